Context: an optimization exercise on an open-source flow, tuned for small area, a short achievable clock period and few clock cycles per item. The choices shown serve that exercise and are no tape-out recipe. Where RTL was checked, it was by simulation tests only, not by an equivalence proof against the original. The runs stand in the order in which they began. Some may have run side by side, so a run need not build on the results above it, and the first need not be the original design. The series may have gaps, and a smaller design here may also do less where the tests do not look. No functional check of the RTL was part of runs 2, 6, 7, 9, 13, 17 to 20 and 22. No activity file was given, so power comes from the tool's default toggle rates.

$ cat design/flow/config.mk
export PLATFORM = sky130hd
export DESIGN_NAME = frame_cipher
export DESIGN_NICKNAME = frame_cipher
export VERILOG_FILES = /design/flow/design.v
export SDC_FILE = /design/flow/constraint.sdc
export NUM_CORES = 4
export LEC_CHECK = 0
export CAP_MARGIN = 20
export CORE_MARGIN = 2
export CORE_UTILIZATION = 40
export SLEW_MARGIN = 20
$ cat design/flow/run.sh
#!/bin/bash
# synth_recipe.tcl (not shown) runs the flow's synth.tcl, then flattens the netlist and writes it again
# the make line also repeats each setting of config.mk as NAME=value (left out here)
make -C /OpenROAD-flow-scripts/flow DESIGN_CONFIG=/design/flow/config.mk WORK_HOME=/design/flow/orfs CLKGATE_MAP_FILE= SYNTH_SCRIPT=/design/flow/synth_recipe.tcl finish
$ cat design/flow/constraint.sdc
create_clock -name core_clock -period 6.0 [get_ports {clk}]
set_input_delay 1.2000 -clock core_clock [delete_from_list [all_inputs] [get_ports {clk}]]
set_output_delay 1.2000 -clock core_clock [all_outputs]
set_load 0.01 [all_outputs]
$ cat design/flow/design.v
module frame_cipher (
    input  wire        clk,
    input  wire        rst,           
    input  wire        in_valid,
    output wire        in_ready,
    input  wire [63:0] in_raw,
    input  wire [3:0]  in_len,
    output reg         out_valid,
    output reg  [1:0]  out_status,    
    output reg         out_bypass,
    output reg         out_marker_ok,
    output reg         out_sum_ok,
    output reg         out_accept,
    output reg  [63:0] out_d,
    output wire [7:0]  out_opcode,
    output wire [15:0] out_value,
    output reg  [1:0]  out_kind
);
    localparam [63:0] KEY    = 64'hC4C6C092_4023DC96;    
    localparam [63:0] SUBC   = 64'h844756D6_07939356;    
    localparam [7:0]  MARKER = 8'h0D;
    localparam [1:0] ST_OK     = 2'd0;
    localparam [1:0] ST_CHKERR = 2'd1;
    localparam [1:0] ST_LENERR = 2'd2;
    localparam [1:0] KIND_TEMP  = 2'd0;
    localparam [1:0] KIND_CO2   = 2'd1;
    localparam [1:0] KIND_HUM   = 2'd2;
    localparam [1:0] KIND_OTHER = 2'd3;
    function [2:0] perm;
        input [2:0] j;
        case (j)
            3'd0: perm = 3'd2;
            3'd1: perm = 3'd4;
            3'd2: perm = 3'd0;
            3'd3: perm = 3'd7;
            3'd4: perm = 3'd1;
            3'd5: perm = 3'd6;
            3'd6: perm = 3'd5;
            default: perm = 3'd3;
        endcase
    endfunction
    function [7:0] lane;
        input [63:0] w;
        input [2:0]  i;
        lane = w[63 - 8*i -: 8];
    endfunction
    reg [63:0] t1;
    integer j;
    always @(*) begin
        for (j = 0; j < 8; j = j + 1)
            t1[63 - 8*j -: 8] = lane(in_raw, perm(j[2:0])) ^ lane(KEY, j[2:0]);
    end
    wire [63:0] t2 = {t1[2:0], t1[63:3]};
    reg [63:0] t3;
    integer i;
    always @(*) begin
        for (i = 0; i < 8; i = i + 1)
            t3[63 - 8*i -: 8] = lane(t2, i[2:0]) - lane(SUBC, i[2:0]);
    end
    wire        bypass = (lane(in_raw, 3'd4) == MARKER);
    wire [63:0] d      = bypass ? in_raw : t3;
    wire [7:0] d0 = lane(d, 3'd0);
    wire [7:0] d1 = lane(d, 3'd1);
    wire [7:0] d2 = lane(d, 3'd2);
    wire [7:0] d3 = lane(d, 3'd3);
    wire [7:0] d4 = lane(d, 3'd4);
    wire [7:0] sum = d0 + d1 + d2;
    wire marker_ok = (d4 == MARKER);
    wire sum_ok    = (d3 == sum);
    wire accept    = marker_ok & sum_ok;
    wire len_ok    = (in_len == 4'd8);
    wire [1:0] status = !len_ok ? ST_LENERR :
                        accept  ? ST_OK     : ST_CHKERR;
    reg [1:0] kind;
    always @(*) begin
        case (d0)
            8'h42:   kind = KIND_TEMP;
            8'h50:   kind = KIND_CO2;
            8'h41:   kind = KIND_HUM;
            default: kind = KIND_OTHER;
        endcase
    end
    assign in_ready = 1'b1;
    wire fire = in_valid && in_ready;
    always @(posedge clk) begin
        if (rst)
            out_valid <= 1'b0;
        else
            out_valid <= fire;
    end
    always @(posedge clk) begin
        if (fire) begin
            out_status    <= status;
            out_bypass    <= bypass;
            out_marker_ok <= marker_ok;
            out_sum_ok    <= sum_ok;
            out_accept    <= accept;
            out_d         <= d;
            out_kind      <= kind;
        end
    end
    assign out_opcode = out_d[63:56];
    assign out_value  = out_d[55:40];
endmodule
==> summary.txt, run 1 <==
Global route
  – Vias in the first global route: 3465
  – Initial antenna violation count: 0
  – First-pass GRT wire length: 19.20 mm
  – Tot GR Track Use: 20.20%
  – GRT overflow: 0
  – Pin count of the biggest net entering global routing: 74

Logic synthesis
  – Seq cells post-synth: 73
  – Sequential area share after synthesis: 47.93%
  – Avg Cell Area, Syn: 10.49 um2
  – Syn Inst Count: 434
  – Async S/R FF share, synth: 0%
  – Synth cell types: 55
  – Synth warn: 1
  – Main flop type after synthesis: edfxtp_1
  – Mapped Area: 4553 um2
  – Post-synth EDFFs: 72

Timing
  – Pins over their slew limit: 0
  – Final hold viol count: 0
  – Slew Limit Headroom: 38.97%
  – Post-route setup TNS: 0 ps
  – Max Clock Freq: 0.1893 GHz
  – Setup Viol. Count Final: 0
  – Min Hold Slack: 1389 ps
  – Fin crit period: 5282 ps
  – Worst slew pin tran: 915.4 ps
  – Crit share post-route: 88.03%
  – RSZ-0062 raised after global routing: false

Clock tree
  – CTS sink cnt: 73
  – Maximum clock path buffer count: 2
  – Hold buffer count at CTS: 0
  – Root Buffer: clkbuf_16
  – TritonCTS clock tree: done
  – Clock slew at the register clock pins of the worst setup and hold paths: 50 ps
  – CTS resizes: 0
  – CTS Buf Count: 9
  – Setup Buffers After CTS: 0
  – H-Tree Depth: 3

Detailed routing
  – Final antenna-violating net count: 0
  – Violation count after the first detailed-route iteration: 135
  – Via density per instance: 4.815
  – DR pass1 iterations: 4
  – Detailed-route wire length per cell: 17.01 um
  – # DRC: 0
  – WL final: 12.35 mm
  – Via count: 3496

Floorplanning
  – Num rows: 38
  – Die Y: 110.7 um
  – Starting density of the core: 41.46%
  – Die ar.: 12250 um2
  – Core ar.: 10980 um2
  – Top Ports: 169
  – Die Width: 110.7 um

Worst setup path
  – CP Class: in2reg
  – CP Max Fanout: 20
  – Worst setup EP type: register
  – CP required: 6080 ps
  – Startpoint types: primary input
  – WP data arrival: 5370 ps

Place
  – GPL Wtd Cong: 0.8540
  – Dpl hpwl: 9.735 mm
  – I/O Buffers: 167
  – Placed instance area: 6190 um2

Cells and area
  – Layout area overhead: 42.90%
  – Fraction of layout cells with a size suffix above 1: 6.314%
  – Antenna Cells: 0
  – Nets: 674
  – Fillers: 955
  – Post-layout instance area: 6506 um2

Pwr
  – Pleak: 2.593 nW
  – Power Dens Cells: 262.0 nW/um2
  – Worst vdd ir: 175.6 uV

Run
  – Max-cap violations: 0

Worst hold path
  – Hold Crit Class: in2reg

Status
  – Status: finished clean
## synthesized netlist by cell type, types with 2 or more instances
cell	number	share of area, %
nor4b_1	2	0.38
and3b_1	2	0.38
nand3b_1	2	0.33
nor3b_1	2	0.33
buf_4	25	4.1
o21ai_0	23	2.5
a21oi_1	23	2.5
nor3_1	3	0.33
mux2_2	2	0.49
and2_1	3	0.41
nor2_1	33	2.7
nand2_1	57	4.7
nand4b_1	2	0.38
xor2_1	27	5.2
inv_1	43	3.5
mux2i_1	4	0.88
edfxtp_1	72	47
fa_1	8	3.5
xnor2_1	28	5.4
a21boi_0	2	0.33
mux2_4	2	0.66
clkbuf_1	8	0.66
o21ai_1	2	0.22
ha_1	14	3.8
nand3_1	5	0.55
a21o_1	4	0.66
nor2b_1	3	0.41
buf_6	2	0.49
o21bai_1	2	0.33
o21a_1	3	0.49
nand2b_1	2	0.27
## sequential cells by signal (all words and copies together), names as in the netlist
register,flops
out_bypass,1
out_marker_ok,1
out_valid,1
out_accept,1
out_d,64
out_status,2
out_sum_ok,1
out_kind,2
## worst paths after layout
| kind | depth (start not counted) | startpoint | slack (ps) | to |
|---|---|---|---|---|
| worst max-delay path | 20 | in_raw[29] | 720 | out_accept$_DFFE_PP_ |
| worst min-delay path | 2 | rst | 1390 | out_valid$_SDFF_PP0_ |
## cell usage in the layout (no fill, tap or decap), types with 3 or more instances in the layout
cell,synthesis,layout
a21o_1,4,4
a21oi_1,23,23
and2_1,3,3
buf_4,25,6
clkbuf_16,0,9
clkbuf_8,0,3
clkdlybuf4s50_1,0,166
edfxtp_1,72,72
fa_1,8,8
ha_1,14,14
inv_1,43,43
mux2i_1,4,4
nand2_1,57,57
nand3_1,5,5
nor2_1,33,33
nor2b_1,3,3
nor3_1,3,3
o21a_1,3,3
o21ai_0,23,23
xnor2_1,28,28
xor2_1,27,27
## metal layers
layer  vias to the layer above  wire [um]  track usage, %
li1                       1736          -               -
met1                      1613       5492           26.58
met2                       131       5959           33.17
met3                        16        712           4.757
met4                         0        181           6.333
met5                         -          0               0
## critical path: stages
cell             delay [ps]
clkdlybuf4s50_1         540
nor4b_4                 420
nand2_2                 290
clkinv_2                130
buf_4                   230
nand2_1                  80
nand2_1                  80
inv_1                    50
fa_1                    420
inv_1                    70
ha_1                    200
inv_1                    70
fa_1                    400
nor2b_1                 130
o21a_1                  160
o211ai_1                 90
nand2_1                  80
xor2_1                  150
xnor3_1                 430
nor2b_1                 150
## cells by family after synthesis
group | share of synthesized area (%)
AND/OR/NAND/NOR | 13.41
multiplexers | 2.034
AO/OA/AOI/OAI | 9.069
adder cells (fa/ha/maj) | 7.365
other | 0.08236
buffers and inverters | 9.041
XOR/XNOR | 11.07
flip-flops | 47.93
## metrics by stage
step	total power (W)	worst slack, ps	instances	util [%]
after floorplan	0.0009284	1079	434	-
final	0.001705	718.0	726	59.24
after global placement	0.001158	499.3	710	56.36
after CTS	0.001726	728.9	726	59.24
after detailed placement	0.001158	382.7	710	56.36
after global routing	0.001793	419.1	726	59.24
## area by class of cell
type                            count  area, um2  area share (%)
Clock buffer                       12      266.5           4.096
Clock inverter                      4      50.05          0.7692
Inverter                           44      166.4           2.558
Multi-Input combinational cell    281       1959           30.12
Sequential cell                    73       2182           33.54
Tap cell                          140      175.2           2.692
Timing Repair Buffer              172       1707           26.23
## report_power, final
group	internal, W	switching, W
clock network	0.000355	0.000203
registers	0.000621	0.0000182
logic	0.000276	0.000231
total	0.00125	0.000453
Testbench counts, summed over its fixed seeds: cycles 12,008, items 12,000.
==> run 2, diff against run 1 <==
==> design/flow/design.v (replaced) <==
module frame_cipher (
    input  wire        clk,
    input  wire        rst,           
    input  wire        in_valid,
    output wire        in_ready,
    input  wire [63:0] in_raw,
    input  wire [3:0]  in_len,
    output reg         out_valid,
    output wire [1:0]  out_status,    
    output reg         out_bypass,
    output reg         out_marker_ok,
    output reg         out_sum_ok,
    output wire        out_accept,
    output reg  [63:0] out_d,
    output wire [7:0]  out_opcode,
    output wire [15:0] out_value,
    output wire [1:0]  out_kind
);
    localparam [63:0] KEY    = 64'hC4C6C092_4023DC96;    
    localparam [63:0] SUBC   = 64'h844756D6_07939356;    
    localparam [7:0]  MARKER = 8'h0D;
    function [2:0] perm;
        input [2:0] j;
        case (j)
            3'd0: perm = 3'd2;
            3'd1: perm = 3'd4;
            3'd2: perm = 3'd0;
            3'd3: perm = 3'd7;
            3'd4: perm = 3'd1;
            3'd5: perm = 3'd6;
            3'd6: perm = 3'd5;
            default: perm = 3'd3;
        endcase
    endfunction
    function [7:0] lane;
        input [63:0] w;
        input [2:0]  i;
        lane = w[63 - 8*i -: 8];
    endfunction
    reg [63:0] t1;
    integer j;
    always @(*) begin
        for (j = 0; j < 8; j = j + 1)
            t1[63 - 8*j -: 8] = lane(in_raw, perm(j[2:0])) ^ lane(KEY, j[2:0]);
    end
    wire [63:0] t2 = {t1[2:0], t1[63:3]};
    reg [63:0] t3;
    integer i;
    always @(*) begin
        for (i = 0; i < 8; i = i + 1)
            t3[63 - 8*i -: 8] = lane(t2, i[2:0]) - lane(SUBC, i[2:0]);
    end
    wire        bypass = (lane(in_raw, 3'd4) == MARKER);
    wire [63:0] d      = bypass ? in_raw : t3;
    wire marker_ok = bypass | (lane(t2, 3'd4) == 8'h14);
    wire [7:0] y0 = bypass ? lane(in_raw, 3'd0) : lane(t2, 3'd0);
    wire [7:0] y1 = bypass ? lane(in_raw, 3'd1) : lane(t2, 3'd1);
    wire [7:0] y2 = bypass ? lane(in_raw, 3'd2) : lane(t2, 3'd2);
    wire [7:0] y3 = bypass ? lane(in_raw, 3'd3) : lane(t2, 3'd3);
    wire [7:0] ysum = y0 + y1 + y2 - y3;
    wire sum_ok = (ysum == (bypass ? 8'h00 : 8'h4B));
    wire len_ok = (in_len == 4'd8);
    assign in_ready = 1'b1;
    always @(posedge clk) begin
        if (rst)
            out_valid <= 1'b0;
        else
            out_valid <= in_valid;
    end
    reg len_ok_q;
    always @(posedge clk) begin
        len_ok_q      <= len_ok;
        out_bypass    <= bypass;
        out_marker_ok <= marker_ok;
        out_sum_ok    <= sum_ok;
        out_d         <= d;
    end
    assign out_accept = out_marker_ok & out_sum_ok;
    assign out_status = {~len_ok_q, len_ok_q & ~out_accept};
    assign out_opcode = out_d[63:56];
    assign out_value  = out_d[55:40];
    reg [1:0] kind;
    always @(*) begin
        case (out_opcode)
            8'h42:   kind = 2'd0;
            8'h50:   kind = 2'd1;
            8'h41:   kind = 2'd2;
            default: kind = 2'd3;
        endcase
    end
    assign out_kind = kind;
endmodule
==> summary.txt, run 2 <==
Detailed routing
  – DR pass1 iterations: 4 (unchanged)
  – Detailed-route wire length per cell: 15.29 um (was 17.01 um)
  – Via count: 3504 (was 3496)
  – Final antenna-violating net count: 0 (unchanged)
  – Via density per instance: 4.742 (was 4.815)
  – WL final: 11.30 mm (was 12.35 mm)
  – Violation count after the first detailed-route iteration: 178 (was 135)
  – # DRC: 0 (unchanged)

Timing
  – Post-route setup TNS: 0 ps (unchanged)
  – Setup Viol. Count Final: 0 (unchanged)
  – Crit share post-route: 89.18% (was 88.03%)
  – RSZ-0062 raised after global routing: false (unchanged)
  – Slack of the critical path: 649.4 ps (was 718.0 ps)
  – Pins over their slew limit: 0 (unchanged)
  – Fin crit period: 5351 ps (was 5282 ps)
  – Max Clock Freq: 0.1869 GHz (was 0.1893 GHz)
  – Final hold viol count: 0 (unchanged)

Logic synthesis
  – Mapped Area: 3891 um2 (was 4553 um2)
  – Most instantiated cells after synthesis: nand2_1 (77), dfxtp_1 (69), nor2_1 (42) (was edfxtp_1 (72), nand2_1 (57), inv_1 (43))
  – Compound-Gate Fraction of Synth Area: 11.90% (was 9.068%)
  – Seq cells post-synth: 69 (was 73)
  – Largest family of logic cells by synthesized area: simple AND/OR/NAND/NOR gates (unchanged)
  – Simple-Gate Fraction of Synth Area: 17.23% (was 13.41%)
  – Synth warn: 1 (unchanged)
  – Async S/R FF share, synth: 0% (unchanged)
  – Synth cell types: 44 (was 55)
  – Largest area contributor in the netlist: dfxtp_1 (was edfxtp_1)
  – Post-synth EDFFs: 0 (was 72)
  – XOR/XNOR share of the synthesized area: 12.15% (was 11.07%)
  – Post-synthesis adder-cell area fraction: 12.35% (was 7.365%)
  – Area contributors post-synth: dfxtp_1 (35%), nand2_1 (7.4%), fa_1 (7.2%) (was edfxtp_1 (47%), xnor2_1 (5.4%), xor2_1 (5.2%))
  – Multiplexer area fraction after synthesis: 1.801% (was 2.034%)
  – Avg Cell Area, Syn: 8.441 um2 (was 10.49 um2)
  – Sequential area share after synthesis: 35.50% (was 47.93%)
  – Leading cell type by number of instances after synthesis: nand2_1 (was edfxtp_1)
  – Main flop type after synthesis: dfxtp_1 (was edfxtp_1)
  – Top cell type's share of synthesized area: 35.50% (was 47.49%)
  – Syn Inst Count: 461 (was 434)

Worst setup path
  – Worst setup EP type: register (unchanged)
  – CP required: 6250 ps (was 6080 ps)
  – CP Class: in2reg (unchanged)
  – CP Max Fanout: 21 (was 20)
  – WP data arrival: 5600 ps (was 5370 ps)
  – Startpoint types: primary input (unchanged)
  – CP Launch Point: in_raw[30] (was in_raw[29])

Global route
  – Tot GR Track Use: 21.72% (was 20.20%)
  – Initial antenna violation count: 0 (unchanged)
  – Pin count of the biggest net entering global routing: 42 (was 74)
  – Vias in the first global route: 3460 (was 3465)
  – GRT overflow: 0 (unchanged)
  – First-pass GRT wire length: 17.39 mm (was 19.20 mm)

Clock tree
  – Root Buffer: clkbuf_8 (was clkbuf_16)
  – CTS resizes: 0 (unchanged)
  – Maximum clock path buffer count: 2 (unchanged)
  – CTS Buf Count: 9 (unchanged)
  – H-Tree Depth: 3 (unchanged)
  – CTS sink cnt: 69 (was 73)
  – TritonCTS clock tree: done (unchanged)
  – Clock slew at the register clock pins of the worst setup and hold paths: 90 ps (was 50 ps)
  – Hold buffer count at CTS: 0 (unchanged)
  – Setup Buffers After CTS: 0 (unchanged)

Floorplanning
  – Num rows: 35 (was 38)
  – Die ar.: 10530 um2 (was 12250 um2)
  – Die Y: 102.6 um (was 110.7 um)
  – Core ar.: 9328 um2 (was 10980 um2)
  – Die Width: 102.6 um (was 110.7 um)
  – Top Ports: 169 (unchanged)
  – Starting density of the core: 41.72% (was 41.46%)

Cells and area
  – Finished Layout Cells: 739 (was 726)
  – Post-layout instance area: 5768 um2 (was 6506 um2)
  – Layout area overhead: 48.23% (was 42.90%)
  – Nets: 706 (was 674)
  – Max reg flops: 64 (unchanged)
  – Commonest non-fill, non-tap cells in the layout: clkdlybuf4s50_1 (167), nand2_1 (77), dfxtp_1 (69), nor2_1 (42), o21ai_0 (34) (was clkdlybuf4s50_1 (166), edfxtp_1 (72), nand2_1 (57), inv_1 (43), nor2_1 (33))
  – Final core occ: 61.84% (was 59.24%)
  – Commonest non-fill, non-tap cell in the layout: clkdlybuf4s50_1 (unchanged)
  – Fraction of layout cells with a size suffix above 1: 4.918% (was 6.314%)
  – Multi-input logic area: 2161 um2 (was 1959 um2)
  – FF+latch area: 1381 um2 (was 2182 um2)
  – Top reg by flops: out_d (unchanged)
  – Antenna Cells: 0 (unchanged)
  – Fillers: 861 (was 955)

Pwr
  – Worst vdd ir: 126.5 uV (was 175.6 uV)
  – Pleak: 2.454 nW (was 2.593 nW)
  – Power Dens Cells: 243.2 nW/um2 (was 262.0 nW/um2)

Place
  – Placed instance area: 5537 um2 (was 6190 um2)
  – Dpl hpwl: 9.392 mm (was 9.735 mm)
  – I/O Buffers: 167 (unchanged)
  – Worst slack at placement: 308.9 ps (was 382.7 ps)
  – Cells after DPL: 723 (was 710)
  – GPL Wtd Cong: 0.8754 (was 0.8540)

Status
  – Status: finished clean (unchanged)

Run
  – Max-cap violations: 0 (unchanged)

Worst hold path
  – Hold Crit Class: in2reg (unchanged)
  – Hold path start: rst (unchanged)
## run 2: kinds of logic (layout without fill, tap and decap cells)
family / Yosys count / count (layout)
DFF: 69 / 69
adders and majority gates: 30 / 30
xor gates and xnor gates: 54 / 54
AOI/OAI and AO/OA: 82 / 82
muxes: 7 / 7
and+or+nand+nor: 151 / 151
buffers and inverters: 67 / 216
other: 1 / 1
## run 2: power breakdown
| group | leakage [nW] | internal, W | switching, W |
|---|---|---|---|
| Clock | 0.113 | 0.000248 | 0.000189 |
| Combinational | 1.76 | 0.000245 | 0.000202 |
| Sequential | 0.581 | 0.000502 | 0.0000171 |
| Total | 2.45 | 0.000995 | 0.000408 |
## run 2: worst max-delay path, cell delays in order
cell	delay (ps)
clkdlybuf4s50_1	500
nor3_1	280
and2_4	210
nand2_4	130
inv_4	190
buf_4	250
a21oi_1	110
fa_1	480
fa_1	490
inv_1	80
ha_1	170
inv_1	60
fa_1	400
nor2b_1	120
o21ai_0	110
a21boi_0	250
o21ai_0	140
and3_1	180
o2111a_1	230
## run 2: final timing paths
kind	cells after the start	to
worst min-delay path	2	out_valid$_SDFF_PP0_
worst max-delay path	19	out_sum_ok$_DFF_P_
## run 2: metal layers
layer | wire, um | vias up | track usage [%]
met2 | 5501 | 111 | 36.80
met3 | 659 | 13 | 4.746
met5 | 0 | - | 0
met1 | 5009 | 1629 | 28.11
met4 | 131 | 0 | 5.744
li1 | - | 1751 | -
## run 2: cell type report
type,instances,share of cell area [%]
multi-input cells,325,37.46
inverters,27,1.800
flip-flops and latches,69,23.95
well taps,129,2.798
clock buffers,10,2.386
clock inverters,6,1.627
repair buffers,173,29.98
## run 2: per-stage QoR
stage / power, W / hold slack, ps
2_1_floorplan: 0.0007620 / 1262
3_3_place_gp: 0.0009721 / 1726
3_5_place_dp: 0.0009768 / 1736
4_1_cts: 0.001416 / 1365
5_1_grt: 0.001480 / 1373
6_report: 0.001403 / 1369
==> run 3, diff against run 2 <==
--- a/design/flow/design.v
+++ b/design/flow/design.v
@@ -53,12 +53,27 @@
     wire        bypass = (lane(in_raw, 3'd4) == MARKER);
     wire [63:0] d      = bypass ? in_raw : t3;
     wire marker_ok = bypass | (lane(t2, 3'd4) == 8'h14);
-    wire [7:0] y0 = bypass ? lane(in_raw, 3'd0) : lane(t2, 3'd0);
-    wire [7:0] y1 = bypass ? lane(in_raw, 3'd1) : lane(t2, 3'd1);
-    wire [7:0] y2 = bypass ? lane(in_raw, 3'd2) : lane(t2, 3'd2);
-    wire [7:0] y3 = bypass ? lane(in_raw, 3'd3) : lane(t2, 3'd3);
-    wire [7:0] ysum = y0 + y1 + y2 - y3;
-    wire sum_ok = (ysum == (bypass ? 8'h00 : 8'h4B));
+    function sum_is;
+        input [7:0] a, b, c, d, k;
+        reg   [7:0] s1, c1, x, y, m, cin;
+        integer n;
+        begin
+            s1 = a ^ b ^ c;
+            c1 = {(a[6:0] & b[6:0]) | (a[6:0] & c[6:0]) | (b[6:0] & c[6:0]), 1'b0};
+            x  = s1 ^ c1 ^ ~d;
+            y  = {(s1[6:0] & c1[6:0]) | (s1[6:0] & ~d[6:0]) | (c1[6:0] & ~d[6:0]), 1'b0};
+            m  = k - 8'd1;
+            cin[0] = 1'b0;
+            for (n = 1; n < 8; n = n + 1)
+                cin[n] = (x[n-1] ^ y[n-1]) ? ~m[n-1] : (x[n-1] & y[n-1]);
+            sum_is = &(~(x ^ y ^ m ^ cin));
+        end
+    endfunction
+    wire sum_ok_plain = sum_is(lane(in_raw, 3'd0), lane(in_raw, 3'd1),
+                               lane(in_raw, 3'd2), lane(in_raw, 3'd3), 8'h00);
+    wire sum_ok_dec   = sum_is(lane(t2, 3'd0), lane(t2, 3'd1),
+                               lane(t2, 3'd2), lane(t2, 3'd3), 8'h4B);
+    wire sum_ok = bypass ? sum_ok_plain : sum_ok_dec;
     wire len_ok = (in_len == 4'd8);
     assign in_ready = 1'b1;
     always @(posedge clk) begin
==> summary.txt, run 3 <==
Place
  – I/O Buffers: 167 (unchanged)
  – GPL Wtd Cong: 0.8303 (was 0.8754)
  – Dpl hpwl: 9.087 mm (was 9.392 mm)
  – Placed instance area: 5677 um2 (was 5537 um2)
  – Cells after DPL: 709 (was 723)

Clock tree
  – CTS sink cnt: 69 (unchanged)
  – Maximum clock path buffer count: 2 (unchanged)
  – Clock slew at the register clock pins of the worst setup and hold paths: 80 ps (was 90 ps)
  – CTS resizes: 0 (unchanged)
  – CTS Buf Count: 9 (unchanged)
  – H-Tree Depth: 3 (unchanged)
  – Setup Buffers After CTS: 0 (unchanged)
  – Hold buffer count at CTS: 0 (unchanged)
  – TritonCTS clock tree: done (unchanged)
  – Root Buffer: clkbuf_8 (unchanged)

Logic synthesis
  – Largest area contributor in the netlist: dfxtp_1 (unchanged)
  – Synth cell types: 41 (was 44)
  – Avg Cell Area, Syn: 9.145 um2 (was 8.441 um2)
  – Async S/R FF share, synth: 0% (unchanged)
  – Leading cell type by number of instances after synthesis: dfxtp_1 (was nand2_1)
  – Seq cells post-synth: 69 (unchanged)
  – Area contributors post-synth: dfxtp_1 (34%), fa_1 (13%), xnor2_1 (7.1%) (was dfxtp_1 (35%), nand2_1 (7.4%), fa_1 (7.2%))
  – Post-synth EDFFs: 0 (unchanged)
  – Synth warn: 1 (unchanged)
  – Top cell type's share of synthesized area: 33.79% (was 35.50%)
  – Mapped Area: 4088 um2 (was 3891 um2)
  – Syn Inst Count: 447 (was 461)
  – Sequential area share after synthesis: 33.79% (was 35.50%)
  – Main flop type after synthesis: dfxtp_1 (unchanged)
  – Most instantiated cells after synthesis: dfxtp_1 (69), nand2_1 (56), xnor2_1 (33) (was nand2_1 (77), dfxtp_1 (69), nor2_1 (42))

Pwr
  – Power Dens Cells: 244.4 nW/um2 (was 243.2 nW/um2)
  – Worst vdd ir: 136.7 uV (was 126.5 uV)
  – Pleak: 2.437 nW (was 2.454 nW)

Run
  – Max-cap violations: 0 (unchanged)

Timing
  – Final hold viol count: 0 (unchanged)
  – Worst slew pin tran: 911.5 ps
  – Max Clock Freq: 0.2750 GHz (was 0.1869 GHz)
  – Slew Limit Headroom: 39.17%
  – Min Hold Slack: 1375 ps (was 1369 ps)
  – RSZ-0062 raised after global routing: false (unchanged)
  – Setup Viol. Count Final: 0 (unchanged)
  – Fin crit period: 3636 ps (was 5351 ps)
  – Crit share post-route: 60.60% (was 89.18%)
  – Pins over their slew limit: 0 (unchanged)
  – Post-route setup TNS: 0 ps (unchanged)

Detailed routing
  – # DRC: 0 (unchanged)
  – Violation count after the first detailed-route iteration: 121 (was 178)
  – Via density per instance: 4.764 (was 4.742)
  – Detailed-route wire length per cell: 16.15 um (was 15.29 um)
  – Final antenna-violating net count: 0 (unchanged)
  – DR pass1 iterations: 4 (unchanged)
  – Via count: 3454 (was 3504)
  – WL final: 11.71 mm (was 11.30 mm)

Floorplanning
  – Top Ports: 169 (unchanged)
  – Starting density of the core: 41.44% (was 41.72%)
  – Core ar.: 9864 um2 (was 9328 um2)
  – Die Width: 105.1 um (was 102.6 um)
  – Num rows: 36 (was 35)
  – Die Y: 105.1 um (was 102.6 um)
  – Die ar.: 11040 um2 (was 10530 um2)

Worst setup path
  – Bufs and invs on worst path: 2 (was 5)
  – CP cell instances: clkdlybuf4s50_1, fa_1, fa_1, inv_1, ha_1, xnor2_1, nor4_1, nand3_1, o32ai_1 (was clkdlybuf4s50_1, nor3_1, and2_4, nand2_4, inv_4, buf_4, a21oi_1, fa_1, fa_1, inv_1, ha_1, inv_1, fa_1, nor2b_1, o21ai_0, a21boi_0, o21ai_0, and3_1, o2111a_1)
  – Slowest cell on the critical path: clkdlybuf4s50_1 (unchanged)
  – Largest stage delay, worst path: 680 ps (was 500 ps)
  – Most frequent CP cell: fa_1 (unchanged)
  – CP Max Fanout: 6 (was 21)
  – Worst setup EP type: register (unchanged)
  – Top Family by Delay on Critical Path: adder cells (unchanged)
  – CP Class: in2reg (unchanged)
  – CP required: 6250 ps (about the same)
  – WP data arrival: 3890 ps (was 5600 ps)
  – Startpoint types: primary input (unchanged)

Cells and area
  – Layout area overhead: 45.00% (was 48.23%)
  – Commonest non-fill, non-tap cell in the layout: clkdlybuf4s50_1 (unchanged)
  – Max reg flops: 64 (unchanged)
  – Finished Layout Cells: 725 (was 739)
  – Top reg by flops: out_d (unchanged)
  – Fraction of layout cells with a size suffix above 1: 3.716% (was 4.918%)
  – Commonest non-fill, non-tap cells in the layout: clkdlybuf4s50_1 (167), dfxtp_1 (69), nand2_1 (56), xnor2_1 (33), o21ai_0 (30) (was clkdlybuf4s50_1 (167), nand2_1 (77), dfxtp_1 (69), nor2_1 (42), o21ai_0 (34))
  – Antenna Cells: 0 (unchanged)
  – Nets: 707 (was 706)
  – Post-layout instance area: 5927 um2 (was 5768 um2)

Global route
  – GRT overflow: 0 (unchanged)
  – Vias in the first global route: 3498 (was 3460)
  – Tot GR Track Use: 21.85% (was 21.72%)
  – First-pass GRT wire length: 18.65 mm (was 17.39 mm)
  – Initial antenna violation count: 0 (unchanged)
  – Pin count of the biggest net entering global routing: 71 (was 42)

Status
  – Status: finished clean (unchanged)

Worst hold path
  – Hold Crit Class: in2reg (unchanged)
## run 3: cell count changes after synthesis, moves of 7 or more
cell     change
nor2_1      -13
mux2i_1      -7
fa_1        +12
nand2_1     -21
ha_1         +7
## run 3: final cells by class
type / count / area, um2
tap: 133 / 166.4
clock inverter: 5 / 107.6
clock buffer: 11 / 141.4
multi-input combinational: 311 / 2345
timing repair buffer: 168 / 1679
inverter: 28 / 106.4
sequential: 69 / 1381
fill: 894 / 3938
## run 3: metal layers
layer  GRT usage, %  share of wire (%)  vias up
li1               -                  -     1706
met1          28.83                 45     1617
met2          36.27                 48      127
met3          5.115                6.3        4
met4          5.048               0.53        0
met5              0                  0        -
## run 3: final timing paths
path	start	cells past startpoint	slack, ps	to
worst max-delay path	in_raw[40]	9	2360	out_sum_ok$_DFF_P_
worst min-delay path	rst	2	1380	out_valid$_SDFF_PP0_
## run 3: per-stage QoR
step                      util (%)  setup slack [ps]   power, W
after floorplan                  -              2761  0.0007713
after global placement       57.55              2047  0.0009769
after detailed placement     57.55              1988  0.0009816
after CTS                    60.07              2364   0.001464
after global routing         60.08              2220   0.001532
final                        60.08              2364   0.001448
## run 3: cells by family after synthesis
| group | after synthesis | synth area share, % |
|---|---|---|
| adders and majority gates | 49 | 19.77 |
| buffers and inverters | 67 | 8.846 |
| AOI/OAI and AO/OA | 78 | 10.99 |
| and+or+nand+nor | 125 | 14.08 |
| xor gates and xnor gates | 58 | 12.43 |
| other | 1 | 0.09174 |
| DFF | 69 | 33.79 |
## run 3: power breakdown
group,switching (W),total [W],internal (W)
clock network,0.000190,0.000479,0.000289
registers,0.0000169,0.000517,0.000500
logic,0.000203,0.000452,0.000250
Testbench counts for the RTL of run 3, summed over its fixed seeds: cycles 12,008, items 12,000.
==> run 4, diff against run 3 <==
==> design/flow/flow/run.sh (new file) <==
#!/bin/bash
# The standard layout, with the port buffers made from a small buffer cell
# instead of the delay buffer buffer_ports picks by default.
set -euo pipefail
bash standard.sh 'BUFFER_PORTS_ARGS=-buffer_cell sky130_fd_sc_hd__buf_2' finish > standard_flow.log 2>&1
==> design/flow/standard.sh (new file) <==
#!/bin/bash
# synth_recipe.tcl (not shown) runs the flow's synth.tcl, then flattens the netlist and writes it again
# the make line also repeats each setting of config.mk as NAME=value (left out here)
make -C /OpenROAD-flow-scripts/flow DESIGN_CONFIG=/design/flow/config.mk WORK_HOME=/design/flow/orfs CLKGATE_MAP_FILE= SYNTH_SCRIPT=/design/flow/synth_recipe.tcl "${@:-finish}"
removed: design/flow/run.sh
==> summary.txt, run 4 <==
Status
  – Status: finished clean (unchanged)

Global route
  – Initial antenna violation count: 0 (unchanged)
  – Met3 usage: 4.180% (was 5.115%)
  – Tot GR Track Use: 19.89% (was 21.85%)
  – Vias in the first global route: 3317 (was 3498)
  – Met2 usage: 32.61% (was 36.27%)
  – Met1 GRT Util: 26.07% (was 28.83%)
  – GRT overflow: 0 (unchanged)
  – First-pass GRT wire length: 17.09 mm (was 18.65 mm)
  – Pin count of the biggest net entering global routing: 71 (unchanged)
  – Global route hottest layer: met2 (unchanged)

Timing
  – Pins over their slew limit: 0 (unchanged)
  – Slew Limit Headroom: 41.95% (was 39.17%)
  – Max Clock Freq: 0.3107 GHz (was 0.2750 GHz)
  – Post-route setup TNS: 0 ps (unchanged)
  – Crit share post-route: 53.64% (was 60.60%)
  – Final hold viol count: 0 (unchanged)
  – RSZ-0062 raised after global routing: false (unchanged)
  – Worst slew pin tran: 870.7 ps (was 911.5 ps)
  – Setup Viol. Count Final: 0 (unchanged)
  – Fin crit period: 3219 ps (was 3636 ps)

Clock tree
  – Clock slew at the register clock pins of the worst setup and hold paths: 80 ps (about the same)
  – Setup Buffers After CTS: 0 (unchanged)
  – H-Tree Depth: 3 (unchanged)
  – CTS resizes: 0 (unchanged)
  – Maximum clock path buffer count: 2 (unchanged)
  – CTS sink cnt: 69 (unchanged)
  – TritonCTS clock tree: done (unchanged)
  – Hold buffer count at CTS: 0 (unchanged)
  – CTS Buf Count: 9 (unchanged)
  – Root Buffer: clkbuf_8 (unchanged)

Logic synthesis
  – Syn Inst Count: 447 (unchanged)
  – Leading cell type by number of instances after synthesis: dfxtp_1 (unchanged)
  – Main flop type after synthesis: dfxtp_1 (unchanged)
  – Sequential area share after synthesis: 33.79% (unchanged)
  – Async S/R FF share, synth: 0% (unchanged)
  – Synth warn: 1 (unchanged)
  – Post-synth EDFFs: 0 (unchanged)
  – Largest area contributor in the netlist: dfxtp_1 (unchanged)
  – Most instantiated cells after synthesis: dfxtp_1 (69), nand2_1 (56), xnor2_1 (33) (unchanged)
  – Mapped Area: 4088 um2 (unchanged)
  – Synth cell types: 41 (unchanged)
  – Seq cells post-synth: 69 (unchanged)
  – Top cell type's share of synthesized area: 33.79% (unchanged)
  – Area contributors post-synth: dfxtp_1 (34%), fa_1 (13%), xnor2_1 (7.1%) (unchanged)
  – Avg Cell Area, Syn: 9.145 um2 (unchanged)

Cells and area
  – Antenna Cells: 0 (unchanged)
  – Multi-input logic area: 2345 um2 (unchanged)
  – FF+latch area: 1381 um2 (unchanged)
  – Fillers: 957 (was 894)
  – Nets: 707 (unchanged)
  – Commonest non-fill, non-tap cells in the layout: buf_2 (167), dfxtp_1 (69), nand2_1 (56), xnor2_1 (33), o21ai_0 (30) (was clkdlybuf4s50_1 (167), dfxtp_1 (69), nand2_1 (56), xnor2_1 (33), o21ai_0 (30))
  – Commonest non-fill, non-tap cell in the layout: buf_2 (was clkdlybuf4s50_1)
  – Max reg flops: 64 (unchanged)
  – Top reg by flops: out_d (unchanged)
  – Fraction of layout cells with a size suffix above 1: 31.98% (was 3.716%)
  – Layout area overhead: 23.84% (was 45.00%)

Worst hold path
  – Hold Path Stages: 2 (unchanged)
  – Hold Crit Class: in2reg (unchanged)

Detailed routing
  – # DRC: 0 (unchanged)
  – Final antenna-violating net count: 0 (unchanged)
  – Via density per instance: 4.656 (was 4.764)
  – DR pass1 iterations: 4 (unchanged)
  – WL final: 10.77 mm (was 11.71 mm)
  – Via count: 3371 (was 3454)
  – Violation count after the first detailed-route iteration: 144 (was 121)
  – Detailed-route wire length per cell: 14.88 um (was 16.15 um)

Floorplanning
  – Die ar.: 11040 um2 (unchanged)
  – Die Y: 105.1 um (unchanged)
  – Core ar.: 9864 um2 (unchanged)
  – Top Ports: 169 (unchanged)
  – Num rows: 36 (unchanged)
  – Die Width: 105.1 um (unchanged)
  – Starting density of the core: 41.44% (unchanged)

Pwr
  – Pint: 0.0009174 W (was 0.001039 W)
  – Sw Share: 30.32% (was 28.25%)
  – Sequential share of power: 39.1% (was 35.7%)
  – Worst vdd ir: 104.0 uV (was 136.7 uV)
  – Part of the power in combinational logic: 28.1% (was 31.2%)
  – Clock network fraction of total power: 32.7% (was 33.1%)
  – Power Dens Cells: 260.1 nW/um2 (was 244.4 nW/um2)
  – Pleak: 2.434 nW (was 2.437 nW)
  – Total power: 0.001317 W (was 0.001448 W)
  – Sw power: 0.0003993 W (was 0.0004092 W)

Worst setup path
  – Worst setup EP type: register (unchanged)
  – Slowest cell on the critical path: fa_1 (was clkdlybuf4s50_1)
  – Most frequent CP cell: fa_1 (unchanged)
  – WP data arrival: 3490 ps (was 3890 ps)
  – CP required: 6270 ps (was 6250 ps)
  – Largest stage delay, worst path: 490 ps (was 680 ps)
  – Startpoint types: primary input (unchanged)
  – CP Class: in2reg (unchanged)
  – CP Max Fanout: 4 (was 6)
  – CP cell instances: buf_2, inv_1, fa_1, fa_1, ha_1, xor2_1, nor4_1, nand3_1, o32ai_1 (was clkdlybuf4s50_1, fa_1, fa_1, inv_1, ha_1, xnor2_1, nor4_1, nand3_1, o32ai_1)

Place
  – GPL Wtd Cong: 0.8684 (was 0.8303)
  – Dpl hpwl: 8.384 mm (was 9.087 mm)
  – I/O Buffers: 167 (unchanged)

Run
  – Max-cap violations: 0 (unchanged)
==> run 4: cell counts after synthesis <==
Identical to the previous run, type by type.
==> run 4: power groups by stage <==
stage               logic [W]  clock network [W]  registers, W
floorplan            0.000223                  0      0.000548
global placement     0.000367                  0      0.000525
detailed placement   0.000373                  0      0.000526
CTS                  0.000375           0.000441      0.000516
global route         0.000419           0.000461      0.000520
finish               0.000370           0.000431      0.000515
==> run 4: worst paths after layout <==
check,start,end,slack [ps]
worst min-delay path,rst,out_valid$_SDFF_PP0_,990
worst max-delay path,in_raw[33],out_sum_ok$_DFF_P_,2780
==> run 4: cells by family (layout without fill, tap and decap cells) <==
group	count (synthesis)	count (layout)	synth area share [%]
xor gates and xnor gates	58	58	12.43
DFF	69	69	33.79
adders and majority gates	49	49	19.77
AOI/OAI and AO/OA	78	78	10.99
buffers and inverters	67	211	8.846
other	1	1	0.09174
and+or+nand+nor	125	125	14.08
==> run 4: area by class of cell <==
type | count | share of cell area (%)
well taps | 133 | 3.287
inverters | 28 | 2.101
repair buffers | 168 | 16.66
multi-input cells | 311 | 46.32
clock inverters | 5 | 1.631
clock buffers | 10 | 2.719
flip-flops and latches | 69 | 27.29
==> run 4: worst max-delay path: cells and delay by family <==
| kind | cells | cell delay [ps] |
|---|---|---|
| buffers and inverters | 2 | 340 |
| adder cells (fa/ha/maj) | 3 | 1290 |
| XOR/XNOR | 1 | 140 |
| AO/OA/AOI/OAI | 1 | 140 |
| AND/OR/NAND/NOR | 2 | 380 |
==> run 4: routing by layer <==
metal	share of wire [%]	routed length, um
met5	0	0
met4	1.4	148
met3	6.3	676
met2	47	5033
met1	46	4912
==> run 4: through the flow <==
stage                     utilization [%]  cells  worst slack, ps  area (um2)  hold slack (ps)
after global routing                51.32    724             2659        5062            979.0
after global placement              49.07    709             2468        4841             1354
after floorplan                         -    447             2761        4088             1262
final                               51.32    724             2781        5062            988.9
after detailed placement            49.07    709             2400        4841             1363
after CTS                           51.31    724             2781        5061            978.8
==> run 5, diff against run 4 <==
--- a/design/flow/config.mk
+++ b/design/flow/config.mk
@@ -8,4 +8,5 @@
 export CAP_MARGIN = 20
 export CORE_MARGIN = 2
 export CORE_UTILIZATION = 40
+export SETUP_SLACK_MARGIN = 3.3
 export SLEW_MARGIN = 20
==> summary.txt, run 5 <==
Cells and area
  – Layout area overhead: 26.69% (was 23.84%)
  – Commonest non-fill, non-tap cells in the layout: buf_2 (160), dfxtp_1 (69), nand2_1 (56), xnor2_1 (32), o21ai_0 (30) (was buf_2 (167), dfxtp_1 (69), nand2_1 (56), xnor2_1 (33), o21ai_0 (30))
  – Fraction of layout cells with a size suffix above 1: 34.45% (was 31.98%)
  – Commonest non-fill, non-tap cell in the layout: buf_2 (unchanged)
  – Nets: 710 (was 707)
  – Max reg flops: 64 (unchanged)
  – Antenna Cells: 0 (unchanged)
  – Top reg by flops: out_d (unchanged)
  – Finished Layout Cells: 728 (was 724)
  – Post-layout instance area: 5179 um2 (was 5062 um2)

Place
  – GPL Wtd Cong: 0.8809 (was 0.8684)
  – Cells after DPL: 709 (unchanged)
  – Placed instance area: 4845 um2 (was 4841 um2)
  – Dpl hpwl: 8.394 mm (was 8.384 mm)
  – I/O Buffers: 167 (unchanged)

Logic synthesis
  – Main flop type after synthesis: dfxtp_1 (unchanged)
  – Sequential area share after synthesis: 33.79% (unchanged)
  – Async S/R FF share, synth: 0% (unchanged)
  – Post-synth EDFFs: 0 (unchanged)
  – Largest area contributor in the netlist: dfxtp_1 (unchanged)
  – Synth cell types: 41 (unchanged)
  – Syn Inst Count: 447 (unchanged)
  – Most instantiated cells after synthesis: dfxtp_1 (69), nand2_1 (56), xnor2_1 (33) (unchanged)
  – Top cell type's share of synthesized area: 33.79% (unchanged)
  – Mapped Area: 4088 um2 (unchanged)
  – Area contributors post-synth: dfxtp_1 (34%), fa_1 (13%), xnor2_1 (7.1%) (unchanged)
  – Avg Cell Area, Syn: 9.145 um2 (unchanged)
  – Leading cell type by number of instances after synthesis: dfxtp_1 (unchanged)
  – Seq cells post-synth: 69 (unchanged)
  – Synth warn: 1 (unchanged)

Floorplanning
  – Top Ports: 169 (unchanged)
  – Die Y: 105.1 um (unchanged)
  – Num rows: 36 (unchanged)
  – Die ar.: 11040 um2 (unchanged)
  – Die Width: 105.1 um (unchanged)
  – Starting density of the core: 41.44% (unchanged)
  – Core ar.: 9864 um2 (unchanged)

Clock tree
  – CTS sink cnt: 69 (unchanged)
  – Root Buffer: clkbuf_8 (unchanged)
  – H-Tree Depth: 3 (unchanged)
  – TritonCTS clock tree: done (unchanged)
  – CTS Buf Count: 9 (unchanged)
  – Clock slew at the register clock pins of the worst setup and hold paths: 80 ps (about the same)
  – Maximum clock path buffer count: 2 (unchanged)

Global route
  – Pin count of the biggest net entering global routing: 71 (unchanged)
  – First-pass GRT wire length: 17.26 mm (was 17.09 mm)
  – Vias in the first global route: 3322 (was 3317)
  – GRT overflow: 0 (unchanged)
  – Initial antenna violation count: 0 (unchanged)
  – Tot GR Track Use: 20.27% (was 19.89%)

Pwr
  – Part of the power in combinational logic: 31.0% (was 28.1%)
  – Power Dens Cells: 252.5 nW/um2 (was 260.1 nW/um2)
  – Pleak: 2.446 nW (was 2.434 nW)
  – Clock network fraction of total power: 29.7% (was 32.7%)
  – Worst vdd ir: 134.4 uV (was 104.0 uV)
  – Sw power: 0.0004132 W (was 0.0003993 W)
  – Pint: 0.0008947 W (was 0.0009174 W)
  – Sw Share: 31.59% (was 30.32%)
  – Sequential share of power: 39.4% (was 39.1%)

Detailed routing
  – Max Used Layer: met4 (unchanged)
  – Met3 wire len: 741 um (was 676 um)
  – Via density per instance: 4.683 (was 4.656)
  – DR pass1 iterations: 4 (unchanged)
  – Final antenna-violating net count: 0 (unchanged)
  – Met2 WL: 5.115 mm (was 5.033 mm)
  – Via count: 3409 (was 3371)
  – Met1 wire length: 4.756 mm (was 4.912 mm)
  – WL final: 10.81 mm (was 10.77 mm)
  – Detailed-route wire length per cell: 14.85 um (was 14.88 um)
  – # DRC: 0 (unchanged)
  – Violation count after the first detailed-route iteration: 104 (was 144)

Worst setup path
  – CP Max Fanout: 4 (unchanged)
  – CP cell instances: buf_12, fa_1, fa_1, ha_1, xor2_1, nor4_2, nand3_1, o32ai_2 (was buf_2, inv_1, fa_1, fa_1, ha_1, xor2_1, nor4_1, nand3_1, o32ai_1)
  – Bufs and invs on worst path: 1 (was 2)
  – Most frequent CP cell: fa_1 (unchanged)
  – Worst setup EP type: register (unchanged)
  – Slowest cell on the critical path: fa_1 (unchanged)
  – Largest stage delay, worst path: 550 ps (was 490 ps)
  – Startpoint types: primary input (unchanged)
  – Top Family by Delay on Critical Path: adder cells (unchanged)
  – CP Class: in2reg (unchanged)
  – WP data arrival: 3300 ps (was 3490 ps)
  – CP required: 6280 ps (was 6270 ps)

Timing
  – Pins over their slew limit: 0 (unchanged)
  – Setup Viol. Count Final: 0 (unchanged)
  – Max Clock Freq: 0.3303 GHz (was 0.3107 GHz)
  – Fin crit period: 3027 ps (was 3219 ps)
  – Crit share post-route: 50.45% (was 53.64%)
  – Post-route setup TNS: 0 ps (unchanged)
  – Final hold viol count: 0 (unchanged)
  – Slew Limit Headroom: 56.21% (was 41.95%)
  – RSZ-0062 raised after global routing: true (was false)
  – Min Hold Slack: 991.8 ps (was 988.9 ps)
  – Worst slew pin tran: 656.8 ps (was 870.7 ps)

Run
  – Max-cap violations: 0 (unchanged)

Status
  – Status: finished clean (unchanged)

Worst hold path
  – Hold Crit Class: in2reg (unchanged)
-- run 5: changes by cell type in the layout (fill, tap and decap cells not counted), moves of 2 or more --
cell,change
buf_2,-7
buf_4,+6
ha_1,-4
inv_1,-3
clkinv_4,+2
clkinvlp_4,+2
ha_2,+2
ha_4,+2
inv_2,+2
inv_6,-2
-- run 5: final cells by class --
cell class	instances	area (um2)
repair buffers	171	907.1
multi-input cells	311	2411
clock buffers	11	141.4
flip-flops and latches	69	1381
clock inverters	5	60.06
inverters	28	111.4
fillers	933	4686
well taps	133	166.4
-- run 5: cell families after synthesis --
family,count (synthesis),share of synthesized area [%]
buffers and inverters,67,8.846
other,1,0.09174
xor gates and xnor gates,58,12.43
adders and majority gates,49,19.77
DFF,69,33.79
AOI/OAI and AO/OA,78,10.99
and+or+nand+nor,125,14.08
-- run 5: final timing paths --
kind | end | from | cells past startpoint
worst max-delay path | out_sum_ok$_DFF_P_ | in_raw[63] | 8
worst min-delay path | out_valid$_SDFF_PP0_ | rst | 2
-- run 5: layer usage --
metal	global-route usage (%)	vias up
met2	33.12	113
met3	5.240	15
met4	7.905	0
li1	-	1709
met1	25.55	1572
met5	0	-
-- run 5: stage by stage --
step | utilization, % | total power [W] | setup slack [ps]
6_report | 52.50 | 0.001308 | 2973
5_1_grt | 52.50 | 0.001396 | 2832
4_1_cts | 51.33 | 0.001294 | 2935
3_5_place_dp | 49.11 | 0.0008997 | 2522
3_3_place_gp | 49.11 | 0.0008922 | 2574
2_1_floorplan | - | 0.0007714 | 2825
-- run 5: timing repair --
| action | CTS | global route |
|---|---|---|
| setup buffers | 1 | 2 |
| hold buffers | 0 | 0 |
| endpoints found under the setup margin | 1 | 5 |
| pin swaps | 7 | 19 |
| gates resized for setup | 3 | 28 |
-- run 5: power groups by stage --
stage / clock network (W) / logic [W] / registers [W]
floorplan: 0 / 0.000224 / 0.000548
global placement: 0 / 0.000366 / 0.000526
detailed placement: 0 / 0.000374 / 0.000526
CTS: 0.000401 / 0.000378 / 0.000516
global route: 0.000426 / 0.000451 / 0.000520
finish: 0.000388 / 0.000405 / 0.000515
==> run 6, diff against run 5 <==
--- a/design/flow/design.v
+++ b/design/flow/design.v
@@ -9,7 +9,7 @@
     output wire [1:0]  out_status,    
     output reg         out_bypass,
     output reg         out_marker_ok,
-    output reg         out_sum_ok,
+    output wire        out_sum_ok,
     output wire        out_accept,
     output reg  [63:0] out_d,
     output wire [7:0]  out_opcode,
@@ -53,7 +53,7 @@
     wire        bypass = (lane(in_raw, 3'd4) == MARKER);
     wire [63:0] d      = bypass ? in_raw : t3;
     wire marker_ok = bypass | (lane(t2, 3'd4) == 8'h14);
-    function sum_is;
+    function [7:0] sum_bits;
         input [7:0] a, b, c, d, k;
         reg   [7:0] s1, c1, x, y, m, cin;
         integer n;
@@ -66,14 +66,15 @@
             cin[0] = 1'b0;
             for (n = 1; n < 8; n = n + 1)
                 cin[n] = (x[n-1] ^ y[n-1]) ? ~m[n-1] : (x[n-1] & y[n-1]);
-            sum_is = &(~(x ^ y ^ m ^ cin));
+            sum_bits = ~(x ^ y ^ m ^ cin);
         end
     endfunction
-    wire sum_ok_plain = sum_is(lane(in_raw, 3'd0), lane(in_raw, 3'd1),
-                               lane(in_raw, 3'd2), lane(in_raw, 3'd3), 8'h00);
-    wire sum_ok_dec   = sum_is(lane(t2, 3'd0), lane(t2, 3'd1),
-                               lane(t2, 3'd2), lane(t2, 3'd3), 8'h4B);
-    wire sum_ok = bypass ? sum_ok_plain : sum_ok_dec;
+    wire [7:0] sum_bits_plain = sum_bits(lane(in_raw, 3'd0), lane(in_raw, 3'd1),
+                                         lane(in_raw, 3'd2), lane(in_raw, 3'd3), 8'h00);
+    wire [7:0] sum_bits_dec   = sum_bits(lane(t2, 3'd0), lane(t2, 3'd1),
+                                         lane(t2, 3'd2), lane(t2, 3'd3), 8'h4B);
+    wire [7:0] sum_bits_sel   = bypass ? sum_bits_plain : sum_bits_dec;
+    wire [3:0] sum_pairs = sum_bits_sel[7:4] & sum_bits_sel[3:0];
     wire len_ok = (in_len == 4'd8);
     assign in_ready = 1'b1;
     always @(posedge clk) begin
@@ -82,14 +83,16 @@
         else
             out_valid <= in_valid;
     end
-    reg len_ok_q;
+    reg       len_ok_q;
+    reg [3:0] sum_pairs_q;
     always @(posedge clk) begin
         len_ok_q      <= len_ok;
         out_bypass    <= bypass;
         out_marker_ok <= marker_ok;
-        out_sum_ok    <= sum_ok;
+        sum_pairs_q   <= sum_pairs;
         out_d         <= d;
     end
+    assign out_sum_ok = &sum_pairs_q;
     assign out_accept = out_marker_ok & out_sum_ok;
     assign out_status = {~len_ok_q, len_ok_q & ~out_accept};
     assign out_opcode = out_d[63:56];
==> design/flow/flow/run.sh (replaced) <==
#!/bin/bash
# The standard layout, with the port buffers made from a small buffer cell
# instead of the delay buffer buffer_ports picks by default, and a clock tree
# of larger sink clusters without dummy loads.
set -euo pipefail
bash standard.sh 'BUFFER_PORTS_ARGS=-buffer_cell sky130_fd_sc_hd__buf_1' \
  'CTS_ARGS=-sink_clustering_enable -repair_clock_nets -dont_use_dummy_load -sink_clustering_size 30' \
  finish > standard_flow.log 2>&1
--- a/design/flow/config.mk
+++ b/design/flow/config.mk
@@ -8,5 +8,5 @@
 export CAP_MARGIN = 20
 export CORE_MARGIN = 2
 export CORE_UTILIZATION = 40
-export SETUP_SLACK_MARGIN = 3.3
+export SETUP_SLACK_MARGIN = 3.4
 export SLEW_MARGIN = 20
==> summary.txt, run 6 <==
Worst setup path
  – CP Class: in2reg (unchanged)
  – CP required: 6250 ps (was 6280 ps)
  – CP Max Fanout: 6 (was 4)
  – WP data arrival: 3240 ps (was 3300 ps)
  – Worst setup EP type: register (unchanged)
  – Startpoint types: primary input (unchanged)

Place
  – GPL Wtd Cong: 0.8522 (was 0.8809)
  – Worst slack at placement: 2339 ps (was 2522 ps)
  – I/O Buffers: 167 (unchanged)
  – Dpl hpwl: 9.093 mm (was 8.394 mm)

Detailed routing
  – Detailed-route wire length per cell: 15.70 um (was 14.85 um)
  – Met1 wire length: 4.984 mm (was 4.756 mm)
  – # DRC: 0 (unchanged)
  – DR pass1 iterations: 4 (unchanged)
  – WL final: 11.54 mm (was 10.81 mm)
  – Via density per instance: 4.902 (was 4.683)
  – Final antenna-violating net count: 0 (unchanged)
  – Violation count after the first detailed-route iteration: 107 (was 104)
  – Via count: 3603 (was 3409)
  – Met2 WL: 5.490 mm (was 5.115 mm)
  – Met3 wire len: 918 um (was 741 um)
  – Max Used Layer: met4 (unchanged)

Logic synthesis
  – Area contributors post-synth: dfxtp_1 (34%), fa_1 (12%), xnor2_1 (6.9%) (was dfxtp_1 (34%), fa_1 (13%), xnor2_1 (7.1%))
  – Syn Inst Count: 453 (was 447)
  – Leading cell type by number of instances after synthesis: dfxtp_1 (unchanged)
  – Most instantiated cells after synthesis: dfxtp_1 (72), nand2_1 (57), xnor2_1 (33) (was dfxtp_1 (69), nand2_1 (56), xnor2_1 (33))
  – Top cell type's share of synthesized area: 34.35% (was 33.79%)
  – Synth warn: 1 (unchanged)
  – Seq cells post-synth: 72 (was 69)
  – Sequential area share after synthesis: 34.35% (was 33.79%)
  – Largest area contributor in the netlist: dfxtp_1 (unchanged)
  – Avg Cell Area, Syn: 9.264 um2 (was 9.145 um2)
  – Synth cell types: 46 (was 41)
  – Post-synth EDFFs: 0 (unchanged)
  – Mapped Area: 4197 um2 (was 4088 um2)
  – Async S/R FF share, synth: 0% (unchanged)
  – Main flop type after synthesis: dfxtp_1 (unchanged)

Floorplanning
  – Die Width: 106.4 um (was 105.1 um)
  – Die Y: 106.4 um (was 105.1 um)
  – Die ar.: 11330 um2 (was 11040 um2)
  – Core ar.: 10280 um2 (was 9864 um2)
  – Top Ports: 169 (unchanged)
  – Starting density of the core: 40.83% (was 41.44%)
  – Num rows: 37 (was 36)

Cells and area
  – Layout area overhead: 23.38% (was 26.69%)
  – Commonest non-fill, non-tap cells in the layout: buf_1 (137), dfxtp_1 (72), nand2_1 (57), xnor2_1 (31), nor2_1 (29) (was buf_2 (160), dfxtp_1 (69), nand2_1 (56), xnor2_1 (32), o21ai_0 (30))
  – Largest regs: out_d (64), sum_pairs_q (4)
  – Commonest non-fill, non-tap cell in the layout: buf_1 (was buf_2)
  – Fraction of layout cells with a size suffix above 1: 11.35% (was 34.45%)
  – Fillers: 1007 (was 933)
  – Antenna Cells: 0 (unchanged)
  – Nets: 721 (was 710)
  – Top reg by flops: out_d (unchanged)
  – Max reg flops: 64 (unchanged)

Clock tree
  – Root Buffer: clkbuf_8 (unchanged)
  – Hold buffer count at CTS: 0 (unchanged)
  – CTS sink cnt: 72 (was 69)
  – CTS Buf Count: 9 (unchanged)
  – H-Tree Depth: 3 (unchanged)
  – Clock slew at the register clock pins of the worst setup and hold paths: 80 ps (about the same)
  – TritonCTS clock tree: done (unchanged)
  – Maximum clock path buffer count: 2 (unchanged)

Global route
  – Vias in the first global route: 3512 (was 3322)
  – Initial antenna violation count: 0 (unchanged)
  – First-pass GRT wire length: 18.13 mm (was 17.26 mm)
  – Pin count of the biggest net entering global routing: 76 (was 71)
  – GRT overflow: 0 (unchanged)
  – Tot GR Track Use: 21.15% (was 20.27%)

Timing
  – Setup Viol. Count Final: 0 (unchanged)
  – RSZ-0062 raised after global routing: true (unchanged)
  – Max Clock Freq: 0.3342 GHz (was 0.3303 GHz)
  – Worst slew pin tran: 521.8 ps (was 656.8 ps)
  – Final hold viol count: 0 (unchanged)
  – Crit share post-route: 49.87% (was 50.45%)
  – Slew Limit Headroom: 65.21% (was 56.21%)
  – Post-route setup TNS: 0 ps (unchanged)
  – Fin crit period: 2992 ps (was 3027 ps)
  – Pins over their slew limit: 0 (unchanged)
  – Slack of the critical path: 3008 ps (was 2973 ps)

Run
  – Max-cap violations: 0 (unchanged)

Worst hold path
  – Hold Path End: out_valid$_SDFF_PP0_ (unchanged)
  – Hold path start: rst (unchanged)
  – Hold Crit Class: in2reg (unchanged)
  – Hold Path Stages: 2 (unchanged)

Status
  – Status: finished clean (unchanged)

Pwr
  – Power Dens Cells: 243.9 nW/um2 (was 252.5 nW/um2)
  – Pleak: 2.153 nW (was 2.446 nW)
  – Worst vdd ir: 110.3 uV (was 134.4 uV)
run 6: cell count changes after synthesis, sizes merged, moves of 2 or more:
cell	delta
dfxtp	+3
o31ai	+3
and3	-2
buf	-2
nand3	+2
o21ai	-2
run 6: cells by family after synthesis:
logic type,count (synthesis),share of synthesized area (%)
simple gates,127,14.28
compound gates,79,11.00
flops,72,34.35
buf+inv,67,8.915
xor+xnor,58,12.11
fa+ha+maj,49,19.26
other cells,1,0.08936
run 6: timing repair:
action                     4_1_cts  5_1_grt
gates resized for setup         72       16
pin swaps                       28       17
setup buffers                    4        3
setup endpoints to repair       45       12
run 6: per-stage QoR:
| step | hold slack (ps) | std cells | utilization (%) | total power (W) | area, um2 |
|---|---|---|---|---|---|
| after global placement | 1358 | 719 | 46.18 | 0.0009319 | 4746 |
| final | 995.9 | 735 | 50.38 | 0.001263 | 5177 |
| after global routing | 985.3 | 735 | 50.38 | 0.001346 | 5177 |
| after floorplan | 1262 | 453 | - | 0.0008114 | 4207 |
| after CTS | 986.3 | 732 | 49.59 | 0.001264 | 5096 |
| after detailed placement | 1365 | 719 | 46.18 | 0.0009358 | 4746 |
run 6: worst max path at each step:
stage / startpoint / endpoint / slack (ps)
CTS: in_raw[41] / sum_pairs_q[3]$_DFF_P_ / 2970
global placement: in_raw[46] / sum_pairs_q[3]$_DFF_P_ / 2470
detailed placement: in_raw[41] / sum_pairs_q[3]$_DFF_P_ / 2340
floorplan: in_raw[25] / sum_pairs_q[3]$_DFF_P_ / 2980
finish: in_raw[25] / sum_pairs_q[3]$_DFF_P_ / 3010
global route: in_raw[41] / sum_pairs_q[3]$_DFF_P_ / 2930
run 6: routing by layer:
metal	up-vias	global-route usage, %
met2	157	35.67
li1	1738	-
met1	1692	26.48
met3	16	5.641
met5	-	0
met4	0	6.494
run 6: cell type report:
class	instances	area [um2]	share of cell area (%)
clock buffer	9	123.9	2.392
inverter	29	126.4	2.441
multi-input combinational	314	2459	47.49
sequential	72	1441	27.84
tap	136	170.2	3.287
timing repair buffer	175	857.1	16.55
run 6: where the power goes:
| group | switching (W) | internal (W) |
|---|---|---|
| Clock | 0.000162 | 0.000134 |
| Sequential | 0.0000190 | 0.000532 |
| Combinational | 0.000225 | 0.000192 |
| Total | 0.000406 | 0.000857 |
run 6: worst max-delay path: stages:
cell     delay, ps
buf_6          110
inv_8           30
fa_1           560
fa_1           420
ha_2           200
xor2_2         180
xnor2_1        200
xnor2_1        110
o32ai_1        220
==> run 7, diff against run 6 <==
==> design/flow/flow/run.sh (replaced) <==
#!/bin/bash
# The standard layout, with the port buffers made from a small buffer cell
# instead of the delay buffer buffer_ports picks by default.
set -euo pipefail
bash standard.sh 'BUFFER_PORTS_ARGS=-buffer_cell sky130_fd_sc_hd__buf_1' finish > standard_flow.log 2>&1
==> summary.txt, run 7 <==
Status
  – Status: finished clean (unchanged)

Worst setup path
  – CP Class: in2reg (unchanged)
  – CP required: 6260 ps (was 6250 ps)
  – WP data arrival: 3250 ps (was 3240 ps)
  – Startpoint types: primary input (unchanged)
  – CP Launch Point: in_raw[41] (was in_raw[25])
  – CP Max Fanout: 5 (was 6)
  – Worst setup EP type: register (unchanged)

Global route
  – Pin count of the biggest net entering global routing: 76 (unchanged)
  – Tot GR Track Use: 21.14% (was 21.15%)
  – Vias in the first global route: 3527 (was 3512)
  – First-pass GRT wire length: 18.16 mm (was 18.13 mm)
  – GRT overflow: 0 (unchanged)
  – Initial antenna violation count: 0 (unchanged)

Place
  – GPL Wtd Cong: 0.8522 (unchanged)
  – Dpl hpwl: 9.093 mm (unchanged)
  – I/O Buffers: 167 (unchanged)

Logic synthesis
  – Top cell type's share of synthesized area: 34.35% (unchanged)
  – Most instantiated cells after synthesis: dfxtp_1 (72), nand2_1 (57), xnor2_1 (33) (unchanged)
  – Mapped Area: 4197 um2 (unchanged)
  – Synth warn: 1 (unchanged)
  – Post-synth EDFFs: 0 (unchanged)
  – Area contributors post-synth: dfxtp_1 (34%), fa_1 (12%), xnor2_1 (6.9%) (unchanged)
  – Avg Cell Area, Syn: 9.264 um2 (unchanged)
  – Main flop type after synthesis: dfxtp_1 (unchanged)
  – Async S/R FF share, synth: 0% (unchanged)
  – Leading cell type by number of instances after synthesis: dfxtp_1 (unchanged)
  – Sequential area share after synthesis: 34.35% (unchanged)
  – Seq cells post-synth: 72 (unchanged)
  – Syn Inst Count: 453 (unchanged)
  – Largest area contributor in the netlist: dfxtp_1 (unchanged)
  – Synth cell types: 46 (unchanged)

Cells and area
  – Commonest non-fill, non-tap cells in the layout: buf_1 (137), dfxtp_1 (72), nand2_1 (57), xnor2_1 (31), nor2_1 (29) (unchanged)
  – Top reg by flops: out_d (unchanged)
  – Layout area overhead: 24.72% (was 23.38%)
  – Largest regs: out_d (64), sum_pairs_q (4) (unchanged)
  – Max reg flops: 64 (unchanged)
  – Fraction of layout cells with a size suffix above 1: 12.07% (was 11.35%)
  – Nets: 720 (was 721)
  – Commonest non-fill, non-tap cell in the layout: buf_1 (unchanged)
  – Antenna Cells: 0 (unchanged)

Detailed routing
  – # DRC: 0 (unchanged)
  – Final antenna-violating net count: 0 (unchanged)
  – Detailed-route wire length per cell: 15.52 um (was 15.70 um)
  – Via count: 3586 (was 3603)
  – Via density per instance: 4.839 (was 4.902)
  – WL final: 11.50 mm (was 11.54 mm)
  – Violation count after the first detailed-route iteration: 113 (was 107)
  – DR pass1 iterations: 4 (unchanged)

Clock tree
  – H-Tree Depth: 3 (unchanged)
  – CTS Buf Count: 9 (unchanged)
  – CTS sink cnt: 72 (unchanged)
  – Clock slew at the register clock pins of the worst setup and hold paths: 90 ps (was 80 ps)
  – Maximum clock path buffer count: 2 (unchanged)
  – Root Buffer: clkbuf_8 (unchanged)
  – TritonCTS clock tree: done (unchanged)
  – Hold buffer count at CTS: 0 (unchanged)

Worst hold path
  – Hold path start: rst (unchanged)
  – Hold Crit Class: in2reg (unchanged)

Timing
  – RSZ-0062 raised after global routing: true (unchanged)
  – Post-route setup TNS: 0 ps (unchanged)
  – Max Clock Freq: 0.3346 GHz (was 0.3342 GHz)
  – Setup Viol. Count Final: 0 (unchanged)
  – Pins over their slew limit: 0 (unchanged)
  – Slew Limit Headroom: 65.39% (was 65.21%)
  – Crit share post-route: 49.82% (was 49.87%)
  – Final hold viol count: 0 (unchanged)
  – Worst slew pin tran: 519.2 ps (was 521.8 ps)
  – Fin crit period: 2989 ps (was 2992 ps)

Floorplanning
  – Die ar.: 11330 um2 (unchanged)
  – Die Width: 106.4 um (unchanged)
  – Starting density of the core: 40.83% (unchanged)
  – Die Y: 106.4 um (unchanged)
  – Top Ports: 169 (unchanged)
  – Num rows: 37 (unchanged)
  – Core ar.: 10280 um2 (unchanged)

Pwr
  – Worst vdd ir: 129.3 uV (was 110.3 uV)
  – Power Dens Cells: 258.6 nW/um2 (was 243.9 nW/um2)
  – Total power: 0.001354 W (was 0.001263 W)
  – Pleak: 2.173 nW (was 2.153 nW)

Run
  – Max-cap violations: 0 (unchanged)
## run 7: changes by cell type in the layout (fill, tap and decap cells not counted)
| cell | delta |
|---|---|
| buf_4 | +1 |
| clkbuf_1 | +1 |
| clkinvlp_4 | +2 |
| buf_6 | -2 |
| clkinv_4 | +1 |
| inv_6 | +1 |
| clkinv_2 | +1 |
| bufinv_16 | +1 |
## run 7: worst paths after layout
check / to / slack, ps / cells past startpoint
worst min-delay path: out_valid$_SDFF_PP0_ / 990 / 2
worst max-delay path: sum_pairs_q[3]$_DFF_P_ / 3010 / 8
## run 7: metal layers
metal | share of wire [%] | global-route usage, %
met5 | 0 | 0
met4 | 1.6 | 7.236
met3 | 7.5 | 5.028
met2 | 47 | 35.44
met1 | 44 | 26.72
## run 7: timing repair
action / in CTS / in global routing
setup buffers: 4 / 2
endpoints found under the setup margin: 45 / 39
gates resized for setup: 69 / 17
pin swaps: 29 / 17
## run 7: stage by stage
stage                     cell area, um2  setup slack, ps  util [%]  std cells  hold WS, ps
after global placement              4746             2466     46.18        719         1358
after detailed placement            4746             2339     46.18        719         1365
after CTS                           5157             2986     50.18        739        983.7
after global routing                5234             2942     50.93        741        983.2
after floorplan                     4207             2975         -        453         1262
final                               5234             3011     50.93        741        990.7
## run 7: cell families after synthesis
logic type	after synthesis	share of synthesized area, %
AO/OA/AOI/OAI	79	11.00
XOR/XNOR	58	12.11
adder cells (fa/ha/maj)	49	19.26
buffers and inverters	67	8.915
flip-flops	72	34.35
other	1	0.08936
AND/OR/NAND/NOR	127	14.28
## run 7: worst max-delay path: stages
cell     delay (ps)
buf_4           160
fa_1            540
fa_1            420
ha_2            200
xor2_2          180
xnor2_1         200
xnor2_1         110
o32ai_1         220
## run 7: layout make-up
type	count	area (um2)
repair buffers	174	842.1
inverters	29	126.4
well taps	136	170.2
multi-input cells	314	2459
fillers	996	5044
clock buffers	10	127.6
clock inverters	6	67.56
flip-flops and latches	72	1441
## run 7: report_power, final
group / switching (W) / internal (W)
registers: 0.0000189 / 0.000531
logic: 0.000226 / 0.000191
clock network: 0.000193 / 0.000194
==> run 8, diff against run 7 <==
--- a/design/flow/design.v
+++ b/design/flow/design.v
@@ -9,7 +9,7 @@
     output wire [1:0]  out_status,    
     output reg         out_bypass,
     output reg         out_marker_ok,
-    output wire        out_sum_ok,
+    output reg         out_sum_ok,
     output wire        out_accept,
     output reg  [63:0] out_d,
     output wire [7:0]  out_opcode,
@@ -53,7 +53,7 @@
     wire        bypass = (lane(in_raw, 3'd4) == MARKER);
     wire [63:0] d      = bypass ? in_raw : t3;
     wire marker_ok = bypass | (lane(t2, 3'd4) == 8'h14);
-    function [7:0] sum_bits;
+    function sum_is;
         input [7:0] a, b, c, d, k;
         reg   [7:0] s1, c1, x, y, m, cin;
         integer n;
@@ -66,15 +66,14 @@
             cin[0] = 1'b0;
             for (n = 1; n < 8; n = n + 1)
                 cin[n] = (x[n-1] ^ y[n-1]) ? ~m[n-1] : (x[n-1] & y[n-1]);
-            sum_bits = ~(x ^ y ^ m ^ cin);
+            sum_is = &(~(x ^ y ^ m ^ cin));
         end
     endfunction
-    wire [7:0] sum_bits_plain = sum_bits(lane(in_raw, 3'd0), lane(in_raw, 3'd1),
-                                         lane(in_raw, 3'd2), lane(in_raw, 3'd3), 8'h00);
-    wire [7:0] sum_bits_dec   = sum_bits(lane(t2, 3'd0), lane(t2, 3'd1),
-                                         lane(t2, 3'd2), lane(t2, 3'd3), 8'h4B);
-    wire [7:0] sum_bits_sel   = bypass ? sum_bits_plain : sum_bits_dec;
-    wire [3:0] sum_pairs = sum_bits_sel[7:4] & sum_bits_sel[3:0];
+    wire sum_ok_plain = sum_is(lane(in_raw, 3'd0), lane(in_raw, 3'd1),
+                               lane(in_raw, 3'd2), lane(in_raw, 3'd3), 8'h00);
+    wire sum_ok_dec   = sum_is(lane(t2, 3'd0), lane(t2, 3'd1),
+                               lane(t2, 3'd2), lane(t2, 3'd3), 8'h4B);
+    wire sum_ok = bypass ? sum_ok_plain : sum_ok_dec;
     wire len_ok = (in_len == 4'd8);
     assign in_ready = 1'b1;
     always @(posedge clk) begin
@@ -83,16 +82,14 @@
         else
             out_valid <= in_valid;
     end
-    reg       len_ok_q;
-    reg [3:0] sum_pairs_q;
+    reg len_ok_q;
     always @(posedge clk) begin
         len_ok_q      <= len_ok;
         out_bypass    <= bypass;
         out_marker_ok <= marker_ok;
-        sum_pairs_q   <= sum_pairs;
+        out_sum_ok    <= sum_ok;
         out_d         <= d;
     end
-    assign out_sum_ok = &sum_pairs_q;
     assign out_accept = out_marker_ok & out_sum_ok;
     assign out_status = {~len_ok_q, len_ok_q & ~out_accept};
     assign out_opcode = out_d[63:56];
--- a/design/flow/config.mk
+++ b/design/flow/config.mk
@@ -8,5 +8,5 @@
 export CAP_MARGIN = 20
 export CORE_MARGIN = 2
 export CORE_UTILIZATION = 40
-export SETUP_SLACK_MARGIN = 3.4
+export SETUP_SLACK_MARGIN = 3.3
 export SLEW_MARGIN = 20
==> summary.txt, run 8 <==
Status
  – Status: finished clean (unchanged)

Worst setup path
  – CP Class: in2reg (unchanged)
  – Worst setup EP type: register (unchanged)
  – Startpoint types: primary input (unchanged)
  – CP Max Fanout: 4 (was 5)
  – CP required: 6270 ps (was 6260 ps)
  – WP data arrival: 3300 ps (was 3250 ps)

Cells and area
  – Fraction of layout cells with a size suffix above 1: 10.08% (was 12.07%)
  – Antenna Cells: 0 (unchanged)
  – Layout area overhead: 21.82% (was 24.72%)
  – Nets: 710 (was 720)
  – Top reg by flops: out_d (unchanged)
  – Commonest non-fill, non-tap cell in the layout: buf_1 (unchanged)
  – Max reg flops: 64 (unchanged)
  – Final core occ: 50.48% (was 50.93%)
  – Commonest non-fill, non-tap cells in the layout: buf_1 (142), dfxtp_1 (69), nand2_1 (56), xnor2_1 (33), o21ai_0 (30) (was buf_1 (137), dfxtp_1 (72), nand2_1 (57), xnor2_1 (31), nor2_1 (29))

Clock tree
  – H-Tree Depth: 3 (unchanged)
  – Clock slew at the register clock pins of the worst setup and hold paths: 80 ps (was 90 ps)
  – Root Buffer: clkbuf_8 (unchanged)
  – CTS Buf Count: 9 (unchanged)
  – CTS sink cnt: 69 (was 72)
  – TritonCTS clock tree: done (unchanged)
  – Hold buffer count at CTS: 0 (unchanged)
  – Maximum clock path buffer count: 2 (unchanged)

Detailed routing
  – Final antenna-violating net count: 0 (unchanged)
  – Via density per instance: 4.710 (was 4.839)
  – # DRC: 0 (unchanged)
  – WL final: 10.88 mm (was 11.50 mm)
  – DR pass1 iterations: 4 (unchanged)
  – Via count: 3429 (was 3586)
  – Violation count after the first detailed-route iteration: 149 (was 113)
  – Detailed-route wire length per cell: 14.95 um (was 15.52 um)

Timing
  – Slack of the critical path: 2964 ps (was 3011 ps)
  – Setup Viol. Count Final: 0 (unchanged)
  – RSZ-0062 raised after global routing: true (unchanged)
  – Slew Limit Headroom: 57.73% (was 65.39%)
  – Crit share post-route: 50.60% (was 49.82%)
  – Fin crit period: 3036 ps (was 2989 ps)
  – Worst slew pin tran: 634.0 ps (was 519.2 ps)
  – Max Clock Freq: 0.3294 GHz (was 0.3346 GHz)
  – Post-route setup TNS: 0 ps (unchanged)
  – Final hold viol count: 0 (unchanged)
  – Pins over their slew limit: 0 (unchanged)

Logic synthesis
  – Syn Inst Count: 447 (was 453)
  – Async S/R FF share, synth: 0% (unchanged)
  – Synth warn: 1 (unchanged)
  – Synth cell types: 41 (was 46)
  – Avg Cell Area, Syn: 9.145 um2 (was 9.264 um2)
  – Top cell type's share of synthesized area: 33.79% (was 34.35%)
  – Seq cells post-synth: 69 (was 72)
  – Largest area contributor in the netlist: dfxtp_1 (unchanged)
  – Sequential area share after synthesis: 33.79% (was 34.35%)
  – Most instantiated cells after synthesis: dfxtp_1 (69), nand2_1 (56), xnor2_1 (33) (was dfxtp_1 (72), nand2_1 (57), xnor2_1 (33))
  – Post-synth EDFFs: 0 (unchanged)
  – Area contributors post-synth: dfxtp_1 (34%), fa_1 (13%), xnor2_1 (7.1%) (was dfxtp_1 (34%), fa_1 (12%), xnor2_1 (6.9%))
  – Main flop type after synthesis: dfxtp_1 (unchanged)
  – Leading cell type by number of instances after synthesis: dfxtp_1 (unchanged)
  – Mapped Area: 4088 um2 (was 4197 um2)

Global route
  – Vias in the first global route: 3356 (was 3527)
  – GRT overflow: 0 (unchanged)
  – First-pass GRT wire length: 17.27 mm (was 18.16 mm)
  – Initial antenna violation count: 0 (unchanged)
  – Tot GR Track Use: 20.09% (was 21.14%)
  – Pin count of the biggest net entering global routing: 71 (was 76)

Place
  – I/O Buffers: 167 (unchanged)
  – Worst slack at placement: 2368 ps (was 2339 ps)
  – GPL Wtd Cong: 0.8213 (was 0.8522)
  – Dpl hpwl: 8.415 mm (was 9.093 mm)

Pwr
  – Sw Share: 32.77% (was 32.36%)
  – Power Dens Cells: 259.9 nW/um2 (was 258.6 nW/um2)
  – Total power: 0.001294 W (was 0.001354 W)
  – Clock network fraction of total power: 31.4% (was 28.6%)
  – Sequential share of power: 39.9% (was 40.6%)
  – Sw power: 0.0004241 W (was 0.0004381 W)
  – Pleak: 2.043 nW (was 2.173 nW)
  – Pint: 0.0008701 W (was 0.0009156 W)
  – Part of the power in combinational logic: 28.6% (was 30.8%)
  – Worst vdd ir: 93.74 uV (was 129.3 uV)

Floorplanning
  – Die ar.: 11040 um2 (was 11330 um2)
  – Starting density of the core: 41.44% (was 40.83%)
  – Die Width: 105.1 um (was 106.4 um)
  – Top Ports: 169 (unchanged)
  – Die Y: 105.1 um (was 106.4 um)
  – Core ar.: 9864 um2 (was 10280 um2)
  – Num rows: 36 (was 37)

Run
  – Max-cap violations: 0 (unchanged)

Worst hold path
  – Hold Path Stages: 2 (unchanged)
  – Hold path start: rst (unchanged)
  – Hold Path End: out_valid$_SDFF_PP0_ (unchanged)
  – Hold Crit Class: in2reg (unchanged)
[run 8: cell types whose count changed after synthesis, sizes merged, moves of 2 or more]
cell | previous run | this run
nand3 | 6 | 4
and3 | 2 | 4
o31ai | 8 | 5
o21ai | 30 | 32
buf | 32 | 34
dfxtp | 72 | 69
[run 8: cell families (layout without fill, tap and decap cells)]
kind of cell    after synthesis  after routing  share of synthesized area, %
buf+inv                      67            215                         8.846
simple gates                125            125                         14.08
fa+ha+maj                    49             49                         19.77
xor+xnor                     58             58                         12.43
flops                        69             69                         33.79
other cells                   1              1                       0.09174
compound gates               78             78                         10.99
[run 8: layout make-up]
| type | instances | area (um2) |
|---|---|---|
| Fill cell | 981 | 4885 |
| Multi-Input combinational cell | 311 | 2387 |
| Sequential cell | 69 | 1381 |
| Timing Repair Buffer | 171 | 725.7 |
| Tap cell | 133 | 166.4 |
| Clock buffer | 10 | 137.6 |
| Inverter | 28 | 111.4 |
| Clock inverter | 6 | 70.07 |
[run 8: routing by layer]
layer	wire (um)	global-route usage, %	up-vias
li1	-	-	1714
met3	658	3.057	16
met2	5237	32.79	119
met5	0	0	-
met1	4833	27.15	1580
met4	153	6.762	0
[run 8: worst max path at each step]
stage,start,cells after the start,end
3_3_place_gp,in_raw[40],9,out_sum_ok$_DFF_P_
2_1_floorplan,in_raw[62],8,out_sum_ok$_DFF_P_
6_report,in_raw[31],8,out_sum_ok$_DFF_P_
4_1_cts,in_raw[33],9,out_sum_ok$_DFF_P_
5_1_grt,in_raw[31],8,out_sum_ok$_DFF_P_
3_5_place_dp,in_raw[40],9,out_sum_ok$_DFF_P_
[run 8: worst max-delay path: stages]
cell and delay [ps]:
buf_8 110, fa_1 560, fa_1 420, ha_1 310, xor2_1 160, nor4_1 280, nand3_1 130, o32ai_2 130
[run 8: timing repair]
item / 4_1_cts / 5_1_grt
setup buffers: 1 / 2
gates cloned: 0 / 0
gates resized for setup: 26 / 25
pin swaps: 10 / 19
endpoints found under the setup margin: 43 / 35
[run 8: metrics by stage]
| stage | instance area (um2) | hold slack [ps] | instances |
|---|---|---|---|
| 2_1_floorplan | 4091 | 1262 | 447 |
| 3_3_place_gp | 4636 | 1351 | 709 |
| 3_5_place_dp | 4636 | 1364 | 709 |
| 4_1_cts | 4890 | 993.9 | 726 |
| 5_1_grt | 4980 | 1002 | 728 |
| 6_report | 4980 | 995.9 | 728 |
[run 8: power groups by stage]
stage / Clock (W) / Combinational, W / Sequential, W
floorplan: 0 / 0.000224 / 0.000548
global placement: 0 / 0.000347 / 0.000527
detailed placement: 0 / 0.000352 / 0.000528
CTS: 0.000415 / 0.000358 / 0.000517
global route: 0.000436 / 0.000417 / 0.000521
finish: 0.000407 / 0.000371 / 0.000517
Testbench counts for the RTL of run 8, summed over its fixed seeds: cycles 12,008, items 12,000.
==> run 9, diff against run 8 <==
--- a/design/flow/design.v
+++ b/design/flow/design.v
@@ -9,7 +9,7 @@
     output wire [1:0]  out_status,    
     output reg         out_bypass,
     output reg         out_marker_ok,
-    output reg         out_sum_ok,
+    output wire        out_sum_ok,
     output wire        out_accept,
     output reg  [63:0] out_d,
     output wire [7:0]  out_opcode,
@@ -53,7 +53,7 @@
     wire        bypass = (lane(in_raw, 3'd4) == MARKER);
     wire [63:0] d      = bypass ? in_raw : t3;
     wire marker_ok = bypass | (lane(t2, 3'd4) == 8'h14);
-    function sum_is;
+    function [7:0] sum_bits;
         input [7:0] a, b, c, d, k;
         reg   [7:0] s1, c1, x, y, m, cin;
         integer n;
@@ -66,14 +66,15 @@
             cin[0] = 1'b0;
             for (n = 1; n < 8; n = n + 1)
                 cin[n] = (x[n-1] ^ y[n-1]) ? ~m[n-1] : (x[n-1] & y[n-1]);
-            sum_is = &(~(x ^ y ^ m ^ cin));
+            sum_bits = ~(x ^ y ^ m ^ cin);
         end
     endfunction
-    wire sum_ok_plain = sum_is(lane(in_raw, 3'd0), lane(in_raw, 3'd1),
-                               lane(in_raw, 3'd2), lane(in_raw, 3'd3), 8'h00);
-    wire sum_ok_dec   = sum_is(lane(t2, 3'd0), lane(t2, 3'd1),
-                               lane(t2, 3'd2), lane(t2, 3'd3), 8'h4B);
-    wire sum_ok = bypass ? sum_ok_plain : sum_ok_dec;
+    wire [7:0] sum_bits_plain = sum_bits(lane(in_raw, 3'd0), lane(in_raw, 3'd1),
+                                         lane(in_raw, 3'd2), lane(in_raw, 3'd3), 8'h00);
+    wire [7:0] sum_bits_dec   = sum_bits(lane(t2, 3'd0), lane(t2, 3'd1),
+                                         lane(t2, 3'd2), lane(t2, 3'd3), 8'h4B);
+    wire [3:0] sum_pairs_plain = sum_bits_plain[7:4] & sum_bits_plain[3:0];
+    wire [3:0] sum_pairs_dec   = sum_bits_dec[7:4] & sum_bits_dec[3:0];
     wire len_ok = (in_len == 4'd8);
     assign in_ready = 1'b1;
     always @(posedge clk) begin
@@ -82,14 +83,17 @@
         else
             out_valid <= in_valid;
     end
-    reg len_ok_q;
+    reg       len_ok_q;
+    reg [3:0] sum_plain_q, sum_dec_q;
     always @(posedge clk) begin
         len_ok_q      <= len_ok;
         out_bypass    <= bypass;
         out_marker_ok <= marker_ok;
-        out_sum_ok    <= sum_ok;
+        sum_plain_q   <= sum_pairs_plain;
+        sum_dec_q     <= sum_pairs_dec;
         out_d         <= d;
     end
+    assign out_sum_ok = out_bypass ? &sum_plain_q : &sum_dec_q;
     assign out_accept = out_marker_ok & out_sum_ok;
     assign out_status = {~len_ok_q, len_ok_q & ~out_accept};
     assign out_opcode = out_d[63:56];
==> design/flow/flow/run.sh (replaced) <==
#!/bin/bash
# The standard layout, with the port buffers made from a small buffer cell
# instead of the delay buffer buffer_ports picks by default, and a clock tree
# of larger sink clusters without dummy loads.
set -euo pipefail
bash standard.sh 'BUFFER_PORTS_ARGS=-buffer_cell sky130_fd_sc_hd__buf_1' \
  'CTS_ARGS=-sink_clustering_enable -repair_clock_nets -dont_use_dummy_load -sink_clustering_size 30' \
  finish > standard_flow.log 2>&1
--- a/design/flow/config.mk
+++ b/design/flow/config.mk
@@ -8,5 +8,5 @@
 export CAP_MARGIN = 20
 export CORE_MARGIN = 2
 export CORE_UTILIZATION = 40
-export SETUP_SLACK_MARGIN = 3.3
+export SETUP_SLACK_MARGIN = 3.4
 export SLEW_MARGIN = 20
==> summary.txt, run 9 <==
Worst hold path
  – Hold Crit Class: in2reg (unchanged)

Timing
  – Max Clock Freq: 0.3501 GHz (was 0.3294 GHz)
  – Worst slew pin tran: 726.3 ps (was 634.0 ps)
  – Crit share post-route: 47.61% (was 50.60%)
  – RSZ-0062 raised after global routing: true (unchanged)
  – Setup Viol. Count Final: 0 (unchanged)
  – Final hold viol count: 0 (unchanged)
  – Slack of the critical path: 3143 ps (was 2964 ps)
  – Fin crit period: 2857 ps (was 3036 ps)
  – Pins over their slew limit: 0 (unchanged)
  – Post-route setup TNS: 0 ps (unchanged)
  – Slew Limit Headroom: 50.95% (was 57.73%)

Cells and area
  – Top reg by flops: out_d (unchanged)
  – Commonest non-fill, non-tap cell in the layout: buf_1 (unchanged)
  – Largest regs: out_d (64), sum_dec_q (4), sum_plain_q (4)
  – Commonest non-fill, non-tap cells in the layout: buf_1 (136), dfxtp_1 (75), nand2_1 (54), nor2_1 (35), xnor2_1 (33) (was buf_1 (142), dfxtp_1 (69), nand2_1 (56), xnor2_1 (33), o21ai_0 (30))
  – Fraction of layout cells with a size suffix above 1: 13.11% (was 10.08%)
  – Max reg flops: 64 (unchanged)
  – Antenna Cells: 0 (unchanged)
  – Layout area overhead: 24.92% (was 21.82%)
  – Nets: 732 (was 710)

Pwr
  – Total power: 0.001313 W (was 0.001294 W)
  – Pleak: 2.200 nW (was 2.043 nW)
  – Power Dens Cells: 246.0 nW/um2 (was 259.9 nW/um2)
  – Worst vdd ir: 107.2 uV (was 93.74 uV)

Worst setup path
  – WP data arrival: 3090 ps (was 3300 ps)
  – CP Class: in2reg (unchanged)
  – Bufs and invs on worst path: 2 (was 1)
  – Largest stage delay, worst path: 540 ps (was 560 ps)
  – CP required: 6230 ps (was 6270 ps)
  – Top Family by Delay on Critical Path: adder cells (unchanged)
  – Worst setup EP type: register (unchanged)
  – Slowest cell on the critical path: fa_1 (unchanged)
  – CP Max Fanout: 2 (was 4)
  – Startpoint types: primary input (unchanged)
  – Most frequent CP cell: fa_1 (unchanged)
  – CP cell instances: buf_12, inv_8, fa_1, fa_1, ha_4, xor2_2, xnor2_2, xnor2_1, nor2_1 (was buf_8, fa_1, fa_1, ha_1, xor2_1, nor4_1, nand3_1, o32ai_2)

Global route
  – Vias in the first global route: 3491 (was 3356)
  – GRT overflow: 0 (unchanged)
  – First-pass GRT wire length: 18.13 mm (was 17.27 mm)
  – Pin count of the biggest net entering global routing: 66 (was 71)
  – Tot GR Track Use: 20.90% (was 20.09%)
  – Initial antenna violation count: 0 (unchanged)

Logic synthesis
  – Async S/R FF share, synth: 0% (unchanged)
  – Syn Inst Count: 461 (was 447)
  – Synth cell types: 45 (was 41)
  – Mapped Area: 4273 um2 (was 4088 um2)
  – Area contributors post-synth: dfxtp_1 (36%), fa_1 (12%), xnor2_1 (7.2%) (was dfxtp_1 (34%), fa_1 (13%), xnor2_1 (7.1%))
  – Top cell type's share of synthesized area: 35.61% (was 33.79%)
  – Avg Cell Area, Syn: 9.269 um2 (was 9.145 um2)
  – Post-synth EDFFs: 0 (unchanged)
  – Main flop type after synthesis: dfxtp_1 (unchanged)
  – Most instantiated cells after synthesis: dfxtp_1 (76), nand2_1 (54), nor2_1 (36) (was dfxtp_1 (69), nand2_1 (56), xnor2_1 (33))
  – Leading cell type by number of instances after synthesis: dfxtp_1 (unchanged)
  – Sequential area share after synthesis: 35.61% (was 33.79%)
  – Synth warn: 1 (unchanged)
  – Largest area contributor in the netlist: dfxtp_1 (unchanged)
  – Seq cells post-synth: 76 (was 69)

Detailed routing
  – Via density per instance: 4.901 (was 4.710)
  – Violation count after the first detailed-route iteration: 116 (was 149)
  – Via count: 3656 (was 3429)
  – Final antenna-violating net count: 0 (unchanged)
  – DR pass1 iterations: 5 (was 4)
  – WL final: 12.11 mm (was 10.88 mm)
  – Detailed-route wire length per cell: 16.24 um (was 14.95 um)
  – # DRC: 0 (unchanged)

Clock tree
  – CTS sink cnt: 76 (was 69)
  – CTS Buf Count: 9 (unchanged)
  – TritonCTS clock tree: done (unchanged)
  – H-Tree Depth: 3 (unchanged)
  – Maximum clock path buffer count: 2 (unchanged)
  – Root Buffer: clkbuf_8 (unchanged)
  – Clock slew at the register clock pins of the worst setup and hold paths: 70 ps (was 80 ps)

Floorplanning
  – Die Width: 107.4 um (was 105.1 um)
  – Starting density of the core: 41.20% (was 41.44%)
  – Num rows: 37 (was 36)
  – Core ar.: 10370 um2 (was 9864 um2)
  – Die ar.: 11530 um2 (was 11040 um2)
  – Top Ports: 169 (unchanged)
  – Die Y: 107.4 um (was 105.1 um)

Place
  – GPL Wtd Cong: 0.8313 (was 0.8213)
  – I/O Buffers: 167 (unchanged)
  – Worst slack at placement: 2127 ps (was 2368 ps)
  – Dpl hpwl: 9.203 mm (was 8.415 mm)

Run
  – Max-cap violations: 0 (unchanged)

Status
  – Status: finished clean (unchanged)
## run 9: cell types whose count changed in the layout (fill, tap and decap cells not counted), moves of 3 or more
| cell | change |
|---|---|
| buf_1 | -6 |
| buf_6 | +6 |
| dfxtp_1 | +6 |
| nor2_1 | +6 |
| xor2_1 | -6 |
| buf_12 | +4 |
| clkinvlp_4 | -4 |
| buf_4 | +3 |
| buf_8 | +3 |
| ha_1 | -3 |
| ha_2 | +3 |
| inv_1 | +3 |
| nor2b_1 | -3 |
| xor2_2 | +3 |
## run 9: logic make-up after synthesis
kind of cell | share of synthesized area (%)
DFF | 35.61
xor gates and xnor gates | 11.68
AOI/OAI and AO/OA | 10.66
other | 0.08776
muxes | 0.2343
adders and majority gates | 18.92
buffers and inverters | 9.107
and+or+nand+nor | 13.70
## run 9: final cells by class
| cell class | count | area (um2) |
|---|---|---|
| repair buffers | 177 | 895.9 |
| inverters | 31 | 157.7 |
| flip-flops and latches | 76 | 1523 |
| clock buffers | 9 | 123.9 |
| well taps | 136 | 170.2 |
| fillers | 1016 | 5032 |
| multi-input cells | 317 | 2467 |
## run 9: repair_timing
item                                    CTS  global route
setup buffers                             5             5
pin swaps                                31            19
endpoints found under the setup margin   50            42
hold endpoints to repair                  0             0
hold buffers                              0             0
cloned                                    0             2
gates resized for setup                  77            28
## run 9: final timing paths
check                    to  startpoint  slack (ps)  cells after the start
max    sum_dec_q[3]$_DFF_P_  in_raw[25]        3140                      9
min        len_ok_q$_DFF_P_   in_len[2]        1010                      2
## run 9: metrics by stage
stage | instance area, um2 | utilization, % | cells | hold slack [ps]
global placement | 4810 | 46.38 | 725 | 1355
global route | 5338 | 51.47 | 746 | 1019
CTS | 5174 | 49.89 | 739 | 995.1
detailed placement | 4810 | 46.38 | 725 | 1368
floorplan | 4285 | - | 461 | 1262
finish | 5338 | 51.47 | 746 | 1013
## run 9: layer usage
metal / track usage (%) / share of wire, % / routed length (um) / vias up
li1: - / - / - / 1770
met1: 26.97 / 43 / 5252 / 1684
met2: 33.23 / 46 / 5522 / 181
met3: 5.811 / 8.7 / 1050 / 21
met4: 8.242 / 2.4 / 289 / 0
met5: 0 / 0 / 0 / -
## run 9: where the power goes
part / internal, W / switching (W)
combinational: 0.000194 / 0.000224
sequential: 0.000571 / 0.0000232
clock: 0.000134 / 0.000166
==> run 10, diff against run 9 <==
--- a/design/flow/design.v
+++ b/design/flow/design.v
@@ -73,8 +73,6 @@
                                          lane(in_raw, 3'd2), lane(in_raw, 3'd3), 8'h00);
     wire [7:0] sum_bits_dec   = sum_bits(lane(t2, 3'd0), lane(t2, 3'd1),
                                          lane(t2, 3'd2), lane(t2, 3'd3), 8'h4B);
-    wire [3:0] sum_pairs_plain = sum_bits_plain[7:4] & sum_bits_plain[3:0];
-    wire [3:0] sum_pairs_dec   = sum_bits_dec[7:4] & sum_bits_dec[3:0];
     wire len_ok = (in_len == 4'd8);
     assign in_ready = 1'b1;
     always @(posedge clk) begin
@@ -84,13 +82,13 @@
             out_valid <= in_valid;
     end
     reg       len_ok_q;
-    reg [3:0] sum_plain_q, sum_dec_q;
+    reg [7:0] sum_plain_q, sum_dec_q;
     always @(posedge clk) begin
         len_ok_q      <= len_ok;
         out_bypass    <= bypass;
         out_marker_ok <= marker_ok;
-        sum_plain_q   <= sum_pairs_plain;
-        sum_dec_q     <= sum_pairs_dec;
+        sum_plain_q   <= sum_bits_plain;
+        sum_dec_q     <= sum_bits_dec;
         out_d         <= d;
     end
     assign out_sum_ok = out_bypass ? &sum_plain_q : &sum_dec_q;
--- a/design/flow/config.mk
+++ b/design/flow/config.mk
@@ -7,6 +7,6 @@
 export LEC_CHECK = 0
 export CAP_MARGIN = 20
 export CORE_MARGIN = 2
-export CORE_UTILIZATION = 40
+export CORE_UTILIZATION = 65
 export SETUP_SLACK_MARGIN = 3.4
 export SLEW_MARGIN = 20
==> summary.txt, run 10 <==
Clock tree
  – Clock slew at the register clock pins of the worst setup and hold paths: 90 ps (was 70 ps)
  – Maximum clock path buffer count: 2 (unchanged)
  – CTS sink cnt: 84 (was 76)
  – CTS Buf Count: 9 (unchanged)
  – Root Buffer: clkbuf_8 (unchanged)
  – H-Tree Depth: 3 (unchanged)
  – Hold buffer count at CTS: 0 (unchanged)
  – TritonCTS clock tree: done (unchanged)

Global route
  – Initial antenna violation count: 0 (unchanged)
  – Vias in the first global route: 3415 (was 3491)
  – First-pass GRT wire length: 16.88 mm (was 18.13 mm)
  – Tot GR Track Use: 29.98% (was 20.90%)
  – Pin count of the biggest net entering global routing: 68 (was 66)
  – GRT overflow: 0 (unchanged)

Cells and area
  – Layout area overhead: 20.75% (was 24.92%)
  – Top reg by flops: out_d (unchanged)
  – Max reg flops: 64 (unchanged)
  – Largest regs: out_d (64), sum_dec_q (8), sum_plain_q (8) (was out_d (64), sum_dec_q (4), sum_plain_q (4))
  – Commonest non-fill, non-tap cells in the layout: buf_1 (136), dfxtp_1 (79), nand2_1 (57), xnor2_1 (34), o21ai_0 (33) (was buf_1 (136), dfxtp_1 (75), nand2_1 (54), nor2_1 (35), xnor2_1 (33))
  – Post-layout instance area: 5344 um2 (was 5338 um2)
  – Nets: 734 (was 732)
  – Final core occ: 79.98% (was 51.47%)
  – Commonest non-fill, non-tap cell in the layout: buf_1 (unchanged)
  – Antenna Cells: 0 (unchanged)
  – Fraction of layout cells with a size suffix above 1: 13.07% (was 13.11%)

Worst setup path
  – Startpoint types: primary input (unchanged)
  – WP data arrival: 3030 ps (was 3090 ps)
  – Worst setup EP type: register (unchanged)
  – CP cell instances: buf_8, clkinvlp_4, fa_1, fa_1, ha_4, xnor2_2, xnor2_1, xnor2_1 (was buf_12, inv_8, fa_1, fa_1, ha_4, xor2_2, xnor2_2, xnor2_1, nor2_1)
  – CP required: 6210 ps (was 6230 ps)
  – Largest stage delay, worst path: 570 ps (was 540 ps)
  – CP Class: in2reg (unchanged)
  – Slowest cell on the critical path: fa_1 (unchanged)
  – CP Max Fanout: 2 (unchanged)

Timing
  – Crit share post-route: 47.01% (was 47.61%)
  – Post-route setup TNS: 0 ps (unchanged)
  – Max Clock Freq: 0.3545 GHz (was 0.3501 GHz)
  – Pins over their slew limit: 0 (unchanged)
  – Setup Viol. Count Final: 0 (unchanged)
  – Fin crit period: 2821 ps (was 2857 ps)
  – RSZ-0062 raised after global routing: true (unchanged)
  – Final hold viol count: 0 (unchanged)

Logic synthesis
  – Seq cells post-synth: 84 (was 76)
  – Avg Cell Area, Syn: 9.476 um2 (was 9.269 um2)
  – Most instantiated cells after synthesis: dfxtp_1 (84), nand2_1 (57), xnor2_1 (37) (was dfxtp_1 (76), nand2_1 (54), nor2_1 (36))
  – Main flop type after synthesis: dfxtp_1 (unchanged)
  – Syn Inst Count: 467 (was 461)
  – Top cell type's share of synthesized area: 38.00% (was 35.61%)
  – Synth cell types: 44 (was 45)
  – Synth warn: 1 (unchanged)
  – Post-synth EDFFs: 0 (unchanged)
  – Async S/R FF share, synth: 0% (unchanged)
  – Sequential area share after synthesis: 38.00% (was 35.61%)
  – Mapped Area: 4425 um2 (was 4273 um2)
  – Leading cell type by number of instances after synthesis: dfxtp_1 (unchanged)
  – Largest area contributor in the netlist: dfxtp_1 (unchanged)
  – Area contributors post-synth: dfxtp_1 (38%), fa_1 (12%), xnor2_1 (7.3%) (was dfxtp_1 (36%), fa_1 (12%), xnor2_1 (7.2%))

Detailed routing
  – Max Used Layer: met4 (unchanged)
  – Detailed-route wire length per cell: 15.78 um (was 16.24 um)
  – Met1 wire length: 4.459 mm (was 5.252 mm)
  – Met3 wire len: 741 um (was 1.050 mm)
  – Via density per instance: 5.308 (was 4.901)
  – DR pass1 iterations: 4 (was 5)
  – # DRC: 0 (unchanged)
  – WL final: 10.92 mm (was 12.11 mm)
  – Met2 WL: 5.442 mm (was 5.522 mm)
  – Violation count after the first detailed-route iteration: 185 (was 116)
  – Final antenna-violating net count: 0 (unchanged)
  – Via count: 3673 (was 3656)

Floorplanning
  – Die Y: 86.52 um (was 107.4 um)
  – Starting density of the core: 66.24% (was 41.20%)
  – Core ar.: 6681 um2 (was 10370 um2)
  – Die ar.: 7485 um2 (was 11530 um2)
  – Die Width: 86.52 um (was 107.4 um)
  – Top Ports: 169 (unchanged)
  – Num rows: 30 (was 37)

Status
  – Status: finished clean (unchanged)

Pwr
  – Pint: 0.0009889 W (was 0.0008990 W)
  – Part of the power in combinational logic: 29.7% (was 31.9%)
  – Pleak: 2.229 nW (was 2.200 nW)
  – Worst vdd ir: 164.9 uV (was 107.2 uV)
  – Sequential share of power: 48.7% (was 45.3%)
  – Clock network fraction of total power: 21.6% (was 22.9%)
  – Sw Share: 29.96% (was 31.52%)
  – Power Dens Cells: 264.2 nW/um2 (was 246.0 nW/um2)
  – Sw power: 0.0004230 W (was 0.0004138 W)

Place
  – Placed instance area: 4923 um2 (was 4810 um2)
  – Dpl hpwl: 8.516 mm (was 9.203 mm)
  – GPL Wtd Cong: 0.9157 (was 0.8313)
  – I/O Buffers: 167 (unchanged)

Worst hold path
  – Hold path start: rst (was in_len[2])
  – Hold Crit Class: in2reg (unchanged)
  – Hold Path Stages: 2 (unchanged)
  – Hold Path End: out_valid$_SDFF_PP0_ (was len_ok_q$_DFF_P_)

Run
  – Max-cap violations: 0 (unchanged)
[run 10: worst max-delay path by stage]
stage                    start                      to  slack, ps  depth (start not counted)
floorplan           in_raw[33]    sum_dec_q[7]$_DFF_P_       3100                          7
global placement    in_raw[45]  sum_plain_q[7]$_DFF_P_       2800                          7
detailed placement  in_raw[33]    sum_dec_q[7]$_DFF_P_       2770                          8
CTS                 in_raw[25]    sum_dec_q[7]$_DFF_P_       3230                          8
global route        in_raw[33]    sum_dec_q[7]$_DFF_P_       3120                          8
finish              in_raw[33]    sum_dec_q[7]$_DFF_P_       3180                          8
[run 10: layer usage]
layer | vias to the layer above | global-route usage [%]
li1 | 1777 | -
met1 | 1710 | 38.39
met2 | 164 | 51.19
met3 | 22 | 4.952
met4 | 0 | 11.08
met5 | - | 0
[run 10: cells by family after synthesis]
logic type	after synthesis	share of synthesized area, %
and+or+nand+nor	127	13.32
DFF	84	38.00
AOI/OAI and AO/OA	79	10.29
buffers and inverters	70	8.764
xor gates and xnor gates	57	11.28
adders and majority gates	49	18.26
other	1	0.08474
[run 10: critical path: cells and delay by family]
kind	cells	cell delay, ps
xor+xnor	3	420
fa+ha+maj	3	1240
buf+inv	2	170
[run 10: layout make-up]
class,count,area [um2]
Sequential cell,84,1688
Inverter,31,127.6
Fill cell,463,1338
Multi-Input combinational cell,313,2489
Timing Repair Buffer,175,815.8
Clock buffer,9,123.9
Tap cell,80,100.1
[run 10: stage by stage]
stage               cells  setup WS, ps  power [W]  hold slack, ps
finish                692          3179   0.001412            1009
global route          692          3116   0.001489            1009
CTS                   687          3227   0.001389           985.8
detailed placement    676          2767   0.001064            1360
global placement      676          2797   0.001051            1352
floorplan             467          3098  0.0009448            1262
[run 10: power groups by stage]
stage / combinational [W] / clock, W / sequential, W
3_5_place_dp: 0.000369 / 0 / 0.000695
3_3_place_gp: 0.000357 / 0 / 0.000694
6_report: 0.000419 / 0.000305 / 0.000688
5_1_grt: 0.000464 / 0.000329 / 0.000695
4_1_cts: 0.000393 / 0.000309 / 0.000687
2_1_floorplan: 0.000234 / 0 / 0.000711
[run 10: what timing repair did]
item,4_1_cts,5_1_grt
setup endpoints to repair,51,15
pin swaps,18,22
hold endpoints to repair,0,0
gates resized for setup,52,36
setup buffers,2,5
Testbench counts for the RTL of run 10, summed over its fixed seeds: cycles 12,008, items 12,000.
==> run 11, diff against run 10 <==
--- a/design/flow/config.mk
+++ b/design/flow/config.mk
@@ -7,6 +7,6 @@
 export LEC_CHECK = 0
 export CAP_MARGIN = 20
 export CORE_MARGIN = 2
-export CORE_UTILIZATION = 65
-export SETUP_SLACK_MARGIN = 3.4
+export CORE_UTILIZATION = 40
+export SETUP_SLACK_MARGIN = 3.0
 export SLEW_MARGIN = 20
==> summary.txt, run 11 <==
Timing
  – Final hold viol count: 0 (unchanged)
  – Pins over their slew limit: 0 (unchanged)
  – Slack of the critical path: 3113 ps (was 3179 ps)
  – Crit share post-route: 48.12% (was 47.01%)
  – Slew Limit Headroom: 60.89%
  – Setup Viol. Count Final: 0 (unchanged)
  – Max Clock Freq: 0.3463 GHz (was 0.3545 GHz)
  – Fin crit period: 2887 ps (was 2821 ps)
  – Post-route setup TNS: 0 ps (unchanged)
  – RSZ-0062 raised after global routing: false (was true)
  – Worst slew pin tran: 586.6 ps

Floorplanning
  – Die ar.: 11920 um2 (was 7485 um2)
  – Num rows: 38 (was 30)
  – Top Ports: 169 (unchanged)
  – Starting density of the core: 40.82% (was 66.24%)
  – Core ar.: 10840 um2 (was 6681 um2)
  – Die Y: 109.2 um (was 86.52 um)
  – Die Width: 109.2 um (was 86.52 um)

Place
  – Worst slack at placement: 2708 ps (was 2767 ps)
  – Dpl hpwl: 9.261 mm (was 8.516 mm)
  – Placed instance area: 4965 um2 (was 4923 um2)
  – GPL Wtd Cong: 0.9510 (was 0.9157)
  – I/O Buffers: 167 (unchanged)

Worst setup path
  – Worst setup EP type: register (unchanged)
  – CP required: 6240 ps (was 6210 ps)
  – CP Max Fanout: 5 (was 2)
  – CP Class: in2reg (unchanged)
  – Startpoint types: primary input (unchanged)
  – WP data arrival: 3130 ps (was 3030 ps)

Pwr
  – Pint: 0.0009443 W (was 0.0009889 W)
  – Pleak: 2.072 nW (was 2.229 nW)
  – Sequential share of power: 50.3% (was 48.7%)
  – Sw power: 0.0004186 W (was 0.0004230 W)
  – Part of the power in combinational logic: 26.5% (was 29.7%)
  – Worst vdd ir: 100.5 uV (was 164.9 uV)
  – Sw Share: 30.71% (was 29.96%)
  – Clock network fraction of total power: 23.2% (was 21.6%)
  – Power Dens Cells: 267.3 nW/um2 (was 264.2 nW/um2)

Logic synthesis
  – Most instantiated cells after synthesis: dfxtp_1 (84), nand2_1 (57), xnor2_1 (37) (unchanged)
  – Leading cell type by number of instances after synthesis: dfxtp_1 (unchanged)
  – Area contributors post-synth: dfxtp_1 (38%), fa_1 (12%), xnor2_1 (7.3%) (unchanged)
  – Syn Inst Count: 467 (unchanged)
  – Avg Cell Area, Syn: 9.476 um2 (unchanged)
  – Synth cell types: 44 (unchanged)
  – Main flop type after synthesis: dfxtp_1 (unchanged)
  – Post-synth EDFFs: 0 (unchanged)
  – Async S/R FF share, synth: 0% (unchanged)
  – Top cell type's share of synthesized area: 38.00% (unchanged)
  – Largest area contributor in the netlist: dfxtp_1 (unchanged)
  – Synth warn: 1 (unchanged)
  – Sequential area share after synthesis: 38.00% (unchanged)
  – Mapped Area: 4425 um2 (unchanged)
  – Seq cells post-synth: 84 (unchanged)

Cells and area
  – Largest regs: out_d (64), sum_dec_q (8), sum_plain_q (8) (unchanged)
  – Top reg by flops: out_d (unchanged)
  – Fraction of layout cells with a size suffix above 1: 3.471% (was 13.07%)
  – Commonest non-fill, non-tap cells in the layout: buf_1 (165), dfxtp_1 (84), nand2_1 (57), xnor2_1 (37), o21ai_0 (33) (was buf_1 (136), dfxtp_1 (79), nand2_1 (57), xnor2_1 (34), o21ai_0 (33))
  – Nets: 727 (was 734)
  – Post-layout instance area: 5099 um2 (was 5344 um2)
  – Max reg flops: 64 (unchanged)
  – Antenna Cells: 0 (unchanged)
  – Layout area overhead: 15.21% (was 20.75%)
  – Commonest non-fill, non-tap cell in the layout: buf_1 (unchanged)

Global route
  – First-pass GRT wire length: 17.57 mm (was 16.88 mm)
  – Tot GR Track Use: 20.06% (was 29.98%)
  – GRT overflow: 0 (unchanged)
  – Vias in the first global route: 3468 (was 3415)
  – Pin count of the biggest net entering global routing: 68 (unchanged)
  – Initial antenna violation count: 0 (unchanged)

Clock tree
  – Maximum clock path buffer count: 2 (unchanged)
  – Clock slew at the register clock pins of the worst setup and hold paths: 70 ps (was 90 ps)
  – H-Tree Depth: 3 (unchanged)
  – Root Buffer: clkbuf_8 (unchanged)
  – CTS Buf Count: 9 (unchanged)
  – CTS sink cnt: 84 (unchanged)
  – TritonCTS clock tree: done (unchanged)
  – Hold buffer count at CTS: 0 (unchanged)

Detailed routing
  – Via density per instance: 4.762 (was 5.308)
  – Via count: 3548 (was 3673)
  – # DRC: 0 (unchanged)
  – Final antenna-violating net count: 0 (unchanged)
  – WL final: 11.66 mm (was 10.92 mm)
  – Detailed-route wire length per cell: 15.64 um (was 15.78 um)
  – Violation count after the first detailed-route iteration: 157 (was 185)
  – DR pass1 iterations: 4 (unchanged)

Run
  – Max-cap violations: 0 (unchanged)

Worst hold path
  – Hold Crit Class: in2reg (unchanged)

Status
  – Status: finished clean (unchanged)
[run 11: cell counts after synthesis]
Identical to the previous run, type by type.
[run 11: layer usage]
metal	share of wire [%]	GRT usage [%]	wire, um
met3	9.2	5.380	1067
met4	2.5	8.137	289
met2	46	32.43	5369
met5	0	0	0
met1	42	25.45	4929
[run 11: final cells by class]
cell class	instances	area (um2)
clock buffers	9	123.9
inverters	31	118.9
fillers	1092	5742
flip-flops and latches	84	1682
repair buffers	168	636.9
multi-input cells	313	2362
well taps	140	175.2
[run 11: what timing repair did]
| action | CTS | global route |
|---|---|---|
| endpoints found under the setup margin | 0 | 3 |
| resized for setup | 0 | 4 |
| setup buffers | 0 | 0 |
| hold endpoints to repair | 0 | 0 |
[run 11: power by group through the flow]
stage                     registers [W]  clock network [W]  logic [W]
final                          0.000686           0.000316   0.000361
after detailed placement       0.000697                  0   0.000363
after global placement         0.000695                  0   0.000357
after CTS                      0.000686           0.000327   0.000366
after floorplan                0.000711                  0   0.000227
after global routing           0.000694           0.000350   0.000411
[run 11: worst max-delay path, cell delays in order]
cell and delay, ps:
buf_1 300, fa_1 490, fa_1 490, ha_1 220, xnor2_1 180, xnor2_1 160
xnor2_1 90
[run 11: final timing paths]
check | from | end | slack, ps | cells past startpoint
worst max-delay path | in_raw[46] | sum_plain_q[7]$_DFF_P_ | 3110 | 7
worst min-delay path | rst | out_valid$_SDFF_PP0_ | 1010 | 2
[run 11: cell families (layout without fill, tap and decap cells)]
| family | Yosys count | count (layout) | share of synthesized area (%) |
|---|---|---|---|
| AO/OA/AOI/OAI | 79 | 79 | 10.29 |
| other | 1 | 1 | 0.08474 |
| AND/OR/NAND/NOR | 127 | 127 | 13.32 |
| adder cells (fa/ha/maj) | 49 | 49 | 18.26 |
| XOR/XNOR | 57 | 57 | 11.28 |
| buffers and inverters | 70 | 208 | 8.764 |
| flip-flops | 84 | 84 | 38.00 |
[run 11: per-stage QoR]
step / power [W] / hold slack [ps] / util [%] / std cells
5_1_grt: 0.001454 / 996.5 / 47.03 / 745
4_1_cts: 0.001379 / 994.1 / 46.94 / 745
6_report: 0.001363 / 1008 / 47.03 / 745
3_5_place_dp: 0.001060 / 1366 / 45.80 / 736
2_1_floorplan: 0.0009377 / 1262 / - / 467
3_3_place_gp: 0.001052 / 1355 / 45.80 / 736
==> run 12, diff against run 11 <==
--- a/design/flow/config.mk
+++ b/design/flow/config.mk
@@ -8,5 +8,5 @@
 export CAP_MARGIN = 20
 export CORE_MARGIN = 2
 export CORE_UTILIZATION = 40
-export SETUP_SLACK_MARGIN = 3.0
+export SETUP_SLACK_MARGIN = 3.4
 export SLEW_MARGIN = 20
==> summary.txt, run 12 <==
Floorplanning
  – Die ar.: 11920 um2 (unchanged)
  – Core ar.: 10840 um2 (unchanged)
  – Die Width: 109.2 um (unchanged)
  – Num rows: 38 (unchanged)
  – Top Ports: 169 (unchanged)
  – Die Y: 109.2 um (unchanged)
  – Starting density of the core: 40.82% (unchanged)

Timing
  – Post-route setup TNS: 0 ps (unchanged)
  – Pins over their slew limit: 0 (unchanged)
  – Crit share post-route: 45.70% (was 48.12%)
  – Final hold viol count: 0 (unchanged)
  – Slew Limit Headroom: 65.29% (was 60.89%)
  – Max Clock Freq: 0.3647 GHz (was 0.3463 GHz)
  – Worst slew pin tran: 520.7 ps (was 586.6 ps)
  – Setup Viol. Count Final: 0 (unchanged)
  – Fin crit period: 2742 ps (was 2887 ps)
  – RSZ-0062 raised after global routing: true (was false)
  – Min Hold Slack: 1002 ps (was 1008 ps)

Logic synthesis
  – Avg Cell Area, Syn: 9.476 um2 (unchanged)
  – Mapped Area: 4425 um2 (unchanged)
  – Area contributors post-synth: dfxtp_1 (38%), fa_1 (12%), xnor2_1 (7.3%) (unchanged)
  – Synth cell types: 44 (unchanged)
  – Top cell type's share of synthesized area: 38.00% (unchanged)
  – Sequential area share after synthesis: 38.00% (unchanged)
  – Most instantiated cells after synthesis: dfxtp_1 (84), nand2_1 (57), xnor2_1 (37) (unchanged)
  – Post-synth EDFFs: 0 (unchanged)
  – Seq cells post-synth: 84 (unchanged)
  – Synth warn: 1 (unchanged)
  – Syn Inst Count: 467 (unchanged)
  – Largest area contributor in the netlist: dfxtp_1 (unchanged)
  – Main flop type after synthesis: dfxtp_1 (unchanged)
  – Leading cell type by number of instances after synthesis: dfxtp_1 (unchanged)
  – Async S/R FF share, synth: 0% (unchanged)

Worst setup path
  – Startpoint types: primary input (unchanged)
  – WP data arrival: 2980 ps (was 3130 ps)
  – CP Max Fanout: 6 (was 5)
  – CP Class: in2reg (unchanged)
  – CP cell instances: buf_2, inv_1, fa_1, fa_1, ha_2, xnor2_2, xnor2_1, xnor2_1 (was buf_1, fa_1, fa_1, ha_1, xnor2_1, xnor2_1, xnor2_1)
  – Slowest cell on the critical path: fa_1 (unchanged)
  – Largest stage delay, worst path: 550 ps (was 490 ps)
  – CP required: 6230 ps (was 6240 ps)
  – Worst setup EP type: register (unchanged)

Place
  – I/O Buffers: 167 (unchanged)
  – GPL Wtd Cong: 0.8598 (was 0.9510)
  – Cells after DPL: 735 (was 736)
  – Placed instance area: 4991 um2 (was 4965 um2)
  – Dpl hpwl: 9.255 mm (was 9.261 mm)

Detailed routing
  – WL final: 12.02 mm (was 11.66 mm)
  – Detailed-route wire length per cell: 16.02 um (was 15.64 um)
  – Via count: 3645 (was 3548)
  – DR pass1 iterations: 4 (unchanged)
  – Violation count after the first detailed-route iteration: 118 (was 157)
  – Final antenna-violating net count: 0 (unchanged)
  – Via density per instance: 4.860 (was 4.762)
  – # DRC: 0 (unchanged)

Global route
  – Pin count of the biggest net entering global routing: 68 (unchanged)
  – Met2 usage: 32.17% (was 32.43%)
  – Met1 GRT Util: 26.95% (was 25.45%)
  – Global route hottest layer: met2 (unchanged)
  – Vias in the first global route: 3544 (was 3468)
  – Met3 usage: 6.037% (was 5.380%)
  – Initial antenna violation count: 0 (unchanged)
  – Tot GR Track Use: 20.54% (was 20.06%)
  – First-pass GRT wire length: 18.06 mm (was 17.57 mm)
  – GRT overflow: 0 (unchanged)

Pwr
  – Pint: 0.0009694 W (was 0.0009443 W)
  – Worst vdd ir: 110.4 uV (was 100.5 uV)
  – Clock network fraction of total power: 22.0% (was 23.2%)
  – Pleak: 2.193 nW (was 2.072 nW)
  – Sw power: 0.0004164 W (was 0.0004186 W)
  – Sequential share of power: 49.6% (was 50.3%)
  – Part of the power in combinational logic: 28.4% (was 26.5%)
  – Sw Share: 30.05% (was 30.71%)
  – Power Dens Cells: 259.9 nW/um2 (was 267.3 nW/um2)

Clock tree
  – CTS Buf Count: 9 (unchanged)
  – H-Tree Depth: 3 (unchanged)
  – TritonCTS clock tree: done (unchanged)
  – Maximum clock path buffer count: 2 (unchanged)
  – Root Buffer: clkbuf_8 (unchanged)
  – CTS sink cnt: 84 (unchanged)
  – Clock slew at the register clock pins of the worst setup and hold paths: 70 ps (about the same)

Cells and area
  – Nets: 732 (was 727)
  – Post-layout instance area: 5333 um2 (was 5099 um2)
  – Largest regs: out_d (64), sum_dec_q (8), sum_plain_q (8) (unchanged)
  – Commonest non-fill, non-tap cells in the layout: buf_1 (138), dfxtp_1 (80), nand2_1 (57), xnor2_1 (35), o21ai_0 (33) (was buf_1 (165), dfxtp_1 (84), nand2_1 (57), xnor2_1 (37), o21ai_0 (33))
  – Max reg flops: 64 (unchanged)
  – Fillers: 1083 (was 1092)
  – Top reg by flops: out_d (unchanged)
  – Fraction of layout cells with a size suffix above 1: 11.31% (was 3.471%)
  – Layout area overhead: 20.50% (was 15.21%)
  – Antenna Cells: 0 (unchanged)
  – Finished Layout Cells: 750 (was 745)
  – Commonest non-fill, non-tap cell in the layout: buf_1 (unchanged)

Run
  – Max-cap violations: 0 (unchanged)

Worst hold path
  – Hold Crit Class: in2reg (unchanged)

Status
  – Status: finished clean (unchanged)
## run 12: cell counts after synthesis
Identical to the previous run, type by type.
## run 12: path summary, 6_finish.rpt
kind	from	to	slack (ps)	cells past startpoint
max	in_raw[25]	sum_dec_q[7]$_DFF_P_	3260	8
min	rst	out_valid$_SDFF_PP0_	1000	2
## run 12: power groups by stage
stage               registers (W)  logic, W  clock network [W]
finish                   0.000688  0.000394           0.000304
detailed placement       0.000697  0.000369                  0
floorplan                0.000711  0.000234                  0
global placement         0.000695  0.000363                  0
CTS                      0.000688  0.000383           0.000318
global route             0.000696  0.000447           0.000341
## run 12: area by class of cell
cell class	instances	area, um2	share of cell area, %
multi-input combinational	315	2467	46.27
sequential	84	1687	31.63
timing repair buffer	171	733.2	13.75
tap	140	175.2	3.285
inverter	31	146.4	2.745
clock buffer	9	123.9	2.323
## run 12: worst max-delay path: cells and delay by family
kind                       cells  cell delay, ps
xor gates and xnor gates       3             390
adders and majority gates      3            1170
buffers and inverters          2             200
## run 12: routing by layer
layer	up-vias	part of all wire [%]
met2	154	46
met1	1694	44
li1	1782	-
met4	0	1.8
met5	-	0
met3	15	7.5
## run 12: cell families (layout without fill, tap and decap cells)
family	count (synthesis)	count (layout)	share of synthesized area (%)
AOI/OAI and AO/OA	79	79	10.29
xor gates and xnor gates	57	57	11.28
buffers and inverters	70	211	8.764
and+or+nand+nor	127	129	13.32
other	1	1	0.08474
DFF	84	84	38.00
adders and majority gates	49	49	18.26
## run 12: repair_timing
action / 4_1_cts / 5_1_grt
hold buffers: 0 / 0
endpoints found under the setup margin: 80 / 13
gates resized for setup: 42 / 19
cloned: 1 / 1
setup buffers: 2 / 2
pin swaps: 12 / 15
## run 12: stage by stage
stage / setup WS, ps / total power [W] / util, %
after global placement: 2109 / 0.001058 / 46.04
after detailed placement: 2003 / 0.001066 / 46.04
after floorplan: 3098 / 0.0009448 / -
after global routing: 3163 / 0.001484 / 49.19
final: 3258 / 0.001386 / 49.19
after CTS: 3272 / 0.001389 / 48.36
==> run 13, diff against run 12 <==
==> design/flow/design.v (replaced) <==
module frame_cipher (
    input  wire        clk,
    input  wire        rst,           
    input  wire        in_valid,
    output wire        in_ready,
    input  wire [63:0] in_raw,
    input  wire [3:0]  in_len,
    output reg         out_valid,
    output wire [1:0]  out_status,    
    output reg         out_bypass,
    output reg         out_marker_ok,
    output wire        out_sum_ok,
    output wire        out_accept,
    output reg  [63:0] out_d,
    output wire [7:0]  out_opcode,
    output wire [15:0] out_value,
    output reg  [1:0]  out_kind
);
    localparam [63:0] KEY    = 64'hC4C6C092_4023DC96;    
    localparam [63:0] SUBC   = 64'h844756D6_07939356;    
    localparam [7:0]  MARKER = 8'h0D;
    function [2:0] perm;
        input [2:0] j;
        case (j)
            3'd0: perm = 3'd2;
            3'd1: perm = 3'd4;
            3'd2: perm = 3'd0;
            3'd3: perm = 3'd7;
            3'd4: perm = 3'd1;
            3'd5: perm = 3'd6;
            3'd6: perm = 3'd5;
            default: perm = 3'd3;
        endcase
    endfunction
    function [7:0] lane;
        input [63:0] w;
        input [2:0]  i;
        lane = w[63 - 8*i -: 8];
    endfunction
    reg [63:0] t1;
    integer j;
    always @(*) begin
        for (j = 0; j < 8; j = j + 1)
            t1[63 - 8*j -: 8] = lane(in_raw, perm(j[2:0])) ^ lane(KEY, j[2:0]);
    end
    wire [63:0] t2 = {t1[2:0], t1[63:3]};
    reg [63:0] t3;
    integer i;
    always @(*) begin
        for (i = 0; i < 8; i = i + 1)
            t3[63 - 8*i -: 8] = lane(t2, i[2:0]) - lane(SUBC, i[2:0]);
    end
    wire        bypass = (lane(in_raw, 3'd4) == MARKER);
    wire [63:0] d      = bypass ? in_raw : t3;
    wire marker_ok = bypass | (lane(t2, 3'd4) == 8'h14);
    wire [7:0] sum_bits_plain, sum_bits_dec;
    frame_cipher_sum_test #(.K(8'h00)) sum_test_plain (
        .a(lane(in_raw, 3'd0)), .b(lane(in_raw, 3'd1)),
        .c(lane(in_raw, 3'd2)), .d(lane(in_raw, 3'd3)), .eq(sum_bits_plain));
    frame_cipher_sum_test #(.K(8'h4B)) sum_test_dec (
        .a(lane(t2, 3'd0)), .b(lane(t2, 3'd1)),
        .c(lane(t2, 3'd2)), .d(lane(t2, 3'd3)), .eq(sum_bits_dec));
    wire [7:0] sum_bits  = bypass ? sum_bits_plain : sum_bits_dec;
    wire [3:0] sum_pairs = sum_bits[7:4] & sum_bits[3:0];
    function [1:0] classify;
        input [7:0] op;
        input [7:0] offset;
        begin
            if (op == 8'h42 + offset)      classify = 2'd0;
            else if (op == 8'h50 + offset) classify = 2'd1;
            else if (op == 8'h41 + offset) classify = 2'd2;
            else                           classify = 2'd3;
        end
    endfunction
    wire [1:0] kind = bypass ? classify(lane(in_raw, 3'd0), 8'h00)
                             : classify(lane(t2, 3'd0), lane(SUBC, 3'd0));
    wire len_ok = (in_len == 4'd8);
    assign in_ready = 1'b1;
    always @(posedge clk) begin
        if (rst)
            out_valid <= 1'b0;
        else
            out_valid <= in_valid;
    end
    reg       len_ok_q;
    reg [3:0] sum_pairs_q;
    always @(posedge clk) begin
        len_ok_q      <= len_ok;
        out_bypass    <= bypass;
        out_marker_ok <= marker_ok;
        sum_pairs_q   <= sum_pairs;
        out_d         <= d;
        out_kind      <= kind;
    end
    assign out_sum_ok = &sum_pairs_q;
    assign out_accept = out_marker_ok & out_sum_ok;
    assign out_status = {~len_ok_q, len_ok_q & ~out_accept};
    assign out_opcode = out_d[63:56];
    assign out_value  = out_d[55:40];
endmodule
module frame_cipher_sum_test #(
    parameter [7:0] K = 8'h00
) (
    input  wire [7:0] a,
    input  wire [7:0] b,
    input  wire [7:0] c,
    input  wire [7:0] d,
    output wire [7:0] eq
);
    localparam [7:0] M = K - 8'd1;
    wire [7:0] p, s1, g, ce, x, xy;
    wire [8:0] c1, y;         
    wire [7:0] cin;
    assign c1[0] = 1'b0;
    assign y[0]  = 1'b0;
    assign cin[0] = 1'b0;
    genvar i;
    generate
        for (i = 0; i < 8; i = i + 1) begin : bit_
            frame_cipher_xor2 u_p  (.a(a[i]), .b(b[i]), .y(p[i]));
            frame_cipher_xor2 u_s1 (.a(p[i]), .b(c[i]), .y(s1[i]));
            frame_cipher_maj3 u_g  (.a(a[i]), .b(b[i]), .c(c[i]), .y(c1[i+1]));
            frame_cipher_xnor2 u_ce (.a(c1[i]), .b(d[i]), .y(ce[i]));
            frame_cipher_xor2  u_x  (.a(s1[i]), .b(ce[i]), .y(x[i]));
            if (i < 7) begin : carry_out
                frame_cipher_maj3n u_y (.a(s1[i]), .b(c1[i]), .cn(d[i]), .y(y[i+1]));
            end
            if (i > 0) begin : carry_in
                if (M[i-1]) begin : and_
                    frame_cipher_and2 u_cin (.a(x[i-1]), .b(y[i-1]), .y(cin[i]));
                end else begin : or_
                    frame_cipher_or2 u_cin (.a(x[i-1]), .b(y[i-1]), .y(cin[i]));
                end
            end
            frame_cipher_xor2 u_xy (.a(x[i]), .b(y[i]), .y(xy[i]));
            if (M[i]) begin : one
                frame_cipher_xor2 u_eq (.a(xy[i]), .b(cin[i]), .y(eq[i]));
            end else begin : zero
                frame_cipher_xnor2 u_eq (.a(xy[i]), .b(cin[i]), .y(eq[i]));
            end
        end
    endgenerate
endmodule
module frame_cipher_xor2 (input wire a, input wire b, output wire y);
    assign y = a ^ b;
endmodule
module frame_cipher_xnor2 (input wire a, input wire b, output wire y);
    assign y = ~(a ^ b);
endmodule
module frame_cipher_and2 (input wire a, input wire b, output wire y);
    assign y = a & b;
endmodule
module frame_cipher_or2 (input wire a, input wire b, output wire y);
    assign y = a | b;
endmodule
module frame_cipher_maj3 (input wire a, input wire b, input wire c, output wire y);
    assign y = (a & b) | (a & c) | (b & c);
endmodule
module frame_cipher_maj3n (input wire a, input wire b, input wire cn, output wire y);
    assign y = (a & b) | ((a | b) & ~cn);
endmodule
--- a/design/flow/config.mk
+++ b/design/flow/config.mk
@@ -8,5 +8,7 @@
 export CAP_MARGIN = 20
 export CORE_MARGIN = 2
 export CORE_UTILIZATION = 40
-export SETUP_SLACK_MARGIN = 3.4
+export SETUP_SLACK_MARGIN = 3.5
 export SLEW_MARGIN = 20
+export SYNTH_HIERARCHICAL = 1
+export SYNTH_MINIMUM_KEEP_SIZE = 0
==> summary.txt, run 13 <==
Status
  – Status: finished clean (unchanged)

Global route
  – GRT overflow: 0 (unchanged)
  – Vias in the first global route: 4170 (was 3544)
  – Initial antenna violation count: 0 (unchanged)
  – Tot GR Track Use: 21.71% (was 20.54%)
  – First-pass GRT wire length: 21.33 mm (was 18.06 mm)
  – Pin count of the biggest net entering global routing: 35 (was 68)

Logic synthesis
  – Syn Inst Count: 561 (was 467)
  – Main flop type after synthesis: dfxtp_1 (unchanged)
  – Post-synth EDFFs: 0 (unchanged)
  – Avg Cell Area, Syn: 8.428 um2 (was 9.476 um2)
  – Synth warn: 7 (was 1)
  – Most instantiated cells after synthesis: xor2_1 (90), dfxtp_1 (74), nand2_1 (66) (was dfxtp_1 (84), nand2_1 (57), xnor2_1 (37))
  – Largest area contributor in the netlist: dfxtp_1 (unchanged)
  – Top cell type's share of synthesized area: 31.33% (was 38.00%)
  – Synth cell types: 46 (was 44)
  – Area contributors post-synth: dfxtp_1 (31%), xor2_1 (17%), xnor2_1 (8.0%) (was dfxtp_1 (38%), fa_1 (12%), xnor2_1 (7.3%))
  – Mapped Area: 4728 um2 (was 4425 um2)
  – Leading cell type by number of instances after synthesis: xor2_1 (was dfxtp_1)
  – Seq cells post-synth: 74 (was 84)
  – Async S/R FF share, synth: 0% (unchanged)
  – Sequential area share after synthesis: 31.33% (was 38.00%)

Detailed routing
  – # DRC: 0 (unchanged)
  – DR pass1 iterations: 5 (was 4)
  – Via count: 4228 (was 3645)
  – Via density per instance: 4.922 (was 4.860)
  – WL final: 14.00 mm (was 12.02 mm)
  – Violation count after the first detailed-route iteration: 174 (was 118)
  – Detailed-route wire length per cell: 16.30 um (was 16.02 um)
  – Final antenna-violating net count: 0 (unchanged)

Timing
  – Setup Viol. Count Final: 0 (unchanged)
  – RSZ-0062 raised after global routing: false (was true)
  – Min Hold Slack: 1010 ps (was 1002 ps)
  – Fin crit period: 2486 ps (was 2742 ps)
  – Pins over their slew limit: 0 (unchanged)
  – Final hold viol count: 0 (unchanged)
  – Max Clock Freq: 0.4022 GHz (was 0.3647 GHz)
  – Post-route setup TNS: 0 ps (unchanged)
  – Crit share post-route: 41.44% (was 45.70%)

Pwr
  – Clock network fraction of total power: 29.8% (was 22.0%)
  – Worst vdd ir: 128.6 uV (was 110.4 uV)
  – Total power: 0.001481 W (was 0.001386 W)
  – Sw Share: 31.65% (was 30.05%)
  – Power Dens Cells: 250.2 nW/um2 (was 259.9 nW/um2)
  – Pleak: 2.558 nW (was 2.193 nW)
  – Pint: 0.001012 W (was 0.0009694 W)
  – Sw power: 0.0004687 W (was 0.0004164 W)
  – Part of the power in combinational logic: 32.0% (was 28.4%)
  – Sequential share of power: 38.2% (was 49.6%)

Floorplanning
  – Die Y: 112.7 um (was 109.2 um)
  – Starting density of the core: 41.23% (was 40.82%)
  – Top Ports: 169 (unchanged)
  – Num rows: 39 (was 38)
  – Die Width: 112.7 um (was 109.2 um)
  – Die ar.: 12710 um2 (was 11920 um2)
  – Core ar.: 11470 um2 (was 10840 um2)

Cells and area
  – Top reg by flops: out_d (unchanged)
  – Commonest non-fill, non-tap cells in the layout: buf_1 (136), xor2_1 (85), dfxtp_1 (74), nand2_1 (66), xnor2_1 (35) (was buf_1 (138), dfxtp_1 (80), nand2_1 (57), xnor2_1 (35), o21ai_0 (33))
  – Finished Layout Cells: 859 (was 750)
  – Post-layout instance area: 5918 um2 (was 5333 um2)
  – Fraction of layout cells with a size suffix above 1: 16.20% (was 11.31%)
  – Antenna Cells: 0 (unchanged)
  – Layout area overhead: 25.17% (was 20.50%)
  – Nets: 801 (was 732)
  – Max reg flops: 64 (unchanged)
  – Largest regs: out_d (64), sum_pairs_q (4), out_kind (2) (was out_d (64), sum_dec_q (8), sum_plain_q (8))
  – Commonest non-fill, non-tap cell in the layout: buf_1 (unchanged)

Worst setup path
  – CP Class: in2reg (unchanged)
  – WP data arrival: 2700 ps (was 2980 ps)
  – CP required: 6220 ps (was 6230 ps)
  – Startpoint types: primary input (unchanged)
  – Largest stage delay, worst path: 530 ps (was 550 ps)
  – CP Max Fanout: 16 (was 6)
  – Top Family by Delay on Critical Path: simple AND/OR/NAND/NOR gates (was adder cells)
  – CP cell instances: clkbuf_2, or4_1, or2_4, buf_4, clkbuf_16, nor2_1, a21oi_1 (was buf_2, inv_1, fa_1, fa_1, ha_2, xnor2_2, xnor2_1, xnor2_1)
  – Slowest cell on the critical path: or4_1 (was fa_1)
  – Worst setup EP type: register (unchanged)
  – Bufs and invs on worst path: 3 (was 2)

Place
  – I/O Buffers: 167 (unchanged)
  – Cells after DPL: 840 (was 735)
  – Placed instance area: 5341 um2 (was 4991 um2)
  – Dpl hpwl: 10.15 mm (was 9.255 mm)
  – GPL Wtd Cong: 0.9434 (was 0.8598)

Clock tree
  – Clock slew at the register clock pins of the worst setup and hold paths: 60 ps (was 70 ps)
  – CTS Buf Count: 9 (unchanged)
  – TritonCTS clock tree: done (unchanged)
  – H-Tree Depth: 3 (unchanged)
  – Maximum clock path buffer count: 2 (unchanged)
  – Root Buffer: clkbuf_16 (was clkbuf_8)
  – CTS sink cnt: 74 (was 84)
  – Hold buffer count at CTS: 0 (unchanged)

Run
  – Max-cap violations: 0 (unchanged)

Worst hold path
  – Hold Crit Class: in2reg (unchanged)
run 13: changes by cell type after synthesis, moves of 8 or more:
cell / before / now
xor2_1: 20 / 90
inv_1: 30 / 39
and2_1: 4 / 12
dfxtp_1: 84 / 74
fa_1: 26 / 0
maj3_2: 0 / 28
ha_1: 23 / 12
nand2_1: 57 / 66
run 13: layer usage:
metal  up-vias  routed length, um  global-route usage, %
met5         -                  0                      0
met4         0                329                  8.780
met3        24                894                  5.570
met2       156               6949                  37.13
met1      1968               5828                  26.02
li1       2080                  -                      -
run 13: timing repair:
action,in CTS,in global routing
setup endpoints to repair,63,29
pin swaps,1,39
gates resized for setup,28,61
cloned,2,1
setup buffers,0,7
run 13: worst paths after layout:
check | cells after the start | end | startpoint
hold / removal | 2 | out_valid$_SDFF_PP0_ | rst
setup / recovery | 7 | out_d[10]$_DFF_P_ | in_raw[28]
run 13: cell families after synthesis:
| logic type | after synthesis | share of synthesized area [%] |
|---|---|---|
| flops | 74 | 31.33 |
| compound gates | 74 | 9.156 |
| fa+ha+maj | 40 | 9.844 |
| simple gates | 155 | 15.51 |
| mux | 1 | 0.2117 |
| xor+xnor | 133 | 24.64 |
| buf+inv | 81 | 9.076 |
| other cells | 3 | 0.2381 |
run 13: power by group through the flow:
stage	clock network, W	logic (W)	registers, W
4_1_cts	0.000459	0.000451	0.000566
5_1_grt	0.000476	0.000519	0.000570
3_3_place_gp	0	0.000441	0.000575
3_5_place_dp	0	0.000445	0.000575
2_1_floorplan	0	0.000301	0.000594
6_report	0.000441	0.000474	0.000566
run 13: modules after synthesis, one instance, submodules excluded, a selection:
module / cell area (um2) / flip-flops and latches
frame_cipher_maj3: 11.26 / 0
frame_cipher_or2: 6.256 / 0
frame_cipher_and2: 6.256 / 0
frame_cipher_maj3n: 15.01 / 0
frame_cipher_xnor2: 8.758 / 0
frame_cipher_xor2: 8.758 / 0
run 13: area by class of cell:
cell class                      count  area, um2
Clock buffer                        9      225.2
Fill cell                        1102       5549
Inverter                           40      167.7
Multi-Input combinational cell    414       2985
Sequential cell                    74       1481
Tap cell                          143      178.9
Timing Repair Buffer              178      868.3
Timing Repair inverter              1      11.26
run 13: per-stage QoR:
stage	worst slack, ps	util (%)
2_1_floorplan	3418	-
3_3_place_gp	2925	46.58
3_5_place_dp	2900	46.58
6_report	3514	51.61
5_1_grt	3477	51.61
4_1_cts	3463	49.36
==> run 14, diff against run 13 <==
--- a/design/flow/design.v
+++ b/design/flow/design.v
@@ -14,7 +14,7 @@
     output reg  [63:0] out_d,
     output wire [7:0]  out_opcode,
     output wire [15:0] out_value,
-    output reg  [1:0]  out_kind
+    output wire [1:0]  out_kind
 );
     localparam [63:0] KEY    = 64'hC4C6C092_4023DC96;    
     localparam [63:0] SUBC   = 64'h844756D6_07939356;    
@@ -62,18 +62,6 @@
         .c(lane(t2, 3'd2)), .d(lane(t2, 3'd3)), .eq(sum_bits_dec));
     wire [7:0] sum_bits  = bypass ? sum_bits_plain : sum_bits_dec;
     wire [3:0] sum_pairs = sum_bits[7:4] & sum_bits[3:0];
-    function [1:0] classify;
-        input [7:0] op;
-        input [7:0] offset;
-        begin
-            if (op == 8'h42 + offset)      classify = 2'd0;
-            else if (op == 8'h50 + offset) classify = 2'd1;
-            else if (op == 8'h41 + offset) classify = 2'd2;
-            else                           classify = 2'd3;
-        end
-    endfunction
-    wire [1:0] kind = bypass ? classify(lane(in_raw, 3'd0), 8'h00)
-                             : classify(lane(t2, 3'd0), lane(SUBC, 3'd0));
     wire len_ok = (in_len == 4'd8);
     assign in_ready = 1'b1;
     always @(posedge clk) begin
@@ -90,13 +78,22 @@
         out_marker_ok <= marker_ok;
         sum_pairs_q   <= sum_pairs;
         out_d         <= d;
-        out_kind      <= kind;
     end
     assign out_sum_ok = &sum_pairs_q;
     assign out_accept = out_marker_ok & out_sum_ok;
     assign out_status = {~len_ok_q, len_ok_q & ~out_accept};
     assign out_opcode = out_d[63:56];
     assign out_value  = out_d[55:40];
+    reg [1:0] kind;
+    always @(*) begin
+        case (out_opcode)
+            8'h42:   kind = 2'd0;
+            8'h50:   kind = 2'd1;
+            8'h41:   kind = 2'd2;
+            default: kind = 2'd3;
+        endcase
+    end
+    assign out_kind = kind;
 endmodule
 module frame_cipher_sum_test #(
     parameter [7:0] K = 8'h00
==> summary.txt, run 14 <==
Cells and area
  – Finished Layout Cells: 838 (was 859)
  – Layout area overhead: 20.92% (was 25.17%)
  – Antenna Cells: 0 (unchanged)
  – Top reg by flops: out_d (unchanged)
  – Nets: 777 (was 801)
  – Commonest non-fill, non-tap cell in the layout: buf_1 (unchanged)
  – Max reg flops: 64 (unchanged)
  – Largest regs: out_d (64), sum_pairs_q (4) (was out_d (64), sum_pairs_q (4), out_kind (2))
  – Commonest non-fill, non-tap cells in the layout: buf_1 (134), xor2_1 (85), dfxtp_1 (72), nand2_1 (68), xnor2_1 (37) (was buf_1 (136), xor2_1 (85), dfxtp_1 (74), nand2_1 (66), xnor2_1 (35))
  – Fraction of layout cells with a size suffix above 1: 13.67% (was 16.20%)

Detailed routing
  – Via density per instance: 4.866 (was 4.922)
  – DR pass1 iterations: 4 (was 5)
  – Detailed-route wire length per cell: 15.75 um (was 16.30 um)
  – Via count: 4078 (was 4228)
  – # DRC: 0 (unchanged)
  – Violation count after the first detailed-route iteration: 157 (was 174)
  – WL final: 13.20 mm (was 14.00 mm)
  – Final antenna-violating net count: 0 (unchanged)

Logic synthesis
  – Async S/R FF share, synth: 0% (unchanged)
  – Main flop type after synthesis: dfxtp_1 (unchanged)
  – Top cell type's share of synthesized area: 31.37% (was 31.33%)
  – Mapped Area: 4594 um2 (was 4728 um2)
  – Avg Cell Area, Syn: 8.384 um2 (was 8.428 um2)
  – Sequential area share after synthesis: 31.37% (was 31.33%)
  – Synth warn: 7 (unchanged)
  – Seq cells post-synth: 72 (was 74)
  – Post-synth EDFFs: 0 (unchanged)
  – Leading cell type by number of instances after synthesis: xor2_1 (unchanged)
  – Synth cell types: 44 (was 46)
  – Most instantiated cells after synthesis: xor2_1 (89), dfxtp_1 (72), nand2_1 (68) (was xor2_1 (90), dfxtp_1 (74), nand2_1 (66))
  – Largest area contributor in the netlist: dfxtp_1 (unchanged)
  – Syn Inst Count: 548 (was 561)
  – Area contributors post-synth: dfxtp_1 (31%), xor2_1 (17%), xnor2_1 (8.2%) (was dfxtp_1 (31%), xor2_1 (17%), xnor2_1 (8.0%))

Worst hold path
  – Hold Crit Class: in2reg (unchanged)

Place
  – Dpl hpwl: 10.18 mm (was 10.15 mm)
  – GPL Wtd Cong: 0.8709 (was 0.9434)
  – Cells after DPL: 828 (was 840)
  – I/O Buffers: 167 (unchanged)

Clock tree
  – TritonCTS clock tree: done (unchanged)
  – Root Buffer: clkbuf_16 (unchanged)
  – Hold buffer count at CTS: 0 (unchanged)
  – CTS Buf Count: 9 (unchanged)
  – Maximum clock path buffer count: 2 (unchanged)
  – H-Tree Depth: 3 (unchanged)
  – CTS sink cnt: 72 (was 74)
  – Clock slew at the register clock pins of the worst setup and hold paths: 60 ps (about the same)
  – Setup Buffers After CTS: 0 (unchanged)

Worst setup path
  – WP data arrival: 2730 ps (was 2700 ps)
  – Most frequent CP cell: xor2_1
  – Startpoint types: primary input (unchanged)
  – CP cell instances: buf_2, inv_2, maj3_2, xnor2_2, xor2_1, or2_1, xor2_1, nand3_1, nand2_1 (was clkbuf_2, or4_1, or2_4, buf_4, clkbuf_16, nor2_1, a21oi_1)
  – CP Class: in2reg (unchanged)
  – Slowest cell on the critical path: maj3_2 (was or4_1)
  – Largest stage delay, worst path: 360 ps (was 530 ps)
  – CP Max Fanout: 5 (was 16)
  – Top Family by Delay on Critical Path: XOR/XNOR gates (was simple AND/OR/NAND/NOR gates)
  – Worst setup EP type: register (unchanged)
  – CP required: 6240 ps (was 6220 ps)
  – Bufs and invs on worst path: 2 (was 3)

Floorplanning
  – Die Y: 111.2 um (was 112.7 um)
  – Starting density of the core: 40.58% (was 41.23%)
  – Core ar.: 11320 um2 (was 11470 um2)
  – Die Width: 111.2 um (was 112.7 um)
  – Die ar.: 12360 um2 (was 12710 um2)
  – Num rows: 39 (unchanged)
  – Top Ports: 169 (unchanged)

Timing
  – Crit share post-route: 41.51% (was 41.44%)
  – RSZ-0062 raised after global routing: false (unchanged)
  – Final hold viol count: 0 (unchanged)
  – Post-route setup TNS: 0 ps (unchanged)
  – Fin crit period: 2491 ps (was 2486 ps)
  – Setup Viol. Count Final: 0 (unchanged)
  – Max Clock Freq: 0.4015 GHz (was 0.4022 GHz)
  – Pins over their slew limit: 0 (unchanged)

Pwr
  – Worst vdd ir: 138.6 uV (was 128.6 uV)
  – Pleak: 2.384 nW (was 2.558 nW)
  – Power Dens Cells: 259.8 nW/um2 (was 250.2 nW/um2)

Global route
  – GRT overflow: 0 (unchanged)
  – Tot GR Track Use: 21.24% (was 21.71%)
  – First-pass GRT wire length: 20.51 mm (was 21.33 mm)
  – Initial antenna violation count: 0 (unchanged)
  – Pin count of the biggest net entering global routing: 62 (was 35)
  – Vias in the first global route: 3988 (was 4170)

Status
  – Status: finished clean (unchanged)

Run
  – Max-cap violations: 0 (unchanged)
==> run 14: cell count changes after synthesis, sizes merged, moves of 2 or more <==
cell | previous run | this run
ha | 12 | 9
clkbuf | 8 | 6
dfxtp | 74 | 72
nand2 | 66 | 68
nor4b | 3 | 1
==> run 14: per-layer routing <==
| metal | vias up | global-route usage, % | wire (um) |
|---|---|---|---|
| met5 | - | 0 | 0 |
| met3 | 31 | 4.921 | 824 |
| met4 | 0 | 9.959 | 428 |
| met1 | 1876 | 24.60 | 5375 |
| met2 | 155 | 36.95 | 6565 |
| li1 | 2016 | - | - |
==> run 14: metrics by stage <==
step / hold WS (ps) / util (%) / area, um2 / total power, W / setup slack (ps)
floorplan: 1262 / - / 4627 / 0.0008748 / 3464
detailed placement: 1365 / 45.62 / 5165 / 0.0009993 / 2596
global placement: 1354 / 45.62 / 5165 / 0.0009948 / 2672
finish: 1013 / 49.07 / 5555 / 0.001443 / 3509
global route: 1011 / 49.07 / 5555 / 0.001526 / 3497
CTS: 1008 / 48.12 / 5448 / 0.001444 / 3503
==> run 14: report_power, final <==
group          switching (W)  internal, W  total (W)
sequential         0.0000198     0.000534   0.000553
combinational       0.000260     0.000191   0.000451
clock               0.000177     0.000262   0.000439
==> run 14: layout make-up <==
cell class / count / area [um2]
clock buffers: 9 / 225.2
fillers: 1153 / 5766
inverters: 38 / 157.7
multi-input cells: 407 / 2845
flip-flops and latches: 72 / 1441
well taps: 143 / 178.9
repair buffers: 168 / 698.2
repair inverters: 1 / 8.758
==> run 14: worst paths after layout <==
kind                  startpoint                     end  depth (start not counted)
worst max-delay path  in_raw[63]  sum_pairs_q[2]$_DFF_P_                          9
worst min-delay path         rst    out_valid$_SDFF_PP0_                          2
==> run 14: Yosys stat by module, one instance, submodules excluded, a selection <==
| module | area, um2 | flip-flops and latches |
|---|---|---|
| frame_cipher_xnor2 | 8.758 | 0 |
| frame_cipher_xor2 | 8.758 | 0 |
| frame_cipher_maj3n | 15.01 | 0 |
| frame_cipher_maj3 | 11.26 | 0 |
| frame_cipher | 3291 | 72 |
| frame_cipher_and2 | 6.256 | 0 |
| frame_cipher_or2 | 6.256 | 0 |
==> run 14: logic make-up after synthesis <==
group           synth area share, %
buf+inv                       9.041
fa+ha+maj                     9.314
other cells                  0.2451
compound gates                9.096
xor+xnor                      25.16
flops                         31.37
simple gates                  15.77
==> run 14: what timing repair did <==
item,CTS,global route
pin swaps,0,20
gates resized for setup,26,38
cloned,1,0
setup endpoints to repair,67,13
Testbench counts for the RTL of run 14, summed over its fixed seeds: cycles 12,008, items 12,000.
==> run 15, diff against run 14 <==
==> design/flow/flow/run.sh (replaced) <==
#!/bin/bash
# The standard layout, with the port buffers made from a small buffer cell
# instead of the delay buffer buffer_ports picks by default, and a clock tree
# of larger sink clusters without dummy loads.
set -euo pipefail
bash standard.sh 'BUFFER_PORTS_ARGS=-buffer_cell sky130_fd_sc_hd__buf_1' \
  'CTS_ARGS=-sink_clustering_enable -repair_clock_nets -dont_use_dummy_load -sink_clustering_size 30 -buf_list sky130_fd_sc_hd__clkbuf_4' \
  finish > standard_flow.log 2>&1
--- a/design/flow/config.mk
+++ b/design/flow/config.mk
@@ -8,7 +8,7 @@
 export CAP_MARGIN = 20
 export CORE_MARGIN = 2
 export CORE_UTILIZATION = 40
-export SETUP_SLACK_MARGIN = 3.5
+export SETUP_SLACK_MARGIN = 3.2
 export SLEW_MARGIN = 20
 export SYNTH_HIERARCHICAL = 1
 export SYNTH_MINIMUM_KEEP_SIZE = 0
==> summary.txt, run 15 <==
Floorplanning
  – Num rows: 39 (unchanged)
  – Die ar.: 12360 um2 (unchanged)
  – Die Width: 111.2 um (unchanged)
  – Core ar.: 11320 um2 (unchanged)
  – Starting density of the core: 40.58% (unchanged)
  – Die Y: 111.2 um (unchanged)
  – Top Ports: 169 (unchanged)

Detailed routing
  – Met2 WL: 6.087 mm (was 6.565 mm)
  – Detailed-route wire length per cell: 14.94 um (was 15.75 um)
  – # DRC: 0 (unchanged)
  – WL final: 12.51 mm (was 13.20 mm)
  – Violation count after the first detailed-route iteration: 135 (was 157)
  – Met1 wire length: 5.114 mm (was 5.375 mm)
  – Met3 wire len: 1.007 mm (was 824 um)
  – DR pass1 iterations: 6 (was 4)
  – Via density per instance: 4.816 (was 4.866)
  – Final antenna-violating net count: 0 (unchanged)
  – Via count: 4031 (was 4078)
  – Max Used Layer: met4 (unchanged)

Logic synthesis
  – Multiplexer area fraction after synthesis: 0% (unchanged)
  – Post-synth EDFFs: 0 (unchanged)
  – Largest area contributor in the netlist: dfxtp_1 (unchanged)
  – XOR/XNOR share of the synthesized area: 25.16% (unchanged)
  – Avg Cell Area, Syn: 8.384 um2 (unchanged)
  – Top cell type's share of synthesized area: 31.37% (unchanged)
  – Compound-Gate Fraction of Synth Area: 9.096% (unchanged)
  – Most instantiated cells after synthesis: xor2_1 (89), dfxtp_1 (72), nand2_1 (68) (unchanged)
  – Synth cell types: 44 (unchanged)
  – Mapped Area: 4594 um2 (unchanged)
  – Leading cell type by number of instances after synthesis: xor2_1 (unchanged)
  – Main flop type after synthesis: dfxtp_1 (unchanged)
  – Syn Inst Count: 548 (unchanged)
  – Seq cells post-synth: 72 (unchanged)
  – Post-synthesis adder-cell area fraction: 9.314% (unchanged)
  – Synth warn: 7 (unchanged)
  – Async S/R FF share, synth: 0% (unchanged)
  – Simple-Gate Fraction of Synth Area: 15.77% (unchanged)
  – Area contributors post-synth: dfxtp_1 (31%), xor2_1 (17%), xnor2_1 (8.2%) (unchanged)
  – Largest family of logic cells by synthesized area: XOR/XNOR gates (unchanged)
  – Sequential area share after synthesis: 31.37% (unchanged)

Worst hold path
  – Hold Path Stages: 2 (unchanged)
  – Hold Path End: out_valid$_SDFF_PP0_ (unchanged)
  – Hold path start: rst (unchanged)
  – Hold Crit Class: in2reg (unchanged)

Worst setup path
  – WP data arrival: 2980 ps (was 2730 ps)
  – CP required: 6350 ps (was 6240 ps)
  – Startpoint types: primary input (unchanged)
  – Worst setup EP type: register (unchanged)
  – CP Max Fanout: 5 (unchanged)
  – CP Class: in2reg (unchanged)
  – CP Launch Point: in_raw[62] (was in_raw[63])

Global route
  – Pin count of the biggest net entering global routing: 66 (was 62)
  – First-pass GRT wire length: 19.31 mm (was 20.51 mm)
  – Vias in the first global route: 3852 (was 3988)
  – Tot GR Track Use: 20.08% (was 21.24%)
  – Initial antenna violation count: 0 (unchanged)
  – GRT overflow: 0 (unchanged)

Run
  – Max-cap violations: 0 (unchanged)

Clock tree
  – CTS Buf Count: 9 (unchanged)
  – TritonCTS clock tree: done (unchanged)
  – Root Buffer: clkbuf_4 (was clkbuf_16)
  – H-Tree Depth: 3 (unchanged)
  – Setup Buffers After CTS: 0 (unchanged)
  – CTS sink cnt: 72 (unchanged)
  – Clock slew at the register clock pins of the worst setup and hold paths: 100 ps (was 60 ps)
  – Maximum clock path buffer count: 2 (unchanged)

Timing
  – Post-route setup TNS: 0 ps (unchanged)
  – Crit share post-route: 43.79% (was 41.51%)
  – RSZ-0062 raised after global routing: false (unchanged)
  – Max Clock Freq: 0.3806 GHz (was 0.4015 GHz)
  – Setup Viol. Count Final: 0 (unchanged)
  – Final hold viol count: 0 (unchanged)
  – Pins over their slew limit: 0 (unchanged)
  – Slew Limit Headroom: 58.85%
  – Worst slew pin tran: 617.3 ps
  – Fin crit period: 2628 ps (was 2491 ps)

Cells and area
  – Antenna Cells: 0 (unchanged)
  – Post-layout instance area: 5238 um2 (was 5555 um2)
  – Max reg flops: 64 (unchanged)
  – Commonest non-fill, non-tap cell in the layout: buf_1 (unchanged)
  – Top reg by flops: out_d (unchanged)
  – Layout area overhead: 14.00% (was 20.92%)
  – Fraction of layout cells with a size suffix above 1: 6.628% (was 13.67%)
  – Nets: 776 (was 777)
  – Fillers: 1178 (was 1153)
  – Largest regs: out_d (64), sum_pairs_q (4) (unchanged)
  – Commonest non-fill, non-tap cells in the layout: buf_1 (167), xor2_1 (89), dfxtp_1 (72), nand2_1 (68), xnor2_1 (43) (was buf_1 (134), xor2_1 (85), dfxtp_1 (72), nand2_1 (68), xnor2_1 (37))

Pwr
  – Pleak: 2.167 nW (was 2.384 nW)
  – Worst vdd ir: 122.8 uV (was 138.6 uV)
  – Power Dens Cells: 230.5 nW/um2 (was 259.8 nW/um2)

Place
  – Dpl hpwl: 10.00 mm (was 10.18 mm)
  – GPL Wtd Cong: 0.9193 (was 0.8709)
  – I/O Buffers: 167 (unchanged)
  – Placed instance area: 5165 um2 (unchanged)

Status
  – Status: finished clean (unchanged)
-- run 15: cell types whose count changed in the layout (fill, tap and decap cells not counted), sizes merged --
cell    change
clkbuf     -18
buf        +18
inv         -1
-- run 15: cell type report --
class / count / area (um2) / share of cell area (%)
clock buffers: 9 / 67.56 / 1.290
inverters: 38 / 147.6 / 2.819
multi-input cells: 407 / 2768 / 52.84
flip-flops and latches: 72 / 1441 / 27.52
well taps: 143 / 178.9 / 3.416
repair buffers: 168 / 634.4 / 12.11
-- run 15: metal layers --
metal	vias to the layer above	global-route usage, %
met1	1838	23.12
met4	0	6.667
met5	-	0
li1	2016	-
met2	154	34.72
met3	23	6.998
-- run 15: modules after synthesis, one instance, submodules excluded, a selection --
module,flops+latches,times used,cell area [um2],cells inside
frame_cipher,72,1,3291,394
frame_cipher_maj3n,0,14,15.01,2
frame_cipher_maj3,0,14,11.26,1
frame_cipher_xnor2,0,21,8.758,1
frame_cipher_xor2,0,75,8.758,1
frame_cipher_and2,0,10,6.256,1
frame_cipher_or2,0,4,6.256,1
-- run 15: worst max-delay path by stage --
stage                                   to  slack, ps  cells after the start
global placement         out_d[23]$_DFF_P_       2610                      6
floorplan                out_d[15]$_DFF_P_       3410                      8
finish              sum_pairs_q[0]$_DFF_P_       3370                      9
global route                   out_kind[1]       3260                      4
detailed placement       out_d[23]$_DFF_P_       2570                      6
CTS                      out_d[23]$_DFF_P_       3310                      6
-- run 15: repair_timing --
| item | 4_1_cts | 5_1_grt |
|---|---|---|
| hold endpoints to repair | 0 | 0 |
| hold buffers | 0 | 0 |
| resized for setup | 1 | 1 |
| endpoints found under the setup margin | 33 | 1 |
-- run 15: where the power goes --
| part | switching (W) | internal [W] | leakage, nW |
|---|---|---|---|
| logic | 0.000252 | 0.000182 | 1.52 |
| registers | 0.0000194 | 0.000532 | 0.606 |
| clock network | 0.000152 | 0.0000697 | 0.0414 |
-- run 15: critical path: stages --
cell     delay [ps]
buf_1           250
inv_1           190
maj3_2          360
xnor2_1         170
xor2_1          230
xor2_1          200
xnor2_1         140
nand3_1         130
nand2_1         110
-- run 15: kinds of logic (layout without fill, tap and decap cells) --
group	count (synthesis)	count (layout)
xor gates and xnor gates	132	132
other	3	11
DFF	72	72
adders and majority gates	37	37
and+or+nand+nor	155	155
AOI/OAI and AO/OA	72	72
buffers and inverters	77	215
-- run 15: metrics by stage --
step                hold WS, ps  util [%]  instances  worst slack [ps]  total power, W
floorplan                  1262         -        556              3414       0.0008748
global placement           1354     45.62        828              2612       0.0009911
detailed placement         1360     45.62        828              2573       0.0009986
CTS                       877.6     46.24        837              3310        0.001222
global route              874.6     46.26        837              3259        0.001289
finish                    908.2     46.26        837              3373        0.001207
==> run 16, diff against run 15 <==
--- a/design/flow/config.mk
+++ b/design/flow/config.mk
@@ -8,7 +8,7 @@
 export CAP_MARGIN = 20
 export CORE_MARGIN = 2
 export CORE_UTILIZATION = 40
-export SETUP_SLACK_MARGIN = 3.2
+export SETUP_SLACK_MARGIN = 3.5
 export SLEW_MARGIN = 20
 export SYNTH_HIERARCHICAL = 1
 export SYNTH_MINIMUM_KEEP_SIZE = 0
==> summary.txt, run 16 <==
Floorplanning
  – Die Width: 111.2 um (unchanged)
  – Core ar.: 11320 um2 (unchanged)
  – Die Y: 111.2 um (unchanged)
  – Starting density of the core: 40.58% (unchanged)
  – Num rows: 39 (unchanged)
  – Top Ports: 169 (unchanged)
  – Die ar.: 12360 um2 (unchanged)

Logic synthesis
  – Simple-Gate Fraction of Synth Area: 15.77% (unchanged)
  – Avg Cell Area, Syn: 8.384 um2 (unchanged)
  – Post-synthesis adder-cell area fraction: 9.314% (unchanged)
  – Largest area contributor in the netlist: dfxtp_1 (unchanged)
  – Largest family of logic cells by synthesized area: XOR/XNOR gates (unchanged)
  – Synth cell types: 44 (unchanged)
  – Top cell type's share of synthesized area: 31.37% (unchanged)
  – Leading cell type by number of instances after synthesis: xor2_1 (unchanged)
  – Sequential area share after synthesis: 31.37% (unchanged)
  – Syn Inst Count: 548 (unchanged)
  – Mapped Area: 4594 um2 (unchanged)
  – Post-synth EDFFs: 0 (unchanged)
  – Seq cells post-synth: 72 (unchanged)
  – Synth warn: 7 (unchanged)
  – Async S/R FF share, synth: 0% (unchanged)
  – Multiplexer area fraction after synthesis: 0% (unchanged)
  – Most instantiated cells after synthesis: xor2_1 (89), dfxtp_1 (72), nand2_1 (68) (unchanged)
  – XOR/XNOR share of the synthesized area: 25.16% (unchanged)
  – Compound-Gate Fraction of Synth Area: 9.096% (unchanged)
  – Area contributors post-synth: dfxtp_1 (31%), xor2_1 (17%), xnor2_1 (8.2%) (unchanged)
  – Main flop type after synthesis: dfxtp_1 (unchanged)

Cells and area
  – Commonest non-fill, non-tap cell in the layout: buf_1 (unchanged)
  – Commonest non-fill, non-tap cells in the layout: buf_1 (147), xor2_1 (89), dfxtp_1 (69), nand2_1 (68), xnor2_1 (43) (was buf_1 (167), xor2_1 (89), dfxtp_1 (72), nand2_1 (68), xnor2_1 (43))
  – Largest regs: out_d (64), sum_pairs_q (4) (unchanged)
  – Finished Layout Cells: 840 (was 837)
  – Antenna Cells: 0 (unchanged)
  – Max reg flops: 64 (unchanged)
  – Post-layout instance area: 5318 um2 (was 5238 um2)
  – Top reg by flops: out_d (unchanged)
  – Multi-input logic area: 2775 um2 (was 2768 um2)
  – Final core occ: 46.97% (was 46.26%)
  – Layout area overhead: 15.74% (was 14.00%)
  – Fraction of layout cells with a size suffix above 1: 10.76% (was 6.628%)
  – FF+latch area: 1445 um2 (was 1441 um2)
  – Nets: 779 (was 776)
  – Fillers: 1177 (was 1178)

Detailed routing
  – Violation count after the first detailed-route iteration: 158 (was 135)
  – # DRC: 0 (unchanged)
  – Final antenna-violating net count: 0 (unchanged)
  – Detailed-route wire length per cell: 15.31 um (was 14.94 um)
  – WL final: 12.86 mm (was 12.51 mm)
  – Via density per instance: 4.833 (was 4.816)
  – DR pass1 iterations: 4 (was 6)
  – Via count: 4060 (was 4031)

Clock tree
  – H-Tree Depth: 3 (unchanged)
  – TritonCTS clock tree: done (unchanged)
  – Clock slew at the register clock pins of the worst setup and hold paths: 120 ps (was 100 ps)
  – Maximum clock path buffer count: 2 (unchanged)
  – CTS Buf Count: 9 (unchanged)
  – CTS sink cnt: 72 (unchanged)
  – Root Buffer: clkbuf_4 (unchanged)
  – Hold buffer count at CTS: 0 (unchanged)

Worst setup path
  – Startpoint types: register (was primary input)
  – Largest stage delay, worst path: 340 ps (was 360 ps)
  – Bufs and invs on worst path: 1 (was 2)
  – CP cell instances: nor4_1, and2_1, nand2_1, buf_1 (was buf_1, inv_1, maj3_2, xnor2_1, xor2_1, xor2_1, xnor2_1, nand3_1, nand2_1)
  – Slowest cell on the critical path: dfxtp_2 (was maj3_2)
  – CP required: 4800 ps (was 6350 ps)
  – Worst setup EP type: output port (was register)
  – CP Max Fanout: 2 (was 5)
  – WP data arrival: 1310 ps (was 2980 ps)
  – CP Class: reg2out (was in2reg)
  – Top Family by Delay on Critical Path: simple AND/OR/NAND/NOR gates (was XOR/XNOR gates)

Timing
  – Crit share post-route: 41.86% (was 43.79%)
  – Fin crit period: 2512 ps (was 2628 ps)
  – Max Clock Freq: 0.3982 GHz (was 0.3806 GHz)
  – Worst slew pin tran: 512.6 ps (was 617.3 ps)
  – Slew Limit Headroom: 65.83% (was 58.85%)
  – Pins over their slew limit: 0 (unchanged)
  – RSZ-0062 raised after global routing: true (was false)
  – Post-route setup TNS: 0 ps (unchanged)
  – Setup Viol. Count Final: 0 (unchanged)
  – Final hold viol count: 0 (unchanged)

Pwr
  – Sw power: 0.0004262 W (was 0.0004236 W)
  – Part of the power in combinational logic: 36.4% (was 35.9%)
  – Sw Share: 35.08% (was 35.09%)
  – Worst vdd ir: 94.71 uV (was 122.8 uV)
  – Sequential share of power: 45.5% (was 45.7%)
  – Clock network fraction of total power: 18.1% (was 18.4%)
  – Pint: 0.0007885 W (was 0.0007837 W)
  – Power Dens Cells: 228.4 nW/um2 (was 230.5 nW/um2)
  – Pleak: 2.253 nW (was 2.167 nW)
  – Total power: 0.001215 W (was 0.001207 W)

Status
  – Status: finished clean (unchanged)

Global route
  – Pin count of the biggest net entering global routing: 66 (unchanged)
  – Vias in the first global route: 3974 (was 3852)
  – Initial antenna violation count: 0 (unchanged)
  – Tot GR Track Use: 20.55% (was 20.08%)
  – GRT overflow: 0 (unchanged)
  – First-pass GRT wire length: 19.95 mm (was 19.31 mm)

Worst hold path
  – Hold Path Stages: 2 (unchanged)
  – Hold Path End: out_valid$_SDFF_PP0_ (unchanged)
  – Hold Crit Class: in2reg (unchanged)
  – Hold path start: rst (unchanged)

Place
  – Cells after DPL: 828 (unchanged)
  – GPL Wtd Cong: 0.8709 (was 0.9193)
  – Placed instance area: 5165 um2 (unchanged)
  – Dpl hpwl: 10.18 mm (was 10.00 mm)
  – I/O Buffers: 167 (unchanged)

Run
  – Max-cap violations: 0 (unchanged)
-- run 16: cell counts after synthesis --
Identical to the previous run, type by type.
-- run 16: timing repair --
item                                    4_1_cts  5_1_grt
setup buffers                                 2        1
pin swaps                                     3        4
endpoints found under the setup margin       50       46
resized for setup                            12       24
-- run 16: layer usage --
| layer | up-vias | global-route usage, % | part of all wire [%] |
|---|---|---|---|
| met5 | - | 0 | 0 |
| met2 | 150 | 35.04 | 48 |
| li1 | 2016 | - | - |
| met1 | 1860 | 23.93 | 42 |
| met3 | 34 | 5.085 | 6.2 |
| met4 | 0 | 10.29 | 3.9 |
-- run 16: cell type report --
class / instances / share of cell area, %
inverter: 38 / 2.918
clock buffer: 9 / 1.271
tap: 143 / 3.365
multi-input combinational: 407 / 52.19
timing repair buffer: 171 / 13.08
sequential: 72 / 27.18
-- run 16: cell families after synthesis --
family,after synthesis
AOI/OAI and AO/OA,72
xor gates and xnor gates,132
adders and majority gates,37
buffers and inverters,77
DFF,72
other,3
and+or+nand+nor,155
-- run 16: how the worst max path moves through the flow --
stage	start	end	cells past startpoint
final	out_d[61]$_DFF_P_	out_kind[1]	4
after global routing	out_d[61]$_DFF_P_	out_kind[1]	4
after CTS	out_d[59]$_DFF_P_	out_kind[0]	4
after detailed placement	in_raw[29]	out_d[23]$_DFF_P_	6
after global placement	in_raw[29]	out_d[23]$_DFF_P_	6
after floorplan	in_raw[28]	out_d[23]$_DFF_P_	7
-- run 16: modules after synthesis (local to each module, per instance), excerpt --
module / times used / area [um2] / flops+latches / cells inside
frame_cipher_or2: 4 / 6.256 / 0 / 1
frame_cipher: 1 / 3291 / 72 / 394
frame_cipher_xor2: 75 / 8.758 / 0 / 1
frame_cipher_maj3n: 14 / 15.01 / 0 / 2
frame_cipher_and2: 10 / 6.256 / 0 / 1
frame_cipher_xnor2: 21 / 8.758 / 0 / 1
frame_cipher_maj3: 14 / 11.26 / 0 / 1
-- run 16: power groups by stage --
stage	sequential, W	clock [W]	combinational [W]
after global placement	0.000563	0	0.000432
after detailed placement	0.000563	0	0.000437
after global routing	0.000559	0.000249	0.000486
after CTS	0.000553	0.000229	0.000441
after floorplan	0.000581	0	0.000294
final	0.000553	0.000220	0.000442
-- run 16: stage by stage --
step | worst slack (ps) | hold WS [ps]
floorplan | 3464 | 1262
global placement | 2672 | 1354
detailed placement | 2596 | 1365
CTS | 3446 | 888.7
global route | 3392 | 880.0
finish | 3488 | 918.5
==> run 17, diff against run 16 <==
--- a/design/flow/design.v
+++ b/design/flow/design.v
@@ -18,7 +18,6 @@
 );
     localparam [63:0] KEY    = 64'hC4C6C092_4023DC96;    
     localparam [63:0] SUBC   = 64'h844756D6_07939356;    
-    localparam [7:0]  MARKER = 8'h0D;
     function [2:0] perm;
         input [2:0] j;
         case (j)
@@ -50,9 +49,19 @@
         for (i = 0; i < 8; i = i + 1)
             t3[63 - 8*i -: 8] = lane(t2, i[2:0]) - lane(SUBC, i[2:0]);
     end
-    wire        bypass = (lane(in_raw, 3'd4) == MARKER);
-    wire [63:0] d      = bypass ? in_raw : t3;
-    wire marker_ok = bypass | (lane(t2, 3'd4) == 8'h14);
+    wire [3:0] bypass_copy;
+    genvar q;
+    generate
+        for (q = 0; q < 4; q = q + 1) begin : mode_
+            frame_cipher_is_marker u_is_marker (.v(lane(in_raw, 3'd4)), .y(bypass_copy[q]));
+        end
+    endgenerate
+    wire [63:0] d;
+    assign d[63:48] = bypass_copy[0] ? in_raw[63:48] : t3[63:48];
+    assign d[47:32] = bypass_copy[1] ? in_raw[47:32] : t3[47:32];
+    assign d[31:16] = bypass_copy[2] ? in_raw[31:16] : t3[31:16];
+    assign d[15:0]  = bypass_copy[3] ? in_raw[15:0]  : t3[15:0];
+    wire marker_ok = bypass_copy[1] | (lane(t2, 3'd4) == 8'h14);
     wire [7:0] sum_bits_plain, sum_bits_dec;
     frame_cipher_sum_test #(.K(8'h00)) sum_test_plain (
         .a(lane(in_raw, 3'd0)), .b(lane(in_raw, 3'd1)),
@@ -60,7 +69,7 @@
     frame_cipher_sum_test #(.K(8'h4B)) sum_test_dec (
         .a(lane(t2, 3'd0)), .b(lane(t2, 3'd1)),
         .c(lane(t2, 3'd2)), .d(lane(t2, 3'd3)), .eq(sum_bits_dec));
-    wire [7:0] sum_bits  = bypass ? sum_bits_plain : sum_bits_dec;
+    wire [7:0] sum_bits  = bypass_copy[2] ? sum_bits_plain : sum_bits_dec;
     wire [3:0] sum_pairs = sum_bits[7:4] & sum_bits[3:0];
     wire len_ok = (in_len == 4'd8);
     assign in_ready = 1'b1;
@@ -74,7 +83,7 @@
     reg [3:0] sum_pairs_q;
     always @(posedge clk) begin
         len_ok_q      <= len_ok;
-        out_bypass    <= bypass;
+        out_bypass    <= bypass_copy[3];
         out_marker_ok <= marker_ok;
         sum_pairs_q   <= sum_pairs;
         out_d         <= d;
@@ -105,51 +114,89 @@
     output wire [7:0] eq
 );
     localparam [7:0] M = K - 8'd1;
-    wire [7:0] p, s1, g, ce, x, xy;
-    wire [8:0] c1, y;         
-    wire [7:0] cin;
-    assign c1[0] = 1'b0;
-    assign y[0]  = 1'b0;
-    assign cin[0] = 1'b0;
+    wire [7:0] p, s1, ce, x, xy, cn;
+    wire [7:0] c1, y;         
     genvar i;
     generate
         for (i = 0; i < 8; i = i + 1) begin : bit_
             frame_cipher_xor2 u_p  (.a(a[i]), .b(b[i]), .y(p[i]));
             frame_cipher_xor2 u_s1 (.a(p[i]), .b(c[i]), .y(s1[i]));
-            frame_cipher_maj3 u_g  (.a(a[i]), .b(b[i]), .c(c[i]), .y(c1[i+1]));
-            frame_cipher_xnor2 u_ce (.a(c1[i]), .b(d[i]), .y(ce[i]));
-            frame_cipher_xor2  u_x  (.a(s1[i]), .b(ce[i]), .y(x[i]));
             if (i < 7) begin : carry_out
-                frame_cipher_maj3n u_y (.a(s1[i]), .b(c1[i]), .cn(d[i]), .y(y[i+1]));
+                frame_cipher_maj3 u_g (.a(a[i]), .b(b[i]), .c(c[i]), .y(c1[i+1]));
             end
-            if (i > 0) begin : carry_in
-                if (M[i-1]) begin : and_
-                    frame_cipher_and2 u_cin (.a(x[i-1]), .b(y[i-1]), .y(cin[i]));
-                end else begin : or_
-                    frame_cipher_or2 u_cin (.a(x[i-1]), .b(y[i-1]), .y(cin[i]));
+            if (i == 0) begin : first
+                frame_cipher_xnor2 u_x (.a(s1[0]), .b(d[0]), .y(x[0]));
+                frame_cipher_and2n u_y (.a(s1[0]), .bn(d[0]), .y(y[1]));
+                if (M[0]) begin : one
+                    assign eq[0] = x[0];
+                end else begin : zero
+                    frame_cipher_xor2 u_eq (.a(s1[0]), .b(d[0]), .y(eq[0]));
                 end
-            end
-            frame_cipher_xor2 u_xy (.a(x[i]), .b(y[i]), .y(xy[i]));
-            if (M[i]) begin : one
-                frame_cipher_xor2 u_eq (.a(xy[i]), .b(cin[i]), .y(eq[i]));
-            end else begin : zero
-                frame_cipher_xnor2 u_eq (.a(xy[i]), .b(cin[i]), .y(eq[i]));
+            end else begin : next
+                frame_cipher_xnor2 u_ce (.a(c1[i]), .b(d[i]), .y(ce[i]));
+                frame_cipher_xor2  u_x  (.a(s1[i]), .b(ce[i]), .y(x[i]));
+                if (i < 7) begin : carry_out
+                    frame_cipher_maj3n u_y (.a(s1[i]), .b(c1[i]), .cn(d[i]), .y(y[i+1]));
+                end
+                frame_cipher_xor2 u_xy (.a(x[i]), .b(y[i]), .y(xy[i]));
+                if (i == 1) begin : second
+                    if (M[0]) begin : no_carry
+                        if (M[1]) begin : one
+                            assign eq[1] = xy[1];
+                        end else begin : zero
+                            frame_cipher_xnor2 u_eq (.a(x[1]), .b(y[1]), .y(eq[1]));
+                        end
+                    end else begin : carry
+                        if (M[1]) begin : one
+                            frame_cipher_xor2 u_eq (.a(xy[1]), .b(x[0]), .y(eq[1]));
+                        end else begin : zero
+                            frame_cipher_xnor2 u_eq (.a(xy[1]), .b(x[0]), .y(eq[1]));
+                        end
+                    end
+                end else begin : later
+                    if (M[i-1]) begin : and_
+                        frame_cipher_nand2 u_cn (.a(x[i-1]), .b(y[i-1]), .y(cn[i]));
+                    end else begin : or_
+                        frame_cipher_nor2 u_cn (.a(x[i-1]), .b(y[i-1]), .y(cn[i]));
+                    end
+                    if (M[i]) begin : one
+                        frame_cipher_xnor2 u_eq (.a(xy[i]), .b(cn[i]), .y(eq[i]));
+                    end else begin : zero
+                        frame_cipher_xor2 u_eq (.a(xy[i]), .b(cn[i]), .y(eq[i]));
+                    end
+                end
             end
         end
     endgenerate
 endmodule
+module frame_cipher_is_marker (input wire [7:0] v, output wire y);
+    wire hi0, hi1, lo0, lo1, n0, n1;
+    frame_cipher_nor2  u_hi0 (.a(v[7]), .b(v[6]), .y(hi0));
+    frame_cipher_nor2  u_hi1 (.a(v[5]), .b(v[4]), .y(hi1));
+    frame_cipher_and2  u_lo0 (.a(v[3]), .b(v[2]), .y(lo0));
+    frame_cipher_and2n u_lo1 (.a(v[0]), .bn(v[1]), .y(lo1));
+    frame_cipher_nand2 u_n0  (.a(hi0), .b(hi1), .y(n0));
+    frame_cipher_nand2 u_n1  (.a(lo0), .b(lo1), .y(n1));
+    frame_cipher_nor2  u_y   (.a(n0), .b(n1), .y(y));
+endmodule
+module frame_cipher_nand2 (input wire a, input wire b, output wire y);
+    assign y = ~(a & b);
+endmodule
+module frame_cipher_nor2 (input wire a, input wire b, output wire y);
+    assign y = ~(a | b);
+endmodule
+module frame_cipher_and2n (input wire a, input wire bn, output wire y);
+    assign y = a & ~bn;
+endmodule
+module frame_cipher_and2 (input wire a, input wire b, output wire y);
+    assign y = a & b;
+endmodule
 module frame_cipher_xor2 (input wire a, input wire b, output wire y);
     assign y = a ^ b;
 endmodule
 module frame_cipher_xnor2 (input wire a, input wire b, output wire y);
     assign y = ~(a ^ b);
 endmodule
-module frame_cipher_and2 (input wire a, input wire b, output wire y);
-    assign y = a & b;
-endmodule
-module frame_cipher_or2 (input wire a, input wire b, output wire y);
-    assign y = a | b;
-endmodule
 module frame_cipher_maj3 (input wire a, input wire b, input wire c, output wire y);
     assign y = (a & b) | (a & c) | (b & c);
 endmodule
==> design/flow/flow/run.sh (replaced) <==
#!/bin/bash
# The standard layout, with the port buffers made from a small buffer cell
# instead of the delay buffer buffer_ports picks by default, and a clock tree
# of larger sink clusters without dummy loads.
set -euo pipefail
bash standard.sh 'BUFFER_PORTS_ARGS=-buffer_cell sky130_fd_sc_hd__buf_1' \
  'CTS_ARGS=-sink_clustering_enable -repair_clock_nets -dont_use_dummy_load -sink_clustering_size 30 -buf_list sky130_fd_sc_hd__clkbuf_8' \
  finish > standard_flow.log 2>&1
==> summary.txt, run 17 <==
Clock tree
  – Maximum clock path buffer count: 2 (unchanged)
  – H-Tree Depth: 3 (unchanged)
  – CTS Buf Count: 9 (unchanged)
  – TritonCTS clock tree: done (unchanged)
  – Root Buffer: clkbuf_8 (was clkbuf_4)
  – CTS sink cnt: 72 (unchanged)
  – Hold buffer count at CTS: 0 (unchanged)
  – Clock slew at the register clock pins of the worst setup and hold paths: 70 ps (was 120 ps)

Timing
  – RSZ-0062 raised after global routing: true (unchanged)
  – Final hold viol count: 0 (unchanged)
  – Post-route setup TNS: 0 ps (unchanged)
  – Worst slew pin tran: 634.2 ps (was 512.6 ps)
  – Crit share post-route: 42.04% (was 41.86%)
  – Fin crit period: 2522 ps (was 2512 ps)
  – Slack of the critical path: 3478 ps (was 3488 ps)
  – Min Hold Slack: 992.2 ps (was 918.5 ps)
  – Max Clock Freq: 0.3965 GHz (was 0.3982 GHz)
  – Setup Viol. Count Final: 0 (unchanged)
  – Slew Limit Headroom: 57.62% (was 65.83%)
  – Pins over their slew limit: 0 (unchanged)

Logic synthesis
  – Leading cell type by number of instances after synthesis: xor2_1 (unchanged)
  – Seq cells post-synth: 72 (unchanged)
  – Main flop type after synthesis: dfxtp_1 (unchanged)
  – Synth warn: 7 (unchanged)
  – Post-synth EDFFs: 0 (unchanged)
  – Most instantiated cells after synthesis: xor2_1 (82), nand2_1 (76), dfxtp_1 (72) (was xor2_1 (89), dfxtp_1 (72), nand2_1 (68))
  – Mapped Area: 4664 um2 (was 4594 um2)
  – Area contributors post-synth: dfxtp_1 (31%), xor2_1 (15%), xnor2_1 (9.0%) (was dfxtp_1 (31%), xor2_1 (17%), xnor2_1 (8.2%))
  – Syn Inst Count: 543 (was 548)
  – Largest area contributor in the netlist: dfxtp_1 (unchanged)
  – Async S/R FF share, synth: 0% (unchanged)
  – Avg Cell Area, Syn: 8.590 um2 (was 8.384 um2)
  – Sequential area share after synthesis: 30.90% (was 31.37%)
  – Top cell type's share of synthesized area: 30.90% (was 31.37%)
  – Synth cell types: 41 (was 44)

Pwr
  – Sw power: 0.0004409 W (was 0.0004262 W)
  – Clock network fraction of total power: 22.4% (was 18.1%)
  – Worst vdd ir: 162.2 uV (was 94.71 uV)
  – Pleak: 2.245 nW (was 2.253 nW)
  – Pint: 0.0008669 W (was 0.0007885 W)
  – Part of the power in combinational logic: 35.3% (was 36.4%)
  – Sequential share of power: 42.3% (was 45.5%)
  – Sw Share: 33.71% (was 35.08%)
  – Power Dens Cells: 230.5 nW/um2 (was 228.4 nW/um2)

Worst setup path
  – Worst setup EP type: output port (unchanged)
  – CP Max Fanout: 2 (unchanged)
  – CP Class: reg2out (unchanged)
  – WP data arrival: 1320 ps (was 1310 ps)
  – Startpoint types: register (unchanged)
  – CP required: 4800 ps (about the same)

Cells and area
  – Post-layout instance area: 5673 um2 (was 5318 um2)
  – Largest regs: out_d (64), sum_pairs_q (4) (unchanged)
  – Antenna Cells: 0 (unchanged)
  – Top reg by flops: out_d (unchanged)
  – Nets: 767 (was 779)
  – Commonest non-fill, non-tap cell in the layout: buf_1 (unchanged)
  – Fraction of layout cells with a size suffix above 1: 19.56% (was 10.76%)
  – Commonest non-fill, non-tap cells in the layout: buf_1 (132), nand2_1 (76), xor2_1 (73), dfxtp_1 (70), o21ai_0 (48) (was buf_1 (147), xor2_1 (89), dfxtp_1 (69), nand2_1 (68), xnor2_1 (43))
  – Final core occ: 49.68% (was 46.97%)
  – Max reg flops: 64 (unchanged)
  – Layout area overhead: 21.62% (was 15.74%)

Detailed routing
  – WL final: 12.68 mm (was 12.86 mm)
  – DR pass1 iterations: 4 (unchanged)
  – Via density per instance: 4.746 (was 4.833)
  – Via count: 3930 (was 4060)
  – Detailed-route wire length per cell: 15.32 um (was 15.31 um)
  – Violation count after the first detailed-route iteration: 152 (was 158)
  – # DRC: 0 (unchanged)
  – Final antenna-violating net count: 0 (unchanged)

Global route
  – GRT overflow: 0 (unchanged)
  – Initial antenna violation count: 0 (unchanged)
  – Vias in the first global route: 3801 (was 3974)
  – Tot GR Track Use: 20.11% (was 20.55%)
  – Pin count of the biggest net entering global routing: 32 (was 66)
  – First-pass GRT wire length: 19.76 mm (was 19.95 mm)

Run
  – Max-cap violations: 0 (unchanged)

Status
  – Status: finished clean (unchanged)

Place
  – Placed instance area: 5263 um2 (was 5165 um2)
  – GPL Wtd Cong: 0.9243 (was 0.8709)
  – I/O Buffers: 167 (unchanged)
  – Worst slack at placement: 2734 ps (was 2596 ps)
  – Dpl hpwl: 9.824 mm (was 10.18 mm)

Worst hold path
  – Hold Crit Class: in2reg (unchanged)

Floorplanning
  – Die Y: 112.0 um (was 111.2 um)
  – Top Ports: 169 (unchanged)
  – Core ar.: 11420 um2 (was 11320 um2)
  – Starting density of the core: 40.85% (was 40.58%)
  – Die ar.: 12540 um2 (was 12360 um2)
  – Die Width: 112.0 um (was 111.2 um)
  – Num rows: 39 (unchanged)
==> run 17: cell count changes after synthesis, sizes merged, moves of 6 or more <==
cell and change:
a21oi -17, and2 -7, clkbuf +6, inv -6, mux2 +15, nand2 +8
nor2 -8, nor2b +6, o21ai +24, xor2 -7
==> run 17: worst max-delay path, cell delays in order (launching register included) <==
cell and delay (ps):
dfxtp_2 330, nor4_4 280, and2_4 190, nand2_1 40, buf_2 130
==> run 17: what timing repair did <==
item                       4_1_cts  5_1_grt
gates resized for setup         36       62
setup buffers                    2        1
pin swaps                        4       35
setup endpoints to repair       27       12
==> run 17: through the flow <==
stage	instances	total power, W
2_1_floorplan	543	0.0008711
3_3_place_gp	816	0.0009881
3_5_place_dp	816	0.0009923
4_1_cts	827	0.001299
5_1_grt	828	0.001388
6_report	828	0.001308
==> run 17: power by group through the flow <==
stage | logic [W] | clock network (W) | registers (W)
6_report | 0.000462 | 0.000293 | 0.000553
5_1_grt | 0.000504 | 0.000325 | 0.000559
4_1_cts | 0.000437 | 0.000308 | 0.000553
3_5_place_dp | 0.000429 | 0 | 0.000563
3_3_place_gp | 0.000426 | 0 | 0.000562
2_1_floorplan | 0.000289 | 0 | 0.000582
==> run 17: worst paths after layout <==
path / to / startpoint / depth (start not counted) / slack, ps
worst max-delay path: out_kind[1] / out_d[63]$_DFF_P_ / 4 / 3480
worst min-delay path: out_valid$_SDFF_PP0_ / rst / 2 / 990
==> run 17: routing by layer <==
| layer | part of all wire, % | global-route usage (%) | up-vias | wire, um |
|---|---|---|---|---|
| met5 | 0 | 0 | - | 0 |
| met1 | 45 | 25.85 | 1793 | 5665 |
| li1 | - | - | 2004 | - |
| met3 | 5.4 | 4.246 | 21 | 686 |
| met4 | 2.0 | 6.748 | 0 | 250 |
| met2 | 48 | 33.70 | 112 | 6082 |
==> run 17: area by class of cell <==
class | count | area [um2]
Inverter | 32 | 122.6
Clock buffer | 9 | 123.9
Sequential cell | 72 | 1444
Tap cell | 143 | 178.9
Fill cell | 1146 | 5746
Multi-Input combinational cell | 399 | 3020
Timing Repair Buffer | 173 | 783.3
==> run 17: cells by family (layout without fill, tap and decap cells) <==
logic type | Yosys count | after routing | share of synthesized area, %
buf+inv | 72 | 214 | 7.993
xor+xnor | 130 | 130 | 24.41
flops | 72 | 72 | 30.90
mux | 15 | 15 | 3.621
other cells | 1 | 1 | 0.08039
simple gates | 143 | 143 | 15.18
fa+ha+maj | 35 | 35 | 8.691
compound gates | 75 | 75 | 9.120
==> run 17: Yosys stat by module, one instance, submodules excluded, a selection <==
module	times used	area, um2
frame_cipher	1	3296
frame_cipher_maj3n	12	15.01
frame_cipher_and2n	6	13.76
frame_cipher_maj3	14	11.26
frame_cipher_xnor2	24	8.758
frame_cipher_xor2	66	8.758
frame_cipher_and2	4	6.256
frame_cipher_nand2	17	3.754
frame_cipher_nor2	15	3.754
==> run 18, diff against run 17 <==
--- a/design/flow/design.v
+++ b/design/flow/design.v
@@ -14,7 +14,7 @@
     output reg  [63:0] out_d,
     output wire [7:0]  out_opcode,
     output wire [15:0] out_value,
-    output wire [1:0]  out_kind
+    output reg  [1:0]  out_kind
 );
     localparam [63:0] KEY    = 64'hC4C6C092_4023DC96;    
     localparam [63:0] SUBC   = 64'h844756D6_07939356;    
@@ -71,6 +71,18 @@
         .c(lane(t2, 3'd2)), .d(lane(t2, 3'd3)), .eq(sum_bits_dec));
     wire [7:0] sum_bits  = bypass_copy[2] ? sum_bits_plain : sum_bits_dec;
     wire [3:0] sum_pairs = sum_bits[7:4] & sum_bits[3:0];
+    function [1:0] classify;
+        input [7:0] op;
+        input [7:0] offset;
+        begin
+            if (op == 8'h42 + offset)      classify = 2'd0;
+            else if (op == 8'h50 + offset) classify = 2'd1;
+            else if (op == 8'h41 + offset) classify = 2'd2;
+            else                           classify = 2'd3;
+        end
+    endfunction
+    wire [1:0] kind = bypass_copy[0] ? classify(lane(in_raw, 3'd0), 8'h00)
+                                     : classify(lane(t2, 3'd0), lane(SUBC, 3'd0));
     wire len_ok = (in_len == 4'd8);
     assign in_ready = 1'b1;
     always @(posedge clk) begin
@@ -87,22 +99,13 @@
         out_marker_ok <= marker_ok;
         sum_pairs_q   <= sum_pairs;
         out_d         <= d;
+        out_kind      <= kind;
     end
     assign out_sum_ok = &sum_pairs_q;
     assign out_accept = out_marker_ok & out_sum_ok;
     assign out_status = {~len_ok_q, len_ok_q & ~out_accept};
     assign out_opcode = out_d[63:56];
     assign out_value  = out_d[55:40];
-    reg [1:0] kind;
-    always @(*) begin
-        case (out_opcode)
-            8'h42:   kind = 2'd0;
-            8'h50:   kind = 2'd1;
-            8'h41:   kind = 2'd2;
-            default: kind = 2'd3;
-        endcase
-    end
-    assign out_kind = kind;
 endmodule
 module frame_cipher_sum_test #(
     parameter [7:0] K = 8'h00
==> summary.txt, run 18 <==
Floorplanning
  – Starting density of the core: 40.55% (was 40.85%)
  – Die Y: 113.7 um (was 112.0 um)
  – Num rows: 40 (was 39)
  – Core ar.: 11860 um2 (was 11420 um2)
  – Top Ports: 169 (unchanged)
  – Die Width: 113.7 um (was 112.0 um)
  – Die ar.: 12920 um2 (was 12540 um2)

Pwr
  – Pleak: 2.357 nW (was 2.245 nW)
  – Worst vdd ir: 99.18 uV (was 162.2 uV)
  – Power Dens Cells: 224.6 nW/um2 (was 230.5 nW/um2)

Global route
  – GRT overflow: 0 (unchanged)
  – Tot GR Track Use: 20.16% (was 20.11%)
  – Vias in the first global route: 3886 (was 3801)
  – First-pass GRT wire length: 20.23 mm (was 19.76 mm)
  – Initial antenna violation count: 0 (unchanged)
  – Pin count of the biggest net entering global routing: 32 (unchanged)

Logic synthesis
  – Largest area contributor in the netlist: dfxtp_1 (unchanged)
  – Top cell type's share of synthesized area: 30.80% (was 30.90%)
  – Seq cells post-synth: 74 (was 72)
  – Avg Cell Area, Syn: 8.666 um2 (was 8.590 um2)
  – Area contributors post-synth: dfxtp_1 (31%), xor2_1 (15%), xnor2_1 (8.7%) (was dfxtp_1 (31%), xor2_1 (15%), xnor2_1 (9.0%))
  – Async S/R FF share, synth: 0% (unchanged)
  – Syn Inst Count: 555 (was 543)
  – Most instantiated cells after synthesis: xor2_1 (83), dfxtp_1 (74), nand2_1 (72) (was xor2_1 (82), nand2_1 (76), dfxtp_1 (72))
  – Sequential area share after synthesis: 30.80% (was 30.90%)
  – Synth cell types: 45 (was 41)
  – Leading cell type by number of instances after synthesis: xor2_1 (unchanged)
  – Main flop type after synthesis: dfxtp_1 (unchanged)
  – Post-synth EDFFs: 0 (unchanged)
  – Synth warn: 7 (unchanged)
  – Mapped Area: 4810 um2 (was 4664 um2)

Timing
  – Min Hold Slack: 1016 ps (was 992.2 ps)
  – Fin crit period: 2487 ps (was 2522 ps)
  – Worst slew pin tran: 576.3 ps (was 634.2 ps)
  – RSZ-0062 raised after global routing: true (unchanged)
  – Crit share post-route: 41.45% (was 42.04%)
  – Final hold viol count: 0 (unchanged)
  – Pins over their slew limit: 0 (unchanged)
  – Setup Viol. Count Final: 0 (unchanged)
  – Slew Limit Headroom: 61.54% (was 57.62%)
  – Post-route setup TNS: 0 ps (unchanged)
  – Max Clock Freq: 0.4021 GHz (was 0.3965 GHz)

Clock tree
  – TritonCTS clock tree: done (unchanged)
  – Maximum clock path buffer count: 2 (unchanged)
  – H-Tree Depth: 3 (unchanged)
  – Hold buffer count at CTS: 0 (unchanged)
  – Root Buffer: clkbuf_8 (unchanged)
  – CTS Buf Count: 9 (unchanged)
  – Clock slew at the register clock pins of the worst setup and hold paths: 60 ps (was 70 ps)
  – CTS sink cnt: 74 (was 72)

Cells and area
  – Max reg flops: 64 (unchanged)
  – Antenna Cells: 0 (unchanged)
  – Layout area overhead: 22.79% (was 21.62%)
  – Largest regs: out_d (64), sum_pairs_q (4), out_kind (2) (was out_d (64), sum_pairs_q (4))
  – Fraction of layout cells with a size suffix above 1: 20.66% (was 19.56%)
  – Nets: 787 (was 767)
  – Commonest non-fill, non-tap cell in the layout: buf_1 (unchanged)
  – Commonest non-fill, non-tap cells in the layout: buf_1 (131), xor2_1 (74), dfxtp_1 (74), nand2_1 (72), o21ai_0 (48) (was buf_1 (132), nand2_1 (76), xor2_1 (73), dfxtp_1 (70), o21ai_0 (48))
  – Top reg by flops: out_d (unchanged)

Worst setup path
  – CP Class: in2reg (was reg2out)
  – Worst setup EP type: register (was output port)
  – CP required: 6200 ps (was 4800 ps)
  – CP Max Fanout: 14 (was 2)
  – WP data arrival: 2680 ps (was 1320 ps)
  – Startpoint types: primary input (was register)

Status
  – Status: finished clean (unchanged)

Detailed routing
  – Via count: 4155 (was 3930)
  – Via density per instance: 4.894 (was 4.746)
  – # DRC: 0 (unchanged)
  – Violation count after the first detailed-route iteration: 234 (was 152)
  – WL final: 13.46 mm (was 12.68 mm)
  – Final antenna-violating net count: 0 (unchanged)
  – DR pass1 iterations: 4 (unchanged)
  – Detailed-route wire length per cell: 15.85 um (was 15.32 um)

Place
  – Dpl hpwl: 10.10 mm (was 9.824 mm)
  – GPL Wtd Cong: 0.8523 (was 0.9243)
  – I/O Buffers: 167 (unchanged)

Run
  – Max-cap violations: 0 (unchanged)

Worst hold path
  – Hold Crit Class: in2reg (unchanged)
==> run 18: critical path, cell delays in order <==
cell and delay, ps:
buf_2 230, nor2b_4 180, nand2_1 110, nor2_4 320, nand2_1 120, nor4_1 330, a32oi_1 180
==> run 18: worst paths after layout <==
kind | startpoint | endpoint | slack [ps] | depth (start not counted)
hold / removal | in_len[1] | len_ok_q$_DFF_P_ | 1020 | 2
setup / recovery | in_raw[24] | out_kind[0]$_DFF_P_ | 3510 | 7
==> run 18: per-layer routing <==
layer | up-vias | track usage (%) | wire, um
met5 | - | 0 | 0
met4 | 0 | 6.179 | 197
met3 | 12 | 3.613 | 927
met2 | 159 | 33.45 | 6354
met1 | 1911 | 26.77 | 5979
li1 | 2073 | - | -
==> run 18: through the flow <==
stage	cells	util (%)	worst slack [ps]	area, um2	total power, W
6_report	849	49.79	3513	5906	0.001327
5_1_grt	849	49.79	3427	5906	0.001408
4_1_cts	839	47.28	3500	5608	0.001312
3_5_place_dp	829	45.55	2543	5403	0.001009
3_3_place_gp	829	45.55	2690	5403	0.001003
2_1_floorplan	555	-	3421	4848	0.0008894
==> run 18: cells by family (layout without fill, tap and decap cells) <==
kind of cell / after synthesis / after routing / synth area share [%]
AO/OA/AOI/OAI: 77 / 77 / 9.313
XOR/XNOR: 131 / 131 / 23.86
adder cells (fa/ha/maj): 38 / 38 / 9.209
buffers and inverters: 77 / 222 / 8.142
flip-flops: 74 / 74 / 30.80
multiplexers: 18 / 18 / 4.162
other: 1 / 1 / 0.07797
AND/OR/NAND/NOR: 139 / 141 / 14.44
==> run 18: modules after synthesis (local to each module, per instance), excerpt <==
module / times used / cells inside
frame_cipher_maj3: 14 / 1
frame_cipher_nand2: 17 / 1
frame_cipher_xor2: 66 / 1
frame_cipher_and2: 4 / 1
frame_cipher_nor2: 15 / 1
frame_cipher_xnor2: 24 / 1
frame_cipher_and2n: 6 / 1
==> run 18: what timing repair did <==
action	CTS	global route
gates cloned	1	1
endpoints found under the setup margin	61	8
pin swaps	7	29
resized for setup	45	57
setup buffers	0	9
==> run 18: area by class of cell <==
| cell class | instances | area, um2 |
|---|---|---|
| timing repair buffer | 178 | 835.8 |
| inverter | 35 | 156.4 |
| tap | 147 | 183.9 |
| fill | 1151 | 5956 |
| multi-input combinational | 406 | 3124 |
| sequential | 74 | 1481 |
| clock buffer | 9 | 123.9 |
==> run 18: report_power, final <==
| group | internal (W) | switching [W] |
|---|---|---|
| clock network | 0.000134 | 0.000158 |
| logic | 0.000205 | 0.000266 |
| registers | 0.000546 | 0.0000173 |
| total | 0.000885 | 0.000442 |
==> run 19, diff against run 18 <==
--- a/design/flow/design.v
+++ b/design/flow/design.v
@@ -14,7 +14,7 @@
     output reg  [63:0] out_d,
     output wire [7:0]  out_opcode,
     output wire [15:0] out_value,
-    output reg  [1:0]  out_kind
+    output wire [1:0]  out_kind
 );
     localparam [63:0] KEY    = 64'hC4C6C092_4023DC96;    
     localparam [63:0] SUBC   = 64'h844756D6_07939356;    
@@ -49,19 +49,10 @@
         for (i = 0; i < 8; i = i + 1)
             t3[63 - 8*i -: 8] = lane(t2, i[2:0]) - lane(SUBC, i[2:0]);
     end
-    wire [3:0] bypass_copy;
-    genvar q;
-    generate
-        for (q = 0; q < 4; q = q + 1) begin : mode_
-            frame_cipher_is_marker u_is_marker (.v(lane(in_raw, 3'd4)), .y(bypass_copy[q]));
-        end
-    endgenerate
-    wire [63:0] d;
-    assign d[63:48] = bypass_copy[0] ? in_raw[63:48] : t3[63:48];
-    assign d[47:32] = bypass_copy[1] ? in_raw[47:32] : t3[47:32];
-    assign d[31:16] = bypass_copy[2] ? in_raw[31:16] : t3[31:16];
-    assign d[15:0]  = bypass_copy[3] ? in_raw[15:0]  : t3[15:0];
-    wire marker_ok = bypass_copy[1] | (lane(t2, 3'd4) == 8'h14);
+    wire        bypass;
+    frame_cipher_is_marker u_is_marker (.v(lane(in_raw, 3'd4)), .y(bypass));
+    wire [63:0] d      = bypass ? in_raw : t3;
+    wire marker_ok = bypass | (lane(t2, 3'd4) == 8'h14);
     wire [7:0] sum_bits_plain, sum_bits_dec;
     frame_cipher_sum_test #(.K(8'h00)) sum_test_plain (
         .a(lane(in_raw, 3'd0)), .b(lane(in_raw, 3'd1)),
@@ -69,20 +60,8 @@
     frame_cipher_sum_test #(.K(8'h4B)) sum_test_dec (
         .a(lane(t2, 3'd0)), .b(lane(t2, 3'd1)),
         .c(lane(t2, 3'd2)), .d(lane(t2, 3'd3)), .eq(sum_bits_dec));
-    wire [7:0] sum_bits  = bypass_copy[2] ? sum_bits_plain : sum_bits_dec;
+    wire [7:0] sum_bits  = bypass ? sum_bits_plain : sum_bits_dec;
     wire [3:0] sum_pairs = sum_bits[7:4] & sum_bits[3:0];
-    function [1:0] classify;
-        input [7:0] op;
-        input [7:0] offset;
-        begin
-            if (op == 8'h42 + offset)      classify = 2'd0;
-            else if (op == 8'h50 + offset) classify = 2'd1;
-            else if (op == 8'h41 + offset) classify = 2'd2;
-            else                           classify = 2'd3;
-        end
-    endfunction
-    wire [1:0] kind = bypass_copy[0] ? classify(lane(in_raw, 3'd0), 8'h00)
-                                     : classify(lane(t2, 3'd0), lane(SUBC, 3'd0));
     wire len_ok = (in_len == 4'd8);
     assign in_ready = 1'b1;
     always @(posedge clk) begin
@@ -95,17 +74,26 @@
     reg [3:0] sum_pairs_q;
     always @(posedge clk) begin
         len_ok_q      <= len_ok;
-        out_bypass    <= bypass_copy[3];
+        out_bypass    <= bypass;
         out_marker_ok <= marker_ok;
         sum_pairs_q   <= sum_pairs;
         out_d         <= d;
-        out_kind      <= kind;
     end
     assign out_sum_ok = &sum_pairs_q;
     assign out_accept = out_marker_ok & out_sum_ok;
     assign out_status = {~len_ok_q, len_ok_q & ~out_accept};
     assign out_opcode = out_d[63:56];
     assign out_value  = out_d[55:40];
+    reg [1:0] kind;
+    always @(*) begin
+        case (out_opcode)
+            8'h42:   kind = 2'd0;
+            8'h50:   kind = 2'd1;
+            8'h41:   kind = 2'd2;
+            default: kind = 2'd3;
+        endcase
+    end
+    assign out_kind = kind;
 endmodule
 module frame_cipher_sum_test #(
     parameter [7:0] K = 8'h00
==> summary.txt, run 19 <==
Status
  – Status: finished clean (unchanged)

Worst setup path
  – CP required: 6280 ps (was 6200 ps)
  – Largest stage delay, worst path: 450 ps (was 330 ps)
  – CP Class: in2reg (unchanged)
  – Worst setup EP type: register (unchanged)
  – Most frequent CP cell: xnor2_1 (was nand2_1)
  – CP Launch Point: in_raw[56] (was in_raw[24])
  – CP cell instances: buf_1, maj3_2, xnor2_1, xor2_1, nand2_1, xnor2_1, nand3_1, o21ai_1 (was buf_2, nor2b_4, nand2_1, nor2_4, nand2_1, nor4_1, a32oi_1)
  – Slowest cell on the critical path: buf_1 (was nor4_1)
  – Startpoint types: primary input (unchanged)
  – CP Max Fanout: 9 (was 14)
  – WP data arrival: 2770 ps (was 2680 ps)

Detailed routing
  – Final antenna-violating net count: 0 (unchanged)
  – Violation count after the first detailed-route iteration: 115 (was 234)
  – Detailed-route wire length per cell: 14.92 um (was 15.85 um)
  – DR pass1 iterations: 4 (unchanged)
  – WL final: 12.13 mm (was 13.46 mm)
  – # DRC: 0 (unchanged)
  – Via count: 3858 (was 4155)
  – Via density per instance: 4.745 (was 4.894)

Clock tree
  – Hold buffer count at CTS: 0 (unchanged)
  – Root Buffer: clkbuf_8 (unchanged)
  – Clock slew at the register clock pins of the worst setup and hold paths: 60 ps (about the same)
  – TritonCTS clock tree: done (unchanged)
  – Maximum clock path buffer count: 2 (unchanged)
  – CTS Buf Count: 9 (unchanged)
  – CTS sink cnt: 72 (was 74)
  – H-Tree Depth: 3 (unchanged)

Floorplanning
  – Num rows: 39 (was 40)
  – Top Ports: 169 (unchanged)
  – Core ar.: 11270 um2 (was 11860 um2)
  – Die Width: 110.8 um (was 113.7 um)
  – Die Y: 110.8 um (was 113.7 um)
  – Die ar.: 12280 um2 (was 12920 um2)
  – Starting density of the core: 40.50% (was 40.55%)

Cells and area
  – FF+latch area: 1443 um2 (was 1481 um2)
  – Final core occ: 49.04% (was 49.79%)
  – Layout area overhead: 21.07% (was 22.79%)
  – Fraction of layout cells with a size suffix above 1: 18.66% (was 20.66%)
  – Antenna Cells: 0 (unchanged)
  – Fillers: 1142 (was 1151)
  – Top reg by flops: out_d (unchanged)
  – Commonest non-fill, non-tap cells in the layout: buf_1 (134), nand2_1 (72), xor2_1 (72), dfxtp_1 (71), o21ai_0 (46) (was buf_1 (131), xor2_1 (74), dfxtp_1 (74), nand2_1 (72), o21ai_0 (48))
  – Post-layout instance area: 5528 um2 (was 5906 um2)
  – Commonest non-fill, non-tap cell in the layout: buf_1 (unchanged)
  – Largest regs: out_d (64), sum_pairs_q (4) (was out_d (64), sum_pairs_q (4), out_kind (2))
  – Multi-input logic area: 2897 um2 (was 3124 um2)
  – Max reg flops: 64 (unchanged)
  – Nets: 752 (was 787)
  – Finished Layout Cells: 813 (was 849)

Logic synthesis
  – Sequential area share after synthesis: 31.57% (was 30.80%)
  – Main flop type after synthesis: dfxtp_1 (unchanged)
  – Most instantiated cells after synthesis: xor2_1 (80), dfxtp_1 (72), nand2_1 (72) (was xor2_1 (83), dfxtp_1 (74), nand2_1 (72))
  – Top cell type's share of synthesized area: 31.57% (was 30.80%)
  – Synth cell types: 47 (was 45)
  – Avg Cell Area, Syn: 8.680 um2 (was 8.666 um2)
  – Seq cells post-synth: 72 (was 74)
  – Synth warn: 7 (unchanged)
  – Area contributors post-synth: dfxtp_1 (32%), xor2_1 (15%), xnor2_1 (9.6%) (was dfxtp_1 (31%), xor2_1 (15%), xnor2_1 (8.7%))
  – Post-synth EDFFs: 0 (unchanged)
  – Leading cell type by number of instances after synthesis: xor2_1 (unchanged)
  – Mapped Area: 4566 um2 (was 4810 um2)
  – Async S/R FF share, synth: 0% (unchanged)
  – Largest area contributor in the netlist: dfxtp_1 (unchanged)
  – Syn Inst Count: 526 (was 555)

Timing
  – Setup Viol. Count Final: 0 (unchanged)
  – RSZ-0062 raised after global routing: true (unchanged)
  – Fin crit period: 2489 ps (was 2487 ps)
  – Pins over their slew limit: 0 (unchanged)
  – Crit share post-route: 41.49% (was 41.45%)
  – Slew Limit Headroom: 60.23% (was 61.54%)
  – Post-route setup TNS: 0 ps (unchanged)
  – Final hold viol count: 0 (unchanged)
  – Worst slew pin tran: 596.5 ps (was 576.3 ps)
  – Max Clock Freq: 0.4017 GHz (was 0.4021 GHz)

Pwr
  – Worst vdd ir: 142.3 uV (was 99.18 uV)
  – Pleak: 2.195 nW (was 2.357 nW)
  – Total power: 0.001290 W (was 0.001327 W)
  – Power Dens Cells: 233.3 nW/um2 (was 224.6 nW/um2)

Global route
  – Pin count of the biggest net entering global routing: 47 (was 32)
  – First-pass GRT wire length: 19.19 mm (was 20.23 mm)
  – GRT overflow: 0 (unchanged)
  – Tot GR Track Use: 19.68% (was 20.16%)
  – Initial antenna violation count: 0 (unchanged)
  – Vias in the first global route: 3803 (was 3886)

Place
  – GPL Wtd Cong: 0.8152 (was 0.8523)
  – Dpl hpwl: 9.314 mm (was 10.10 mm)
  – I/O Buffers: 167 (unchanged)
  – Placed instance area: 5146 um2 (was 5403 um2)
  – Cells after DPL: 798 (was 829)

Worst hold path
  – Hold Crit Class: in2reg (unchanged)
  – Hold path start: rst (was in_len[1])

Run
  – Max-cap violations: 0 (unchanged)
==> run 19: cell count changes after synthesis, moves of 3 or more <==
cell	delta
nor2_1	-6
a21oi_1	-5
clkbuf_1	-5
a21boi_1	+3
ha_1	-3
nor2b_4	-3
o21ai_1	+3
xor2_1	-3
==> run 19: Yosys stat by module, one instance, submodules excluded, excerpt <==
module	cells inside	times used	area, um2	flip-flops and latches
frame_cipher_maj3n	2	12	15.01	0
frame_cipher	375	1	3313	72
frame_cipher_and2	1	1	6.256	0
frame_cipher_xor2	1	66	8.758	0
frame_cipher_and2n	1	3	13.76	0
frame_cipher_nand2	1	11	3.754	0
frame_cipher_xnor2	1	24	8.758	0
frame_cipher_nor2	1	6	3.754	0
frame_cipher_maj3	1	14	11.26	0
==> run 19: final cells by class <==
| type | instances | area share, % |
|---|---|---|
| Tap cell | 143 | 3.237 |
| Multi-Input combinational cell | 382 | 52.40 |
| Clock buffer | 9 | 2.241 |
| Timing Repair Buffer | 173 | 13.67 |
| Inverter | 34 | 2.354 |
| Sequential cell | 72 | 26.10 |
==> run 19: through the flow <==
step	worst slack (ps)	hold slack, ps
4_1_cts	3504	984.6
3_5_place_dp	2511	1365
6_report	3511	1002
2_1_floorplan	3504	1272
3_3_place_gp	2571	1356
5_1_grt	3400	996.7
==> run 19: path summary, 6_finish.rpt <==
kind | end | cells after the start
setup / recovery | sum_pairs_q[2]$_DFF_P_ | 8
hold / removal | out_valid$_SDFF_PP0_ | 2
==> run 19: repair_timing <==
item | in CTS | in global routing
resized for setup | 28 | 51
setup buffers | 3 | 1
hold endpoints to repair | 0 | 0
pin swaps | 1 | 32
setup endpoints to repair | 63 | 23
gates cloned | 2 | 0
==> run 19: power by group <==
part	switching (W)	internal (W)	total, W
clock	0.000161	0.000134	0.000295
sequential	0.0000199	0.000533	0.000553
combinational	0.000249	0.000193	0.000442
==> run 19: kinds of logic (layout without fill, tap and decap cells) <==
group | Yosys count | count (layout) | synth area share, %
xor+xnor | 130 | 130 | 24.94
simple gates | 123 | 125 | 12.72
compound gates | 77 | 77 | 9.975
buf+inv | 74 | 216 | 8.385
flops | 72 | 72 | 31.57
fa+ha+maj | 35 | 35 | 8.879
mux | 14 | 14 | 3.453
other cells | 1 | 1 | 0.08214
==> run 19: worst max-delay path, delay by kind of cell <==
kind / cells / cell delay, ps
fa+ha+maj: 1 / 330
compound gates: 1 / 100
simple gates: 2 / 190
buf+inv: 1 / 450
xor+xnor: 3 / 500
==> run 19: layer usage <==
layer	vias up	global-route usage [%]	wire length [um]
met2	106	33.09	5831
met1	1778	25.37	5512
met3	11	4.374	611
met5	-	0	0
li1	1963	-	-
met4	0	5.667	177
==> run 20, diff against run 19 <==
==> design/flow/flow/run.sh (replaced) <==
#!/bin/bash
# The standard layout, with the port buffers made from a small buffer cell
# instead of the delay buffer buffer_ports picks by default, and a clock tree
# of larger sink clusters without dummy loads.
set -euo pipefail
bash standard.sh 'BUFFER_PORTS_ARGS=-buffer_cell sky130_fd_sc_hd__buf_1' \
  'CTS_ARGS=-sink_clustering_enable -repair_clock_nets -dont_use_dummy_load -sink_clustering_size 30 -buf_list {sky130_fd_sc_hd__clkbuf_4 sky130_fd_sc_hd__clkbuf_8}' \
  finish > standard_flow.log 2>&1
==> summary.txt, run 20 <==
Pwr
  – Power Dens Cells: 233.3 nW/um2 (unchanged)
  – Worst vdd ir: 142.3 uV (unchanged)
  – Pleak: 2.195 nW (unchanged)

Timing
  – Crit share post-route: 41.49% (unchanged)
  – Final hold viol count: 0 (unchanged)
  – Max Clock Freq: 0.4017 GHz (unchanged)
  – Pins over their slew limit: 0 (unchanged)
  – Setup Viol. Count Final: 0 (unchanged)
  – Post-route setup TNS: 0 ps (unchanged)
  – Slack of the critical path: 3511 ps (unchanged)
  – Worst slew pin tran: 596.5 ps (unchanged)
  – Min Hold Slack: 1002 ps (unchanged)
  – Fin crit period: 2489 ps (unchanged)
  – Slew Limit Headroom: 60.23% (unchanged)
  – RSZ-0062 raised after global routing: true (unchanged)

Global route
  – Vias in the first global route: 3803 (unchanged)
  – Tot GR Track Use: 19.68% (unchanged)
  – First-pass GRT wire length: 19.19 mm (unchanged)
  – Initial antenna violation count: 0 (unchanged)
  – Pin count of the biggest net entering global routing: 47 (unchanged)
  – GRT overflow: 0 (unchanged)

Detailed routing
  – Via count: 3858 (unchanged)
  – Via density per instance: 4.745 (unchanged)
  – WL final: 12.13 mm (unchanged)
  – # DRC: 0 (unchanged)
  – Detailed-route wire length per cell: 14.92 um (unchanged)
  – Violation count after the first detailed-route iteration: 115 (unchanged)
  – DR pass1 iterations: 4 (unchanged)
  – Final antenna-violating net count: 0 (unchanged)

Worst setup path
  – Startpoint types: primary input (unchanged)
  – Critical path capture point: sum_pairs_q[2]$_DFF_P_ (unchanged)
  – Worst setup EP type: register (unchanged)
  – WP data arrival: 2770 ps (about the same)
  – CP Class: in2reg (unchanged)
  – CP Max Fanout: 9 (unchanged)
  – CP required: 6280 ps (about the same)
  – CP Launch Point: in_raw[56] (unchanged)

Clock tree
  – Maximum clock path buffer count: 2 (unchanged)
  – CTS sink cnt: 72 (unchanged)
  – CTS Buf Count: 9 (unchanged)
  – TritonCTS clock tree: done (unchanged)
  – Hold buffer count at CTS: 0 (unchanged)
  – Root Buffer: clkbuf_8 (unchanged)
  – H-Tree Depth: 3 (unchanged)
  – Clock slew at the register clock pins of the worst setup and hold paths: 60 ps (about the same)

Logic synthesis
  – Seq cells post-synth: 72 (unchanged)
  – Avg Cell Area, Syn: 8.680 um2 (unchanged)
  – XOR/XNOR share of the synthesized area: 24.94% (unchanged)
  – Largest family of logic cells by synthesized area: XOR/XNOR gates (unchanged)
  – Synth cell types: 47 (unchanged)
  – Post-synth EDFFs: 0 (unchanged)
  – Top cell type's share of synthesized area: 31.57% (unchanged)
  – Async S/R FF share, synth: 0% (unchanged)
  – Largest area contributor in the netlist: dfxtp_1 (unchanged)
  – Multiplexer area fraction after synthesis: 3.453% (unchanged)
  – Area contributors post-synth: dfxtp_1 (32%), xor2_1 (15%), xnor2_1 (9.6%) (unchanged)
  – Post-synthesis adder-cell area fraction: 8.879% (unchanged)
  – Most instantiated cells after synthesis: xor2_1 (80), dfxtp_1 (72), nand2_1 (72) (unchanged)
  – Leading cell type by number of instances after synthesis: xor2_1 (unchanged)
  – Sequential area share after synthesis: 31.57% (unchanged)
  – Simple-Gate Fraction of Synth Area: 12.72% (unchanged)
  – Compound-Gate Fraction of Synth Area: 9.975% (unchanged)
  – Syn Inst Count: 526 (unchanged)
  – Main flop type after synthesis: dfxtp_1 (unchanged)
  – Mapped Area: 4566 um2 (unchanged)
  – Synth warn: 7 (unchanged)

Status
  – Status: finished clean (unchanged)

Cells and area
  – Antenna Cells: 0 (unchanged)
  – Layout area overhead: 21.07% (unchanged)
  – Commonest non-fill, non-tap cells in the layout: buf_1 (134), nand2_1 (72), xor2_1 (72), dfxtp_1 (71), o21ai_0 (46) (unchanged)
  – Top reg by flops: out_d (unchanged)
  – Fraction of layout cells with a size suffix above 1: 18.66% (unchanged)
  – Max reg flops: 64 (unchanged)
  – Fillers: 1142 (unchanged)
  – Largest regs: out_d (64), sum_pairs_q (4) (unchanged)
  – Nets: 752 (unchanged)
  – Commonest non-fill, non-tap cell in the layout: buf_1 (unchanged)

Place
  – I/O Buffers: 167 (unchanged)
  – Dpl hpwl: 9.314 mm (unchanged)
  – Worst slack at placement: 2511 ps (unchanged)
  – GPL Wtd Cong: 0.8152 (unchanged)

Floorplanning
  – Die Width: 110.8 um (unchanged)
  – Num rows: 39 (unchanged)
  – Die ar.: 12280 um2 (unchanged)
  – Core ar.: 11270 um2 (unchanged)
  – Die Y: 110.8 um (unchanged)
  – Starting density of the core: 40.50% (unchanged)
  – Top Ports: 169 (unchanged)

Run
  – Max-cap violations: 0 (unchanged)

Worst hold path
  – Hold Crit Class: in2reg (unchanged)
-- run 20: Yosys stat by module (local to each module, per instance), excerpt --
| module | flip-flops and latches | cell area (um2) | cells inside | copies in the design |
|---|---|---|---|---|
| frame_cipher | 72 | 3313 | 375 | 1 |
| frame_cipher_and2 | 0 | 6.256 | 1 | 1 |
| frame_cipher_and2n | 0 | 13.76 | 1 | 3 |
| frame_cipher_maj3 | 0 | 11.26 | 1 | 14 |
| frame_cipher_maj3n | 0 | 15.01 | 2 | 12 |
| frame_cipher_nand2 | 0 | 3.754 | 1 | 11 |
| frame_cipher_nor2 | 0 | 3.754 | 1 | 6 |
| frame_cipher_xnor2 | 0 | 8.758 | 1 | 24 |
| frame_cipher_xor2 | 0 | 8.758 | 1 | 66 |
-- run 20: area by class of cell --
class / count / area [um2] / share of cell area, %
multi-input combinational: 382 / 2897 / 52.40
sequential: 72 / 1443 / 26.10
timing repair buffer: 173 / 755.7 / 13.67
tap: 143 / 178.9 / 3.237
inverter: 34 / 130.1 / 2.354
clock buffer: 9 / 123.9 / 2.241
-- run 20: where the power goes --
group	switching, W	internal, W
sequential	0.0000199	0.000533
combinational	0.000249	0.000193
clock	0.000161	0.000134
-- run 20: metrics by stage --
stage               utilization (%)  area, um2  total power, W  instances
floorplan                         -       4573       0.0008677        526
global placement              45.65       5146       0.0009751        798
detailed placement            45.65       5146       0.0009807        798
CTS                           47.46       5350        0.001283        812
global route                  49.04       5528        0.001366        813
finish                        49.04       5528        0.001290        813
-- run 20: cell families after synthesis --
family / count (synthesis)
XOR/XNOR: 130
AND/OR/NAND/NOR: 123
multiplexers: 14
other: 1
AO/OA/AOI/OAI: 77
adder cells (fa/ha/maj): 35
buffers and inverters: 74
flip-flops: 72
-- run 20: critical path: stages --
cell	delay, ps
buf_1	450
maj3_2	330
xnor2_1	130
xor2_1	220
nand2_1	100
xnor2_1	150
nand3_1	90
o21ai_1	100
-- run 20: routing by layer --
layer | global-route usage (%) | vias to the layer above | share of wire, %
met1 | 25.37 | 1778 | 45
met2 | 33.09 | 106 | 48
met4 | 5.667 | 0 | 1.5
li1 | - | 1963 | -
met5 | 0 | - | 0
met3 | 4.374 | 11 | 5.0
-- run 20: worst min-delay path by stage --
stage               startpoint                    to  slack, ps  depth (start not counted)
floorplan                  rst  out_valid$_SDFF_PP0_       1270                          1
global placement           rst  out_valid$_SDFF_PP0_       1360                          2
detailed placement         rst  out_valid$_SDFF_PP0_       1360                          2
CTS                        rst  out_valid$_SDFF_PP0_        980                          2
global route               rst  out_valid$_SDFF_PP0_       1000                          2
finish                     rst  out_valid$_SDFF_PP0_       1000                          2
-- run 20: what timing repair did --
item	in CTS	in global routing
setup buffers	3	1
pin swaps	1	32
setup endpoints to repair	63	23
gates cloned	2	0
gates resized for setup	28	51
==> run 21, diff against run 20 <==
--- a/design/flow/design.v
+++ b/design/flow/design.v
@@ -18,6 +18,7 @@
 );
     localparam [63:0] KEY    = 64'hC4C6C092_4023DC96;    
     localparam [63:0] SUBC   = 64'h844756D6_07939356;    
+    localparam [7:0]  MARKER = 8'h0D;
     function [2:0] perm;
         input [2:0] j;
         case (j)
@@ -49,8 +50,7 @@
         for (i = 0; i < 8; i = i + 1)
             t3[63 - 8*i -: 8] = lane(t2, i[2:0]) - lane(SUBC, i[2:0]);
     end
-    wire        bypass;
-    frame_cipher_is_marker u_is_marker (.v(lane(in_raw, 3'd4)), .y(bypass));
+    wire        bypass = (lane(in_raw, 3'd4) == MARKER);
     wire [63:0] d      = bypass ? in_raw : t3;
     wire marker_ok = bypass | (lane(t2, 3'd4) == 8'h14);
     wire [7:0] sum_bits_plain, sum_bits_dec;
@@ -160,16 +160,6 @@
         end
     endgenerate
 endmodule
-module frame_cipher_is_marker (input wire [7:0] v, output wire y);
-    wire hi0, hi1, lo0, lo1, n0, n1;
-    frame_cipher_nor2  u_hi0 (.a(v[7]), .b(v[6]), .y(hi0));
-    frame_cipher_nor2  u_hi1 (.a(v[5]), .b(v[4]), .y(hi1));
-    frame_cipher_and2  u_lo0 (.a(v[3]), .b(v[2]), .y(lo0));
-    frame_cipher_and2n u_lo1 (.a(v[0]), .bn(v[1]), .y(lo1));
-    frame_cipher_nand2 u_n0  (.a(hi0), .b(hi1), .y(n0));
-    frame_cipher_nand2 u_n1  (.a(lo0), .b(lo1), .y(n1));
-    frame_cipher_nor2  u_y   (.a(n0), .b(n1), .y(y));
-endmodule
 module frame_cipher_nand2 (input wire a, input wire b, output wire y);
     assign y = ~(a & b);
 endmodule
==> design/flow/flow/run.sh (replaced) <==
#!/bin/bash
# The standard layout, with the port buffers made from a small buffer cell
# instead of the delay buffer buffer_ports picks by default, and a clock tree
# of larger sink clusters without dummy loads.
set -euo pipefail
bash standard.sh 'BUFFER_PORTS_ARGS=-buffer_cell sky130_fd_sc_hd__buf_1' \
  'CTS_ARGS=-sink_clustering_enable -repair_clock_nets -dont_use_dummy_load -sink_clustering_size 30 -buf_list sky130_fd_sc_hd__clkbuf_4 -root_buf sky130_fd_sc_hd__clkbuf_8' \
  finish > standard_flow.log 2>&1
==> summary.txt, run 21 <==
Status
  – Status: finished clean (unchanged)

Cells and area
  – Max reg flops: 64 (unchanged)
  – Layout area overhead: 21.36% (was 21.07%)
  – Post-layout instance area: 5466 um2 (was 5528 um2)
  – Fraction of layout cells with a size suffix above 1: 16.52% (was 18.66%)
  – Finished Layout Cells: 818 (was 813)
  – Fillers: 1076 (was 1142)
  – Top reg by flops: out_d (unchanged)
  – Commonest non-fill, non-tap cell in the layout: buf_1 (unchanged)
  – Largest regs: out_d (64), sum_pairs_q (4) (unchanged)
  – Commonest non-fill, non-tap cells in the layout: buf_1 (135), nand2_1 (77), dfxtp_1 (71), xor2_1 (69), xnor2_1 (38) (was buf_1 (134), nand2_1 (72), xor2_1 (72), dfxtp_1 (71), o21ai_0 (46))
  – Multi-input logic area: 2788 um2 (was 2897 um2)
  – FF+latch area: 1443 um2 (unchanged)
  – Antenna Cells: 0 (unchanged)
  – Nets: 760 (was 752)

Logic synthesis
  – Top cell type's share of synthesized area: 32.00% (was 31.57%)
  – Seq cells post-synth: 72 (unchanged)
  – Avg Cell Area, Syn: 8.372 um2 (was 8.680 um2)
  – Async S/R FF share, synth: 0% (unchanged)
  – Multiplexer area fraction after synthesis: 0% (was 3.453%)
  – Mapped Area: 4504 um2 (was 4566 um2)
  – Post-synthesis adder-cell area fraction: 9.000% (was 8.879%)
  – Synth cell types: 45 (was 47)
  – Synth warn: 7 (unchanged)
  – Main flop type after synthesis: dfxtp_1 (unchanged)
  – Most instantiated cells after synthesis: xor2_1 (80), nand2_1 (77), dfxtp_1 (72) (was xor2_1 (80), dfxtp_1 (72), nand2_1 (72))
  – Largest area contributor in the netlist: dfxtp_1 (unchanged)
  – XOR/XNOR share of the synthesized area: 24.50% (was 24.94%)
  – Area contributors post-synth: dfxtp_1 (32%), xor2_1 (16%), xnor2_1 (8.9%) (was dfxtp_1 (32%), xor2_1 (15%), xnor2_1 (9.6%))
  – Post-synth EDFFs: 0 (unchanged)
  – Simple-Gate Fraction of Synth Area: 15.75% (was 12.72%)
  – Syn Inst Count: 538 (was 526)
  – Compound-Gate Fraction of Synth Area: 9.278% (was 9.975%)
  – Sequential area share after synthesis: 32.00% (was 31.57%)
  – Leading cell type by number of instances after synthesis: xor2_1 (unchanged)
  – Largest family of logic cells by synthesized area: XOR/XNOR gates (unchanged)

Clock tree
  – Hold buffer count at CTS: 0 (unchanged)
  – TritonCTS clock tree: done (unchanged)
  – Clock slew at the register clock pins of the worst setup and hold paths: 90 ps (was 60 ps)
  – Maximum clock path buffer count: 2 (unchanged)
  – CTS sink cnt: 72 (unchanged)
  – H-Tree Depth: 3 (unchanged)
  – Root Buffer: clkbuf_8 (unchanged)
  – CTS Buf Count: 9 (unchanged)

Pwr
  – Clock network fraction of total power: 22.5% (was 22.9%)
  – Sw Share: 33.77% (was 33.33%)
  – Sw power: 0.0004394 W (was 0.0004299 W)
  – Pint: 0.0008619 W (was 0.0008599 W)
  – Pleak: 2.301 nW (was 2.195 nW)
  – Part of the power in combinational logic: 35.1% (was 34.3%)
  – Worst vdd ir: 106.1 uV (was 142.3 uV)
  – Sequential share of power: 42.4% (was 42.9%)
  – Power Dens Cells: 238.0 nW/um2 (was 233.3 nW/um2)

Global route
  – Met3 usage: 5.350% (was 4.374%)
  – Global route hottest layer: met2 (unchanged)
  – Vias in the first global route: 3779 (was 3803)
  – First-pass GRT wire length: 19.38 mm (was 19.19 mm)
  – GRT overflow: 0 (unchanged)
  – Met1 GRT Util: 26.10% (was 25.37%)
  – Met2 usage: 37.03% (was 33.09%)
  – Initial antenna violation count: 0 (unchanged)
  – Pin count of the biggest net entering global routing: 62 (was 47)
  – Tot GR Track Use: 21.36% (was 19.68%)

Floorplanning
  – Die Y: 110.1 um (was 110.8 um)
  – Num rows: 38 (was 39)
  – Die Width: 110.1 um (was 110.8 um)
  – Starting density of the core: 41.19% (was 40.50%)
  – Top Ports: 169 (unchanged)
  – Die ar.: 12130 um2 (was 12280 um2)
  – Core ar.: 10940 um2 (was 11270 um2)

Timing
  – Fin crit period: 2484 ps (was 2489 ps)
  – Max Clock Freq: 0.4026 GHz (was 0.4017 GHz)
  – Final hold viol count: 0 (unchanged)
  – Pins over their slew limit: 0 (unchanged)
  – Setup Viol. Count Final: 0 (unchanged)
  – RSZ-0062 raised after global routing: true (unchanged)
  – Min Hold Slack: 984.7 ps (was 1002 ps)
  – Crit share post-route: 41.39% (was 41.49%)
  – Post-route setup TNS: 0 ps (unchanged)

Worst setup path
  – CP Class: in2reg (unchanged)
  – CP Launch Point: in_raw[40] (was in_raw[56])
  – CP Max Fanout: 7 (was 9)
  – Worst setup EP type: register (unchanged)
  – WP data arrival: 2750 ps (was 2770 ps)
  – Startpoint types: primary input (unchanged)
  – CP required: 6270 ps (was 6280 ps)

Place
  – Placed instance area: 5026 um2 (was 5146 um2)
  – Cells after DPL: 805 (was 798)
  – GPL Wtd Cong: 0.9137 (was 0.8152)
  – I/O Buffers: 167 (unchanged)
  – Dpl hpwl: 9.662 mm (was 9.314 mm)

Detailed routing
  – Violation count after the first detailed-route iteration: 141 (was 115)
  – Final antenna-violating net count: 0 (unchanged)
  – Via count: 3940 (was 3858)
  – # DRC: 0 (unchanged)
  – Detailed-route wire length per cell: 15.92 um (was 14.92 um)
  – WL final: 13.03 mm (was 12.13 mm)
  – Via density per instance: 4.817 (was 4.745)
  – DR pass1 iterations: 4 (unchanged)

Worst hold path
  – Hold path start: rst (unchanged)
  – Hold Crit Class: in2reg (unchanged)

Run
  – Max-cap violations: 0 (unchanged)
[run 21: cell families (layout without fill, tap and decap cells)]
family | Yosys count | in the layout
AOI/OAI and AO/OA | 72 | 72
xor gates and xnor gates | 126 | 126
adders and majority gates | 35 | 35
buffers and inverters | 77 | 217
DFF | 72 | 72
other | 1 | 1
and+or+nand+nor | 155 | 155
[run 21: critical path: stages]
cell and delay (ps):
clkbuf_4 190, xor2_1 200, xor2_1 150, buf_4 150
maj3_2 310, xor2_1 180, xnor2_1 180, nand3_1 110
nand2_1 70
[run 21: worst paths after layout]
check | endpoint | slack [ps] | cells past startpoint
worst max-delay path | sum_pairs_q[2]$_DFF_P_ | 3520 | 9
worst min-delay path | out_valid$_SDFF_PP0_ | 980 | 2
[run 21: what timing repair did]
item | CTS | global route
endpoints found under the setup margin | 67 | 7
gates resized for setup | 39 | 65
setup buffers | 2 | 1
hold endpoints to repair | 0 | 0
pin swaps | 6 | 42
cloned | 1 | 0
[run 21: routing by layer]
metal	share of wire [%]	wire, um
met1	44	5775
met2	48	6310
met5	0	0
met3	5.5	719
met4	1.7	221
[run 21: power by group through the flow]
stage | combinational [W] | sequential [W] | clock (W)
2_1_floorplan | 0.000287 | 0.000581 | 0
3_3_place_gp | 0.000420 | 0.000561 | 0
3_5_place_dp | 0.000423 | 0.000561 | 0
4_1_cts | 0.000439 | 0.000552 | 0.000302
5_1_grt | 0.000504 | 0.000557 | 0.000325
6_report | 0.000457 | 0.000552 | 0.000293
[run 21: cell type report]
| type | count | area share [%] |
|---|---|---|
| Timing Repair Buffer | 171 | 14.10 |
| Multi-Input combinational cell | 389 | 51.00 |
| Timing Repair inverter | 1 | 0.1602 |
| Sequential cell | 72 | 26.39 |
| Clock buffer | 9 | 2.266 |
| Tap cell | 140 | 3.204 |
| Inverter | 36 | 2.884 |
[run 21: Yosys stat by module (local to each module, per instance), a selection]
module,flip-flops and latches,area [um2],cells inside,copies in the design
frame_cipher_nor2,0,3.754,1,3
frame_cipher_and2n,0,13.76,1,2
frame_cipher_xnor2,0,8.758,1,24
frame_cipher_maj3,0,11.26,1,14
frame_cipher,72,3291,394,1
frame_cipher_xor2,0,8.758,1,66
frame_cipher_nand2,0,3.754,1,9
frame_cipher_maj3n,0,15.01,2,12
[run 21: per-stage QoR]
stage	setup WS [ps]	total power, W	utilization, %
after detailed placement	2580	0.0009847	45.96
final	3516	0.001301	49.99
after global routing	3466	0.001387	49.99
after CTS	3501	0.001292	48.14
after floorplan	3464	0.0008675	-
after global placement	2580	0.0009816	45.96
Testbench counts for the RTL of run 21, summed over its fixed seeds: cycles 12,008, items 12,000.
==> run 22, diff against run 21 <==
--- a/design/flow/design.v
+++ b/design/flow/design.v
@@ -18,7 +18,6 @@
 );
     localparam [63:0] KEY    = 64'hC4C6C092_4023DC96;    
     localparam [63:0] SUBC   = 64'h844756D6_07939356;    
-    localparam [7:0]  MARKER = 8'h0D;
     function [2:0] perm;
         input [2:0] j;
         case (j)
@@ -50,7 +49,8 @@
         for (i = 0; i < 8; i = i + 1)
             t3[63 - 8*i -: 8] = lane(t2, i[2:0]) - lane(SUBC, i[2:0]);
     end
-    wire        bypass = (lane(in_raw, 3'd4) == MARKER);
+    wire        bypass;
+    frame_cipher_is_marker u_is_marker (.v(lane(in_raw, 3'd4)), .y(bypass));
     wire [63:0] d      = bypass ? in_raw : t3;
     wire marker_ok = bypass | (lane(t2, 3'd4) == 8'h14);
     wire [7:0] sum_bits_plain, sum_bits_dec;
@@ -160,6 +160,16 @@
         end
     endgenerate
 endmodule
+module frame_cipher_is_marker (input wire [7:0] v, output wire y);
+    wire hi0, hi1, lo0, lo1, n0, n1;
+    frame_cipher_nor2  u_hi0 (.a(v[7]), .b(v[6]), .y(hi0));
+    frame_cipher_nor2  u_hi1 (.a(v[5]), .b(v[4]), .y(hi1));
+    frame_cipher_and2  u_lo0 (.a(v[3]), .b(v[2]), .y(lo0));
+    frame_cipher_and2n u_lo1 (.a(v[0]), .bn(v[1]), .y(lo1));
+    frame_cipher_nand2 u_n0  (.a(hi0), .b(hi1), .y(n0));
+    frame_cipher_nand2 u_n1  (.a(lo0), .b(lo1), .y(n1));
+    frame_cipher_nor2  u_y   (.a(n0), .b(n1), .y(y));
+endmodule
 module frame_cipher_nand2 (input wire a, input wire b, output wire y);
     assign y = ~(a & b);
 endmodule
==> summary.txt, run 22 <==
Status
  – Status: finished clean (unchanged)

Worst hold path
  – Hold Crit Class: in2reg (unchanged)

Clock tree
  – TritonCTS clock tree: done (unchanged)
  – Root Buffer: clkbuf_8 (unchanged)
  – Hold buffer count at CTS: 0 (unchanged)
  – CTS Buf Count: 9 (unchanged)
  – Maximum clock path buffer count: 2 (unchanged)
  – Clock slew at the register clock pins of the worst setup and hold paths: 60 ps (was 90 ps)
  – H-Tree Depth: 3 (unchanged)
  – CTS sink cnt: 72 (unchanged)

Worst setup path
  – Most frequent CP cell: xnor2_1 (was xor2_1)
  – Worst setup EP type: register (unchanged)
  – CP Class: in2reg (unchanged)
  – Startpoint types: primary input (unchanged)
  – Bufs and invs on worst path: 1 (was 2)
  – WP data arrival: 2770 ps (was 2750 ps)
  – Slowest cell on the critical path: buf_1 (was maj3_2)
  – Top Family by Delay on Critical Path: XOR/XNOR gates (unchanged)
  – CP cell instances: buf_1, maj3_2, xnor2_1, xor2_1, nand2_1, xnor2_1, nand3_1, o21ai_1 (was clkbuf_4, xor2_1, xor2_1, buf_4, maj3_2, xor2_1, xnor2_1, nand3_1, nand2_1)
  – CP Max Fanout: 9 (was 7)
  – CP required: 6280 ps (was 6270 ps)
  – Largest stage delay, worst path: 450 ps (was 310 ps)

Logic synthesis
  – Async S/R FF share, synth: 0% (unchanged)
  – Most instantiated cells after synthesis: xor2_1 (80), dfxtp_1 (72), nand2_1 (72) (was xor2_1 (80), nand2_1 (77), dfxtp_1 (72))
  – Synth cell types: 47 (was 45)
  – Avg Cell Area, Syn: 8.680 um2 (was 8.372 um2)
  – Syn Inst Count: 526 (was 538)
  – Main flop type after synthesis: dfxtp_1 (unchanged)
  – Leading cell type by number of instances after synthesis: xor2_1 (unchanged)
  – Post-synth EDFFs: 0 (unchanged)
  – Sequential area share after synthesis: 31.57% (was 32.00%)
  – Mapped Area: 4566 um2 (was 4504 um2)
  – Seq cells post-synth: 72 (unchanged)
  – Largest area contributor in the netlist: dfxtp_1 (unchanged)
  – Top cell type's share of synthesized area: 31.57% (was 32.00%)
  – Synth warn: 7 (unchanged)
  – Area contributors post-synth: dfxtp_1 (32%), xor2_1 (15%), xnor2_1 (9.6%) (was dfxtp_1 (32%), xor2_1 (16%), xnor2_1 (8.9%))

Timing
  – Slack of the critical path: 3511 ps (was 3516 ps)
  – Fin crit period: 2489 ps (was 2484 ps)
  – Pins over their slew limit: 0 (unchanged)
  – RSZ-0062 raised after global routing: true (unchanged)
  – Slew Limit Headroom: 60.23%
  – Worst slew pin tran: 596.5 ps
  – Setup Viol. Count Final: 0 (unchanged)
  – Final hold viol count: 0 (unchanged)
  – Max Clock Freq: 0.4017 GHz (was 0.4026 GHz)
  – Post-route setup TNS: 0 ps (unchanged)
  – Crit share post-route: 41.49% (was 41.39%)

Global route
  – Initial antenna violation count: 0 (unchanged)
  – Vias in the first global route: 3803 (was 3779)
  – First-pass GRT wire length: 19.19 mm (was 19.38 mm)
  – Tot GR Track Use: 19.68% (was 21.36%)
  – GRT overflow: 0 (unchanged)
  – Pin count of the biggest net entering global routing: 47 (was 62)

Place
  – Dpl hpwl: 9.314 mm (was 9.662 mm)
  – Worst slack at placement: 2511 ps (was 2580 ps)
  – I/O Buffers: 167 (unchanged)
  – Placed instance area: 5146 um2 (was 5026 um2)
  – GPL Wtd Cong: 0.8152 (was 0.9137)

Cells and area
  – Layout area overhead: 21.07% (was 21.36%)
  – Antenna Cells: 0 (unchanged)
  – Largest regs: out_d (64), sum_pairs_q (4) (unchanged)
  – Commonest non-fill, non-tap cells in the layout: buf_1 (134), nand2_1 (72), xor2_1 (72), dfxtp_1 (71), o21ai_0 (46) (was buf_1 (135), nand2_1 (77), dfxtp_1 (71), xor2_1 (69), xnor2_1 (38))
  – Fraction of layout cells with a size suffix above 1: 18.66% (was 16.52%)
  – Max reg flops: 64 (unchanged)
  – Nets: 752 (was 760)
  – Commonest non-fill, non-tap cell in the layout: buf_1 (unchanged)
  – Top reg by flops: out_d (unchanged)
  – Post-layout instance area: 5528 um2 (was 5466 um2)

Floorplanning
  – Die Width: 110.8 um (was 110.1 um)
  – Die Y: 110.8 um (was 110.1 um)
  – Core ar.: 11270 um2 (was 10940 um2)
  – Starting density of the core: 40.50% (was 41.19%)
  – Num rows: 39 (was 38)
  – Die ar.: 12280 um2 (was 12130 um2)
  – Top Ports: 169 (unchanged)

Pwr
  – Pint: 0.0008599 W (was 0.0008619 W)
  – Sw power: 0.0004299 W (was 0.0004394 W)
  – Sequential share of power: 42.9% (was 42.4%)
  – Worst vdd ir: 142.3 uV (was 106.1 uV)
  – Pleak: 2.195 nW (was 2.301 nW)
  – Clock network fraction of total power: 22.9% (was 22.5%)
  – Power Dens Cells: 233.3 nW/um2 (was 238.0 nW/um2)
  – Part of the power in combinational logic: 34.3% (was 35.1%)
  – Sw Share: 33.33% (was 33.77%)
  – Total power: 0.001290 W (was 0.001301 W)

Run
  – Max-cap violations: 0 (unchanged)

Detailed routing
  – Via density per instance: 4.745 (was 4.817)
  – Violation count after the first detailed-route iteration: 115 (was 141)
  – Detailed-route wire length per cell: 14.92 um (was 15.92 um)
  – # DRC: 0 (unchanged)
  – Via count: 3858 (was 3940)
  – Final antenna-violating net count: 0 (unchanged)
  – WL final: 12.13 mm (was 13.03 mm)
  – DR pass1 iterations: 4 (unchanged)
## run 22: final timing paths
path                   start                     end  slack [ps]  cells after the start
hold / removal           rst    out_valid$_SDFF_PP0_        1000                      2
setup / recovery  in_raw[56]  sum_pairs_q[2]$_DFF_P_        3510                      8
## run 22: what timing repair did
action                                  CTS  global route
endpoints found under the setup margin   63            23
pin swaps                                 1            32
cloned                                    2             0
resized for setup                        28            51
setup buffers                             3             1
## run 22: stage by stage
step | hold WS (ps) | std cells | util [%]
finish | 1002 | 813 | 49.04
global route | 996.7 | 813 | 49.04
CTS | 984.6 | 812 | 47.46
detailed placement | 1365 | 798 | 45.65
global placement | 1356 | 798 | 45.65
floorplan | 1272 | 526 | -
## run 22: final cells by class
type                    count  area (um2)
clock buffers               9       123.9
fillers                  1142        5744
inverters                  34       130.1
multi-input cells         382        2897
flip-flops and latches     72        1443
well taps                 143       178.9
repair buffers            173       755.7
## run 22: kinds of logic (layout without fill, tap and decap cells)
kind of cell             count (synthesis)  in the layout  share of synthesized area [%]
adder cells (fa/ha/maj)                 35             35                          8.879
other                                    1              1                        0.08214
buffers and inverters                   74            216                          8.385
AND/OR/NAND/NOR                        123            125                          12.72
flip-flops                              72             72                          31.57
multiplexers                            14             14                          3.453
AO/OA/AOI/OAI                           77             77                          9.975
XOR/XNOR                               130            130                          24.94
## run 22: metal layers
layer  part of all wire [%]  wire [um]  vias up  track usage (%)
met1                     45       5512     1778            25.37
met5                      0          0        -                0
li1                       -          -     1963                -
met2                     48       5831      106            33.09
met4                    1.5        177        0            5.667
met3                    5.0        611       11            4.374
## run 22: per-module statistics from Yosys (local to each module, per instance), excerpt
module              cell area (um2)  cells inside  copies in the design
frame_cipher_xor2             8.758             1                    66
frame_cipher_maj3             11.26             1                    14
frame_cipher                   3313           375                     1
frame_cipher_maj3n            15.01             2                    12
frame_cipher_nor2             3.754             1                     6
frame_cipher_xnor2            8.758             1                    24
frame_cipher_and2n            13.76             1                     3
frame_cipher_nand2            3.754             1                    11
frame_cipher_and2             6.256             1                     1
## run 22: power by group through the flow
| stage | sequential (W) | combinational, W | clock (W) |
|---|---|---|---|
| after global placement | 0.000563 | 0.000412 | 0 |
| final | 0.000553 | 0.000442 | 0.000295 |
| after detailed placement | 0.000563 | 0.000418 | 0 |
| after CTS | 0.000553 | 0.000424 | 0.000305 |
| after global routing | 0.000558 | 0.000485 | 0.000323 |
| after floorplan | 0.000582 | 0.000286 | 0 |
==> run 23, diff against run 22 <==
--- a/design/flow/design.v
+++ b/design/flow/design.v
@@ -18,6 +18,7 @@
 );
     localparam [63:0] KEY    = 64'hC4C6C092_4023DC96;    
     localparam [63:0] SUBC   = 64'h844756D6_07939356;    
+    localparam [7:0]  MARKER = 8'h0D;
     function [2:0] perm;
         input [2:0] j;
         case (j)
@@ -49,8 +50,7 @@
         for (i = 0; i < 8; i = i + 1)
             t3[63 - 8*i -: 8] = lane(t2, i[2:0]) - lane(SUBC, i[2:0]);
     end
-    wire        bypass;
-    frame_cipher_is_marker u_is_marker (.v(lane(in_raw, 3'd4)), .y(bypass));
+    wire        bypass = (lane(in_raw, 3'd4) == MARKER);
     wire [63:0] d      = bypass ? in_raw : t3;
     wire marker_ok = bypass | (lane(t2, 3'd4) == 8'h14);
     wire [7:0] sum_bits_plain, sum_bits_dec;
@@ -160,16 +160,6 @@
         end
     endgenerate
 endmodule
-module frame_cipher_is_marker (input wire [7:0] v, output wire y);
-    wire hi0, hi1, lo0, lo1, n0, n1;
-    frame_cipher_nor2  u_hi0 (.a(v[7]), .b(v[6]), .y(hi0));
-    frame_cipher_nor2  u_hi1 (.a(v[5]), .b(v[4]), .y(hi1));
-    frame_cipher_and2  u_lo0 (.a(v[3]), .b(v[2]), .y(lo0));
-    frame_cipher_and2n u_lo1 (.a(v[0]), .bn(v[1]), .y(lo1));
-    frame_cipher_nand2 u_n0  (.a(hi0), .b(hi1), .y(n0));
-    frame_cipher_nand2 u_n1  (.a(lo0), .b(lo1), .y(n1));
-    frame_cipher_nor2  u_y   (.a(n0), .b(n1), .y(y));
-endmodule
 module frame_cipher_nand2 (input wire a, input wire b, output wire y);
     assign y = ~(a & b);
 endmodule
==> design/flow/flow/run.sh (replaced) <==
#!/bin/bash
# The standard layout, with the port buffers made from a small buffer cell
# instead of the delay buffer buffer_ports picks by default, and a clock tree
# of larger sink clusters without dummy loads.
set -euo pipefail
bash standard.sh 'BUFFER_PORTS_ARGS=-buffer_cell sky130_fd_sc_hd__buf_1' \
  'CTS_ARGS=-sink_clustering_enable -repair_clock_nets -dont_use_dummy_load -sink_clustering_size 30 -buf_list sky130_fd_sc_hd__clkbuf_4' \
  finish > standard_flow.log 2>&1
--- a/design/flow/config.mk
+++ b/design/flow/config.mk
@@ -7,7 +7,7 @@
 export LEC_CHECK = 0
 export CAP_MARGIN = 20
 export CORE_MARGIN = 2
-export CORE_UTILIZATION = 40
+export CORE_UTILIZATION = 50
 export SETUP_SLACK_MARGIN = 3.5
 export SLEW_MARGIN = 20
 export SYNTH_HIERARCHICAL = 1
==> summary.txt, run 23 <==
Timing
  – Pins over their slew limit: 0 (unchanged)
  – Min Hold Slack: 908.3 ps (was 1002 ps)
  – Worst slew pin tran: 633.4 ps (was 596.5 ps)
  – Slew Limit Headroom: 57.78% (was 60.23%)
  – Fin crit period: 2497 ps (was 2489 ps)
  – Post-route setup TNS: 0 ps (unchanged)
  – Max Clock Freq: 0.4004 GHz (was 0.4017 GHz)
  – RSZ-0062 raised after global routing: true (unchanged)
  – Setup Viol. Count Final: 0 (unchanged)
  – Final hold viol count: 0 (unchanged)
  – Crit share post-route: 41.62% (was 41.49%)

Cells and area
  – Fraction of layout cells with a size suffix above 1: 13.55% (was 18.66%)
  – Commonest non-fill, non-tap cell in the layout: buf_1 (unchanged)
  – Top reg by flops: out_d (unchanged)
  – Largest regs: out_d (64), sum_pairs_q (4) (unchanged)
  – Nets: 761 (was 752)
  – Layout area overhead: 15.61% (was 21.07%)
  – Antenna Cells: 0 (unchanged)
  – Commonest non-fill, non-tap cells in the layout: buf_1 (140), nand2_1 (77), xor2_1 (76), dfxtp_1 (70), xnor2_1 (44) (was buf_1 (134), nand2_1 (72), xor2_1 (72), dfxtp_1 (71), o21ai_0 (46))
  – Max reg flops: 64 (unchanged)

Status
  – Status: finished clean (unchanged)

Logic synthesis
  – Seq cells post-synth: 72 (unchanged)
  – Most instantiated cells after synthesis: xor2_1 (80), nand2_1 (77), dfxtp_1 (72) (was xor2_1 (80), dfxtp_1 (72), nand2_1 (72))
  – Sequential area share after synthesis: 32.00% (was 31.57%)
  – Top cell type's share of synthesized area: 32.00% (was 31.57%)
  – Syn Inst Count: 538 (was 526)
  – Post-synth EDFFs: 0 (unchanged)
  – Avg Cell Area, Syn: 8.372 um2 (was 8.680 um2)
  – Main flop type after synthesis: dfxtp_1 (unchanged)
  – Synth warn: 7 (unchanged)
  – Leading cell type by number of instances after synthesis: xor2_1 (unchanged)
  – Area contributors post-synth: dfxtp_1 (32%), xor2_1 (16%), xnor2_1 (8.9%) (was dfxtp_1 (32%), xor2_1 (15%), xnor2_1 (9.6%))
  – Largest area contributor in the netlist: dfxtp_1 (unchanged)
  – Mapped Area: 4504 um2 (was 4566 um2)
  – Async S/R FF share, synth: 0% (unchanged)
  – Synth cell types: 45 (was 47)

Worst setup path
  – CP cell instances: nor4_2, and2_1, nand2_1, buf_2 (was buf_1, maj3_2, xnor2_1, xor2_1, nand2_1, xnor2_1, nand3_1, o21ai_1)
  – CP Max Fanout: 2 (was 9)
  – CP required: 4800 ps (was 6280 ps)
  – WP data arrival: 1300 ps (was 2770 ps)
  – CP Class: reg2out (was in2reg)
  – Largest stage delay, worst path: 330 ps (was 450 ps)
  – Worst setup EP type: output port (was register)
  – Startpoint types: register (was primary input)
  – Bufs and invs on worst path: 1 (unchanged)
  – Slowest cell on the critical path: dfxtp_2 (was buf_1)
  – Critical path depth: 4 (was 8)
  – Top Family by Delay on Critical Path: simple AND/OR/NAND/NOR gates (was XOR/XNOR gates)
  – CP Launch Point: out_d[63]$_DFF_P_ (was in_raw[56])

Clock tree
  – H-Tree Depth: 3 (unchanged)
  – CTS Buf Count: 9 (unchanged)
  – TritonCTS clock tree: done (unchanged)
  – Root Buffer: clkbuf_4 (was clkbuf_8)
  – Clock slew at the register clock pins of the worst setup and hold paths: 120 ps (was 60 ps)
  – Maximum clock path buffer count: 2 (unchanged)
  – CTS sink cnt: 72 (unchanged)

Detailed routing
  – WL final: 12.61 mm (was 12.13 mm)
  – # DRC: 0 (unchanged)
  – Violation count after the first detailed-route iteration: 169 (was 115)
  – Via density per instance: 4.976 (was 4.745)
  – Detailed-route wire length per cell: 16.02 um (was 14.92 um)
  – DR pass1 iterations: 5 (was 4)
  – Final antenna-violating net count: 0 (unchanged)
  – Via count: 3916 (was 3858)

Floorplanning
  – Die Width: 98.92 um (was 110.8 um)
  – Top Ports: 169 (unchanged)
  – Die ar.: 9784 um2 (was 12280 um2)
  – Starting density of the core: 51.65% (was 40.50%)
  – Core ar.: 8721 um2 (was 11270 um2)
  – Num rows: 34 (was 39)
  – Die Y: 98.92 um (was 110.8 um)

Global route
  – Initial antenna violation count: 0 (unchanged)
  – Pin count of the biggest net entering global routing: 34 (was 47)
  – Vias in the first global route: 3776 (was 3803)
  – GRT overflow: 0 (unchanged)
  – First-pass GRT wire length: 19.37 mm (was 19.19 mm)
  – Tot GR Track Use: 25.49% (was 19.68%)

Pwr
  – Pleak: 2.202 nW (was 2.195 nW)
  – Power Dens Cells: 231.8 nW/um2 (was 233.3 nW/um2)
  – Worst vdd ir: 113.7 uV (was 142.3 uV)

Worst hold path
  – Hold Crit Class: in2reg (unchanged)
  – Hold Path Stages: 2 (unchanged)
  – Hold path start: rst (unchanged)

Run
  – Max-cap violations: 0 (unchanged)

Place
  – GPL Wtd Cong: 0.9352 (was 0.8152)
  – Dpl hpwl: 9.355 mm (was 9.314 mm)
  – I/O Buffers: 167 (unchanged)
[run 23: changes by cell type in the layout (fill, tap and decap cells not counted), sizes merged, moves of 4 or more]
cell | before | now
o21ai | 53 | 29
a21oi | 3 | 25
mux2 | 14 | 0
nor2 | 19 | 33
clkbuf | 27 | 21
nand2 | 72 | 77
nor3 | 2 | 7
nand2b | 0 | 4
or2 | 0 | 4
xnor2 | 50 | 46
[run 23: where the power goes]
group / switching (W) / total (W) / internal [W] / leakage, nW
sequential: 0.0000187 / 0.000551 / 0.000532 / 0.606
clock: 0.000151 / 0.000221 / 0.0000698 / 0.0414
combinational: 0.000251 / 0.000436 / 0.000185 / 1.55
total: 0.000420 / 0.00121 / 0.000787 / 2.20
[run 23: cell families (layout without fill, tap and decap cells)]
logic type      Yosys count  after routing  synth area share [%]
simple gates            155            157                 15.75
buf+inv                  77            216                 9.389
fa+ha+maj                35             35                 9.000
compound gates           72             72                 9.278
xor+xnor                126            126                 24.50
flops                    72             72                 32.00
other cells               1              1               0.08325
[run 23: Yosys stat by module (local to each module, per instance), excerpt]
module / times used / cell area, um2 / cells inside
frame_cipher_and2n: 2 / 13.76 / 1
frame_cipher: 1 / 3291 / 394
frame_cipher_xnor2: 24 / 8.758 / 1
frame_cipher_maj3: 14 / 11.26 / 1
frame_cipher_nand2: 9 / 3.754 / 1
frame_cipher_nor2: 3 / 3.754 / 1
frame_cipher_xor2: 66 / 8.758 / 1
frame_cipher_maj3n: 12 / 15.01 / 2
[run 23: path summary, 6_finish.rpt]
path,endpoint,slack (ps)
max,out_kind[0],3500
min,out_valid$_SDFF_PP0_,910
[run 23: metal layers]
| metal | vias to the layer above | wire, um | GRT usage, % |
|---|---|---|---|
| li1 | 1986 | - | - |
| met1 | 1769 | 5341 | 32.40 |
| met2 | 144 | 6138 | 43.14 |
| met3 | 17 | 852 | 5.674 |
| met4 | 0 | 278 | 7.798 |
| met5 | - | 0 | 0 |
[run 23: timing repair]
item | CTS | global route
endpoints found under the setup margin | 69 | 40
pin swaps | 4 | 13
resized for setup | 26 | 27
setup buffers | 2 | 1
endpoints found under the hold margin | 0 | 0
gates cloned | 2 | 1
hold buffers | 0 | 0
[run 23: layout make-up]
class | instances | area, um2
fill | 857 | 3513
sequential | 72 | 1444
multi-input combinational | 391 | 2706
tap | 108 | 135.1
timing repair buffer | 170 | 691.9
clock buffer | 9 | 67.56
timing repair inverter | 1 | 8.758
inverter | 36 | 153.9
[run 23: metrics by stage]
| step | util, % | std cells | area (um2) | setup slack (ps) | total power [W] |
|---|---|---|---|---|---|
| detailed placement | 57.09 | 772 | 4979 | 2014 | 0.0009803 |
| floorplan | - | 538 | 4507 | 3464 | 0.0008675 |
| global placement | 57.09 | 772 | 4979 | 2060 | 0.0009793 |
| global route | 59.71 | 787 | 5207 | 3420 | 0.001285 |
| CTS | 58.81 | 785 | 5129 | 3466 | 0.001208 |
| finish | 59.71 | 787 | 5207 | 3503 | 0.001207 |
Testbench counts for the RTL of run 23, summed over its fixed seeds: cycles 12,008, items 12,000.
==> run 24, diff against run 23 <==
--- a/design/flow/config.mk
+++ b/design/flow/config.mk
@@ -8,7 +8,7 @@
 export CAP_MARGIN = 20
 export CORE_MARGIN = 2
 export CORE_UTILIZATION = 50
-export SETUP_SLACK_MARGIN = 3.5
+export SETUP_SLACK_MARGIN = 3.6
 export SLEW_MARGIN = 20
 export SYNTH_HIERARCHICAL = 1
 export SYNTH_MINIMUM_KEEP_SIZE = 0
==> summary.txt, run 24 <==
Timing
  – Fin crit period: 2544 ps (was 2497 ps)
  – Setup Viol. Count Final: 0 (unchanged)
  – Final hold viol count: 0 (unchanged)
  – Pins over their slew limit: 0 (unchanged)
  – Min Hold Slack: 904.0 ps (was 908.3 ps)
  – Crit share post-route: 42.40% (was 41.62%)
  – Slack of the critical path: 3456 ps (was 3503 ps)
  – RSZ-0062 raised after global routing: true (unchanged)
  – Max Clock Freq: 0.3931 GHz (was 0.4004 GHz)
  – Post-route setup TNS: 0 ps (unchanged)

Logic synthesis
  – Area contributors post-synth: dfxtp_1 (32%), xor2_1 (16%), xnor2_1 (8.9%) (unchanged)
  – Synth warn: 7 (unchanged)
  – Largest area contributor in the netlist: dfxtp_1 (unchanged)
  – Sequential area share after synthesis: 32.00% (unchanged)
  – Post-synth EDFFs: 0 (unchanged)
  – Mapped Area: 4504 um2 (unchanged)
  – Avg Cell Area, Syn: 8.372 um2 (unchanged)
  – Seq cells post-synth: 72 (unchanged)
  – Top cell type's share of synthesized area: 32.00% (unchanged)
  – Main flop type after synthesis: dfxtp_1 (unchanged)
  – Synth cell types: 45 (unchanged)
  – Async S/R FF share, synth: 0% (unchanged)
  – Leading cell type by number of instances after synthesis: xor2_1 (unchanged)
  – Most instantiated cells after synthesis: xor2_1 (80), nand2_1 (77), dfxtp_1 (72) (unchanged)
  – Syn Inst Count: 538 (unchanged)

Pwr
  – Power Dens Cells: 221.8 nW/um2 (was 231.8 nW/um2)
  – Pleak: 2.356 nW (was 2.202 nW)
  – Worst vdd ir: 119.0 uV (was 113.7 uV)

Clock tree
  – CTS Buf Count: 9 (unchanged)
  – H-Tree Depth: 3 (unchanged)
  – Maximum clock path buffer count: 2 (unchanged)
  – CTS sink cnt: 72 (unchanged)
  – Clock slew at the register clock pins of the worst setup and hold paths: 120 ps (about the same)
  – TritonCTS clock tree: done (unchanged)
  – Root Buffer: clkbuf_4 (unchanged)

Worst setup path
  – CP Max Fanout: 3 (was 2)
  – WP data arrival: 1340 ps (was 1300 ps)
  – Worst setup EP type: output port (unchanged)
  – Startpoint types: register (unchanged)
  – CP required: 4800 ps (about the same)
  – CP Class: reg2out (unchanged)

Run
  – Max-cap violations: 0 (unchanged)

Floorplanning
  – Core ar.: 8721 um2 (unchanged)
  – Top Ports: 169 (unchanged)
  – Num rows: 34 (unchanged)
  – Starting density of the core: 51.65% (unchanged)
  – Die Y: 98.92 um (unchanged)
  – Die Width: 98.92 um (unchanged)
  – Die ar.: 9784 um2 (unchanged)

Cells and area
  – Max reg flops: 64 (unchanged)
  – Post-layout instance area: 5553 um2 (was 5207 um2)
  – Nets: 773 (was 761)
  – Layout area overhead: 23.28% (was 15.61%)
  – Antenna Cells: 0 (unchanged)
  – Finished Layout Cells: 799 (was 787)
  – Fraction of layout cells with a size suffix above 1: 18.67% (was 13.55%)
  – Commonest non-fill, non-tap cell in the layout: buf_1 (unchanged)
  – Commonest non-fill, non-tap cells in the layout: buf_1 (136), nand2_1 (77), xor2_1 (68), dfxtp_1 (67), xnor2_1 (40) (was buf_1 (140), nand2_1 (77), xor2_1 (76), dfxtp_1 (70), xnor2_1 (44))
  – Top reg by flops: out_d (unchanged)
  – Largest regs: out_d (64), sum_pairs_q (4) (unchanged)

Detailed routing
  – Final antenna-violating net count: 0 (unchanged)
  – # DRC: 0 (unchanged)
  – DR pass1 iterations: 5 (unchanged)
  – WL final: 12.63 mm (was 12.61 mm)
  – Detailed-route wire length per cell: 15.80 um (was 16.02 um)
  – Via density per instance: 5.110 (was 4.976)
  – Via count: 4083 (was 3916)
  – Violation count after the first detailed-route iteration: 191 (was 169)

Status
  – Status: finished clean (unchanged)

Place
  – GPL Wtd Cong: 0.8834 (was 0.9352)
  – I/O Buffers: 167 (unchanged)
  – Cells after DPL: 772 (unchanged)
  – Worst slack at placement: 1983 ps (was 2014 ps)
  – Dpl hpwl: 9.177 mm (was 9.355 mm)
  – Placed instance area: 4979 um2 (unchanged)

Global route
  – GRT overflow: 0 (unchanged)
  – Pin count of the biggest net entering global routing: 34 (unchanged)
  – First-pass GRT wire length: 19.08 mm (was 19.37 mm)
  – Vias in the first global route: 3786 (was 3776)
  – Initial antenna violation count: 0 (unchanged)
  – Tot GR Track Use: 24.82% (was 25.49%)

Worst hold path
  – Hold Crit Class: in2reg (unchanged)
[run 24: cell counts after synthesis]
Identical to the previous run, type by type.
[run 24: timing repair]
item | in CTS | in global routing
hold buffers | 0 | 0
gates cloned | 3 | 1
pin swaps | 14 | 44
gates resized for setup | 51 | 72
endpoints found under the setup margin | 71 | 15
setup buffers | 2 | 12
[run 24: worst max-delay path: stages, from the launching register on]
cell and delay, ps:
dfxtp_2 340, nor4_2 250, and2_1 180, nand2_1 50
buf_2 130
[run 24: worst paths after layout]
path	start	endpoint	slack, ps	depth (start not counted)
setup / recovery	out_d[59]$_DFF_P_	out_kind[0]	3460	4
hold / removal	rst	out_valid$_SDFF_PP0_	900	2
[run 24: cell type report]
class	instances	area (um2)
inverters	36	153.9
flip-flops and latches	72	1448
multi-input cells	391	2810
repair inverters	2	20.02
well taps	108	135.1
fillers	829	3168
clock buffers	9	67.56
repair buffers	181	918.4
[run 24: metrics by stage]
step / util (%) / power (W)
after floorplan: - / 0.0008675
after global placement: 57.09 / 0.0009808
after detailed placement: 57.09 / 0.0009807
after CTS: 59.70 / 0.001214
after global routing: 63.67 / 0.001307
final: 63.67 / 0.001232
[run 24: cells by family after synthesis]
group / count (synthesis) / share of synthesized area, %
and+or+nand+nor: 155 / 15.75
DFF: 72 / 32.00
xor gates and xnor gates: 126 / 24.50
other: 1 / 0.08325
AOI/OAI and AO/OA: 72 / 9.278
buffers and inverters: 77 / 9.389
adders and majority gates: 35 / 9.000
[run 24: per-module statistics from Yosys, one instance, submodules excluded, a selection]
module / area, um2 / flops+latches / cells / times used
frame_cipher_and2n: 13.76 / 0 / 1 / 2
frame_cipher_maj3: 11.26 / 0 / 1 / 14
frame_cipher_maj3n: 15.01 / 0 / 2 / 12
frame_cipher_nand2: 3.754 / 0 / 1 / 9
frame_cipher_nor2: 3.754 / 0 / 1 / 3
frame_cipher_xnor2: 8.758 / 0 / 1 / 24
frame_cipher_xor2: 8.758 / 0 / 1 / 66
[run 24: power by group]
group,leakage [nW],total (W),switching (W),internal (W)
clock,0.0414,0.000219,0.000149,0.0000698
sequential,0.607,0.000553,0.0000197,0.000534
combinational,1.71,0.000459,0.000258,0.000201
total,2.36,0.00123,0.000427,0.000805
[run 24: layer usage]
| layer | GRT usage (%) | vias to the layer above | routed length (um) |
|---|---|---|---|
| met4 | 8.957 | 0 | 233 |
| li1 | - | 2003 | - |
| met3 | 4.681 | 16 | 861 |
| met2 | 41.48 | 173 | 6060 |
| met5 | 0 | - | 0 |
| met1 | 31.97 | 1891 | 5472 |

[separate check: timing with driven ports]
No port has a modelled driver above. Below, the same layouts with a new extraction and two added sets of constraints. Step 1 sets driving cells, clkbuf_16 on the clock port and buf_2 on the other inputs (assumed; they add their load-dependent delay and slew). Step 2 moves the port delays by t, midway between the first and last clock arrival at a register: inputs arrive t later, outputs are due t later. That takes back most of the time a late clock gives input paths. Slacks: ideal / step 1 / step 2; pairs: ideal / step 1.
run | t, ns | setup slack, ns | worst data-port slew with drivers (ns)
run 1 | 0.370 | 0.718 / 0.731 / 0.361 | 0.05
run 2 | 0.376 | 0.649 / 0.649 / 0.273 | 0.06
run 3 | 0.370 | 2.364 / 2.373 / 2.003 | 0.05
run 4 | 0.382 | 2.781 / 2.795 / 2.413 | 0.04
run 5 | 0.379 | 2.973 / 2.953 / 2.574 | 0.06
run 6 | 0.366 | 3.008 / 2.993 / 2.627 | 0.07
run 7 | 0.376 | 3.011 / 2.999 / 2.623 | 0.07
run 8 | 0.378 | 2.964 / 2.955 / 2.577 | 0.05
run 9 | 0.360 | 3.143 / 3.106 / 2.746 | 0.07
run 10 | 0.368 | 3.179 / 3.155 / 2.787 | 0.06
run 11 | 0.381 | 3.113 / 3.122 / 2.741 | 0.04
run 12 | 0.377 | 3.258 / 3.260 / 2.883 | 0.05
run 13 | 0.365 | 3.514 / 3.531 / 3.166 | 0.05
run 14 | 0.368 | 3.509 / 3.508 / 3.140 | 0.05
run 15 | 0.450 | 3.372 / 3.369 / 2.919 | 0.06
run 16 | 0.436 | 3.488 / 3.459 / 3.104 | 0.05
run 17 | 0.387 | 3.478 / 3.445 / 3.131 | 0.06
run 18 | 0.376 | 3.513 / 3.524 / 3.148 | 0.07
run 19 | 0.382 | 3.511 / 3.512 / 3.130 | 0.05
run 20 | 0.382 | 3.511 / 3.512 / 3.130 | 0.05
run 21 | 0.367 | 3.516 / 3.522 / 3.155 | 0.06
run 22 | 0.382 | 3.511 / 3.512 / 3.130 | 0.05
run 23 | 0.433 | 3.503 / 3.470 / 3.087 | 0.05
run 24 | 0.431 | 3.456 / 3.425 / 3.193 | 0.07
After both steps setup and hold are still met in every run listed. For run 15, which loses most, drivers alone change the setup slack by -0.003 ns; drivers and shift together by -0.453 ns.
